Context: an optimization exercise on an open-source flow, tuned for small area. The choices shown serve that exercise and are no tape-out recipe.
RTL that was checked went through simulation tests only; none was proved equivalent to the original.
Runs are listed by start time; runs that overlapped did not see each other's results, and the first one shown may already differ from the original design.
Some runs may be left out. An edit can pass the tests and still lose a function that they never use.
Function not checked in runs 3 and 6: the RTL went through the layout flow alone.

## run.sh

```bash
#!/bin/bash
# synth_recipe.tcl (not shown) runs the flow's synth.tcl, then flattens the netlist and writes it again
# the make line also repeats each setting of config.mk as NAME=value (left out here)
make -C /OpenROAD-flow-scripts/flow DESIGN_CONFIG=/design/flow/config.mk WORK_HOME=/design/flow/orfs CLKGATE_MAP_FILE= SYNTH_SCRIPT=/design/flow/synth_recipe.tcl finish
```

## config.mk

```make
export PLATFORM = sky130hd
export DESIGN_NAME = qseq
export DESIGN_NICKNAME = qseq
export VERILOG_FILES = /design/flow/design.v
export SDC_FILE = /design/flow/constraint.sdc
export NUM_CORES = 4
export LEC_CHECK = 0
export CAP_MARGIN = 20
export CORE_MARGIN = 2
export CORE_UTILIZATION = 40
export PLACE_DENSITY = 0.6
export SLEW_MARGIN = 20
```

## constraint.sdc

```tcl
create_clock -name core_clock -period 10.0 [get_ports {clk}]
set_input_delay 2.0000 -clock core_clock [delete_from_list [all_inputs] [get_ports {clk}]]
set_output_delay 2.0000 -clock core_clock [all_outputs]
set_load 0.01 [all_outputs]
```

## design.v

```verilog
module qseq #(
    parameter [31:0] PAGE_SIZE             = 32'd256,
    parameter [31:0] SUBSECTOR_SIZE        = 32'd4096,
    parameter [31:0] ABI_ADDR_MASK         = 32'h0FFF_FFFF,
    parameter [7:0]  OP_READ_STATUS        = 8'h05,
    parameter [7:0]  OP_WRITE_ENABLE       = 8'h06,
    parameter [7:0]  OP_RESET_ENABLE       = 8'h66,
    parameter [7:0]  OP_RESET_MEMORY       = 8'h99,
    parameter [7:0]  OP_QUAD_READ          = 8'hEB,
    parameter [7:0]  OP_QUAD_PROGRAM       = 8'h32,
    parameter [7:0]  OP_ERASE_4K           = 8'h20,
    parameter [7:0]  OP_ERASE_32K          = 8'h52,
    parameter [7:0]  OP_ERASE_64K          = 8'hD8,
    parameter [7:0]  OP_BULK_ERASE         = 8'hC7,
    parameter [4:0]  DUMMY_QUAD_READ       = 5'd6,
    parameter [2:0]  PROG_ADDR_LINES       = 3'd1,
    parameter [31:0] MAX_WAIT_SUBSECTOR_MS = 32'd800,
    parameter [31:0] MAX_WAIT_SECTOR_MS    = 32'd3000,
    parameter [31:0] MAX_WAIT_BULK_MS      = 32'd250000,
    parameter [31:0] BUS_WAIT_TICKS        = 32'd1000,
    parameter [31:0] WEL_RETRY             = 32'd100000,
    parameter [31:0] RESET_WAIT_TICKS      = 32'd1000,
    parameter [31:0] PROGRAM_WAIT_TICKS    = 32'd1000,
    parameter [31:0] TICKS_PER_MS          = 32'd100,
    parameter integer SR_BUSY_BIT          = 0,
    parameter integer SR_WEL_BIT           = 1
) (
    input  wire        clk,
    input  wire        rst,
    input  wire        cmd_valid,
    input  wire [7:0]  cmd_op,
    input  wire [31:0] cmd_addr,
    input  wire [31:0] cmd_len,
    input  wire [31:0] cmd_arg,
    output reg         rdy,
    output reg         done,
    output reg  [7:0]  res_code,
    output reg  [2:0]  res_cause,
    output reg  [63:0] res_value,
    output reg  [3:0]  bri_op,
    output reg         bri_clear_all,
    output reg  [7:0]  txn_opcode,
    output reg  [23:0] txn_addr,
    output reg  [2:0]  txn_addr_lines,
    output reg  [5:0]  txn_addr_bits,
    output reg  [2:0]  txn_data_lines,
    output reg  [4:0]  txn_dummy,
    output reg  [1:0]  txn_dir,
    output reg  [31:0] txn_len,
    output reg  [7:0]  bri_wdata,
    input  wire [2:0]  bri_flags,       
    input  wire [7:0]  bri_rdata,
    output reg         hbuf_we,
    output reg         hbuf_re,
    output reg  [31:0] hbuf_addr,
    output reg  [7:0]  hbuf_wdata,
    input  wire [7:0]  hbuf_rdata
);
    localparam [3:0] BRI_NOP       = 4'd0;
    localparam [3:0] BRI_CONFIGURE = 4'd1;
    localparam [3:0] BRI_TRIGGER   = 4'd2;
    localparam [3:0] BRI_FLAGS     = 4'd3;
    localparam [3:0] BRI_CLEAR     = 4'd4;
    localparam [3:0] BRI_READ      = 4'd5;
    localparam [3:0] BRI_WRITE     = 4'd6;
    localparam [3:0] BRI_INIT      = 4'd7;
    localparam [3:0] BRI_ENABLE    = 4'd8;
    localparam [3:0] BRI_DISABLE   = 4'd9;
    localparam [2:0] F_BUSY = 3'b001;
    localparam [2:0] F_TC   = 3'b010;
    localparam [2:0] F_FT   = 3'b100;
    localparam [7:0] HC_READ_STATUS    = 8'h01;
    localparam [7:0] HC_WAIT_NOT_BUSY  = 8'h02;
    localparam [7:0] HC_SEND_COMMAND   = 8'h03;
    localparam [7:0] HC_WRITE_ENABLE   = 8'h04;
    localparam [7:0] HC_RESET_MEMORY   = 8'h05;
    localparam [7:0] HC_READ           = 8'h06;
    localparam [7:0] HC_WRITE          = 8'h07;
    localparam [7:0] HC_ERASE          = 8'h08;
    localparam [7:0] HC_CHIP_ERASE     = 8'h09;
    localparam [7:0] HC_INIT_BUS       = 8'h0A;
    localparam [7:0] HC_DEINIT_BUS     = 8'h0B;
    localparam [7:0] HC_ABI_INITIALIZE = 8'h10;
    localparam [7:0] HC_ABI_PROGRAM    = 8'h11;
    localparam [7:0] HC_ABI_ERASE      = 8'h12;
    localparam [7:0] HC_ABI_VERIFY     = 8'h13;
    localparam [2:0] C_BUSTMO  = 3'd1;
    localparam [2:0] C_DEVTMO  = 3'd2;
    localparam [2:0] C_WEL     = 3'd3;
    localparam [2:0] C_NOTINIT = 3'd4;
    localparam [2:0] C_ILLEGAL = 3'd5;
    localparam [1:0] DIR_NONE  = 2'd0;
    localparam [1:0] DIR_READ  = 2'd1;
    localparam [1:0] DIR_WRITE = 2'd2;
    localparam [5:0] S_IDLE     = 6'd0;
    localparam [5:0] S_DISPATCH = 6'd1;
    localparam [5:0] S_DONE     = 6'd2;
    localparam [5:0] S_FAIL     = 6'd3;
    localparam [5:0] S_WF_S     = 6'd4;
    localparam [5:0] S_WF_T     = 6'd5;
    localparam [5:0] S_RS_CFG   = 6'd6;
    localparam [5:0] S_RS_TRIG  = 6'd7;
    localparam [5:0] S_RS_CLR   = 6'd8;
    localparam [5:0] S_RS_RD    = 6'd9;
    localparam [5:0] S_SC_CFG   = 6'd10;
    localparam [5:0] S_SC_TRIG  = 6'd11;
    localparam [5:0] S_SC_CLR   = 6'd12;
    localparam [5:0] S_WNB_CHK  = 6'd13;
    localparam [5:0] S_WE_B     = 6'd14;
    localparam [5:0] S_WE_CHK   = 6'd15;
    localparam [5:0] S_RM_B     = 6'd16;
    localparam [5:0] S_RM_C     = 6'd17;
    localparam [5:0] S_INIT_I   = 6'd18;
    localparam [5:0] S_INIT_E   = 6'd19;
    localparam [5:0] S_DEINIT   = 6'd20;
    localparam [5:0] S_RD_CFG   = 6'd21;
    localparam [5:0] S_RD_TRIG  = 6'd22;
    localparam [5:0] S_RD_BYTE  = 6'd23;
    localparam [5:0] S_RD_CLR   = 6'd24;
    localparam [5:0] S_WR_ISS   = 6'd25;
    localparam [5:0] S_WR_CFG   = 6'd26;
    localparam [5:0] S_WR_TRIG  = 6'd27;
    localparam [5:0] S_WR_BYTE  = 6'd28;
    localparam [5:0] S_WR_CLR   = 6'd29;
    localparam [5:0] S_WR_NEXT  = 6'd30;
    localparam [5:0] S_ER_B     = 6'd31;
    localparam [5:0] S_ER_C     = 6'd32;
    localparam [5:0] S_ER_D     = 6'd33;
    localparam [5:0] S_ER_E     = 6'd34;
    localparam [5:0] S_ER_NEXT  = 6'd35;
    localparam [5:0] S_CE_B     = 6'd36;
    localparam [5:0] S_CE_C     = 6'd37;
    reg [5:0]  state_q;
    reg        inited_q;
    reg [7:0]  cmd_op_q;
    reg [31:0] cmd_addr_q;
    reg [31:0] cmd_len_q;
    reg [31:0] cmd_arg_q;
    reg [31:0] cur_addr_q, cur_size_q, end_addr_q, buf_off_q, idx_q;
    reg [31:0] tmo_bus_q, tmo_dev_q;
    reg [31:0] er_addr_q, er_end_q;
    reg [7:0]  sr_snap_q;
    reg [2:0]  wf_mask_q;
    reg        wf_exp_q;
    reg [5:0]  wf_ret_q, rs_ret_q, sc_ret_q, wnb_ret_q, we_ret_q;
    reg [7:0]  sc_op_q;
    reg        sc_hasaddr_q;
    reg [23:0] sc_addr_q;
    reg [7:0]  stage_q, fcode_q;
    reg [2:0]  fcause_q;
    reg [5:0]  state_n;
    reg        inited_n;
    reg        rdy_n, done_n;
    reg [7:0]  res_code_n;
    reg [2:0]  res_cause_n;
    reg [63:0] res_value_n;
    reg [7:0]  cmd_op_n;
    reg [31:0] cmd_addr_n, cmd_len_n, cmd_arg_n;
    reg [31:0] cur_addr_n, cur_size_n, end_addr_n, buf_off_n, idx_n;
    reg [31:0] tmo_bus_n, tmo_dev_n;
    reg [31:0] er_addr_n, er_end_n;
    reg [7:0]  sr_snap_n;
    reg [2:0]  wf_mask_n;
    reg        wf_exp_n;
    reg [5:0]  wf_ret_n, rs_ret_n, sc_ret_n, wnb_ret_n, we_ret_n;
    reg [7:0]  sc_op_n;
    reg        sc_hasaddr_n;
    reg [23:0] sc_addr_n;
    reg [7:0]  stage_n, fcode_n;
    reg [2:0]  fcause_n;
    wire is_abi = (cmd_op_q == HC_ABI_INITIALIZE) || (cmd_op_q == HC_ABI_PROGRAM) ||
                  (cmd_op_q == HC_ABI_ERASE);
    wire legal_op = (cmd_op_q >= 8'h01 && cmd_op_q <= 8'h0B) ||
                    (cmd_op_q >= 8'h10 && cmd_op_q <= 8'h13);
    wire needs_init = !((cmd_op_q == HC_INIT_BUS) || (cmd_op_q == HC_DEINIT_BUS) ||
                        (cmd_op_q == HC_ABI_INITIALIZE) || (cmd_op_q == HC_ABI_VERIFY));
    wire [2:0] wf_hit  = bri_flags & wf_mask_q;
    wire       wf_cond = wf_exp_q ? (wf_hit != 3'b000) : (wf_hit == 3'b000);
    wire [31:0] wr_addr   = (cmd_op_q == HC_ABI_PROGRAM) ? (cmd_addr_q & ABI_ADDR_MASK) : cmd_addr_q;
    wire [31:0] wr_first  = PAGE_SIZE - (wr_addr & (PAGE_SIZE - 32'd1));    
    wire [31:0] wr_size0  = (wr_first < cmd_len_q) ? wr_first : cmd_len_q;
    wire [31:0] wr_cur_nx = cur_addr_q + cur_size_q;
    wire [31:0] wr_rem_nx = end_addr_q - wr_cur_nx;
    wire [31:0] wr_size_nx = (PAGE_SIZE < wr_rem_nx) ? PAGE_SIZE : wr_rem_nx;
    wire [1:0]  er_variant = (cmd_op_q == HC_ERASE) ? cmd_arg_q[1:0] : 2'd0;
    wire [23:0] er_target  = (cmd_op_q == HC_ERASE) ? cmd_addr_q[23:0] : er_addr_q[23:0];
    reg  [7:0]  er_opcode;
    reg  [31:0] er_budget;
    always @* begin
        case (er_variant)
            2'd0:    begin er_opcode = OP_ERASE_4K;  er_budget = MAX_WAIT_SUBSECTOR_MS * TICKS_PER_MS; end
            2'd1:    begin er_opcode = OP_ERASE_32K; er_budget = MAX_WAIT_SECTOR_MS * TICKS_PER_MS;    end
            default: begin er_opcode = OP_ERASE_64K; er_budget = MAX_WAIT_SECTOR_MS * TICKS_PER_MS;    end
        endcase
    end
    wire [31:0] abi_er_start = (cmd_addr_q & ABI_ADDR_MASK) & ~(SUBSECTOR_SIZE - 32'd1);
    wire [31:0] abi_er_end   = cmd_arg_q & ABI_ADDR_MASK;
    wire [31:0] er_addr_inc  = er_addr_q + SUBSECTOR_SIZE;
    always @* begin
        state_n      = state_q;
        inited_n     = inited_q;
        rdy_n        = rdy;
        done_n       = done;
        res_code_n   = res_code;
        res_cause_n  = res_cause;
        res_value_n  = res_value;
        cmd_op_n     = cmd_op_q;
        cmd_addr_n   = cmd_addr_q;
        cmd_len_n    = cmd_len_q;
        cmd_arg_n    = cmd_arg_q;
        cur_addr_n   = cur_addr_q;
        cur_size_n   = cur_size_q;
        end_addr_n   = end_addr_q;
        buf_off_n    = buf_off_q;
        idx_n        = idx_q;
        tmo_bus_n    = tmo_bus_q;
        tmo_dev_n    = tmo_dev_q;
        er_addr_n    = er_addr_q;
        er_end_n     = er_end_q;
        sr_snap_n    = sr_snap_q;
        wf_mask_n    = wf_mask_q;
        wf_exp_n     = wf_exp_q;
        wf_ret_n     = wf_ret_q;
        rs_ret_n     = rs_ret_q;
        sc_ret_n     = sc_ret_q;
        wnb_ret_n    = wnb_ret_q;
        we_ret_n     = we_ret_q;
        sc_op_n      = sc_op_q;
        sc_hasaddr_n = sc_hasaddr_q;
        sc_addr_n    = sc_addr_q;
        stage_n      = stage_q;
        fcode_n      = fcode_q;
        fcause_n     = fcause_q;
        bri_op         = BRI_NOP;
        bri_clear_all  = 1'b0;
        txn_opcode     = 8'd0;
        txn_addr       = 24'd0;
        txn_addr_lines = 3'd0;
        txn_addr_bits  = 6'd0;
        txn_data_lines = 3'd0;
        txn_dummy      = 5'd0;
        txn_dir        = DIR_NONE;
        txn_len        = 32'd0;
        bri_wdata      = 8'd0;
        hbuf_we        = 1'b0;
        hbuf_re        = 1'b0;
        hbuf_addr      = idx_q;
        hbuf_wdata     = 8'd0;
        case (state_q)
            S_IDLE: begin
                if (cmd_valid) begin
                    cmd_op_n   = cmd_op;
                    cmd_addr_n = cmd_addr;
                    cmd_len_n  = cmd_len;
                    cmd_arg_n  = cmd_arg;
                    rdy_n      = 1'b0;
                    done_n     = 1'b0;
                    state_n    = S_DISPATCH;
                end
            end
            S_DISPATCH: begin
                stage_n = 8'd1;
                if (!legal_op) begin
                    res_code_n  = 8'hFF;
                    res_cause_n = C_ILLEGAL;
                    res_value_n = 64'd0;
                    done_n      = 1'b1;
                    rdy_n       = 1'b1;
                    state_n     = S_IDLE;
                end else if (needs_init && !inited_q) begin
                    res_code_n  = 8'hFE;
                    res_cause_n = C_NOTINIT;
                    res_value_n = 64'd0;
                    done_n      = 1'b1;
                    rdy_n       = 1'b1;
                    state_n     = S_IDLE;
                end else begin
                    case (cmd_op_q)
                        HC_READ_STATUS:   begin rs_ret_n = S_DONE; begin tmo_bus_n = BUS_WAIT_TICKS; wf_mask_n = F_BUSY; wf_exp_n = 1'b0; wf_ret_n = S_RS_CFG; state_n = S_WF_S; end end
                        HC_WAIT_NOT_BUSY: begin wnb_ret_n = S_DONE; tmo_dev_n = cmd_arg_q; if ((cmd_arg_q) == 32'd0) begin fcause_n = C_DEVTMO; fcode_n = (cmd_op_q == HC_WAIT_NOT_BUSY) ? 8'd2 : stage_n; state_n = S_FAIL; end else begin rs_ret_n = S_WNB_CHK; begin tmo_bus_n = BUS_WAIT_TICKS; wf_mask_n = F_BUSY; wf_exp_n = 1'b0; wf_ret_n = S_RS_CFG; state_n = S_WF_S; end end end
                        HC_SEND_COMMAND:  begin sc_op_n = cmd_arg_q[7:0]; sc_hasaddr_n = cmd_arg_q[8]; sc_addr_n = cmd_addr_q[23:0]; sc_ret_n = S_DONE; begin tmo_bus_n = BUS_WAIT_TICKS; wf_mask_n = F_BUSY; wf_exp_n = 1'b0; wf_ret_n = S_SC_CFG; state_n = S_WF_S; end end
                        HC_WRITE_ENABLE:  begin we_ret_n = S_DONE; begin sc_op_n = OP_WRITE_ENABLE; sc_hasaddr_n = 1'b0; sc_addr_n = 24'd0; sc_ret_n = S_WE_B; begin tmo_bus_n = BUS_WAIT_TICKS; wf_mask_n = F_BUSY; wf_exp_n = 1'b0; wf_ret_n = S_SC_CFG; state_n = S_WF_S; end end end
                        HC_RESET_MEMORY:  begin sc_op_n = OP_RESET_ENABLE; sc_hasaddr_n = 1'b0; sc_addr_n = 24'd0; sc_ret_n = S_RM_B; begin tmo_bus_n = BUS_WAIT_TICKS; wf_mask_n = F_BUSY; wf_exp_n = 1'b0; wf_ret_n = S_SC_CFG; state_n = S_WF_S; end end
                        HC_READ: begin
                            if (cmd_len_q == 32'd0) state_n = S_DONE;
                            else begin tmo_bus_n = BUS_WAIT_TICKS; wf_mask_n = F_BUSY; wf_exp_n = 1'b0; wf_ret_n = S_RD_CFG; state_n = S_WF_S; end
                        end
                        HC_WRITE, HC_ABI_PROGRAM: begin
                            if (cmd_len_q == 32'd0) begin
                                state_n = S_DONE;
                            end else begin
                                end_addr_n = wr_addr + cmd_len_q;
                                cur_addr_n = wr_addr;
                                buf_off_n  = 32'd0;
                                cur_size_n = wr_size0;
                                begin we_ret_n = S_WR_ISS; begin sc_op_n = OP_WRITE_ENABLE; sc_hasaddr_n = 1'b0; sc_addr_n = 24'd0; sc_ret_n = S_WE_B; begin tmo_bus_n = BUS_WAIT_TICKS; wf_mask_n = F_BUSY; wf_exp_n = 1'b0; wf_ret_n = S_SC_CFG; state_n = S_WF_S; end end end
                            end
                        end
                        HC_ERASE: begin
                            if (cmd_arg_q[1:0] == 2'd3) begin we_ret_n = S_CE_B; begin sc_op_n = OP_WRITE_ENABLE; sc_hasaddr_n = 1'b0; sc_addr_n = 24'd0; sc_ret_n = S_WE_B; begin tmo_bus_n = BUS_WAIT_TICKS; wf_mask_n = F_BUSY; wf_exp_n = 1'b0; wf_ret_n = S_SC_CFG; state_n = S_WF_S; end end end
                            else begin we_ret_n = S_ER_B; begin sc_op_n = OP_WRITE_ENABLE; sc_hasaddr_n = 1'b0; sc_addr_n = 24'd0; sc_ret_n = S_WE_B; begin tmo_bus_n = BUS_WAIT_TICKS; wf_mask_n = F_BUSY; wf_exp_n = 1'b0; wf_ret_n = S_SC_CFG; state_n = S_WF_S; end end end
                        end
                        HC_CHIP_ERASE: begin we_ret_n = S_CE_B; begin sc_op_n = OP_WRITE_ENABLE; sc_hasaddr_n = 1'b0; sc_addr_n = 24'd0; sc_ret_n = S_WE_B; begin tmo_bus_n = BUS_WAIT_TICKS; wf_mask_n = F_BUSY; wf_exp_n = 1'b0; wf_ret_n = S_SC_CFG; state_n = S_WF_S; end end end
                        HC_INIT_BUS, HC_ABI_INITIALIZE: begin
                            inited_n = 1'b0;
                            state_n  = S_INIT_I;
                        end
                        HC_DEINIT_BUS: state_n = S_DEINIT;
                        HC_ABI_ERASE: begin
                            er_end_n  = abi_er_end;
                            er_addr_n = abi_er_start;
                            if (abi_er_start > abi_er_end) state_n = S_DONE;
                            else begin we_ret_n = S_ER_B; begin sc_op_n = OP_WRITE_ENABLE; sc_hasaddr_n = 1'b0; sc_addr_n = 24'd0; sc_ret_n = S_WE_B; begin tmo_bus_n = BUS_WAIT_TICKS; wf_mask_n = F_BUSY; wf_exp_n = 1'b0; wf_ret_n = S_SC_CFG; state_n = S_WF_S; end end end
                        end
                        default: state_n = S_DONE;    
                    endcase
                end
            end
            S_DONE: begin
                res_code_n  = 8'd0;
                res_cause_n = 3'd0;
                if (cmd_op_q == HC_READ_STATUS || cmd_op_q == HC_WAIT_NOT_BUSY)
                    res_value_n = {56'd0, sr_snap_q};
                else if (is_abi)
                    res_value_n = 64'd1;
                else
                    res_value_n = 64'd0;
                if (cmd_op_q == HC_INIT_BUS || cmd_op_q == HC_ABI_INITIALIZE)
                    inited_n = 1'b1;
                done_n  = 1'b1;
                rdy_n   = 1'b1;
                state_n = S_IDLE;
            end
            S_FAIL: begin
                bri_op        = BRI_CLEAR;
                bri_clear_all = 1'b1;
                res_code_n    = is_abi ? 8'd1 : fcode_q;
                res_cause_n   = fcause_q;
                res_value_n   = 64'd0;
                done_n        = 1'b1;
                rdy_n         = 1'b1;
                state_n       = S_IDLE;
            end
            S_WF_S: begin
                bri_op = BRI_FLAGS;
                if (wf_cond) state_n = wf_ret_q;
                else         state_n = S_WF_T;
            end
            S_WF_T: begin
                tmo_bus_n = tmo_bus_q - 32'd1;
                if (tmo_bus_q - 32'd1 == 32'd0) begin fcause_n = C_BUSTMO; fcode_n = stage_q; state_n = S_FAIL; end
                else state_n = S_WF_S;
            end
            S_RS_CFG: begin
                bri_op         = BRI_CONFIGURE;
                txn_opcode     = OP_READ_STATUS;
                txn_data_lines = 3'd1;
                txn_dir        = DIR_READ;
                txn_len        = 32'd1;
                state_n        = S_RS_TRIG;
            end
            S_RS_TRIG: begin
                bri_op = BRI_TRIGGER;
                begin tmo_bus_n = BUS_WAIT_TICKS; wf_mask_n = F_TC; wf_exp_n = 1'b1; wf_ret_n = S_RS_CLR; state_n = S_WF_S; end
            end
            S_RS_CLR: begin
                bri_op  = BRI_CLEAR;
                state_n = S_RS_RD;
            end
            S_RS_RD: begin
                bri_op    = BRI_READ;
                sr_snap_n = bri_rdata;
                state_n   = rs_ret_q;
            end
            S_SC_CFG: begin
                bri_op     = BRI_CONFIGURE;
                txn_opcode = sc_op_q;
                if (sc_hasaddr_q) begin
                    txn_addr       = sc_addr_q;
                    txn_addr_lines = 3'd1;
                    txn_addr_bits  = 6'd24;
                end
                state_n = S_SC_TRIG;
            end
            S_SC_TRIG: begin
                bri_op = BRI_TRIGGER;
                begin tmo_bus_n = BUS_WAIT_TICKS; wf_mask_n = F_TC; wf_exp_n = 1'b1; wf_ret_n = S_SC_CLR; state_n = S_WF_S; end
            end
            S_SC_CLR: begin
                bri_op  = BRI_CLEAR;
                state_n = sc_ret_q;
            end
            S_WNB_CHK: begin
                if (!sr_snap_q[SR_BUSY_BIT]) begin
                    state_n = wnb_ret_q;
                end else begin
                    tmo_dev_n = tmo_dev_q - 32'd1;
                    if (tmo_dev_q - 32'd1 == 32'd0)
                        begin fcause_n = C_DEVTMO; fcode_n = (cmd_op_q == HC_WAIT_NOT_BUSY) ? 8'd2 : stage_q; state_n = S_FAIL; end
                    else
                        begin rs_ret_n = S_WNB_CHK; begin tmo_bus_n = BUS_WAIT_TICKS; wf_mask_n = F_BUSY; wf_exp_n = 1'b0; wf_ret_n = S_RS_CFG; state_n = S_WF_S; end end
                end
            end
            S_WE_B: begin
                tmo_dev_n = WEL_RETRY;
                if (cmd_op_q == HC_WRITE_ENABLE) stage_n = 8'd2;
                if (WEL_RETRY == 32'd0)
                    begin fcause_n = C_WEL; fcode_n = (cmd_op_q == HC_WRITE_ENABLE) ? 8'd3 : stage_n; state_n = S_FAIL; end
                else
                    begin rs_ret_n = S_WE_CHK; begin tmo_bus_n = BUS_WAIT_TICKS; wf_mask_n = F_BUSY; wf_exp_n = 1'b0; wf_ret_n = S_RS_CFG; state_n = S_WF_S; end end
            end
            S_WE_CHK: begin
                if (sr_snap_q[SR_WEL_BIT]) begin
                    state_n = we_ret_q;
                end else begin
                    tmo_dev_n = tmo_dev_q - 32'd1;
                    if (tmo_dev_q - 32'd1 == 32'd0)
                        begin fcause_n = C_WEL; fcode_n = (cmd_op_q == HC_WRITE_ENABLE) ? 8'd3 : stage_q; state_n = S_FAIL; end
                    else
                        begin rs_ret_n = S_WE_CHK; begin tmo_bus_n = BUS_WAIT_TICKS; wf_mask_n = F_BUSY; wf_exp_n = 1'b0; wf_ret_n = S_RS_CFG; state_n = S_WF_S; end end
                end
            end
            S_RM_B: begin
                stage_n = 8'd2;
                begin sc_op_n = OP_RESET_MEMORY; sc_hasaddr_n = 1'b0; sc_addr_n = 24'd0; sc_ret_n = S_RM_C; begin tmo_bus_n = BUS_WAIT_TICKS; wf_mask_n = F_BUSY; wf_exp_n = 1'b0; wf_ret_n = S_SC_CFG; state_n = S_WF_S; end end
            end
            S_RM_C: begin
                stage_n = 8'd3;
                begin wnb_ret_n = S_DONE; tmo_dev_n = RESET_WAIT_TICKS; if ((RESET_WAIT_TICKS) == 32'd0) begin fcause_n = C_DEVTMO; fcode_n = (cmd_op_q == HC_WAIT_NOT_BUSY) ? 8'd2 : stage_n; state_n = S_FAIL; end else begin rs_ret_n = S_WNB_CHK; begin tmo_bus_n = BUS_WAIT_TICKS; wf_mask_n = F_BUSY; wf_exp_n = 1'b0; wf_ret_n = S_RS_CFG; state_n = S_WF_S; end end end
            end
            S_INIT_I: begin
                bri_op  = BRI_INIT;
                state_n = S_INIT_E;
            end
            S_INIT_E: begin
                bri_op  = BRI_ENABLE;
                stage_n = 8'd1;
                begin sc_op_n = OP_RESET_ENABLE; sc_hasaddr_n = 1'b0; sc_addr_n = 24'd0; sc_ret_n = S_RM_B; begin tmo_bus_n = BUS_WAIT_TICKS; wf_mask_n = F_BUSY; wf_exp_n = 1'b0; wf_ret_n = S_SC_CFG; state_n = S_WF_S; end end
            end
            S_DEINIT: begin
                bri_op   = BRI_DISABLE;
                inited_n = 1'b0;
                state_n  = S_DONE;
            end
            S_RD_CFG: begin
                bri_op         = BRI_CONFIGURE;
                txn_opcode     = OP_QUAD_READ;
                txn_addr       = cmd_addr_q[23:0];
                txn_addr_lines = 3'd4;
                txn_addr_bits  = 6'd24;
                txn_dummy      = DUMMY_QUAD_READ;
                txn_data_lines = 3'd4;
                txn_dir        = DIR_READ;
                txn_len        = cmd_len_q;
                state_n        = S_RD_TRIG;
            end
            S_RD_TRIG: begin
                bri_op  = BRI_TRIGGER;
                idx_n   = 32'd0;
                stage_n = 8'd2;
                begin tmo_bus_n = BUS_WAIT_TICKS; wf_mask_n = F_FT | F_TC; wf_exp_n = 1'b1; wf_ret_n = S_RD_BYTE; state_n = S_WF_S; end
            end
            S_RD_BYTE: begin
                bri_op     = BRI_READ;
                hbuf_we    = 1'b1;
                hbuf_addr  = idx_q;
                hbuf_wdata = bri_rdata;
                idx_n      = idx_q + 32'd1;
                if (idx_q + 32'd1 == cmd_len_q) begin
                    stage_n = 8'd3;
                    begin tmo_bus_n = BUS_WAIT_TICKS; wf_mask_n = F_TC; wf_exp_n = 1'b1; wf_ret_n = S_RD_CLR; state_n = S_WF_S; end
                end else begin
                    begin tmo_bus_n = BUS_WAIT_TICKS; wf_mask_n = F_FT | F_TC; wf_exp_n = 1'b1; wf_ret_n = S_RD_BYTE; state_n = S_WF_S; end
                end
            end
            S_RD_CLR: begin
                bri_op  = BRI_CLEAR;
                state_n = S_DONE;
            end
            S_WR_ISS: begin
                stage_n = 8'd2;
                begin tmo_bus_n = BUS_WAIT_TICKS; wf_mask_n = F_BUSY; wf_exp_n = 1'b0; wf_ret_n = S_WR_CFG; state_n = S_WF_S; end
            end
            S_WR_CFG: begin
                bri_op         = BRI_CONFIGURE;
                txn_opcode     = OP_QUAD_PROGRAM;
                txn_addr       = cur_addr_q[23:0];
                txn_addr_lines = PROG_ADDR_LINES;
                txn_addr_bits  = 6'd24;
                txn_data_lines = 3'd4;
                txn_dir        = DIR_WRITE;
                txn_len        = cur_size_q;
                state_n        = S_WR_TRIG;
            end
            S_WR_TRIG: begin
                bri_op  = BRI_TRIGGER;
                idx_n   = 32'd0;
                stage_n = 8'd3;
                begin tmo_bus_n = BUS_WAIT_TICKS; wf_mask_n = F_FT; wf_exp_n = 1'b1; wf_ret_n = S_WR_BYTE; state_n = S_WF_S; end
            end
            S_WR_BYTE: begin
                bri_op    = BRI_WRITE;
                hbuf_re   = 1'b1;
                hbuf_addr = buf_off_q + idx_q;
                bri_wdata = hbuf_rdata;
                idx_n     = idx_q + 32'd1;
                if (idx_q + 32'd1 == cur_size_q) begin
                    stage_n = 8'd4;
                    begin tmo_bus_n = BUS_WAIT_TICKS; wf_mask_n = F_TC; wf_exp_n = 1'b1; wf_ret_n = S_WR_CLR; state_n = S_WF_S; end
                end else begin
                    begin tmo_bus_n = BUS_WAIT_TICKS; wf_mask_n = F_FT; wf_exp_n = 1'b1; wf_ret_n = S_WR_BYTE; state_n = S_WF_S; end
                end
            end
            S_WR_CLR: begin
                bri_op  = BRI_CLEAR;
                stage_n = 8'd5;
                begin wnb_ret_n = S_WR_NEXT; tmo_dev_n = PROGRAM_WAIT_TICKS; if ((PROGRAM_WAIT_TICKS) == 32'd0) begin fcause_n = C_DEVTMO; fcode_n = (cmd_op_q == HC_WAIT_NOT_BUSY) ? 8'd2 : stage_n; state_n = S_FAIL; end else begin rs_ret_n = S_WNB_CHK; begin tmo_bus_n = BUS_WAIT_TICKS; wf_mask_n = F_BUSY; wf_exp_n = 1'b0; wf_ret_n = S_RS_CFG; state_n = S_WF_S; end end end
            end
            S_WR_NEXT: begin
                cur_addr_n = wr_cur_nx;
                buf_off_n  = buf_off_q + cur_size_q;
                cur_size_n = wr_size_nx;
                if (wr_cur_nx < end_addr_q) begin
                    stage_n = 8'd1;
                    begin we_ret_n = S_WR_ISS; begin sc_op_n = OP_WRITE_ENABLE; sc_hasaddr_n = 1'b0; sc_addr_n = 24'd0; sc_ret_n = S_WE_B; begin tmo_bus_n = BUS_WAIT_TICKS; wf_mask_n = F_BUSY; wf_exp_n = 1'b0; wf_ret_n = S_SC_CFG; state_n = S_WF_S; end end end
                end else begin
                    state_n = S_DONE;
                end
            end
            S_ER_B: begin
                stage_n = 8'd2;
                begin sc_op_n = er_opcode; sc_hasaddr_n = 1'b1; sc_addr_n = er_target; sc_ret_n = S_ER_C; begin tmo_bus_n = BUS_WAIT_TICKS; wf_mask_n = F_BUSY; wf_exp_n = 1'b0; wf_ret_n = S_SC_CFG; state_n = S_WF_S; end end
            end
            S_ER_C: begin
                stage_n = 8'd3;
                begin wnb_ret_n = S_ER_D; tmo_dev_n = er_budget; if ((er_budget) == 32'd0) begin fcause_n = C_DEVTMO; fcode_n = (cmd_op_q == HC_WAIT_NOT_BUSY) ? 8'd2 : stage_n; state_n = S_FAIL; end else begin rs_ret_n = S_WNB_CHK; begin tmo_bus_n = BUS_WAIT_TICKS; wf_mask_n = F_BUSY; wf_exp_n = 1'b0; wf_ret_n = S_RS_CFG; state_n = S_WF_S; end end end
            end
            S_ER_D: begin
                stage_n = 8'd4;
                begin tmo_bus_n = BUS_WAIT_TICKS; wf_mask_n = F_BUSY; wf_exp_n = 1'b0; wf_ret_n = S_ER_E; state_n = S_WF_S; end
            end
            S_ER_E: begin
                bri_op        = BRI_CLEAR;
                bri_clear_all = 1'b1;
                if (cmd_op_q == HC_ABI_ERASE) state_n = S_ER_NEXT;
                else                          state_n = S_DONE;
            end
            S_ER_NEXT: begin
                er_addr_n = er_addr_inc;
                if (er_addr_inc > er_end_q) begin
                    state_n = S_DONE;
                end else begin
                    stage_n = 8'd1;
                    begin we_ret_n = S_ER_B; begin sc_op_n = OP_WRITE_ENABLE; sc_hasaddr_n = 1'b0; sc_addr_n = 24'd0; sc_ret_n = S_WE_B; begin tmo_bus_n = BUS_WAIT_TICKS; wf_mask_n = F_BUSY; wf_exp_n = 1'b0; wf_ret_n = S_SC_CFG; state_n = S_WF_S; end end end
                end
            end
            S_CE_B: begin
                stage_n = 8'd2;
                begin sc_op_n = OP_BULK_ERASE; sc_hasaddr_n = 1'b0; sc_addr_n = 24'd0; sc_ret_n = S_CE_C; begin tmo_bus_n = BUS_WAIT_TICKS; wf_mask_n = F_BUSY; wf_exp_n = 1'b0; wf_ret_n = S_SC_CFG; state_n = S_WF_S; end end
            end
            S_CE_C: begin
                stage_n = 8'd3;
                begin wnb_ret_n = S_DONE; tmo_dev_n = MAX_WAIT_BULK_MS * TICKS_PER_MS; if ((MAX_WAIT_BULK_MS * TICKS_PER_MS) == 32'd0) begin fcause_n = C_DEVTMO; fcode_n = (cmd_op_q == HC_WAIT_NOT_BUSY) ? 8'd2 : stage_n; state_n = S_FAIL; end else begin rs_ret_n = S_WNB_CHK; begin tmo_bus_n = BUS_WAIT_TICKS; wf_mask_n = F_BUSY; wf_exp_n = 1'b0; wf_ret_n = S_RS_CFG; state_n = S_WF_S; end end end
            end
            default: state_n = S_IDLE;
        endcase
    end
    always @(posedge clk) begin
        if (rst) begin
            state_q   <= S_IDLE;
            inited_q  <= 1'b0;
            rdy       <= 1'b1;
            done      <= 1'b0;
            res_code  <= 8'd0;
            res_cause <= 3'd0;
            res_value <= 64'd0;
        end else begin
            state_q   <= state_n;
            inited_q  <= inited_n;
            rdy       <= rdy_n;
            done      <= done_n;
            res_code  <= res_code_n;
            res_cause <= res_cause_n;
            res_value <= res_value_n;
        end
    end
    always @(posedge clk) begin
        cmd_op_q     <= cmd_op_n;
        cmd_addr_q   <= cmd_addr_n;
        cmd_len_q    <= cmd_len_n;
        cmd_arg_q    <= cmd_arg_n;
        cur_addr_q   <= cur_addr_n;
        cur_size_q   <= cur_size_n;
        end_addr_q   <= end_addr_n;
        buf_off_q    <= buf_off_n;
        idx_q        <= idx_n;
        tmo_bus_q    <= tmo_bus_n;
        tmo_dev_q    <= tmo_dev_n;
        er_addr_q    <= er_addr_n;
        er_end_q     <= er_end_n;
        sr_snap_q    <= sr_snap_n;
        wf_mask_q    <= wf_mask_n;
        wf_exp_q     <= wf_exp_n;
        wf_ret_q     <= wf_ret_n;
        rs_ret_q     <= rs_ret_n;
        sc_ret_q     <= sc_ret_n;
        wnb_ret_q    <= wnb_ret_n;
        we_ret_q     <= we_ret_n;
        sc_op_q      <= sc_op_n;
        sc_hasaddr_q <= sc_hasaddr_n;
        sc_addr_q    <= sc_addr_n;
        stage_q      <= stage_n;
        fcode_q      <= fcode_n;
        fcause_q     <= fcause_n;
    end
endmodule
```

==> out/metrics.cfg, run 1 <==
[timing]
min_period_over_period=0.7283
drv_slew=0
skew_ns=0.06161
rsz0062_at_grt=false
hold_viol_final=0
finalSetupTns_ns=0
worstMarginPinSlew_ns=1.118
slew_headroom=0.2522
period_needed_ns=7.283
fmax_ghz=0.1373
final-setup-viol-count=0

[synth]
ys_seq_area_frac=0.4312
async_reset_ff_frac=0
avgSynthCellArea_um2=9.531
synthSimpleGateAreaFrac=0.1754
yosysUniqueCellTypes=99
synth_area_um2=32400
muxShareOfSynthArea=0.004209
ys.flop_type=edfxtp_1
synth-seq-cells=473
yosys.area.top_type_share=0.4170
synth_edf_count=450
syn_inst=3400
yosys.area.top_type=edfxtp_1
ys_warn_count=1
synth_adder_area_share=0.08027
ys_top_cells_by_area=edfxtp_1 42%, ha_1 7.5%, xnor2_1 4.4%
synth-xor-area-share=0.08186
synth_comb_area_leader=compound AO/OA/AOI/OAI gates
synth_compound_area_frac=0.1777

[routing]
dr_total_vias=27296
detail-route-antenna-nets=0
drtIter0Drc=2533
firstDrtPassIters=8
wl_per_cell_um=23.07
wl_mm=110.0
avgViaCountPerCell=5.724
drc=0

[final_layout]
final_cell_mix=450 x edfxtp_1, 343 x nand2_1, 332 x nor2_1
postLayoutCoreUtil=0.4746
n_antenna_cell=0
syn2layout_area_growth_pct=17.78
fin_cells=4769
final_common_cell=edfxtp_1
fin_nets=3989
drive_gt1_frac=0.05419
n_fill_cell=7737

[die]
die_width_um=288.6
ios=341
die-area_um2=83300
core-area_um2=80420
die_h_um=288.6
start_util=0.4030
rows=104

[min_path]
hold_end=done
min_from=done
hold_depth=2
min_path_type=flip-flop to flip-flop

[job]
cap_violations=0

[clock_network]
post_cts_buffers=0
cts_made_buffers=56
clock-root-buffer=clkbuf_16
cts_tree=built
clkSinkCount=473
clkLatencyLatePin_ns=0.67
holdBufCountCts=0
h-tree-depth=2
clk_pin_slew_worst_paths_ns=0.06
ctsLongestPathBuffers=3
ctsResizeCount=0

[setup_path]
crit_arrival_ns=7.60
cp_common_cell=a21oi_1
r2r_cells=28
critPathLaunchType=flip-flop
reg2reg_from=cur_size_q[0]
critPathSlowestCell=and4b_1
crit_type=flip-flop to flip-flop
ff2ff_setup_slack_ns=2.72
r2r-end=cur_size_q[8]
path_max_fanout=9
end_kind=flip-flop
cp.required_ns=10.31
max_stage_delay_ns=0.63

[placed_design]
place.gp.congestion=0.9637
place.port_buffers=275
place_hpwl_mm=83.95
placed_cells=4663

[global_route]
grt_max_degree=98
grt_pass1_vias=26052
gr-total-overflow=0
grt_pass1_wl_mm=162.5
grt_util_all_layers=0.2582
antenna_found_initial=7

[status]
status=timing/DRC/antenna clean

==> critical path: cells and delay by family (launching register included) <==
kind / cells / cell delay [ns]
xor+xnor: 1 / 0.12
buf+inv: 1 / 0.08
compound gates: 12 / 2.46
fa+ha+maj: 3 / 0.89
flops: 1 / 0.46
simple gates: 11 / 2.99
==> per-layer routing <==
layer / share of wire / GRT usage / wire, um / vias up
met4: 0.050 / 0.1178 / 5468 / 12
met3: 0.073 / 0.04376 / 7977 / 249
met2: 0.47 / 0.4281 / 51280 / 1159
met1: 0.41 / 0.3299 / 45200 / 12926
met5: 0.00069 / 0 / 76 / -
li1: - / - / - / 12950
==> kinds of logic after synthesis <==
| logic type | Yosys count |
|---|---|
| AND/OR/NAND/NOR | 1196 |
| AO/OA/AOI/OAI | 865 |
| flip-flops | 473 |
| buffers and inverters | 349 |
| XOR/XNOR | 297 |
| adder cells (fa/ha/maj) | 206 |
| multiplexers | 13 |
| other | 1 |
==> per-stage QoR <==
| stage | setup slack [ns] | area, um^2 | hold WS [ns] |
|---|---|---|---|
| finish | 2.717 | 38170 | 0.4554 |
| global route | 2.072 | 38170 | 0.4789 |
| CTS | 2.720 | 38120 | 0.4617 |
| detailed placement | 2.806 | 36140 | 0.4545 |
| global placement | 3.023 | 36140 | 0.4437 |
| floorplan | 2.462 | 32730 | 0.4244 |
==> cell type report <==
cell class / count / area, um^2 / share of cell area
clock inverters: 37 / 504.2 / 0.01321
inverters: 155 / 581.8 / 0.01524
repair buffers: 312 / 3058 / 0.08012
clock buffers: 67 / 1473 / 0.03859
well taps: 1060 / 1326 / 0.03475
flip-flops and latches: 473 / 13970 / 0.3661
multi-input cells: 2665 / 17250 / 0.4520
==> cells in the mapped netlist, types with 8 or more instances <==
cell type / number
edfxtp_1: 450
nand2_1: 345
nor2_1: 339
a21oi_1: 230
o21ai_0: 202
ha_1: 195
xnor2_1: 164
inv_1: 154
xor2_1: 128
clkbuf_1: 106
nor3_1: 84
buf_4: 73
nand3_1: 73
a21o_1: 64
nor4_1: 59
nand4_1: 51
a22o_1: 45
and3_1: 43
nand2b_1: 38
nor2b_1: 36
and2_1: 29
or3_1: 28
a222oi_1: 27
o21a_1: 24
a211oi_1: 23
dfxtp_1: 23
a31oi_1: 22
or2_2: 21
o21bai_1: 20
a21boi_0: 18
o211ai_1: 18
o22ai_1: 18
a22oi_1: 17
o31ai_1: 17
and4_1: 13
o221ai_1: 12
or4_1: 12
buf_1: 10
a2111oi_0: 8
mux2i_1: 8
o21ai_1: 8
o2bb2ai_2: 8
==> sequential cells by signal, indices dropped and copies added, names as in the netlist, 24 cells and up <==
name / count
end_addr_q: 32
sc_addr_q: 24
er_end_q: 28
idx_q: 32
cmd_len_q: 32
cmd_arg_q: 32
cur_addr_q: 32
cmd_addr_q: 32
tmo_bus_q: 32
tmo_dev_q: 32
buf_off_q: 32
cur_size_q: 32
==> worst max-delay path by stage <==
stage	from	endpoint	slack, ns	cells past startpoint
2_1_floorplan	cur_size_q[0]	tmo_bus_q[0]	2.46	27
3_3_place_gp	cur_size_q[0]	cur_size_q[8]	3.02	27
3_5_place_dp	cur_size_q[0]	cur_size_q[8]	2.81	27
4_1_cts	idx_q[0]	hbuf_addr[28]	2.72	18
5_1_grt	cur_size_q[0]	cur_size_q[8]	2.07	28
6_report	cur_size_q[0]	cur_size_q[8]	2.72	28
Power of run 1 is not shown: the default activity estimate is doubtful for this run.
==> run 2, diff against run 1 <==
==> design.v (replaced) <==
module qseq (
    input  wire        clk,
    input  wire        rst,
    input  wire        cmd_valid,
    input  wire [7:0]  cmd_op,
    input  wire [31:0] cmd_addr,
    input  wire [31:0] cmd_len,
    input  wire [31:0] cmd_arg,
    output wire        rdy,
    output reg         done,
    output reg  [7:0]  res_code,
    output wire [2:0]  res_cause,
    output reg  [63:0] res_value,
    output reg  [3:0]  bri_op,
    output reg         bri_clear_all,
    output reg  [7:0]  txn_opcode,
    output reg  [23:0] txn_addr,
    output reg  [2:0]  txn_addr_lines,
    output reg  [5:0]  txn_addr_bits,
    output reg  [2:0]  txn_data_lines,
    output reg  [4:0]  txn_dummy,
    output reg  [1:0]  txn_dir,
    output reg  [31:0] txn_len,
    output wire [7:0]  bri_wdata,
    input  wire [2:0]  bri_flags,
    input  wire [7:0]  bri_rdata,
    output reg         hbuf_we,
    output reg         hbuf_re,
    output wire [31:0] hbuf_addr,
    output wire [7:0]  hbuf_wdata,
    input  wire [7:0]  hbuf_rdata
);
    localparam [3:0] K_RS   = 4'd0;
    localparam [3:0] K_WNB  = 4'd1;
    localparam [3:0] K_SC   = 4'd2;
    localparam [3:0] K_WE   = 4'd3;
    localparam [3:0] K_RM   = 4'd4;
    localparam [3:0] K_RD   = 4'd5;
    localparam [3:0] K_WR   = 4'd6;
    localparam [3:0] K_ER4  = 4'd7;
    localparam [3:0] K_ER32 = 4'd8;
    localparam [3:0] K_ER64 = 4'd9;
    localparam [3:0] K_CE   = 4'd10;
    localparam [3:0] K_INIT = 4'd11;
    localparam [3:0] K_DEIN = 4'd12;
    localparam [3:0] K_VER  = 4'd13;
    localparam [1:0] P_X = 2'd0;    
    localparam [1:0] P_S = 2'd1;    
    localparam [1:0] P_T = 2'd2;    
    localparam [5:0] S_IDLE    = 6'd0;
    localparam [5:0] S_DISP    = 6'd1;
    localparam [5:0] S_DONE    = 6'd2;
    localparam [5:0] S_FAIL    = 6'd3;
    localparam [5:0] S_RS_CFG  = 6'd4;
    localparam [5:0] S_RS_TRIG = 6'd5;
    localparam [5:0] S_RS_CLR  = 6'd6;
    localparam [5:0] S_RS_RD   = 6'd7;
    localparam [5:0] S_SC_CFG  = 6'd8;
    localparam [5:0] S_SC_TRIG = 6'd9;
    localparam [5:0] S_SC_CLR  = 6'd10;
    localparam [5:0] S_CHK     = 6'd11;
    localparam [5:0] S_WE_B    = 6'd12;
    localparam [5:0] S_RM_B    = 6'd13;
    localparam [5:0] S_RM_C    = 6'd14;
    localparam [5:0] S_INIT_I  = 6'd15;
    localparam [5:0] S_INIT_E  = 6'd16;
    localparam [5:0] S_DEINIT  = 6'd17;
    localparam [5:0] S_RD_CFG  = 6'd18;
    localparam [5:0] S_RD_TRIG = 6'd19;
    localparam [5:0] S_RD_BYTE = 6'd20;
    localparam [5:0] S_RD_CLR  = 6'd21;
    localparam [5:0] S_WR_ISS  = 6'd22;
    localparam [5:0] S_WR_CFG  = 6'd23;
    localparam [5:0] S_WR_TRIG = 6'd24;
    localparam [5:0] S_WR_BYTE = 6'd25;
    localparam [5:0] S_WR_CLR  = 6'd26;
    localparam [5:0] S_WR_NEXT = 6'd27;
    localparam [5:0] S_ER_B    = 6'd28;
    localparam [5:0] S_ER_C    = 6'd29;
    localparam [5:0] S_ER_D    = 6'd30;
    localparam [5:0] S_ER_E    = 6'd31;
    localparam [5:0] S_ER_NEXT = 6'd32;
    localparam [5:0] S_CE_B    = 6'd33;
    localparam [5:0] S_CE_C    = 6'd34;
    localparam [9:0]  TB_1000   = 10'h3f7;
    localparam [16:0] TD_100000 = 17'h1f15b;
    localparam [16:0] TD_1000   = 17'h15089;
    localparam [16:0] TD_80000  = 17'h0df90;
    reg [5:0]  st, st_n;
    reg [1:0]  ph, ph_n;
    reg        done_n;
    reg        inited, inited_n;
    reg [3:0]  k, k_n;
    reg        abi, abi_n;
    reg [2:0]  stage, stage_n;
    reg [2:0]  cause, cause_n;
    reg        chk, chk_n;
    reg [9:0]  tb, tb_n;
    reg [16:0] td, td_n;
    reg [23:0] a, a_n;
    reg [31:0] r, r_n;
    reg [31:0] p, p_n;
    reg        stop, stop_n;
    assign rdy        = (st == S_IDLE);
    assign res_cause  = cause;
    assign bri_wdata  = hbuf_rdata;
    assign hbuf_wdata = bri_rdata;
    assign hbuf_addr  = p;
    always @* begin
        res_value = 64'd0;
        if (cause == 3'd0) begin
            if (k == K_RS || k == K_WNB) res_value[7:0] = p[7:0];
            else                         res_value[0]   = abi;
        end
        case (cause)
            3'd0: res_code = 8'd0;
            3'd4: res_code = 8'hFE;
            3'd5: res_code = 8'hFF;
            default: begin
                if (abi)                              res_code = 8'd1;
                else if (k == K_WNB && cause == 3'd2) res_code = 8'd2;
                else if (k == K_WE  && cause == 3'd3) res_code = 8'd3;
                else                                  res_code = {5'd0, stage};
            end
        endcase
    end
    reg [3:0] in_k;
    reg       in_legal, in_ninit;
    always @* begin
        in_legal = 1'b1;
        in_ninit = 1'b1;
        case (cmd_op)
            8'h01: in_k = K_RS;
            8'h02: in_k = K_WNB;
            8'h03: in_k = K_SC;
            8'h04: in_k = K_WE;
            8'h05: in_k = K_RM;
            8'h06: in_k = K_RD;
            8'h07: in_k = K_WR;
            8'h08: case (cmd_arg[1:0])
                       2'd0: in_k = K_ER4;
                       2'd1: in_k = K_ER32;
                       2'd2: in_k = K_ER64;
                       default: in_k = K_CE;
                   endcase
            8'h09: in_k = K_CE;
            8'h0A: begin in_k = K_INIT; in_ninit = 1'b0; end
            8'h0B: begin in_k = K_DEIN; in_ninit = 1'b0; end
            8'h10: begin in_k = K_INIT; in_ninit = 1'b0; end
            8'h11: in_k = K_WR;
            8'h12: in_k = K_ER4;
            8'h13: begin in_k = K_VER; in_ninit = 1'b0; end
            default: begin in_k = K_VER; in_legal = 1'b0; end
        endcase
    end
    wire        in_abi = (cmd_op == 8'h10) || (cmd_op == 8'h11) || (cmd_op == 8'h12);
    wire [31:0] in_wa  = (cmd_op == 8'h11) ? {4'd0, cmd_addr[27:0]} : cmd_addr;
    wire [32:0] in_we  = {1'b0, in_wa} + {1'b0, cmd_len};
    wire        in_stop = in_we[32] && !(&in_wa[31:8]);
    wire k_er   = (k == K_ER4) || (k == K_ER32) || (k == K_ER64);
    wire we_ctx = (k == K_WE) || (stage == 3'd1 && k != K_WNB);
    wire use_r  = !we_ctx && !abi && !(k == K_WR || k == K_RM || k == K_INIT);
    reg wf_ok;
    always @* begin
        case (st)
            S_RS_CLR, S_SC_CLR, S_RD_CLR, S_WR_CLR: wf_ok = bri_flags[1];
            S_RD_BYTE: wf_ok = bri_flags[1] | bri_flags[2];
            S_WR_BYTE: wf_ok = bri_flags[2];
            default:   wf_ok = !bri_flags[0];
        endcase
    end
    wire [8:0] pg_rem  = 9'd256 - {1'b0, a[7:0]};
    wire [8:0] wr_size = (r < {23'd0, pg_rem}) ? r[8:0] : pg_rem;
    always @* begin
        st_n     = st;
        ph_n     = P_X;
        done_n   = done;
        inited_n = inited;
        k_n      = k;
        abi_n    = abi;
        stage_n  = stage;
        cause_n  = cause;
        chk_n    = chk;
        tb_n     = tb;
        td_n     = td;
        a_n      = a;
        r_n      = r;
        p_n      = p;
        stop_n   = stop;
        bri_op         = 4'd0;
        bri_clear_all  = 1'b0;
        txn_opcode     = 8'd0;
        txn_addr       = 24'd0;
        txn_addr_lines = 3'd0;
        txn_addr_bits  = 6'd0;
        txn_data_lines = 3'd0;
        txn_dummy      = 5'd0;
        txn_dir        = 2'd0;
        txn_len        = 32'd0;
        hbuf_we        = 1'b0;
        hbuf_re        = 1'b0;
        if (ph == P_S) begin
            bri_op = 4'd3;
            ph_n   = wf_ok ? P_X : P_T;
        end else if (ph == P_T) begin
            tb_n = {tb[8:0], tb[9] ^ tb[6]};
            if (&tb) begin
                cause_n = 3'd1;
                st_n    = S_FAIL;
            end else begin
                ph_n = P_S;
            end
        end else begin
            case (st)
                S_IDLE: begin
                    if (cmd_valid) begin
                        k_n    = in_k;
                        abi_n  = in_abi;
                        done_n = 1'b0;
                        st_n   = S_DISP;
                        cause_n = !in_legal ? 3'd5 : (in_ninit && !inited) ? 3'd4 : 3'd0;
                        if (in_k == K_INIT || in_k == K_DEIN) inited_n = 1'b0;
                        a_n    = cmd_addr[23:0];
                        r_n    = (cmd_op == 8'h02 || cmd_op == 8'h03) ? cmd_arg :
                                 (cmd_op == 8'h12) ? {16'd0, cmd_arg[27:12]} : cmd_len;
                        p_n    = (cmd_op == 8'h12) ? {16'd0, cmd_addr[27:12]} : 32'd0;
                        stop_n = in_stop;
                    end
                end
                S_DISP: begin
                    stage_n = 3'd1;
                    if (cause != 3'd0) begin
                        done_n = 1'b1;
                        st_n   = S_IDLE;
                    end else begin
                        tb_n = TB_1000;
                        ph_n = P_S;
                        case (k)
                            K_RS:  st_n = S_RS_CFG;
                            K_WNB: begin
                                if (r == 32'd0) begin
                                    ph_n    = P_X;
                                    cause_n = 3'd2;
                                    st_n    = S_FAIL;
                                end else st_n = S_RS_CFG;
                            end
                            K_RD: begin
                                if (r == 32'd0) begin ph_n = P_X; st_n = S_DONE; end
                                else st_n = S_RD_CFG;
                            end
                            K_WR: begin
                                if (r == 32'd0) begin ph_n = P_X; st_n = S_DONE; end
                                else st_n = S_SC_CFG;
                            end
                            K_ER4: begin
                                if (abi && (p[15:0] > r[15:0])) begin ph_n = P_X; st_n = S_DONE; end
                                else st_n = S_SC_CFG;
                            end
                            K_INIT: begin ph_n = P_X; st_n = S_INIT_I; end
                            K_DEIN: begin ph_n = P_X; st_n = S_DEINIT; end
                            K_VER:  begin ph_n = P_X; st_n = S_DONE; end
                            default: st_n = S_SC_CFG;    
                        endcase
                    end
                end
                S_DONE: begin
                    if (k == K_INIT) inited_n = 1'b1;
                    done_n = 1'b1;
                    st_n   = S_IDLE;
                end
                S_FAIL: begin
                    bri_op        = 4'd4;
                    bri_clear_all = 1'b1;
                    done_n        = 1'b1;
                    st_n          = S_IDLE;
                end
                S_RS_CFG: begin
                    bri_op         = 4'd1;
                    txn_opcode     = 8'h05;
                    txn_data_lines = 3'd1;
                    txn_dir        = 2'd1;
                    txn_len        = 32'd1;
                    st_n           = S_RS_TRIG;
                end
                S_RS_TRIG: begin
                    bri_op = 4'd2;
                    tb_n   = TB_1000;
                    ph_n   = P_S;
                    st_n   = S_RS_CLR;
                end
                S_RS_CLR: begin
                    bri_op = 4'd4;
                    st_n   = S_RS_RD;
                end
                S_RS_RD: begin
                    bri_op = 4'd5;
                    chk_n  = we_ctx ? bri_rdata[1] : !bri_rdata[0];
                    if (k == K_RS || k == K_WNB) p_n[7:0] = bri_rdata;
                    st_n   = (k == K_RS) ? S_DONE : S_CHK;
                end
                S_SC_CFG: begin
                    bri_op = 4'd1;
                    if (k == K_SC) begin
                        txn_opcode = r[7:0];
                        if (r[8]) begin
                            txn_addr       = a;
                            txn_addr_lines = 3'd1;
                            txn_addr_bits  = 6'd24;
                        end
                    end else if (k == K_RM || k == K_INIT) begin
                        txn_opcode = (stage == 3'd1) ? 8'h66 : 8'h99;
                    end else if (stage == 3'd1) begin
                        txn_opcode = 8'h06;
                    end else if (k == K_CE) begin
                        txn_opcode = 8'hC7;
                    end else begin
                        txn_opcode     = (k == K_ER4) ? 8'h20 : (k == K_ER32) ? 8'h52 : 8'hD8;
                        txn_addr       = abi ? {p[11:0], 12'd0} : a;
                        txn_addr_lines = 3'd1;
                        txn_addr_bits  = 6'd24;
                    end
                    st_n = S_SC_TRIG;
                end
                S_SC_TRIG: begin
                    bri_op = 4'd2;
                    tb_n   = TB_1000;
                    ph_n   = P_S;
                    st_n   = S_SC_CLR;
                end
                S_SC_CLR: begin
                    bri_op = 4'd4;
                    if (k == K_SC)                     st_n = S_DONE;
                    else if (k == K_RM || k == K_INIT) st_n = (stage == 3'd1) ? S_RM_B : S_RM_C;
                    else if (stage == 3'd1)            st_n = S_WE_B;
                    else if (k == K_CE)                st_n = S_CE_C;
                    else                               st_n = S_ER_C;
                end
                S_WE_B: begin
                    td_n = TD_100000;
                    if (k == K_WE) stage_n = 3'd2;
                    tb_n = TB_1000;
                    ph_n = P_S;
                    st_n = S_RS_CFG;
                end
                S_CHK: begin
                    if (chk) begin
                        if (k == K_WE || k == K_WNB || k == K_RM || k == K_INIT ||
                            (k == K_CE && !we_ctx))
                            st_n = S_DONE;
                        else if (k == K_WR)
                            st_n = we_ctx ? S_WR_ISS : S_WR_NEXT;
                        else if (k == K_CE)
                            st_n = S_CE_B;
                        else
                            st_n = we_ctx ? S_ER_B : S_ER_D;
                    end else begin
                        if (use_r) r_n = r - 32'd1;
                        else       td_n = {td[15:0], td[16] ^ td[13]};
                        if (use_r ? (r == 32'd1) : (&td)) begin
                            cause_n = we_ctx ? 3'd3 : 3'd2;
                            st_n    = S_FAIL;
                        end else begin
                            tb_n = TB_1000;
                            ph_n = P_S;
                            st_n = S_RS_CFG;
                        end
                    end
                end
                S_RM_B: begin
                    stage_n = 3'd2;
                    tb_n    = TB_1000;
                    ph_n    = P_S;
                    st_n    = S_SC_CFG;
                end
                S_RM_C: begin
                    stage_n = 3'd3;
                    td_n    = TD_1000;
                    tb_n    = TB_1000;
                    ph_n    = P_S;
                    st_n    = S_RS_CFG;
                end
                S_INIT_I: begin
                    bri_op = 4'd7;
                    st_n   = S_INIT_E;
                end
                S_INIT_E: begin
                    bri_op  = 4'd8;
                    stage_n = 3'd1;
                    tb_n    = TB_1000;
                    ph_n    = P_S;
                    st_n    = S_SC_CFG;
                end
                S_DEINIT: begin
                    bri_op   = 4'd9;
                    inited_n = 1'b0;
                    st_n     = S_DONE;
                end
                S_RD_CFG: begin
                    bri_op         = 4'd1;
                    txn_opcode     = 8'hEB;
                    txn_addr       = a;
                    txn_addr_lines = 3'd4;
                    txn_addr_bits  = 6'd24;
                    txn_dummy      = 5'd6;
                    txn_data_lines = 3'd4;
                    txn_dir        = 2'd1;
                    txn_len        = r;
                    st_n           = S_RD_TRIG;
                end
                S_RD_TRIG: begin
                    bri_op  = 4'd2;
                    stage_n = 3'd2;
                    tb_n    = TB_1000;
                    ph_n    = P_S;
                    st_n    = S_RD_BYTE;
                end
                S_RD_BYTE: begin
                    bri_op  = 4'd5;
                    hbuf_we = 1'b1;
                    p_n     = p + 32'd1;
                    r_n     = r - 32'd1;
                    tb_n    = TB_1000;
                    ph_n    = P_S;
                    if (r == 32'd1) begin
                        stage_n = 3'd3;
                        st_n    = S_RD_CLR;
                    end
                end
                S_RD_CLR: begin
                    bri_op = 4'd4;
                    st_n   = S_DONE;
                end
                S_WR_ISS: begin
                    stage_n = 3'd2;
                    tb_n    = TB_1000;
                    ph_n    = P_S;
                    st_n    = S_WR_CFG;
                end
                S_WR_CFG: begin
                    bri_op         = 4'd1;
                    txn_opcode     = 8'h32;
                    txn_addr       = a;
                    txn_addr_lines = 3'd1;
                    txn_addr_bits  = 6'd24;
                    txn_data_lines = 3'd4;
                    txn_dir        = 2'd2;
                    txn_len        = {23'd0, wr_size};
                    st_n           = S_WR_TRIG;
                end
                S_WR_TRIG: begin
                    bri_op  = 4'd2;
                    stage_n = 3'd3;
                    tb_n    = TB_1000;
                    ph_n    = P_S;
                    st_n    = S_WR_BYTE;
                end
                S_WR_BYTE: begin
                    bri_op  = 4'd6;
                    hbuf_re = 1'b1;
                    p_n     = p + 32'd1;
                    r_n     = r - 32'd1;
                    a_n     = a + 24'd1;
                    tb_n    = TB_1000;
                    ph_n    = P_S;
                    if (r == 32'd1 || a[7:0] == 8'hFF) begin
                        stage_n = 3'd4;
                        st_n    = S_WR_CLR;
                    end
                end
                S_WR_CLR: begin
                    bri_op  = 4'd4;
                    stage_n = 3'd5;
                    td_n    = TD_1000;
                    tb_n    = TB_1000;
                    ph_n    = P_S;
                    st_n    = S_RS_CFG;
                end
                S_WR_NEXT: begin
                    if (r != 32'd0 && !stop) begin
                        stage_n = 3'd1;
                        tb_n    = TB_1000;
                        ph_n    = P_S;
                        st_n    = S_SC_CFG;
                    end else begin
                        st_n = S_DONE;
                    end
                end
                S_ER_B: begin
                    stage_n = 3'd2;
                    tb_n    = TB_1000;
                    ph_n    = P_S;
                    st_n    = S_SC_CFG;
                end
                S_ER_C: begin
                    stage_n = 3'd3;
                    if (abi) td_n = TD_80000;
                    else     r_n  = (k == K_ER4) ? 32'd80000 : 32'd300000;
                    tb_n    = TB_1000;
                    ph_n    = P_S;
                    st_n    = S_RS_CFG;
                end
                S_ER_D: begin
                    stage_n = 3'd4;
                    tb_n    = TB_1000;
                    ph_n    = P_S;
                    st_n    = S_ER_E;
                end
                S_ER_E: begin
                    bri_op        = 4'd4;
                    bri_clear_all = 1'b1;
                    st_n          = abi ? S_ER_NEXT : S_DONE;
                end
                S_ER_NEXT: begin
                    p_n = p + 32'd1;
                    if (p[15:0] == r[15:0]) begin
                        st_n = S_DONE;
                    end else begin
                        stage_n = 3'd1;
                        tb_n    = TB_1000;
                        ph_n    = P_S;
                        st_n    = S_SC_CFG;
                    end
                end
                S_CE_B: begin
                    stage_n = 3'd2;
                    tb_n    = TB_1000;
                    ph_n    = P_S;
                    st_n    = S_SC_CFG;
                end
                S_CE_C: begin
                    stage_n = 3'd3;
                    r_n     = 32'd25000000;
                    tb_n    = TB_1000;
                    ph_n    = P_S;
                    st_n    = S_RS_CFG;
                end
                default: st_n = S_IDLE;
            endcase
        end
    end
    always @(posedge clk) begin
        if (rst) begin
            st     <= S_IDLE;
            ph     <= P_X;
            done   <= 1'b0;
            inited <= 1'b0;
        end else begin
            st     <= st_n;
            ph     <= ph_n;
            done   <= done_n;
            inited <= inited_n;
        end
    end
    always @(posedge clk) begin
        k     <= k_n;
        abi   <= abi_n;
        stage <= stage_n;
        cause <= cause_n;
        chk   <= chk_n;
        tb    <= tb_n;
        td    <= td_n;
        a     <= a_n;
        r     <= r_n;
        p     <= p_n;
        stop  <= stop_n;
    end
endmodule
==> run 2 against run 1 <==
Sequential cell count down 335; first-iteration DRC count fell by 44%; synthesized cell count is 53% lower; clock skew fell by 0.042 ns; sequential share of layout area fell by 11 points; highest routed layer is now met4.
==> out/metrics.cfg, run 2 <==
[status]
status=timing/DRC/antenna clean

[routing]
wl_per_cell_um=25.28  ; +9.6%
avgViaCountPerCell=6.155  ; +7.5%
drc=0  ; unchanged
detail-route-antenna-nets=0  ; unchanged
drtIter0Drc=1430  ; -44%
wl_mm=55.43  ; -50%
firstDrtPassIters=5  ; -3
dr_total_vias=13499  ; -51%

[setup_path]
r2r-end=p[2]
cp.required_ns=8.00  ; -2.31 ns
crit_start=a[3]
end_kind=output port
crit_type=flip-flop to output port
ff2ff_setup_slack_ns=6.23  ; +3.51 ns
r2r_cells=7  ; -75%
path_max_fanout=8  ; -1
reg2reg_from=st[0]
crit_arrival_ns=4.44  ; -3.16 ns
critPathLaunchType=flip-flop

[synth]
synth-xor-area-share=0.05741  ; -0.02445
synth_compound_area_frac=0.2082  ; +0.03053
synth_adder_area_share=0.06368  ; -0.01659
muxShareOfSynthArea=0.008008  ; +0.003800
synth_edf_count=128  ; -72%
synth_comb_area_leader=simple AND/OR/NAND/NOR gates
ys_top_cells_by_area=edfxtp_1 30%, ha_1 6.4%, buf_4 5.1%
ys_seq_area_frac=0.3118  ; -0.1194
syn_inst=1591  ; -53%
synth_area_um2=12970  ; -60%
synthSimpleGateAreaFrac=0.2520  ; +0.07665
yosysUniqueCellTypes=78  ; -21%
ys.flop_type=edfxtp_1
ys_warn_count=1  ; unchanged
synth_most_common_cell=nand2_1
ys_top_cells_by_count=165 x nand2_1, 128 x edfxtp_1, 127 x nor2_1
yosys.area.top_type=edfxtp_1
yosys.area.top_type_share=0.2964  ; -0.1206
avgSynthCellArea_um2=8.150  ; -14%
synth-seq-cells=138  ; -71%
async_reset_ff_frac=0  ; unchanged

[clock_network]
clk_pin_slew_worst_paths_ns=0.08  ; +0.02 ns
ctsResizeCount=0  ; unchanged
clkLatencyLatePin_ns=0.44  ; -0.23 ns
cts_made_buffers=17  ; -70%
cts_tree=built
clkSinkCount=138  ; -71%
holdBufCountCts=0  ; unchanged
h-tree-depth=4  ; +2
ctsLongestPathBuffers=2  ; -1
post_cts_buffers=0  ; unchanged
clock-root-buffer=clkbuf_16

[min_path]
hold_end=tb[1]
min_from=tb[0]
hold_depth=1  ; -1
min_path_type=flip-flop to flip-flop

[final_layout]
final_common_cell=clkdlybuf4s50_1
fin_nets=1969  ; -51%
final_cell_mix=259 x clkdlybuf4s50_1, 165 x nand2_1, 128 x edfxtp_1
syn2layout_area_growth_pct=23.83
drive_gt1_frac=0.05084  ; -0.003355
reg.largest.list=p x32, r x32, a x24

[timing]
worstMarginPinSlew_ns=1.126  ; +0.008547 ns
hold_viol_final=0  ; unchanged
final-setup-viol-count=0  ; unchanged
rsz0062_at_grt=false
finalSetupTns_ns=0  ; unchanged
period_needed_ns=6.437  ; -0.8457 ns
min_period_over_period=0.6437  ; -0.08457
fmax_ghz=0.1553  ; +13%
drv_slew=0  ; unchanged
skew_ns=0.01984  ; -0.04177 ns
worst_slack_ns=3.563  ; +0.8457 ns
slew_headroom=0.2474  ; -0.004727

[placed_design]
place.port_buffers=259  ; -5.8%
pre_cts_ws_ns=4.209  ; +1.404 ns
place_hpwl_mm=42.43  ; -49%
place.gp.congestion=0.9918  ; +2.9%

[global_route]
grt_util_all_layers=0.3232  ; +0.06505
grt_max_degree=55  ; -44%
grt_pass1_wl_mm=81.41  ; -50%
gr-total-overflow=0  ; unchanged
grt_pass1_vias=12705  ; -51%
antenna_found_initial=0  ; -7

[die]
die-area_um2=33870  ; -59%
ios=341  ; unchanged
die_width_um=184.1  ; -36%
core-area_um2=31720  ; -61%
die_h_um=184.1  ; -36%
rows=65  ; -38%
start_util=0.4088  ; +0.005877

[job]
cap_violations=0  ; unchanged

## run 2: through the flow
step,std cells,instance area (um^2),hold slack [ns],util
floorplan,1655,13210,0.4544,-
CTS,2192,16050,0.5380,0.5059
global placement,2160,15430,0.5119,0.4866
finish,2193,16060,0.5410,0.5063
detailed placement,2160,15430,0.5182,0.4866
global route,2192,16060,0.5573,0.5062
## run 2: cell type report
type                            instances  area [um^2]
Antenna cell                            1        2.502
Clock buffer                           17        425.4
Clock inverter                         15        185.2
Fill cell                            3043        15660
Inverter                               49        183.9
Multi-Input combinational cell       1288         7941
Sequential cell                       138         4044
Tap cell                              402        503.0
Timing Repair Buffer                  283         2773
## run 2: routing by layer
| layer | vias to the layer above | GRT usage | wire length (um) | share of wire |
|---|---|---|---|---|
| li1 | 6110 | - | - | - |
| met1 | 6416 | 0.4120 | 21880 | 0.39 |
| met2 | 836 | 0.5238 | 25920 | 0.47 |
| met3 | 137 | 0.06339 | 4863 | 0.088 |
| met4 | 0 | 0.1584 | 2764 | 0.050 |
| met5 | - | 0 | 0 | 0 |
## run 2: cells by family (layout without fill, tap and decap cells)
logic type / after synthesis / in the layout
simple gates: 648 / 648
compound gates: 414 / 414
flops: 138 / 138
xor+xnor: 85 / 85
buf+inv: 229 / 364
other cells: 1 / 66
fa+ha+maj: 66 / 66
mux: 10 / 10
## run 2: how the worst max path moves through the flow
| stage | endpoint | slack (ns) | cells past startpoint |
|---|---|---|---|
| CTS | txn_addr[13] | 3.73 | 8 |
| global placement | txn_addr[13] | 4.32 | 9 |
| finish | txn_len[2] | 3.56 | 11 |
| detailed placement | txn_addr[13] | 4.21 | 8 |
| global route | txn_len[3] | 3.30 | 11 |
| floorplan | txn_len[1] | 5.40 | 11 |
## run 2: critical path, stage by stage (launching register included)
cell,delay [ns]
edfxtp_1,0.55
nor3_1,0.30
nand2b_1,0.14
nor4_1,0.27
xor2_1,0.33
ha_1,0.31
o21a_1,0.18
o211ai_1,0.58
a21oi_1,0.20
o31ai_4,0.39
o2bb2ai_1,0.17
clkdlybuf4s50_1,0.56
Power of run 2 is not shown: the default activity estimate is doubtful for this run.
==> run 3, diff against run 2 <==
--- a/design.v
+++ b/design.v
@@ -156,5 +156,80 @@
     wire        in_abi = (cmd_op == 8'h10) || (cmd_op == 8'h11) || (cmd_op == 8'h12);
-    wire [31:0] in_wa  = (cmd_op == 8'h11) ? {4'd0, cmd_addr[27:0]} : cmd_addr;
-    wire [32:0] in_we  = {1'b0, in_wa} + {1'b0, cmd_len};
-    wire        in_stop = in_we[32] && !(&in_wa[31:8]);
+    function [31:0] inc32(input [31:0] x);
+        integer i;
+        reg c;
+        begin
+            c = 1'b1;
+            for (i = 0; i < 32; i = i + 1) begin
+                inc32[i] = x[i] ^ c;
+                c = c & x[i];
+            end
+        end
+    endfunction
+    function [31:0] dec32(input [31:0] x);
+        integer i;
+        reg b;
+        begin
+            b = 1'b1;
+            for (i = 0; i < 32; i = i + 1) begin
+                dec32[i] = x[i] ^ b;
+                b = b & !x[i];
+            end
+        end
+    endfunction
+    function [23:0] inc24(input [23:0] x);
+        integer i;
+        reg c;
+        begin
+            c = 1'b1;
+            for (i = 0; i < 24; i = i + 1) begin
+                inc24[i] = x[i] ^ c;
+                c = c & x[i];
+            end
+        end
+    endfunction
+    function cout32(input [31:0] x, input [31:0] y);
+        integer i;
+        reg c;
+        begin
+            c = 1'b0;
+            for (i = 0; i < 32; i = i + 1)
+                c = (x[i] & y[i]) | (c & (x[i] | y[i]));
+            cout32 = c;
+        end
+    endfunction
+    function gt16(input [15:0] x, input [15:0] y);
+        integer i;
+        reg g;
+        begin
+            g = 1'b0;
+            for (i = 0; i < 16; i = i + 1)
+                g = (x[i] & !y[i]) | (!(x[i] ^ y[i]) & g);
+            gt16 = g;
+        end
+    endfunction
+    function cout8(input [7:0] x, input [7:0] y);
+        integer i;
+        reg c;
+        begin
+            c = 1'b0;
+            for (i = 0; i < 8; i = i + 1)
+                c = (x[i] & y[i]) | (c & (x[i] | y[i]));
+            cout8 = c;
+        end
+    endfunction
+    function [8:0] pgrem(input [7:0] x);
+        integer i;
+        reg z;
+        begin
+            z = 1'b1;                
+            for (i = 0; i < 8; i = i + 1) begin
+                pgrem[i] = x[i] ^ !z ;
+                z = z & !x[i];
+            end
+            pgrem[8] = z;
+        end
+    endfunction
+    wire [31:0] p_inc = inc32(p);
+    wire [31:0] r_dec = dec32(r);
+    wire [23:0] a_inc = inc24(a);
     wire k_er   = (k == K_ER4) || (k == K_ER32) || (k == K_ER64);
@@ -171,4 +246,5 @@
     end
-    wire [8:0] pg_rem  = 9'd256 - {1'b0, a[7:0]};
-    wire [8:0] wr_size = (r < {23'd0, pg_rem}) ? r[8:0] : pg_rem;
+    wire [8:0] pg_rem  = pgrem(a[7:0]);
+    wire       r_small = (r[31:8] == 24'd0) && !cout8(r[7:0], a[7:0]);    
+    wire [8:0] wr_size = r_small ? {1'b0, r[7:0]} : pg_rem;
     always @* begin
@@ -222,7 +298,6 @@
                         if (in_k == K_INIT || in_k == K_DEIN) inited_n = 1'b0;
-                        a_n    = cmd_addr[23:0];
+                        a_n    = (cmd_op == 8'h12) ? {8'd0, cmd_addr[27:12]} : cmd_addr[23:0];
                         r_n    = (cmd_op == 8'h02 || cmd_op == 8'h03) ? cmd_arg :
                                  (cmd_op == 8'h12) ? {16'd0, cmd_arg[27:12]} : cmd_len;
-                        p_n    = (cmd_op == 8'h12) ? {16'd0, cmd_addr[27:12]} : 32'd0;
-                        stop_n = in_stop;
+                        p_n    = (cmd_op == 8'h11) ? {4'd0, cmd_addr[27:0]} : cmd_addr;
                     end
@@ -231,2 +306,4 @@
                     stage_n = 3'd1;
+                    p_n     = 32'd0;
+                    stop_n  = cout32(p, r) && !(&p[31:8]);
                     if (cause != 3'd0) begin
@@ -255,3 +332,3 @@
                             K_ER4: begin
-                                if (abi && (p[15:0] > r[15:0])) begin ph_n = P_X; st_n = S_DONE; end
+                                if (abi && gt16(a[15:0], r[15:0])) begin ph_n = P_X; st_n = S_DONE; end
                                 else st_n = S_SC_CFG;
@@ -317,3 +394,3 @@
                         txn_opcode     = (k == K_ER4) ? 8'h20 : (k == K_ER32) ? 8'h52 : 8'hD8;
-                        txn_addr       = abi ? {p[11:0], 12'd0} : a;
+                        txn_addr       = abi ? {a[11:0], 12'd0} : a;
                         txn_addr_lines = 3'd1;
@@ -356,3 +433,3 @@
                     end else begin
-                        if (use_r) r_n = r - 32'd1;
+                        if (use_r) r_n = r_dec;
                         else       td_n = {td[15:0], td[16] ^ td[13]};
@@ -419,4 +496,4 @@
                     hbuf_we = 1'b1;
-                    p_n     = p + 32'd1;
-                    r_n     = r - 32'd1;
+                    p_n     = p_inc;
+                    r_n     = r_dec;
                     tb_n    = TB_1000;
@@ -459,5 +536,5 @@
                     hbuf_re = 1'b1;
-                    p_n     = p + 32'd1;
-                    r_n     = r - 32'd1;
-                    a_n     = a + 24'd1;
+                    p_n     = p_inc;
+                    r_n     = r_dec;
+                    a_n     = a_inc;
                     tb_n    = TB_1000;
@@ -513,4 +590,4 @@
                 S_ER_NEXT: begin
-                    p_n = p + 32'd1;
-                    if (p[15:0] == r[15:0]) begin
+                    a_n = a_inc;
+                    if (a[15:0] == r[15:0]) begin
                         st_n = S_DONE;
==> flow/run.sh (new file) <==
#!/bin/bash
# The standard layout, with each port buffered by the smallest plain buffer
# (sky130_fd_sc_hd__buf_1) instead of the default delay buffer.
set -euo pipefail
export BUFFER_PORTS_ARGS="-buffer_cell sky130_fd_sc_hd__buf_1"
bash standard.sh > standard.log 2>&1
==> standard.sh (new file) <==
#!/bin/bash
# synth_recipe.tcl (not shown) runs the flow's synth.tcl, then flattens the netlist and writes it again
# the make line also repeats each setting of config.mk as NAME=value (left out here)
make -C /OpenROAD-flow-scripts/flow DESIGN_CONFIG=/design/flow/config.mk WORK_HOME=/design/flow/orfs CLKGATE_MAP_FILE= SYNTH_SCRIPT=/design/flow/synth_recipe.tcl "${@:-finish}"
removed: run.sh
==> run 3 against run 2 <==
Clock skew fell by 0.0023 ns; core utilization fell by 5.1 points; setup slack got worse by 0.37 ns; non-clock buffer count did not move; synthesized cell count fell by 3.4%; die area fell by 0.66%.
==> out/metrics.cfg, run 3 <==
[status]
status=timing/DRC/antenna clean

[timing]
skew_ns=0.01756  ; -0.002278 ns
final-setup-viol-count=0  ; unchanged
hold_viol_final=0  ; unchanged
worst_slack_ns=3.190  ; -0.3731 ns
slew_headroom=0.2408  ; -0.006638
fmax_ghz=0.1468  ; -5.5%
min_period_over_period=0.6810  ; +0.03731
drv_slew=0  ; unchanged
rsz0062_at_grt=false
finalSetupTns_ns=0  ; unchanged
worstMarginPinSlew_ns=1.131  ; +0.004963 ns
period_needed_ns=6.810  ; +0.3731 ns

[global_route]
grt_pass1_wl_mm=71.59  ; -12%
grt_pass1_vias=11817  ; -7.0%
grt_util_all_layers=0.2801  ; -0.04310
gr-total-overflow=0  ; unchanged
grt_max_degree=61  ; +11%
antenna_found_initial=0  ; unchanged

[routing]
wl_mm=47.88  ; -14%
wl_per_cell_um=22.36  ; -12%
avgViaCountPerCell=6.001  ; -2.5%
drtIter0Drc=1877  ; +31%
drc=0  ; unchanged
detail-route-antenna-nets=0  ; unchanged
dr_total_vias=12849  ; -4.8%
firstDrtPassIters=8  ; +3

[synth]
async_reset_ff_frac=0  ; unchanged
ys_top_cells_by_count=156 x nor2_1, 143 x nand2_1, 128 x edfxtp_1
synth_most_common_cell=nor2_1
ys.flop_type=edfxtp_1
synth-seq-cells=138  ; unchanged
yosysUniqueCellTypes=76  ; -2.6%
ys_warn_count=1  ; unchanged
yosys.area.top_type_share=0.2984  ; +0.002016
yosys.area.top_type=edfxtp_1
ys_seq_area_frac=0.3140  ; +0.002121
syn_inst=1537  ; -3.4%
synth_area_um2=12880  ; -0.68%
synth_edf_count=128  ; unchanged
ys_top_cells_by_area=edfxtp_1 30%, ha_1 12%, buf_4 5.1%
avgSynthCellArea_um2=8.380  ; +2.8%

[clock_network]
clk_pin_slew_worst_paths_ns=0.06  ; -0.02 ns
holdBufCountCts=0  ; unchanged
cts_tree=built
ctsLongestPathBuffers=2  ; unchanged
clkSinkCount=138  ; unchanged
ctsResizeCount=0  ; unchanged
clock-root-buffer=clkbuf_16
cts_made_buffers=17  ; unchanged
post_cts_buffers=0  ; unchanged
h-tree-depth=4  ; unchanged
clkLatencyLatePin_ns=0.44  ; about the same

[setup_path]
end_kind=flip-flop
path_max_fanout=8  ; unchanged
critPathSlowestCell=edfxtp_1
crit_arrival_ns=6.97  ; +2.53 ns
cp_common_cell=ha_1
critPathLaunchType=flip-flop
cp.required_ns=10.16  ; +2.16 ns
crit_type=flip-flop to flip-flop
max_stage_delay_ns=0.56  ; -0.02 ns

[placed_design]
placed_cells=2109  ; -2.4%
place.gp.congestion=0.9774  ; -1.5%
place_hpwl_mm=37.21  ; -12%
pre_cts_ws_ns=3.284  ; -0.9257 ns
place.port_buffers=259  ; unchanged

[die]
die_h_um=183.4  ; -0.33%
die_width_um=183.4  ; -0.33%
core-area_um2=31640  ; -0.26%
ios=341  ; unchanged
die-area_um2=33650  ; -0.66%
rows=65  ; unchanged
start_util=0.4071  ; -0.001717

[final_layout]
fin_cells=2141  ; -2.4%
syn2layout_area_growth_pct=11.92
postLayoutCoreUtil=0.4556  ; -0.05063
reg.largest.list=p x32, r x32, a x24
final_cell_mix=259 x buf_1, 155 x nor2_1, 143 x nand2_1
fin_nets=1979  ; +0.51%
drive_gt1_frac=0.05060  ; -0.0002342
final_common_cell=buf_1
n_antenna_cell=0  ; -1

[job]
cap_violations=0  ; unchanged

[min_path]
min_path_type=flip-flop to flip-flop

## run 3: cell type report
type                    instances  area, um^2
clock buffers                  18       429.2
clock inverters                14       160.2
fillers                      3145       17220
inverters                      77       289.0
multi-input cells            1209        7838
flip-flops and latches        138        4044
well taps                     402       503.0
repair buffers                283        1152
## run 3: final timing paths
| kind | startpoint | endpoint | slack (ns) | cells past startpoint |
|---|---|---|---|---|
| min | inited | inited | 0.50 | 2 |
| min reg2reg | inited | inited | 0.50 | 2 |
| max reg2reg | r[0] | r[31] | 3.19 | 33 |
| max | r[0] | r[31] | 3.19 | 33 |
## run 3: critical path, delay by kind of cell (launching register included)
kind	cells	cell delay, ns
AOI/OAI and AO/OA	1	0.10
xor gates and xnor gates	1	0.13
DFF	1	0.56
buffers and inverters	1	0.12
adders and majority gates	30	5.63
## run 3: per-stage QoR
| step | hold WS [ns] | instance area (um^2) |
|---|---|---|
| 2_1_floorplan | 0.4457 | 13120 |
| 3_3_place_gp | 0.4927 | 13820 |
| 3_5_place_dp | 0.4860 | 13820 |
| 4_1_cts | 0.5024 | 14410 |
| 5_1_grt | 0.5267 | 14420 |
| 6_report | 0.4982 | 14420 |
## run 3: kinds of logic after synthesis
kind of cell             share of synthesized area
AO/OA/AOI/OAI                               0.2133
XOR/XNOR                                  0.006120
adder cells (fa/ha/maj)                     0.1257
buffers and inverters                       0.1007
flip-flops                                  0.3140
multiplexers                               0.02720
other                                    0.0002912
AND/OR/NAND/NOR                             0.2126
## run 3: per-layer routing
layer	GRT usage	share of wire	routed length [um]	vias up
met1	0.3817	0.42	19970	6078
met4	0.08800	0.029	1376	0
met3	0.05923	0.10	4795	82
met5	0	0	0	-
met2	0.4447	0.45	21730	775
li1	-	-	-	5914
Power of run 3 is not shown: the default activity estimate is doubtful for this run.
==> run 4, diff against run 3 <==
==> design.v (replaced) <==
module qseq (
    input  wire        clk,
    input  wire        rst,
    input  wire        cmd_valid,
    input  wire [7:0]  cmd_op,
    input  wire [31:0] cmd_addr,
    input  wire [31:0] cmd_len,
    input  wire [31:0] cmd_arg,
    output wire        rdy,
    output wire        done,
    output reg  [7:0]  res_code,
    output wire [2:0]  res_cause,
    output reg  [63:0] res_value,
    output reg  [3:0]  bri_op,
    output wire        bri_clear_all,
    output reg  [7:0]  txn_opcode,
    output wire [23:0] txn_addr,
    output wire [2:0]  txn_addr_lines,
    output wire [5:0]  txn_addr_bits,
    output wire [2:0]  txn_data_lines,
    output wire [4:0]  txn_dummy,
    output wire [1:0]  txn_dir,
    output wire [31:0] txn_len,
    output wire [7:0]  bri_wdata,
    input  wire [2:0]  bri_flags,
    input  wire [7:0]  bri_rdata,
    output wire        hbuf_we,
    output wire        hbuf_re,
    output wire [31:0] hbuf_addr,
    output wire [7:0]  hbuf_wdata,
    input  wire [7:0]  hbuf_rdata
);
    localparam [3:0] K_RS   = 4'b0000;
    localparam [3:0] K_WNB  = 4'b0001;
    localparam [3:0] K_SC   = 4'b0010;
    localparam [3:0] K_VER  = 4'b0011;
    localparam [3:0] K_RD   = 4'b0100;
    localparam [3:0] K_DEIN = 4'b0101;
    localparam [3:0] K_WE   = 4'b0110;
    localparam [3:0] K_WR   = 4'b0111;
    localparam [3:0] K_RM   = 4'b1000;
    localparam [3:0] K_INIT = 4'b1001;
    localparam [3:0] K_CE   = 4'b1011;
    localparam [3:0] K_ER4  = 4'b1100;
    localparam [3:0] K_ER32 = 4'b1101;
    localparam [3:0] K_ER64 = 4'b1110;
    localparam [1:0] P_X = 2'd0;    
    localparam [1:0] P_S = 2'd1;    
    localparam [1:0] P_T = 2'd2;    
    localparam [1:0] G_RS = 2'd0, G_SC = 2'd1, G_RD = 2'd2, G_WR = 2'd3;
    localparam [1:0] T_CFG = 2'd0, T_TRIG = 2'd1, T_XFER = 2'd2, T_CLR = 2'd3;
    localparam [4:0] S_RS_CFG  = {1'b0, G_RS, T_CFG};
    localparam [4:0] S_RS_TRIG = {1'b0, G_RS, T_TRIG};
    localparam [4:0] S_RS_RD   = {1'b0, G_RS, T_XFER};
    localparam [4:0] S_RS_CLR  = {1'b0, G_RS, T_CLR};
    localparam [4:0] S_SC_CFG  = {1'b0, G_SC, T_CFG};
    localparam [4:0] S_SC_TRIG = {1'b0, G_SC, T_TRIG};
    localparam [4:0] S_SC_CLR  = {1'b0, G_SC, T_CLR};
    localparam [4:0] S_RD_CFG  = {1'b0, G_RD, T_CFG};
    localparam [4:0] S_RD_TRIG = {1'b0, G_RD, T_TRIG};
    localparam [4:0] S_RD_BYTE = {1'b0, G_RD, T_XFER};
    localparam [4:0] S_RD_CLR  = {1'b0, G_RD, T_CLR};
    localparam [4:0] S_WR_CFG  = {1'b0, G_WR, T_CFG};
    localparam [4:0] S_WR_TRIG = {1'b0, G_WR, T_TRIG};
    localparam [4:0] S_WR_BYTE = {1'b0, G_WR, T_XFER};
    localparam [4:0] S_WR_CLR  = {1'b0, G_WR, T_CLR};
    localparam [4:0] S_IDLE    = 5'b10000;    
    localparam [4:0] S_IDLED   = 5'b11000;    
    localparam [4:0] S_DISP    = 5'b10001;
    localparam [4:0] S_DONE    = 5'b10010;
    localparam [4:0] S_CHK     = 5'b10011;
    localparam [4:0] S_WE_B    = 5'b10100;
    localparam [4:0] S_B       = 5'b10101;    
    localparam [4:0] S_C       = 5'b10110;    
    localparam [4:0] S_NEXT    = 5'b10111;    
    localparam [4:0] S_ER_D    = 5'b11001;
    localparam [4:0] S_FAIL    = 5'b11100;
    localparam [4:0] S_ER_E    = 5'b11101;
    localparam [4:0] S_INIT_I  = 5'b11111;
    localparam [4:0] S_INIT_E  = 5'b11010;
    localparam [4:0] S_DEINIT  = 5'b11011;
    localparam [9:0]  TB_1000   = 10'h3f7;
    localparam [16:0] TD_100000 = 17'h1f15b;
    localparam [16:0] TD_1000   = 17'h15089;
    localparam [16:0] TD_80000  = 17'h0df90;
    reg [4:0]  st, st_n;
    reg [1:0]  ph, ph_n;
    reg        inited, inited_n;
    reg [3:0]  k, k_n;
    reg        abi, abi_n;
    reg [2:0]  stage, stage_n;
    reg [2:0]  cause, cause_n;
    reg        chk, chk_n;
    reg [9:0]  tb, tb_n;
    reg [16:0] td, td_n;
    reg [23:0] a, a_n;
    reg [31:0] r, r_n;
    reg [31:0] p, p_n;
    reg        stop, stop_n;
    function [31:0] inc32(input [31:0] x);
        integer i;
        reg c;
        begin
            c = 1'b1;
            for (i = 0; i < 32; i = i + 1) begin
                inc32[i] = x[i] ^ c;
                c = c & x[i];
            end
        end
    endfunction
    function [31:0] dec32(input [31:0] x);
        integer i;
        reg b;
        begin
            b = 1'b1;
            for (i = 0; i < 32; i = i + 1) begin
                dec32[i] = x[i] ^ b;
                b = b & !x[i];
            end
        end
    endfunction
    function [23:0] inc24(input [23:0] x);
        integer i;
        reg c;
        begin
            c = 1'b1;
            for (i = 0; i < 24; i = i + 1) begin
                inc24[i] = x[i] ^ c;
                c = c & x[i];
            end
        end
    endfunction
    function cout32(input [31:0] x, input [31:0] y);
        integer i;
        reg c;
        begin
            c = 1'b0;
            for (i = 0; i < 32; i = i + 1)
                c = (x[i] & y[i]) | (c & (x[i] | y[i]));
            cout32 = c;
        end
    endfunction
    function cout8(input [7:0] x, input [7:0] y);
        integer i;
        reg c;
        begin
            c = 1'b0;
            for (i = 0; i < 8; i = i + 1)
                c = (x[i] & y[i]) | (c & (x[i] | y[i]));
            cout8 = c;
        end
    endfunction
    function gt16(input [15:0] x, input [15:0] y);
        integer i;
        reg g;
        begin
            g = 1'b0;
            for (i = 0; i < 16; i = i + 1)
                g = (x[i] & !y[i]) | (!(x[i] ^ y[i]) & g);
            gt16 = g;
        end
    endfunction
    function [8:0] pgrem(input [7:0] x);
        integer i;
        reg z;
        begin
            z = 1'b1;
            for (i = 0; i < 8; i = i + 1) begin
                pgrem[i] = x[i] ^ !z;
                z = z & !x[i];
            end
            pgrem[8] = z;
        end
    endfunction
    wire [31:0] p_inc = inc32(p);
    wire [31:0] r_dec = dec32(r);
    wire [23:0] a_inc = inc24(a);
    wire        r_is0 = (r == 32'd0);
    wire        r_is1 = (r == 32'd1);
    wire k_er   = k[3] && k[2];
    wire k_rmi  = k[3:1] == 3'b100;
    wire k_rsw  = k[3:1] == 3'b000;    
    wire we_ctx = (k == K_WE) || (stage == 3'd1 && k != K_WNB);
    wire use_r  = !we_ctx && !abi && !(k == K_WR || k_rmi);
    wire [1:0] g = st[3:2];
    wire [1:0] s = st[1:0];
    wire       xact = !st[4] && ph == P_X;
    assign rdy           = st[4] && (st[2:0] == 3'd0);
    assign done          = rdy && st[3];
    assign res_cause     = cause;
    assign bri_wdata     = hbuf_rdata;
    assign hbuf_wdata    = bri_rdata;
    assign hbuf_addr     = p;
    assign hbuf_we       = xact && st[3:0] == {G_RD, T_XFER};
    assign hbuf_re       = xact && st[3:0] == {G_WR, T_XFER};
    assign bri_clear_all = st[4];
    always @* begin
        bri_op = 4'd0;
        if (ph == P_S) begin
            bri_op = 4'd3;
        end else if (ph == P_X) begin
            if (!st[4]) begin
                case (s)
                    T_CFG:  bri_op = 4'd1;
                    T_TRIG: bri_op = 4'd2;
                    T_XFER: bri_op = (g == G_WR) ? 4'd6 : 4'd5;
                    default: bri_op = 4'd4;
                endcase
            end else begin
                case (st)
                    S_FAIL, S_ER_E: bri_op = 4'd4;
                    S_INIT_I:       bri_op = 4'd7;
                    S_INIT_E:       bri_op = 4'd8;
                    S_DEINIT:       bri_op = 4'd9;
                    default:        bri_op = 4'd0;
                endcase
            end
        end
    end
    wire       sc_addr  = (k == K_SC) ? r[8] : (stage == 3'd2 && k_er);
    wire       addr_en  = g[1] || (g == G_SC && sc_addr);
    wire       blk      = abi && !g[1];
    wire [8:0] pg_rem   = pgrem(a[7:0]);
    wire       r_small  = (r[31:8] == 24'd0) && !cout8(r[7:0], a[7:0]);    
    wire [8:0] wr_size  = r_small ? {1'b0, r[7:0]} : pg_rem;
    always @* begin
        case (g)
            G_RS: txn_opcode = 8'h05;
            G_RD: txn_opcode = 8'hEB;
            G_WR: txn_opcode = 8'h32;
            default: begin
                if (k == K_SC)          txn_opcode = r[7:0];
                else if (k_rmi)         txn_opcode = (stage == 3'd1) ? 8'h66 : 8'h99;
                else if (stage == 3'd1) txn_opcode = 8'h06;
                else if (k == K_CE)     txn_opcode = 8'hC7;
                else if (k == K_ER4)    txn_opcode = 8'h20;
                else if (k == K_ER32)   txn_opcode = 8'h52;
                else                    txn_opcode = 8'hD8;
            end
        endcase
    end
    assign txn_addr[23:12]  = !addr_en ? 12'd0 : blk ? a[11:0] : a[23:12];
    assign txn_addr[11:0]   = (addr_en && !blk) ? a[11:0] : 12'd0;
    assign txn_addr_lines   = (g == G_RD) ? 3'd4 : addr_en ? 3'd1 : 3'd0;
    assign txn_addr_bits    = addr_en ? 6'd24 : 6'd0;
    assign txn_data_lines   = (g == G_RS) ? 3'd1 : g[1] ? 3'd4 : 3'd0;
    assign txn_dummy        = (g == G_RD) ? 5'd6 : 5'd0;
    assign txn_dir          = (g == G_RS || g == G_RD) ? 2'd1 : (g == G_WR) ? 2'd2 : 2'd0;
    assign txn_len[31:9]    = (g == G_RD) ? r[31:9] : 23'd0;
    assign txn_len[8:0]     = (g == G_RS) ? 9'd1 : (g == G_RD) ? r[8:0] : (g == G_WR) ? wr_size : 9'd0;
    always @* begin
        res_value = {56'd0, p[7:0]};
        case (cause)
            3'd0: res_code = 8'd0;
            3'd4: res_code = 8'hFE;
            3'd5: res_code = 8'hFF;
            default: begin
                if (abi)                              res_code = 8'd1;
                else if (k == K_WNB && cause == 3'd2) res_code = 8'd2;
                else if (k == K_WE  && cause == 3'd3) res_code = 8'd3;
                else                                  res_code = {5'd0, stage};
            end
        endcase
    end
    reg [3:0] in_k;
    reg       in_legal, in_ninit;
    always @* begin
        in_legal = 1'b1;
        in_ninit = 1'b1;
        case (cmd_op)
            8'h01: in_k = K_RS;
            8'h02: in_k = K_WNB;
            8'h03: in_k = K_SC;
            8'h04: in_k = K_WE;
            8'h05: in_k = K_RM;
            8'h06: in_k = K_RD;
            8'h07: in_k = K_WR;
            8'h08: case (cmd_arg[1:0])
                       2'd0: in_k = K_ER4;
                       2'd1: in_k = K_ER32;
                       2'd2: in_k = K_ER64;
                       default: in_k = K_CE;
                   endcase
            8'h09: in_k = K_CE;
            8'h0A: begin in_k = K_INIT; in_ninit = 1'b0; end
            8'h0B: begin in_k = K_DEIN; in_ninit = 1'b0; end
            8'h10: begin in_k = K_INIT; in_ninit = 1'b0; end
            8'h11: in_k = K_WR;
            8'h12: in_k = K_ER4;
            8'h13: begin in_k = K_VER; in_ninit = 1'b0; end
            default: begin in_k = K_VER; in_legal = 1'b0; end
        endcase
    end
    wire in_abi = (cmd_op == 8'h10) || (cmd_op == 8'h11) || (cmd_op == 8'h12);
    wire wf_ok = (st[4] || s == T_CFG) ? !bri_flags[0] :
                 (s == T_CLR)          ? bri_flags[1] :
                 g[0]                  ? bri_flags[2] : (bri_flags[1] | bri_flags[2]);
    always @* begin
        st_n     = st;
        ph_n     = P_X;
        inited_n = inited;
        k_n      = k;
        abi_n    = abi;
        stage_n  = stage;
        cause_n  = cause;
        chk_n    = chk;
        tb_n     = tb;
        td_n     = td;
        a_n      = a;
        r_n      = r;
        p_n      = p;
        stop_n   = stop;
        if (ph == P_S) begin
            ph_n = wf_ok ? P_X : P_T;
        end else if (ph == P_T) begin
            tb_n = {tb[8:0], tb[9] ^ tb[6]};
            if (&tb) begin
                cause_n = 3'd1;
                st_n    = S_FAIL;
            end else begin
                ph_n = P_S;
            end
        end else begin
            case (st)
                S_IDLE, S_IDLED: begin
                    if (cmd_valid) begin
                        k_n     = in_k;
                        abi_n   = in_abi;
                        st_n    = S_DISP;
                        cause_n = !in_legal ? 3'd5 : (in_ninit && !inited) ? 3'd4 : 3'd0;
                        if (in_k == K_INIT || in_k == K_DEIN) inited_n = 1'b0;
                        a_n     = (cmd_op == 8'h12) ? {8'd0, cmd_addr[27:12]} : cmd_addr[23:0];
                        r_n     = (cmd_op == 8'h02 || cmd_op == 8'h03 || cmd_op == 8'h12) ? cmd_arg : cmd_len;
                        p_n[31:24] = (cmd_op == 8'h11) ? {4'd0, cmd_addr[27:24]} : cmd_addr[31:24];
                    end
                end
                S_DISP: begin
                    stage_n = 3'd1;
                    p_n     = 32'd0;
                    stop_n  = cout32({p[31:24], a}, r) && !(&{p[31:24], a[23:8]});
                    if (cause != 3'd0) begin
                        st_n   = S_IDLED;
                    end else begin
                        ph_n = P_S;
                        case (k)
                            K_RS:  st_n = S_RS_CFG;
                            K_WNB: begin
                                if (r_is0) begin
                                    ph_n    = P_X;
                                    cause_n = 3'd2;
                                    st_n    = S_FAIL;
                                end else st_n = S_RS_CFG;
                            end
                            K_RD: begin
                                if (r_is0) begin ph_n = P_X; st_n = S_DONE; end
                                else st_n = S_RD_CFG;
                            end
                            K_WR: begin
                                if (r_is0) begin ph_n = P_X; st_n = S_DONE; end
                                else st_n = S_SC_CFG;
                            end
                            K_ER4: begin
                                if (abi && gt16(a[15:0], r[27:12])) begin ph_n = P_X; st_n = S_DONE; end
                                else st_n = S_SC_CFG;
                            end
                            K_INIT: begin ph_n = P_X; st_n = S_INIT_I; end
                            K_DEIN: begin ph_n = P_X; st_n = S_DEINIT; end
                            K_VER:  begin ph_n = P_X; st_n = S_DONE; end
                            default: st_n = S_SC_CFG;    
                        endcase
                    end
                end
                S_DONE: begin
                    if (k == K_INIT) inited_n = 1'b1;
                    if (!k_rsw) p_n = {31'd0, abi};
                    st_n = S_IDLED;
                end
                S_FAIL: begin
                    p_n  = 32'd0;
                    st_n = S_IDLED;
                end
                S_RS_CFG:  st_n = S_RS_TRIG;
                S_RS_TRIG: begin
                    ph_n = P_S;
                    st_n = S_RS_CLR;
                end
                S_RS_CLR:  st_n = S_RS_RD;
                S_RS_RD: begin
                    chk_n = we_ctx ? bri_rdata[1] : !bri_rdata[0];
                    if (k_rsw) p_n[7:0] = bri_rdata;
                    st_n  = (k == K_RS) ? S_DONE : S_CHK;
                end
                S_SC_CFG:  st_n = S_SC_TRIG;
                S_SC_TRIG: begin
                    ph_n = P_S;
                    st_n = S_SC_CLR;
                end
                S_SC_CLR: begin
                    if (k == K_SC)          st_n = S_DONE;
                    else if (stage == 3'd1) st_n = k_rmi ? S_B : S_WE_B;
                    else                    st_n = S_C;
                end
                S_WE_B: begin
                    td_n = TD_100000;
                    if (k == K_WE) stage_n = 3'd2;
                    ph_n = P_S;
                    st_n = S_RS_CFG;
                end
                S_CHK: begin
                    if (chk) begin
                        if (we_ctx)          st_n = (k == K_WE) ? S_DONE : S_B;
                        else if (k == K_WR)  st_n = S_NEXT;
                        else if (k_er)       st_n = S_ER_D;
                        else                 st_n = S_DONE;
                    end else begin
                        if (use_r) r_n  = r_dec;
                        else       td_n = {td[15:0], td[16] ^ td[13]};
                        if (use_r ? r_is1 : (&td)) begin
                            cause_n = we_ctx ? 3'd3 : 3'd2;
                            st_n    = S_FAIL;
                        end else begin
                            ph_n = P_S;
                            st_n = S_RS_CFG;
                        end
                    end
                end
                S_B: begin
                    stage_n = 3'd2;
                    ph_n    = P_S;
                    st_n    = (k == K_WR) ? S_WR_CFG : S_SC_CFG;
                end
                S_C: begin
                    stage_n = 3'd3;
                    if (k_rmi)       td_n = TD_1000;
                    else if (k == K_CE) r_n = 32'd25000000;
                    else if (abi)    td_n = TD_80000;
                    else             r_n  = (k == K_ER4) ? 32'd80000 : 32'd300000;
                    ph_n    = P_S;
                    st_n    = S_RS_CFG;
                end
                S_NEXT: begin
                    if (k == K_WR ? (!r_is0 && !stop) : (a[15:0] != r[27:12])) begin
                        stage_n = 3'd1;
                        ph_n    = P_S;
                        st_n    = S_SC_CFG;
                    end else begin
                        st_n = S_DONE;
                    end
                    if (k != K_WR) a_n = a_inc;
                end
                S_ER_D: begin
                    stage_n = 3'd4;
                    ph_n    = P_S;
                    st_n    = S_ER_E;
                end
                S_ER_E: st_n = abi ? S_NEXT : S_DONE;
                S_INIT_I: st_n = S_INIT_E;
                S_INIT_E: begin
                    stage_n = 3'd1;
                    ph_n    = P_S;
                    st_n    = S_SC_CFG;
                end
                S_DEINIT: begin
                    inited_n = 1'b0;
                    st_n     = S_DONE;
                end
                S_RD_CFG:  st_n = S_RD_TRIG;
                S_RD_TRIG: begin
                    stage_n = 3'd2;
                    ph_n    = P_S;
                    st_n    = S_RD_BYTE;
                end
                S_RD_BYTE: begin
                    p_n  = p_inc;
                    r_n  = r_dec;
                    ph_n = P_S;
                    if (r_is1) begin
                        stage_n = 3'd3;
                        st_n    = S_RD_CLR;
                    end
                end
                S_RD_CLR: st_n = S_DONE;
                S_WR_CFG:  st_n = S_WR_TRIG;
                S_WR_TRIG: begin
                    stage_n = 3'd3;
                    ph_n    = P_S;
                    st_n    = S_WR_BYTE;
                end
                S_WR_BYTE: begin
                    p_n  = p_inc;
                    r_n  = r_dec;
                    a_n  = a_inc;
                    ph_n = P_S;
                    if (r_is1 || a[7:0] == 8'hFF) begin
                        stage_n = 3'd4;
                        st_n    = S_WR_CLR;
                    end
                end
                S_WR_CLR: begin
                    stage_n = 3'd5;
                    td_n    = TD_1000;
                    ph_n    = P_S;
                    st_n    = S_RS_CFG;
                end
                default: st_n = S_IDLE;
            endcase
        end
        if (ph == P_X && ph_n == P_S) tb_n = TB_1000;
    end
    always @(posedge clk) begin
        if (rst) begin
            st     <= S_IDLE;
            ph     <= P_X;
            inited <= 1'b0;
        end else begin
            st     <= st_n;
            ph     <= ph_n;
            inited <= inited_n;
        end
    end
    always @(posedge clk) begin
        k     <= k_n;
        abi   <= abi_n;
        stage <= stage_n;
        cause <= cause_n;
        chk   <= chk_n;
        tb    <= tb_n;
        td    <= td_n;
        a     <= a_n;
        r     <= r_n;
        p     <= p_n;
        stop  <= stop_n;
    end
endmodule
--- a/config.mk
+++ b/config.mk
@@ -7,2 +7,3 @@
 export LEC_CHECK = 0
+export ABC_AREA = 1
 export CAP_MARGIN = 20
==> run 4 against run 3 <==
Via count down 13%; non-clock buffer count down 11; clock skew up 0.00084 ns; critical endpoint unchanged; synthesized area down 12%; critical path type unchanged.
==> out/metrics.cfg, run 4 <==
[synth]
ys.flop_type=edfxtp_1
synth-seq-cells=136  ; -1.4%
synth_edf_count=118  ; -7.8%
ys_top_cells_by_count=223 x nor2_1, 220 x nand2_1, 177 x inv_1
ys_warn_count=1  ; unchanged
syn_inst=1483  ; -3.5%
synth_most_common_cell=nor2_1
yosys.area.top_type_share=0.3141  ; +0.01572
yosysUniqueCellTypes=49  ; -36%
ys_seq_area_frac=0.3461  ; +0.03212
yosys.area.top_type=edfxtp_1
avgSynthCellArea_um2=7.606  ; -9.2%
synth_area_um2=11280  ; -12%
ys_top_cells_by_area=edfxtp_1 31%, ha_1 12%, nor2_1 7.4%
async_reset_ff_frac=0  ; unchanged

[timing]
fmax_ghz=0.1522  ; +3.7%
slew_headroom=0.2835  ; +0.04272
drv_slew=0  ; unchanged
final-setup-viol-count=0  ; unchanged
rsz0062_at_grt=false
skew_ns=0.01840  ; +0.0008413 ns
period_needed_ns=6.570  ; -0.2402 ns
timing.hold.ws_ns=0.4778  ; -0.02045 ns
min_period_over_period=0.6570  ; -0.02402
worstMarginPinSlew_ns=1.071  ; -0.06037 ns
finalSetupTns_ns=0  ; unchanged
hold_viol_final=0  ; unchanged

[placed_design]
place.port_buffers=259  ; unchanged
place.gp.congestion=0.9877  ; +1.1%
place_hpwl_mm=32.10  ; -14%

[min_path]
min_path_type=flip-flop to flip-flop

[routing]
wl_mm=40.44  ; -16%
drc=0  ; unchanged
dr_total_vias=11211  ; -13%
detail-route-antenna-nets=0  ; unchanged
avgViaCountPerCell=5.382  ; -10%
drtIter0Drc=1000  ; -47%
wl_per_cell_um=19.41  ; -13%
firstDrtPassIters=5  ; -3

[clock_network]
h-tree-depth=4  ; unchanged
clock-root-buffer=clkbuf_16
clkLatencyLatePin_ns=0.44  ; about the same
clkSinkCount=136  ; -1.4%
ctsLongestPathBuffers=2  ; unchanged
ctsResizeCount=0  ; unchanged
holdBufCountCts=0  ; unchanged
cts_tree=built
cts_made_buffers=17  ; unchanged
clk_pin_slew_worst_paths_ns=0.07  ; about the same
post_cts_buffers=0  ; unchanged

[global_route]
grt_util_all_layers=0.2716  ; -0.008582
grt.busiest_layer=met2
grt_max_degree=40  ; -34%
grt_util_met2=0.4231  ; -0.02160
grt_pass1_wl_mm=60.30  ; -16%
use_met1=0.3780  ; -0.003726
grt_pass1_vias=10440  ; -12%
gr-usage-met3=0.04189  ; -0.01735
antenna_found_initial=0  ; unchanged
gr-total-overflow=0  ; unchanged

[setup_path]
path_max_fanout=6  ; -2
crit_buf_inv=1  ; unchanged
end_kind=flip-flop
crit_type=flip-flop to flip-flop
critPathSlowestCell=edfxtp_1
cp.required_ns=10.17  ; about the same
crit_family=adder cells
critPathLaunchType=flip-flop
cp_common_cell=ha_1
max_stage_delay_ns=0.47  ; -0.09 ns
crit_arrival_ns=6.74  ; -0.23 ns

[status]
status=timing/DRC/antenna clean

[job]
cap_violations=0  ; unchanged

[final_layout]
syn2layout_area_growth_pct=13.19
n_antenna_cell=0  ; unchanged
drive_gt1_frac=0.06041  ; +0.009807
final_cell_mix=259 x buf_1, 220 x nor2_1, 220 x nand2_1
reg.largest.list=p x32, r x32, a x24
final_common_cell=buf_1
n_fill_cell=2914  ; -7.3%
fin_nets=1927  ; -2.6%

[die]
start_util=0.4060  ; -0.001111
rows=61  ; -6.2%
die_width_um=171.9  ; -6.3%
core-area_um2=27780  ; -12%
die_h_um=171.9  ; -6.3%
die-area_um2=29560  ; -12%
ios=341  ; unchanged

## run 4: logic make-up (layout without fill, tap and decap cells)
kind of cell / after synthesis / after routing / synth area share
other cells: 1 / 65 / 0.0003325
simple gates: 569 / 569 / 0.2116
flops: 136 / 136 / 0.3461
xor+xnor: 4 / 4 / 0.003106
fa+ha+maj: 109 / 109 / 0.1209
buf+inv: 362 / 520 / 0.1533
compound gates: 302 / 302 / 0.1646
## run 4: path summary, 6_finish.rpt
check                            start  cells after the start  slack [ns]     end
worst min register to register  inited                      2        0.48  inited
worst max register to register    r[0]                     33        3.43   r[31]
worst min-delay path            inited                      2        0.48  inited
worst max-delay path              r[0]                     33        3.43   r[31]
## run 4: layout make-up
| type | count | area [um^2] | area share |
|---|---|---|---|
| repair buffers | 272 | 1070 | 0.08379 |
| inverters | 216 | 810.8 | 0.06350 |
| clock inverters | 15 | 160.2 | 0.01254 |
| well taps | 378 | 473.0 | 0.03704 |
| flip-flops and latches | 136 | 3904 | 0.3058 |
| multi-input cells | 1049 | 5924 | 0.4640 |
| clock buffers | 17 | 425.4 | 0.03332 |
## run 4: metrics by stage
stage	instances	util	setup slack [ns]	cell area, um^2
after floorplan	1547	-	2.148	11520
after global placement	2051	0.4385	3.610	12180
after detailed placement	2051	0.4385	3.464	12180
after CTS	2083	0.4596	3.450	12770
after global routing	2083	0.4596	3.121	12770
final	2083	0.4596	3.430	12770
## run 4: routing by layer
metal	vias to the layer above	wire, um
met5	-	0
met4	0	1351
met3	98	3430
met2	602	17820
met1	5181	17840
li1	5330	-
## run 4: tightest hold or removal path, delay by kind of cell, from the launching register on
kind	cells	cell delay, ns
flip-flops	1	0.30
AO/OA/AOI/OAI	1	0.07
buffers and inverters	1	0.06
Power of run 4 is not shown: the default activity estimate is doubtful for this run.
==> run 5, diff against run 4 <==
--- a/config.mk
+++ b/config.mk
@@ -11,2 +11,3 @@
 export CORE_UTILIZATION = 40
+export CTS_BUF_LIST = sky130_fd_sc_hd__clkbuf_8
 export PLACE_DENSITY = 0.6
==> run 5 against run 4 <==
Still clean; core utilization shrank 0.69 points; sequential cell count unchanged; critical path depth did not move; largest cell class unchanged; highest routed layer unchanged.
==> out/metrics.cfg, run 5 <==
[clock_network]
h-tree-depth=4  ; unchanged
clk_pin_slew_worst_paths_ns=0.10  ; +0.03 ns
clock-root-buffer=clkbuf_8
ctsLongestPathBuffers=2  ; unchanged
cts_made_buffers=17  ; unchanged
clkSinkCount=136  ; unchanged
holdBufCountCts=0  ; unchanged
post_cts_buffers=0  ; unchanged
clkLatencyLatePin_ns=0.47  ; +0.03 ns
ctsResizeCount=0  ; unchanged
cts_tree=built

[placed_design]
placed_cells=2051  ; unchanged
place.port_buffers=259  ; unchanged
placed_cell_area_um2=12180  ; unchanged
place.gp.congestion=0.9877  ; unchanged
place_hpwl_mm=32.10  ; unchanged

[die]
die_width_um=171.9  ; unchanged
core-area_um2=27780  ; unchanged
start_util=0.4060  ; unchanged
rows=61  ; unchanged
ios=341  ; unchanged
die-area_um2=29560  ; unchanged
die_h_um=171.9  ; unchanged

[timing]
final-setup-viol-count=0  ; unchanged
hold_viol_final=0  ; unchanged
skew_ns=0.02725  ; +0.008844 ns
worstMarginPinSlew_ns=1.105  ; +0.03411 ns
rsz0062_at_grt=false
min_period_over_period=0.6575  ; about the same
slew_headroom=0.2566  ; -0.02690
period_needed_ns=6.575  ; +0.004760 ns
finalSetupTns_ns=0  ; unchanged
fmax_ghz=0.1521  ; about the same
drv_slew=0  ; unchanged

[routing]
avgViaCountPerCell=5.387  ; about the same
wl_per_cell_um=19.41  ; about the same
firstDrtPassIters=6  ; +1
drtIter0Drc=952  ; -4.8%
dr_total_vias=11222  ; +0.098%
wl_mm=40.42  ; about the same
drc=0  ; unchanged
detail-route-antenna-nets=0  ; unchanged

[setup_path]
crit_type=flip-flop to flip-flop
crit_arrival_ns=6.77  ; +0.03 ns
cp.required_ns=10.20  ; +0.03 ns
path_max_fanout=6  ; unchanged
critPathLaunchType=flip-flop
crit_buf_inv=1  ; unchanged
critPathSlowestCell=edfxtp_1
end_kind=flip-flop
max_stage_delay_ns=0.48  ; about the same
crit_family=adder cells
cp_common_cell=ha_1

[global_route]
grt_pass1_vias=10443  ; +0.029%
grt_util_all_layers=0.2719  ; +0.0003083
antenna_found_initial=0  ; unchanged
grt_pass1_wl_mm=60.41  ; +0.18%
gr-total-overflow=0  ; unchanged
grt_max_degree=40  ; unchanged

[job]
cap_violations=0  ; unchanged

[final_layout]
fin_cells=2083  ; unchanged
drive_gt1_frac=0.06041  ; unchanged
final_area_um2=12580  ; -1.5%
postLayoutCoreUtil=0.4527  ; -0.006891
final_common_cell=buf_1
n_antenna_cell=0  ; unchanged
reg.largest.list=p x32, r x32, a x24
fin_nets=1927  ; unchanged
syn2layout_area_growth_pct=11.49
final_cell_mix=259 x buf_1, 220 x nor2_1, 220 x nand2_1

[synth]
yosys.area.top_type=edfxtp_1
ys_top_cells_by_area=edfxtp_1 31%, ha_1 12%, nor2_1 7.4%
synth_most_common_cell=nor2_1
synth-seq-cells=136  ; unchanged
ys_top_cells_by_count=223 x nor2_1, 220 x nand2_1, 177 x inv_1
synth_area_um2=11280  ; unchanged
avgSynthCellArea_um2=7.606  ; unchanged
ys.flop_type=edfxtp_1
async_reset_ff_frac=0  ; unchanged
yosysUniqueCellTypes=49  ; unchanged
syn_inst=1483  ; unchanged
ys_seq_area_frac=0.3461  ; unchanged
ys_warn_count=1  ; unchanged
synth_edf_count=118  ; unchanged
yosys.area.top_type_share=0.3141  ; unchanged

[status]
status=timing/DRC/antenna clean

[min_path]
min_path_type=flip-flop to flip-flop

-- run 5: metal layers --
layer / share of wire / GRT usage / vias up / wire [um]
met3: 0.092 / 0.04395 / 93 / 3736
met4: 0.031 / 0.09244 / 0 / 1253
met2: 0.44 / 0.4288 / 615 / 17880
met1: 0.43 / 0.3792 / 5195 / 17550
met5: 0 / 0 / - / 0
li1: - / - / 5319 / -
-- run 5: worst reg2reg max path, delay by kind of cell, from the launching register on --
kind / cells / cell delay (ns)
DFF: 1 / 0.48
adders and majority gates: 30 / 5.54
AOI/OAI and AO/OA: 1 / 0.09
buffers and inverters: 1 / 0.09
xor gates and xnor gates: 1 / 0.13
-- run 5: area by class of cell --
cell class | instances | area [um^2]
inverter | 216 | 810.8
clock buffer | 17 | 234.0
multi-input combinational | 1049 | 5924
tap | 378 | 473.0
fill | 2939 | 15210
clock inverter | 15 | 160.2
timing repair buffer | 272 | 1070
sequential | 136 | 3904
-- run 5: cell families (layout without fill, tap and decap cells) --
logic type               Yosys count  in the layout  synth area share
buffers and inverters            362            520            0.1533
AO/OA/AOI/OAI                    302            302            0.1646
flip-flops                       136            136            0.3461
AND/OR/NAND/NOR                  569            569            0.2116
adder cells (fa/ha/maj)          109            109            0.1209
other                              1             65         0.0003325
XOR/XNOR                           4              4          0.003106
-- run 5: path summary, 6_finish.rpt --
check | startpoint | to | slack (ns) | depth (start not counted)
worst max-delay path | r[0] | r[31] | 3.42 | 33
worst min-delay path | inited | inited | 0.48 | 2
worst max register to register | r[0] | r[31] | 3.42 | 33
worst min register to register | inited | inited | 0.48 | 2
-- run 5: metrics by stage --
stage          setup WS (ns)  hold WS [ns]
2_1_floorplan          2.148        0.4399
3_3_place_gp           3.610        0.4585
3_5_place_dp           3.464        0.4659
4_1_cts                3.445        0.4817
5_1_grt                3.120        0.5161
6_report               3.425        0.4834
Power of run 5 is not shown: the default activity estimate is doubtful for this run.
==> run 6, diff against run 5 <==
--- a/design.v
+++ b/design.v
@@ -507,3 +507,3 @@
         end
-        if (ph == P_X && ph_n == P_S) tb_n = TB_1000;
+        if (ph == P_X) tb_n = TB_1000;
     end
==> flow/run.sh (replaced) <==
#!/bin/bash
# The standard layout (standard.sh), with two changes:
# - synthesis maps the logic with ABC's default script (flow/abc.script) and
#   leaves adders to ABC instead of extracting half/full-adder cells; the
#   registers are those of the standard synthesis;
# - each port is buffered by the smallest plain buffer (buf_1).
set -euo pipefail
here=$(pwd)
export BUFFER_PORTS_ARGS="-buffer_cell sky130_fd_sc_hd__buf_1"
export MY_ABC_SCRIPT="$here/flow/abc.script"
{
  cat <<'TCL'
# ABC with this flow's script in place of the one the platform picks
proc abc {args} {
  set out {}
  set skip 0
  foreach a $args {
    if {$skip} { set skip 0; lappend out $::env(MY_ABC_SCRIPT); continue }
    if {$a eq "-script"} { set skip 1 }
    lappend out $a
  }
  yosys abc {*}$out
}
# no half/full-adder extraction: ABC maps the adders
proc extract_fa {args} { }
TCL
  cat synth_recipe.tcl
} > my_synth.tcl
sed "s|SYNTH_SCRIPT=[^ ]*|SYNTH_SCRIPT=$here/my_synth.tcl|" standard.sh > my_standard.sh
grep -q "SYNTH_SCRIPT=$here/my_synth.tcl" my_standard.sh
bash my_standard.sh > standard.log 2>&1
==> flow/abc.script (new file) <==
strash
&get -n
&fraig -x
&put
scorr
dc2
dretime
strash
&get -n
&dch -f
&nf
&put
--- a/config.mk
+++ b/config.mk
@@ -7,3 +7,2 @@
 export LEC_CHECK = 0
-export ABC_AREA = 1
 export CAP_MARGIN = 20
@@ -11,3 +10,2 @@
 export CORE_UTILIZATION = 40
-export CTS_BUF_LIST = sky130_fd_sc_hd__clkbuf_8
 export PLACE_DENSITY = 0.6
==> run 6 against run 5 <==
Via count is 1.1% higher; non-clock buffer count rose by 6; die area down 7.9%; hold slack got worse by 0.035 ns; setup slack improved by 1.1 ns; sequential share of layout area up 1.3 points; critical path depth is 28 lower; global-route usage rose by 2.0 points; cell area decreased by 4.1%.
==> out/metrics.cfg, run 6 <==
[timing]
worstMarginPinSlew_ns=1.006  ; -0.09906 ns
skew_ns=0.01530  ; -0.01194 ns
slew_headroom=0.3285  ; +0.07192
fmax_ghz=0.1819  ; +20%
hold_viol_final=0  ; unchanged
finalSetupTns_ns=0  ; unchanged
period_needed_ns=5.496  ; -1.079 ns
min_period_over_period=0.5496  ; -0.1079
rsz0062_at_grt=false
worst_slack_ns=4.504  ; +1.079 ns
final-setup-viol-count=0  ; unchanged
drv_slew=0  ; unchanged

[global_route]
antenna_found_initial=1  ; +1
grt_util_all_layers=0.2923  ; +0.02048
gr-total-overflow=0  ; unchanged
grt.busiest_layer=met2
use_met1=0.4251  ; +0.04587
grt_pass1_vias=10175  ; -2.6%
grt_max_degree=50  ; +25%
gr-usage-met3=0.05299  ; +0.009042
grt_util_met2=0.4333  ; +0.004488
grt_pass1_wl_mm=60.25  ; -0.26%

[synth]
synth_area_um2=10370  ; -8.1%
yosys.area.top_type=edfxtp_1
syn_inst=1300  ; -12%
synth-seq-cells=136  ; unchanged
ys_top_cells_by_count=195 x nor2_1, 137 x nand2_1, 137 x o21ai_0
yosys.area.top_type_share=0.3418  ; +0.02764
ys_warn_count=1  ; unchanged
ys.flop_type=edfxtp_1
async_reset_ff_frac=0  ; unchanged
avgSynthCellArea_um2=7.975  ; +4.9%
ys_seq_area_frac=0.3765  ; +0.03045
yosysUniqueCellTypes=56  ; +14%
synth_edf_count=118  ; unchanged
ys_top_cells_by_area=edfxtp_1 34%, nor2_1 7.1%, buf_4 7.0%
synth_most_common_cell=nor2_1

[min_path]
hold_depth=2  ; unchanged
min_path_type=flip-flop to flip-flop

[final_layout]
n_fill_cell=2580  ; -12%
postLayoutCoreUtil=0.4761  ; +0.02342
drive_gt1_frac=0.03807  ; -0.02234
final_cell_mix=259 x buf_1, 190 x nor2_1, 137 x nand2_1, 137 x o21ai_0, 118 x edfxtp_1
syn2layout_area_growth_pct=16.30
reg.largest.list=p x32, r x32, a x24
final_common_cell=buf_1
fin_nets=1689  ; -12%
n_antenna_cell=0  ; unchanged

[clock_network]
post_cts_buffers=0  ; unchanged
holdBufCountCts=0  ; unchanged
clock-root-buffer=clkbuf_16
clkLatencyLatePin_ns=0.44  ; -0.03 ns
cts_tree=built
ctsLongestPathBuffers=2  ; unchanged
clk_pin_slew_worst_paths_ns=0.07  ; -0.03 ns
ctsResizeCount=0  ; unchanged
clkSinkCount=136  ; unchanged
h-tree-depth=4  ; unchanged
cts_made_buffers=17  ; unchanged

[routing]
drtIter0Drc=1333  ; +40%
detail-route-antenna-nets=0  ; unchanged
dr_total_vias=11345  ; +1.1%
wl_mm=40.72  ; +0.73%
wl_per_cell_um=21.36  ; +10%
avgViaCountPerCell=5.952  ; +10%
firstDrtPassIters=9  ; +3
drc=0  ; unchanged

[placed_design]
place.port_buffers=259  ; unchanged
pre_cts_ws_ns=5.101  ; +1.638 ns
place.gp.congestion=0.9758  ; -1.2%
place_hpwl_mm=30.78  ; -4.1%

[die]
die_h_um=165.0  ; -4.0%
ios=341  ; unchanged
rows=58  ; -4.9%
start_util=0.4093  ; +0.003339
core-area_um2=25330  ; -8.8%
die-area_um2=27220  ; -7.9%
die_width_um=165.0  ; -4.0%

[setup_path]
worstSetupEndpoint=bri_op[3]
crit_type=flip-flop to output port
ff2ff_setup_slack_ns=5.23  ; +1.81 ns
path_max_fanout=26  ; +20
crit_start=st[2]
cp.required_ns=8.00  ; -2.20 ns
cp.depth=5  ; -85%
reg2reg_from=p[0]
end_kind=output port
crit_chain=clkinv_1 > nand2_1 > clkinv_1 > and4_1 > buf_1
max_stage_delay_ns=0.69  ; +0.21 ns
r2r_cells=16  ; -52%
crit_arrival_ns=3.50  ; -3.27 ns
r2r-end=p[29]
critPathLaunchType=flip-flop
crit_buf_inv=3  ; +2
critPathSlowestCell=nand2_1
crit_family=buffers and inverters
cp_common_cell=clkinv_1

[job]
cap_violations=0  ; unchanged

[status]
status=timing/DRC/antenna clean

## run 6: changes by cell type after synthesis, moves of 27 or more
cell      previous run  this run
inv_2               38         0
nor2b_1              0        33
and3_1               2        31
inv_1              177         0
clkbuf_1            36         0
o21ai_0            110       137
ha_1               109         0
nor2_1             223       195
nor3_1              18        52
nand2_1            220       137
a21oi_1             39        81
## run 6: final cells by class
| type | count | area, um^2 | share of cell area |
|---|---|---|---|
| Inverter | 25 | 93.84 | 0.007783 |
| Sequential cell | 136 | 3904 | 0.3238 |
| Tap cell | 330 | 412.9 | 0.03424 |
| Multi-Input combinational cell | 1105 | 5929 | 0.4918 |
| Clock buffer | 17 | 425.4 | 0.03528 |
| Timing Repair Buffer | 278 | 1115 | 0.09246 |
| Clock inverter | 15 | 177.7 | 0.01473 |
## run 6: kinds of logic (layout without fill, tap and decap cells)
kind of cell	after synthesis	in the layout	synth area share
flip-flops	136	136	0.3765
buffers and inverters	123	335	0.07965
other	1	65	0.0003617
AND/OR/NAND/NOR	611	611	0.2796
XOR/XNOR	42	42	0.03548
multiplexers	1	1	0.001086
AO/OA/AOI/OAI	386	386	0.2273
## run 6: worst min-delay path: stages (launching register included)
cell and delay, ns:
dfxtp_1 0.31, clkinv_1 0.05, a21oi_1 0.05
## run 6: per-stage QoR
| stage | std cells | instance area (um^2) | hold WS (ns) |
|---|---|---|---|
| after CTS | 1906 | 12060 | 0.4547 |
| after floorplan | 1364 | 10610 | 0.4330 |
| after global routing | 1906 | 12060 | 0.4686 |
| after global placement | 1874 | 11450 | 0.4454 |
| after detailed placement | 1874 | 11450 | 0.4470 |
| final | 1906 | 12060 | 0.4485 |
## run 6: routing by layer
| metal | up-vias | wire (um) |
|---|---|---|
| li1 | 5236 | - |
| met1 | 5323 | 17760 |
| met2 | 697 | 17770 |
| met3 | 87 | 3961 |
| met4 | 2 | 1210 |
| met5 | - | 13 |
## run 6: worst min path at each step
stage	from	end	slack [ns]
after floorplan	tb[1]	tb[1]	0.43
after global routing	tb[8]	tb[9]	0.47
after CTS	tb[8]	tb[9]	0.45
after detailed placement	tb[1]	tb[2]	0.45
final	tb[8]	tb[9]	0.45
after global placement	tb[4]	tb[4]	0.45
Power of run 6 is not shown: the default activity estimate is doubtful for this run.
==> run 7, diff against run 6 <==
--- a/design.v
+++ b/design.v
@@ -183,3 +183,4 @@
     wire we_ctx = (k == K_WE) || (stage == 3'd1 && k != K_WNB);
-    wire use_r  = !we_ctx && !abi && !(k == K_WR || k_rmi);
+    wire use_p  = !we_ctx && !abi && !(k == K_WR || k_rmi);    
+    wire p_hi1  = &p[31:1];
     wire [1:0] g = st[3:2];
@@ -219,3 +220,3 @@
     end
-    wire       sc_addr  = (k == K_SC) ? r[8] : (stage == 3'd2 && k_er);
+    wire       sc_addr  = (k == K_SC) ? !p[8] : (stage == 3'd2 && k_er);
     wire       addr_en  = g[1] || (g == G_SC && sc_addr);
@@ -231,3 +232,3 @@
             default: begin
-                if (k == K_SC)          txn_opcode = r[7:0];
+                if (k == K_SC)          txn_opcode = ~p[7:0];
                 else if (k_rmi)         txn_opcode = (stage == 3'd1) ? 8'h66 : 8'h99;
@@ -251,3 +252,3 @@
     always @* begin
-        res_value = {56'd0, p[7:0]};
+        res_value = {56'd0, a[7:0]};
         case (cause)
@@ -332,4 +333,6 @@
                         a_n     = (cmd_op == 8'h12) ? {8'd0, cmd_addr[27:12]} : cmd_addr[23:0];
-                        r_n     = (cmd_op == 8'h02 || cmd_op == 8'h03 || cmd_op == 8'h12) ? cmd_arg : cmd_len;
-                        p_n[31:24] = (cmd_op == 8'h11) ? {4'd0, cmd_addr[27:24]} : cmd_addr[31:24];
+                        r_n     = cmd_len;
+                        p_n     = ~cmd_arg;
+                        if (cmd_op == 8'h07) p_n[31:24] = cmd_addr[31:24];
+                        if (cmd_op == 8'h11) p_n[31:24] = {4'd0, cmd_addr[27:24]};
                     end
@@ -338,5 +341,6 @@
                     stage_n = 3'd1;
-                    p_n     = 32'd0;
+                    if (k == K_RD || k == K_WR) p_n = 32'd0;
                     stop_n  = cout32({p[31:24], a}, r) && !(&{p[31:24], a[23:8]});
                     if (cause != 3'd0) begin
+                        a_n[7:0] = 8'd0;
                         st_n   = S_IDLED;
@@ -347,3 +351,3 @@
                             K_WNB: begin
-                                if (r_is0) begin
+                                if (p_hi1 && p[0]) begin
                                     ph_n    = P_X;
@@ -362,3 +366,3 @@
                             K_ER4: begin
-                                if (abi && gt16(a[15:0], r[27:12])) begin ph_n = P_X; st_n = S_DONE; end
+                                if (abi && gt16(a[15:0], ~p[27:12])) begin ph_n = P_X; st_n = S_DONE; end
                                 else st_n = S_SC_CFG;
@@ -374,3 +378,3 @@
                     if (k == K_INIT) inited_n = 1'b1;
-                    if (!k_rsw) p_n = {31'd0, abi};
+                    if (!k_rsw) a_n[7:0] = {7'd0, abi};
                     st_n = S_IDLED;
@@ -378,3 +382,3 @@
                 S_FAIL: begin
-                    p_n  = 32'd0;
+                    a_n[7:0] = 8'd0;
                     st_n = S_IDLED;
@@ -389,3 +393,3 @@
                     chk_n = we_ctx ? bri_rdata[1] : !bri_rdata[0];
-                    if (k_rsw) p_n[7:0] = bri_rdata;
+                    if (k_rsw) a_n[7:0] = bri_rdata;
                     st_n  = (k == K_RS) ? S_DONE : S_CHK;
@@ -415,5 +419,5 @@
                     end else begin
-                        if (use_r) r_n  = r_dec;
+                        if (use_p) p_n  = p_inc;
                         else       td_n = {td[15:0], td[16] ^ td[13]};
-                        if (use_r ? r_is1 : (&td)) begin
+                        if (use_p ? (p_hi1 && !p[0]) : (&td)) begin
                             cause_n = we_ctx ? 3'd3 : 3'd2;
@@ -434,5 +438,5 @@
                     if (k_rmi)       td_n = TD_1000;
-                    else if (k == K_CE) r_n = 32'd25000000;
+                    else if (k == K_CE) p_n = ~32'd25000000;
                     else if (abi)    td_n = TD_80000;
-                    else             r_n  = (k == K_ER4) ? 32'd80000 : 32'd300000;
+                    else             p_n  = (k == K_ER4) ? ~32'd80000 : ~32'd300000;
                     ph_n    = P_S;
@@ -441,3 +445,3 @@
                 S_NEXT: begin
-                    if (k == K_WR ? (!r_is0 && !stop) : (a[15:0] != r[27:12])) begin
+                    if (k == K_WR ? (!r_is0 && !stop) : (a[15:0] != ~p[27:12])) begin
                         stage_n = 3'd1;
==> run 7 against run 6 <==
Still clean on timing, DRC and antenna; first-iteration DRC count down 0.30%; sequential cell count unchanged; cell area down 1.9%; non-clock buffer count up 1.
==> out/metrics.cfg, run 7 <==
[synth]
syn_inst=1239  ; -4.7%
synth_edf_count=118  ; unchanged
ys_top_cells_by_area=edfxtp_1 35%, buf_4 7.1%, nor2_1 6.8%
synth_area_um2=10210  ; -1.5%
avgSynthCellArea_um2=8.241  ; +3.3%
ys_seq_area_frac=0.3823  ; +0.005767
ys.flop_type=edfxtp_1
synth_most_common_cell=nor2_1
yosysUniqueCellTypes=58  ; +3.6%
yosys.area.top_type=edfxtp_1
yosys.area.top_type_share=0.3470  ; +0.005235
synth-seq-cells=136  ; unchanged
async_reset_ff_frac=0  ; unchanged
ys_warn_count=1  ; unchanged
ys_top_cells_by_count=185 x nor2_1, 130 x nand2_1, 118 x edfxtp_1

[timing]
min_period_over_period=0.5242  ; -0.02541
worstMarginPinSlew_ns=0.9873  ; -0.01854 ns
period_needed_ns=5.242  ; -0.2541 ns
fmax_ghz=0.1908  ; +4.8%
finalSetupTns_ns=0  ; unchanged
rsz0062_at_grt=false
drv_slew=0  ; unchanged
slew_headroom=0.3349  ; +0.006321
skew_ns=0.01274  ; -0.002569 ns
hold_viol_final=0  ; unchanged
final-setup-viol-count=0  ; unchanged

[min_path]
min_path_type=flip-flop to flip-flop

[setup_path]
crit_start=st[3]
r2r_cells=18  ; +2
crit_arrival_ns=3.24  ; -0.26 ns
cp_common_cell=nor2_1
ff2ff_setup_slack_ns=5.49  ; +0.26 ns
end_kind=output port
crit_chain=nand2_1 > nor2_1 > nand2_1 > nor2_1 > nor2_1 > a21oi_1 > buf_1
critPathLaunchType=flip-flop
max_stage_delay_ns=0.70  ; about the same
path_max_fanout=14  ; -46%
worstSetupEndpoint=bri_op[1]
r2r-end=st[4]
critPathSlowestCell=dfxtp_1
cp.required_ns=8.00  ; about the same
crit_type=flip-flop to output port
reg2reg_from=p[1]

[die]
die-area_um2=26820  ; -1.5%
rows=58  ; unchanged
core-area_um2=25110  ; -0.86%
die_h_um=163.8  ; -0.74%
die_width_um=163.8  ; -0.74%
ios=341  ; unchanged
start_util=0.4067  ; -0.002680

[clock_network]
h-tree-depth=4  ; unchanged
ctsLongestPathBuffers=2  ; unchanged
holdBufCountCts=0  ; unchanged
cts_made_buffers=17  ; unchanged
post_cts_buffers=0  ; unchanged
cts_tree=built
clkLatencyLatePin_ns=0.43  ; about the same
clk_pin_slew_worst_paths_ns=0.07  ; about the same
ctsResizeCount=0  ; unchanged
clock-root-buffer=clkbuf_16
clkSinkCount=136  ; unchanged

[global_route]
grt_pass1_wl_mm=59.46  ; -1.3%
grt_pass1_vias=9769  ; -4.0%
grt_util_all_layers=0.2904  ; -0.001923
grt_max_degree=62  ; +24%
gr-total-overflow=0  ; unchanged
antenna_found_initial=0  ; -1

[final_layout]
drive_gt1_frac=0.03694  ; -0.001132
n_fill_cell=2646  ; +2.6%
syn2layout_area_growth_pct=15.81
reg.largest.list=p x32, r x32, a x24
final_common_cell=buf_1
final_cell_mix=259 x buf_1, 185 x nor2_1, 129 x nand2_1
fin_nets=1629  ; -3.6%

[routing]
drc=0  ; unchanged
wl_per_cell_um=21.82  ; +2.1%
firstDrtPassIters=6  ; -3
detail-route-antenna-nets=0  ; unchanged
dr_total_vias=11229  ; -1.0%
avgViaCountPerCell=6.080  ; +2.1%
drtIter0Drc=1329  ; -0.30%
wl_mm=40.30  ; -1.0%

[placed_design]
place_hpwl_mm=29.70  ; -3.5%
place.gp.congestion=0.9896  ; +1.4%
place.port_buffers=259  ; unchanged

[job]
cap_violations=0  ; unchanged

[status]
status=timing/DRC/antenna clean

run 7: cell types whose count changed after synthesis, sizes merged, moves of 13 or more:
cell    previous run  this run
a21oi             81        94
and2              19        40
o21ai            137        93
o221ai             1        26
nand2b            22         8
o22ai             39        24
nor2b             33        10
a31oi              9        22
a211oi            20         6
and3              31        17
run 7: layer usage:
| layer | vias to the layer above | wire length (um) | share of wire | global-route usage |
|---|---|---|---|---|
| met4 | 0 | 1061 | 0.026 | 0.09370 |
| li1 | 5116 | - | - | - |
| met1 | 5305 | 17100 | 0.42 | 0.4075 |
| met5 | - | 0 | 0 | 0 |
| met3 | 81 | 3972 | 0.099 | 0.04697 |
| met2 | 727 | 18170 | 0.45 | 0.4580 |
run 7: metrics by stage:
stage                     setup WS (ns)  std cells  utilization  hold slack [ns]  cell area, um^2
final                             4.758       1847       0.4709           0.4632            11830
after floorplan                   5.016       1303            -           0.4335            10450
after global routing              4.573       1846       0.4708           0.4901            11820
after CTS                         4.609       1846       0.4708           0.4652            11820
after detailed placement          4.937       1814       0.4487           0.4534            11270
after global placement            5.075       1814       0.4487           0.4522            11270
run 7: worst min path at each step:
stage | cells after the start | slack (ns) | start | to
global placement | 2 | 0.45 | tb[5] | tb[5]
global route | 2 | 0.49 | tb[5] | tb[6]
detailed placement | 2 | 0.45 | tb[5] | tb[6]
floorplan | 2 | 0.43 | tb[5] | tb[5]
CTS | 2 | 0.47 | tb[5] | tb[6]
finish | 2 | 0.46 | tb[5] | tb[6]
run 7: area by class of cell:
cell class / instances / area [um^2] / share of cell area
Tap cell: 330 / 412.9 / 0.03492
Antenna cell: 1 / 2.502 / 0.0002116
Timing Repair Buffer: 279 / 1122 / 0.09491
Clock inverter: 15 / 131.4 / 0.01111
Sequential cell: 136 / 3904 / 0.3301
Multi-Input combinational cell: 1055 / 5774 / 0.4883
Inverter: 14 / 52.55 / 0.004444
Clock buffer: 17 / 425.4 / 0.03598
run 7: kinds of logic (layout without fill, tap and decap cells):
group | after synthesis | after routing | share of synthesized area
XOR/XNOR | 41 | 41 | 0.03517
other | 1 | 66 | 0.0003672
multiplexers | 3 | 3 | 0.002941
flip-flops | 136 | 136 | 0.3823
AND/OR/NAND/NOR | 567 | 567 | 0.2632
AO/OA/AOI/OAI | 379 | 379 | 0.2392
buffers and inverters | 112 | 325 | 0.07683
run 7: worst max-delay path, delay by kind of cell, from the launching register on:
family	cells	cell delay [ns]
AOI/OAI and AO/OA	1	0.16
buffers and inverters	1	0.17
and+or+nand+nor	5	1.79
DFF	1	0.70
Power of run 7 is not shown: the default activity estimate is doubtful for this run.
==> run 8, diff against run 7 <==
--- a/config.mk
+++ b/config.mk
@@ -9,4 +9,5 @@
 export CORE_MARGIN = 2
-export CORE_UTILIZATION = 40
-export PLACE_DENSITY = 0.6
+export CORE_UTILIZATION = 50
+export CTS_BUF_LIST = sky130_fd_sc_hd__clkbuf_8
+export PLACE_DENSITY = 0.7
 export SLEW_MARGIN = 20
==> run 8 against run 7 <==
Synthesized cell count did not move; non-clock buffer count shrank 3; register-to-register slack worse by 0.07 ns; cell area is 2.4% lower; still clean on timing, DRC and antenna; sequential cell count did not move; highest routed layer unchanged.
==> out/metrics.cfg, run 8 <==
[setup_path]
critPathLaunchType=flip-flop
end_kind=output port
crit_type=flip-flop to output port
cp.required_ns=8.00  ; about the same
path_max_fanout=14  ; unchanged
crit_arrival_ns=3.97  ; +0.73 ns

[final_layout]
n_antenna_cell=0  ; -1
drive_gt1_frac=0.03239  ; -0.004553
n_fill_cell=1978  ; -25%
final_cell_mix=259 x buf_1, 185 x nor2_1, 129 x nand2_1
fin_nets=1626  ; -0.18%
reg.largest.list=p x32, r x32, a x24
final_common_cell=buf_1
syn2layout_area_growth_pct=13.00

[clock_network]
ctsResizeCount=0  ; unchanged
cts_made_buffers=17  ; unchanged
clkLatencyLatePin_ns=0.47  ; +0.04 ns
clkSinkCount=136  ; unchanged
cts_tree=built
post_cts_buffers=0  ; unchanged
h-tree-depth=4  ; unchanged
clk_pin_slew_worst_paths_ns=0.08  ; about the same
holdBufCountCts=0  ; unchanged
clock-root-buffer=clkbuf_8
ctsLongestPathBuffers=2  ; unchanged

[synth]
ys_top_cells_by_area=edfxtp_1 35%, buf_4 7.1%, nor2_1 6.8%
ys_seq_area_frac=0.3823  ; unchanged
synth-seq-cells=136  ; unchanged
async_reset_ff_frac=0  ; unchanged
ys.flop_type=edfxtp_1
synth_edf_count=118  ; unchanged
synth_area_um2=10210  ; unchanged
ys_warn_count=1  ; unchanged
avgSynthCellArea_um2=8.241  ; unchanged
yosys.area.top_type=edfxtp_1
yosysUniqueCellTypes=58  ; unchanged
synth_most_common_cell=nor2_1
ys_top_cells_by_count=185 x nor2_1, 130 x nand2_1, 118 x edfxtp_1
yosys.area.top_type_share=0.3470  ; unchanged
syn_inst=1239  ; unchanged

[timing]
drv_slew=0  ; unchanged
skew_ns=0.01186  ; -0.0008733 ns
min_period_over_period=0.5973  ; +0.07310
worstMarginPinSlew_ns=1.062  ; +0.07452 ns
slew_headroom=0.2907  ; -0.04418
hold_viol_final=0  ; unchanged
rsz0062_at_grt=false
fmax_ghz=0.1674  ; -12%
period_needed_ns=5.973  ; +0.7310 ns
finalSetupTns_ns=0  ; unchanged
final-setup-viol-count=0  ; unchanged

[global_route]
grt_util_met2=0.5477  ; +0.08967
gr-usage-met3=0.07764  ; +0.03067
grt_max_degree=62  ; unchanged
use_met1=0.4804  ; +0.07281
grt_util_all_layers=0.3527  ; +0.06228
gr-total-overflow=0  ; unchanged
grt_pass1_vias=10287  ; +5.3%
grt_pass1_wl_mm=59.05  ; -0.68%
antenna_found_initial=0  ; unchanged
grt.busiest_layer=met2

[status]
status=timing/DRC/antenna clean

[routing]
avgViaCountPerCell=6.388  ; +5.1%
wl_mm=39.22  ; -2.7%
drtIter0Drc=1294  ; -2.6%
detail-route-antenna-nets=0  ; unchanged
drc=0  ; unchanged
wl_per_cell_um=22.00  ; +0.82%
dr_total_vias=11389  ; +1.4%
firstDrtPassIters=7  ; +1

[die]
die_width_um=146.9  ; -10%
die_h_um=146.9  ; -10%
die-area_um2=21580  ; -20%
core-area_um2=20170  ; -20%
ios=341  ; unchanged
rows=52  ; -10%
start_util=0.5063  ; +0.09960

[placed_design]
place_hpwl_mm=29.42  ; -0.95%
place.port_buffers=259  ; unchanged
place.gp.congestion=1.030  ; +4.1%

[job]
cap_violations=0  ; unchanged

[min_path]
min_path_type=flip-flop to flip-flop

[run 8: cell count changes in the layout (fill, tap and decap cells not counted), sizes merged]
cell and delta:
buf -3, clkinv +9, bufinv +1, clkinvlp -2, inv -8, diode -1
[run 8: final cells by class]
cell class / count / area (um^2) / area share
repair buffers: 276 / 1107 / 0.09597
multi-input cells: 1055 / 5774 / 0.5004
inverters: 14 / 52.55 / 0.004554
clock buffers: 17 / 234.0 / 0.02028
well taps: 270 / 337.8 / 0.02928
clock inverters: 15 / 128.9 / 0.01117
flip-flops and latches: 136 / 3904 / 0.3383
[run 8: worst paths after layout]
kind,start,to,slack [ns],cells after the start
min,tb[5],tb[6],0.47,2
max,k[0],txn_addr[3],4.03,8
min reg2reg,tb[5],tb[6],0.47,2
max reg2reg,p[1],st[4],5.42,18
[run 8: cells by family (layout without fill, tap and decap cells)]
logic type	Yosys count	in the layout	synth area share
XOR/XNOR	41	41	0.03517
other	1	65	0.0003672
multiplexers	3	3	0.002941
buffers and inverters	112	322	0.07683
flip-flops	136	136	0.3823
AND/OR/NAND/NOR	567	567	0.2632
AO/OA/AOI/OAI	379	379	0.2392
[run 8: worst max-delay path, cell delays in order (launching register included)]
cell and delay [ns]:
edfxtp_1 0.52, nand2b_1 0.23, nor3_1 0.81, a21oi_1 0.08, a211o_1 0.36, and2_0 0.48
nor2_1 0.60, and2_0 0.25, buf_1 0.16
[run 8: through the flow]
step	hold slack, ns	setup WS [ns]	util	area [um^2]	cells
after floorplan	0.4335	5.016	-	10450	1303
after global placement	0.4521	4.702	0.5534	11160	1750
after detailed placement	0.4562	4.575	0.5534	11160	1750
after CTS	0.4688	4.032	0.5713	11520	1782
after global routing	0.4927	3.695	0.5721	11540	1783
final	0.4672	4.027	0.5721	11540	1783
[run 8: layer usage]
metal | vias to the layer above | part of all wire
met2 | 822 | 0.45
met5 | - | 0
met4 | 0 | 0.036
met3 | 104 | 0.11
met1 | 5357 | 0.40
li1 | 5106 | -
Power of run 8 is not shown: the default activity estimate is doubtful for this run.
==> run 9, diff against run 8 <==
--- a/design.v
+++ b/design.v
@@ -81,3 +81,3 @@
     localparam [4:0] S_DEINIT  = 5'b11011;
-    localparam [9:0]  TB_1000   = 10'h3f7;
+    localparam [10:0] TB_1000   = 11'h7f6;
     localparam [16:0] TD_100000 = 17'h1f15b;
@@ -93,3 +93,3 @@
     reg        chk, chk_n;
-    reg [9:0]  tb, tb_n;
+    reg [10:0] tb, tb_n;
     reg [16:0] td, td_n;
@@ -99,3 +99,3 @@
     reg        stop, stop_n;
-    function [31:0] inc32(input [31:0] x);
+    function [31:0] inc32(input [31:0] x, input ci);
         integer i;
@@ -103,3 +103,3 @@
         begin
-            c = 1'b1;
+            c = ci;
             for (i = 0; i < 32; i = i + 1) begin
@@ -110,3 +110,3 @@
     endfunction
-    function [31:0] dec32(input [31:0] x);
+    function [31:0] dec32(input [31:0] x, input bi);
         integer i;
@@ -114,3 +114,3 @@
         begin
-            b = 1'b1;
+            b = bi;
             for (i = 0; i < 32; i = i + 1) begin
@@ -121,3 +121,3 @@
     endfunction
-    function [23:0] inc24(input [23:0] x);
+    function [23:0] inc24(input [23:0] x, input ci);
         integer i;
@@ -125,3 +125,3 @@
         begin
-            c = 1'b1;
+            c = ci;
             for (i = 0; i < 24; i = i + 1) begin
@@ -174,5 +174,2 @@
     endfunction
-    wire [31:0] p_inc = inc32(p);
-    wire [31:0] r_dec = dec32(r);
-    wire [23:0] a_inc = inc24(a);
     wire        r_is0 = (r == 32'd0);
@@ -185,2 +182,9 @@
     wire p_hi1  = &p[31:1];
+    wire        in_x  = (ph == P_X);
+    wire        p_en  = in_x && (st == S_RD_BYTE || st == S_WR_BYTE || (st == S_CHK && !chk && use_p));
+    wire        r_en  = in_x && (st == S_RD_BYTE || st == S_WR_BYTE);
+    wire        a_en  = in_x && (st == S_WR_BYTE || (st == S_NEXT && k != K_WR));
+    wire [31:0] p_cnt = inc32(p, p_en);
+    wire [31:0] r_cnt = dec32(r, r_en);
+    wire [23:0] a_cnt = inc24(a, a_en);
     wire [1:0] g = st[3:2];
@@ -307,7 +311,6 @@
         chk_n    = chk;
-        tb_n     = tb;
         td_n     = td;
-        a_n      = a;
-        r_n      = r;
-        p_n      = p;
+        a_n      = a_cnt;
+        r_n      = r_cnt;
+        p_n      = p_cnt;
         stop_n   = stop;
@@ -316,3 +319,2 @@
         end else if (ph == P_T) begin
-            tb_n = {tb[8:0], tb[9] ^ tb[6]};
             if (&tb) begin
@@ -419,4 +421,3 @@
                     end else begin
-                        if (use_p) p_n  = p_inc;
-                        else       td_n = {td[15:0], td[16] ^ td[13]};
+                        if (!use_p) td_n = {td[15:0], td[16] ^ td[13]};
                         if (use_p ? (p_hi1 && !p[0]) : (&td)) begin
@@ -452,3 +453,2 @@
                     end
-                    if (k != K_WR) a_n = a_inc;
                 end
@@ -477,4 +477,2 @@
                 S_RD_BYTE: begin
-                    p_n  = p_inc;
-                    r_n  = r_dec;
                     ph_n = P_S;
@@ -493,5 +491,2 @@
                 S_WR_BYTE: begin
-                    p_n  = p_inc;
-                    r_n  = r_dec;
-                    a_n  = a_inc;
                     ph_n = P_S;
@@ -511,3 +506,3 @@
         end
-        if (ph == P_X) tb_n = TB_1000;
+        tb_n = (ph == P_X) ? TB_1000 : {tb[9:0], tb[10] ^ tb[8]};
     end
==> run 9 against run 8 <==
Clock-buffer cell count unchanged; core utilization up 1.1 points; highest routed layer unchanged; clock skew rose by 0.0098 ns.
==> out/metrics.cfg, run 9 <==
[status]
status=timing/DRC/antenna clean

[final_layout]
syn2layout_area_growth_pct=13.41
reg.largest.list=p x32, r x32, a x24
fin_cells=1843  ; +3.4%
n_antenna_cell=0  ; unchanged
final_common_cell=buf_1
n_fill_cell=1903  ; -3.8%
fin_nets=1696  ; +4.3%
drive_gt1_frac=0.02716  ; -0.005222
final_cell_mix=259 x buf_1, 207 x nor2_1, 139 x nand2_1

[synth]
ys.flop_type=dfxtp_1
yosys.area.top_type_share=0.2212  ; -0.1258
synth_most_common_cell=nor2_1
ys_warn_count=1  ; unchanged
avgSynthCellArea_um2=7.364  ; -11%
synth-seq-cells=137  ; +0.74%
ys_seq_area_frac=0.3143  ; -0.06805
yosys.area.top_type=dfxtp_1
syn_inst=1315  ; +6.1%
synth_area_um2=9683  ; -5.2%
ys_top_cells_by_count=207 x nor2_1, 140 x nand2_1, 117 x o21ai_0
async_reset_ff_frac=0  ; unchanged
yosysUniqueCellTypes=60  ; +3.4%
ys_top_cells_by_area=dfxtp_1 22%, edfxtp_1 9.3%, nor2_1 8.0%
synth_edf_count=30  ; -75%

[timing]
fmax_ghz=0.1755  ; +4.8%
worstMarginPinSlew_ns=1.117  ; +0.05496 ns
rsz0062_at_grt=false
timing.hold.ws_ns=0.4450  ; -0.02228 ns
drv_slew=0  ; unchanged
skew_ns=0.02167  ; +0.009812 ns
period_needed_ns=5.697  ; -0.2758 ns
min_period_over_period=0.5697  ; -0.02758
hold_viol_final=0  ; unchanged
final-setup-viol-count=0  ; unchanged
slew_headroom=0.2498  ; -0.04091
finalSetupTns_ns=0  ; unchanged

[placed_design]
placed_cells=1811  ; +3.5%
place.port_buffers=259  ; unchanged
place_hpwl_mm=28.28  ; -3.9%
place.gp.congestion=1.032  ; +0.22%

[global_route]
gr-total-overflow=0  ; unchanged
grt_pass1_wl_mm=56.65  ; -4.1%
use_met1=0.4950  ; +0.01464
grt_util_all_layers=0.3597  ; +0.006993
grt.busiest_layer=met2
grt_pass1_vias=10204  ; -0.81%
gr-usage-met3=0.06036  ; -0.01728
grt_util_met2=0.5510  ; +0.003342
antenna_found_initial=0  ; unchanged
grt_max_degree=48  ; -23%

[routing]
wl_per_cell_um=20.56  ; -6.5%
firstDrtPassIters=6  ; -1
detail-route-antenna-nets=0  ; unchanged
avgViaCountPerCell=6.195  ; -3.0%
wl_mm=37.89  ; -3.4%
drc=0  ; unchanged
dr_total_vias=11417  ; +0.25%
drtIter0Drc=1111  ; -14%

[setup_path]
end_kind=output port
path_max_fanout=14  ; unchanged
cp.required_ns=8.00  ; about the same
crit_arrival_ns=3.70  ; -0.27 ns
critPathLaunchType=flip-flop
crit_type=flip-flop to output port

[clock_network]
post_cts_buffers=0  ; unchanged
ctsResizeCount=0  ; unchanged
cts_made_buffers=17  ; unchanged
holdBufCountCts=0  ; unchanged
clock-root-buffer=clkbuf_8
clk_pin_slew_worst_paths_ns=0.08  ; about the same
ctsLongestPathBuffers=2  ; unchanged
cts_tree=built
h-tree-depth=4  ; unchanged
clkSinkCount=137  ; +0.74%
clkLatencyLatePin_ns=0.47  ; about the same

[die]
die-area_um2=20490  ; -5.0%
die_h_um=143.2  ; -2.5%
ios=341  ; unchanged
die_width_um=143.2  ; -2.5%
core-area_um2=18830  ; -6.6%
start_util=0.5142  ; +0.007954
rows=50  ; -3.8%

[min_path]
min_path_type=flip-flop to flip-flop

[job]
cap_violations=0  ; unchanged

==> run 9: cell types whose count changed in the layout (fill, tap and decap cells not counted), sizes merged, moves of 7 or more <==
cell | before | now
dfxtp | 18 | 107
edfxtp | 118 | 30
o21ai | 93 | 117
nor2 | 185 | 207
nand2b | 8 | 25
o221ai | 26 | 10
o31ai | 5 | 17
and2 | 40 | 50
nand2 | 130 | 140
nand3 | 40 | 33
==> run 9: logic make-up (layout without fill, tap and decap cells) <==
logic type                after synthesis  in the layout  share of synthesized area
and+or+nand+nor                       623            623                     0.3069
other                                   1             65                  0.0003873
DFF                                   137            137                     0.3143
xor gates and xnor gates               42             42                    0.03799
AOI/OAI and AO/OA                     399            399                     0.2591
buffers and inverters                 113            317                    0.08141
==> run 9: per-stage QoR <==
step | area, um^2 | util | setup slack (ns)
finish | 10980 | 0.5832 | 4.303
global route | 10980 | 0.5832 | 4.045
floorplan | 9923 | - | 5.183
detailed placement | 10570 | 0.5615 | 4.872
CTS | 10980 | 0.5832 | 4.359
global placement | 10570 | 0.5615 | 4.937
==> run 9: path summary, 6_finish.rpt <==
check | start | to | slack (ns) | cells past startpoint
worst max-delay path | k[3] | txn_addr[11] | 4.30 | 7
worst min-delay path | tb[0] | tb[1] | 0.44 | 1
worst max register to register | k[3] | p[30] | 4.89 | 18
worst min register to register | tb[0] | tb[1] | 0.44 | 1
==> run 9: layout make-up <==
cell class / instances / area [um^2] / share of cell area
Clock buffer: 17 / 234.0 / 0.02131
Clock inverter: 15 / 173.9 / 0.01584
Inverter: 15 / 56.30 / 0.005127
Multi-Input combinational cell: 1129 / 6095 / 0.5550
Sequential cell: 137 / 3043 / 0.2771
Tap cell: 260 / 325.3 / 0.02962
Timing Repair Buffer: 270 / 1055 / 0.09605
==> run 9: per-layer routing <==
layer	up-vias	wire length [um]
li1	5235	-
met3	108	4316
met4	0	1441
met2	808	16650
met1	5266	15480
met5	-	0
==> run 9: critical path, stage by stage (launching register included) <==
cell and delay [ns]:
edfxtp_1 0.51, or2_0 0.38, nor2_1 0.42, a211o_1 0.23, nor2b_1 0.81, nor2_1 0.45, and2_0 0.29, buf_1 0.13
Power of run 9 is not shown: the default activity estimate is doubtful for this run.
==> run 10, diff against run 9 <==
--- a/design.v
+++ b/design.v
@@ -310,3 +310,3 @@
         cause_n  = cause;
-        chk_n    = chk;
+        chk_n    = we_ctx ? bri_rdata[1] : !bri_rdata[0];
         td_n     = td;
@@ -394,3 +394,2 @@
                 S_RS_RD: begin
-                    chk_n = we_ctx ? bri_rdata[1] : !bri_rdata[0];
                     if (k_rsw) a_n[7:0] = bri_rdata;
--- a/flow/run.sh
+++ b/flow/run.sh
@@ -1,3 +1,3 @@
 #!/bin/bash
-# The standard layout (standard.sh), with two changes:
+# The standard layout (standard.sh), with these changes:
 # - synthesis maps the logic with ABC's default script (flow/abc.script) and
@@ -5,3 +5,4 @@
 #   registers are those of the standard synthesis;
-# - each port is buffered by the smallest plain buffer (buf_1).
+# - each port is buffered by the smallest plain buffer (buf_1);
+# - clock tree synthesis uses clkbuf_8 and adds no dummy loads.
 set -euo pipefail
@@ -9,2 +10,3 @@
 export BUFFER_PORTS_ARGS="-buffer_cell sky130_fd_sc_hd__buf_1"
+export CTS_ARGS="-sink_clustering_enable -repair_clock_nets -buf_list sky130_fd_sc_hd__clkbuf_8 -dont_use_dummy_load"
 export MY_ABC_SCRIPT="$here/flow/abc.script"
==> run 10 against run 9 <==
Still clean on timing, DRC and antenna; clock skew increased by 0.0039 ns; sequential share of layout area grew 0.45 points; sequential cell count is the same; clock-buffer cell count stayed put; register-to-register slack worse by 0.33 ns; maximum frequency increased by 4.7%; global-route usage grew 0.73 points; via count fell by 0.75%; critical path depth is 10 higher; critical path type is now flip-flop to flip-flop; critical endpoint is now p[30]; largest cell class unchanged.
==> out/metrics.cfg, run 10 <==
[status]
status=timing/DRC/antenna clean

[setup_path]
critPathSlowestCell=dfxtp_1
crit_family=simple AND/OR/NAND/NOR gates
crit_buf_inv=1  ; unchanged
ff2ff_setup_slack_ns=4.56  ; -0.33 ns
critPathLaunchType=flip-flop
end_kind=flip-flop
crit_type=flip-flop to flip-flop
crit_chain=nand2_1 > nor3_1 > nand2_1 > nor2_1 > nor2_1 > nand2_1 > or4b_1 > nor2_1 > clkinv_1 > or3_1 > nor3_1 > and3_1 > and3_1 > xnor2_1 > a21oi_1 > o21ai_0 > o21ai_0
cp.required_ns=10.34  ; +2.34 ns
crit_arrival_ns=5.78  ; +2.08 ns
path_max_fanout=17  ; +3
max_stage_delay_ns=0.77  ; -0.04 ns

[job]
cap_violations=0  ; unchanged

[synth]
avgSynthCellArea_um2=7.300  ; -0.86%
yosysUniqueCellTypes=60  ; unchanged
yosys.area.top_type=dfxtp_1
ys_warn_count=1  ; unchanged
synth_area_um2=9629  ; -0.56%
synth-seq-cells=137  ; unchanged
ys_top_cells_by_count=192 x nor2_1, 169 x nand2_1, 123 x o21ai_0
async_reset_ff_frac=0  ; unchanged
synth_edf_count=29  ; -3.3%
syn_inst=1319  ; +0.30%
synth_most_common_cell=nor2_1
ys.flop_type=dfxtp_1
ys_top_cells_by_area=dfxtp_1 22%, edfxtp_1 9.0%, buf_4 7.6%
yosys.area.top_type_share=0.2245  ; +0.003315
ys_seq_area_frac=0.3150  ; +0.0007163

[die]
rows=50  ; unchanged
core-area_um2=18830  ; unchanged
die_h_um=142.8  ; -0.27%
start_util=0.5114  ; -0.002857
ios=341  ; unchanged
die-area_um2=20380  ; -0.54%
die_width_um=142.8  ; -0.27%

[final_layout]
final_common_cell=buf_1
n_fill_cell=1913  ; +0.53%
syn2layout_area_growth_pct=11.85
multi_input_area_um2=6045  ; -0.82%
fin_nets=1701  ; +0.29%
reg.largest.list=p x32, r x32, a x24
final_cell_mix=259 x buf_1, 192 x nor2_1, 168 x nand2_1
drive_gt1_frac=0.02034  ; -0.006820
seqCellArea_um2=3033  ; -0.33%
fin_cells=1833  ; -0.54%
n_antenna_cell=0  ; unchanged

[placed_design]
place_hpwl_mm=29.07  ; +2.8%
place.gp.congestion=0.9952  ; -3.6%
placed_cells=1816  ; +0.28%
place.port_buffers=259  ; unchanged

[clock_network]
post_cts_buffers=0  ; unchanged
clkLatencyLatePin_ns=0.47  ; about the same
holdBufCountCts=0  ; unchanged
cts_tree=built
ctsLongestPathBuffers=2  ; unchanged
clk_pin_slew_worst_paths_ns=0.09  ; about the same
clkSinkCount=137  ; unchanged
h-tree-depth=4  ; unchanged
ctsResizeCount=0  ; unchanged
clock-root-buffer=clkbuf_8
cts_made_buffers=17  ; unchanged

[timing]
min_period_over_period=0.5441  ; -0.02564
final-setup-viol-count=0  ; unchanged
fmax_ghz=0.1838  ; +4.7%
hold_viol_final=0  ; unchanged
worstMarginPinSlew_ns=1.026  ; -0.09080 ns
finalSetupTns_ns=0  ; unchanged
skew_ns=0.02560  ; +0.003926 ns
period_needed_ns=5.441  ; -0.2564 ns
drv_slew=0  ; unchanged
slew_headroom=0.3144  ; +0.06460
rsz0062_at_grt=false

[routing]
detail-route-antenna-nets=0  ; unchanged
drtIter0Drc=1090  ; -1.9%
dr_total_vias=11331  ; -0.75%
drc=0  ; unchanged
avgViaCountPerCell=6.182  ; -0.21%
firstDrtPassIters=6  ; unchanged
wl_mm=38.44  ; +1.5%
wl_per_cell_um=20.97  ; +2.0%

[global_route]
use_met1=0.4856  ; -0.009405
grt_util_met2=0.5886  ; +0.03757
gr-usage-met3=0.06103  ; +0.0006707
grt.busiest_layer=met2
antenna_found_initial=0  ; unchanged
grt_pass1_vias=10085  ; -1.2%
grt_max_degree=61  ; +27%
gr-total-overflow=0  ; unchanged
grt_pass1_wl_mm=57.21  ; +1.0%
grt_util_all_layers=0.3670  ; +0.007264

[min_path]
min_path_type=flip-flop to flip-flop

run 10: final timing paths:
check	endpoint	from	cells after the start
max	p[30]	st[3]	17
min	tb[8]	tb[7]	1
max reg2reg	p[30]	st[3]	17
min reg2reg	tb[8]	tb[7]	1
run 10: cell families (layout without fill, tap and decap cells):
kind of cell,after synthesis,after routing,share of synthesized area
muxes,3,3,0.003119
other,1,65,0.0003894
buffers and inverters,117,307,0.08342
DFF,137,137,0.3150
and+or+nand+nor,627,627,0.3055
AOI/OAI and AO/OA,389,389,0.2517
xor gates and xnor gates,45,45,0.04093
run 10: routing by layer:
layer,vias to the layer above,share of wire
met5,-,0
met4,0,0.043
met1,5304,0.42
met3,104,0.093
met2,706,0.45
li1,5217,-
run 10: through the flow:
stage,util,hold slack [ns],worst slack [ns],cell area [um^2]
floorplan,-,0.4105,5.046,9869
global placement,0.5594,0.4161,4.966,10530
detailed placement,0.5594,0.4259,4.779,10530
CTS,0.5718,0.4399,4.697,10770
global route,0.5720,0.4488,4.098,10770
finish,0.5720,0.4409,4.559,10770
run 10: cell type report:
class / instances / share of cell area
inverter: 19 / 0.006622
clock buffer: 17 / 0.02172
tap: 260 / 0.03020
sequential: 137 / 0.2816
multi-input combinational: 1129 / 0.5612
timing repair buffer: 271 / 0.09863
Power of run 10 is not shown: the default activity estimate is doubtful for this run.
==> run 11, diff against run 10 <==
--- a/design.v
+++ b/design.v
@@ -298,2 +298,3 @@
     end
+    wire [31:0] in_wa = (cmd_op == 8'h11) ? {4'd0, cmd_addr[27:0]} : cmd_addr;
     wire in_abi = (cmd_op == 8'h10) || (cmd_op == 8'h11) || (cmd_op == 8'h12);
@@ -337,4 +338,3 @@
                         p_n     = ~cmd_arg;
-                        if (cmd_op == 8'h07) p_n[31:24] = cmd_addr[31:24];
-                        if (cmd_op == 8'h11) p_n[31:24] = {4'd0, cmd_addr[27:24]};
+                        stop_n  = cout32(in_wa, cmd_len) && !(&in_wa[31:8]);
                     end
@@ -344,3 +344,2 @@
                     if (k == K_RD || k == K_WR) p_n = 32'd0;
-                    stop_n  = cout32({p[31:24], a}, r) && !(&{p[31:24], a[23:8]});
                     if (cause != 3'd0) begin
==> run 11 against run 10 <==
Still clean on timing, DRC and antenna; core utilization shrank 0.38 points; clock-buffer cell count unchanged; global-route usage down 0.88 points; critical path depth fell by 8; sequential share of layout area increased by 0.47 points; synthesized cell count down 4.2%; clock skew up 0.015 ns; critical endpoint is now txn_addr[5].
==> out/metrics.cfg, run 11 <==
[synth]
synth_area_um2=9498  ; -1.4%
ys_top_cells_by_area=dfxtp_1 23%, edfxtp_1 9.2%, buf_4 7.7%
synth_edf_count=29  ; unchanged
yosys.area.top_type_share=0.2276  ; +0.003106
synth_most_common_cell=nor2_1
ys_seq_area_frac=0.3193  ; +0.004357
ys.flop_type=dfxtp_1
yosysUniqueCellTypes=58  ; -3.3%
syn_inst=1263  ; -4.2%
async_reset_ff_frac=0  ; unchanged
ys_warn_count=1  ; unchanged
ys_top_cells_by_count=180 x nor2_1, 126 x nand2_1, 108 x dfxtp_1
synth-seq-cells=137  ; unchanged
avgSynthCellArea_um2=7.520  ; +3.0%
yosys.area.top_type=dfxtp_1

[die]
core-area_um2=18640  ; -1.0%
ios=341  ; unchanged
die_width_um=141.8  ; -0.67%
die_h_um=141.8  ; -0.67%
rows=50  ; unchanged
die-area_um2=20110  ; -1.3%
start_util=0.5095  ; -0.001899

[clock_network]
clock-root-buffer=clkbuf_8
ctsResizeCount=0  ; unchanged
clk_pin_slew_worst_paths_ns=0.09  ; about the same
holdBufCountCts=0  ; unchanged
cts_made_buffers=17  ; unchanged
post_cts_buffers=0  ; unchanged
cts_tree=built
ctsLongestPathBuffers=2  ; unchanged
clkSinkCount=137  ; unchanged
clkLatencyLatePin_ns=0.48  ; about the same
h-tree-depth=4  ; unchanged

[routing]
avgViaCountPerCell=6.319  ; +2.2%
wl_per_cell_um=21.26  ; +1.4%
wl_mm=37.20  ; -3.2%
drc=0  ; unchanged
detail-route-antenna-nets=0  ; unchanged
dr_total_vias=11058  ; -2.4%
drtIter0Drc=1149  ; +5.4%
firstDrtPassIters=6  ; unchanged

[final_layout]
fin_nets=1644  ; -3.4%
final_common_cell=buf_1
postLayoutCoreUtil=0.5682  ; -0.003772
syn2layout_area_growth_pct=11.53
seqCellArea_um2=3033  ; unchanged
n_fill_cell=1913  ; unchanged
drive_gt1_frac=0.01913  ; -0.001214
final_cell_mix=259 x buf_1, 180 x nor2_1, 126 x nand2_1
n_antenna_cell=0  ; unchanged
multi_input_area_um2=5914  ; -2.2%
reg.largest.list=p x32, r x32, a x24

[timing]
hold_viol_final=0  ; unchanged
period_needed_ns=5.739  ; +0.2978 ns
skew_ns=0.04045  ; +0.01485 ns
min_period_over_period=0.5739  ; +0.02978
fmax_ghz=0.1743  ; -5.2%
finalSetupTns_ns=0  ; unchanged
worstMarginPinSlew_ns=1.061  ; +0.03539 ns
drv_slew=0  ; unchanged
slew_headroom=0.2909  ; -0.02346
final-setup-viol-count=0  ; unchanged
rsz0062_at_grt=false

[placed_design]
place.port_buffers=259  ; unchanged
place_hpwl_mm=28.24  ; -2.8%
place.gp.congestion=0.9857  ; -0.95%

[global_route]
grt_util_all_layers=0.3581  ; -0.008819
grt_pass1_vias=9938  ; -1.5%
gr-total-overflow=0  ; unchanged
antenna_found_initial=1  ; +1
grt_pass1_wl_mm=55.99  ; -2.1%
grt_max_degree=83  ; +36%

[setup_path]
critPathLaunchType=flip-flop
path_max_fanout=32  ; +15
crit_type=flip-flop to output port
cp.required_ns=8.00  ; -2.34 ns
end_kind=output port
crit_arrival_ns=3.74  ; -2.04 ns

[status]
status=timing/DRC/antenna clean

[min_path]
min_path_type=flip-flop to flip-flop

[job]
cap_violations=0  ; unchanged

==> run 11: final timing paths <==
kind                            startpoint     endpoint  slack, ns  cells after the start
worst max-delay path                 st[3]  txn_addr[5]       4.26                      9
worst min-delay path                 tb[0]        tb[1]       0.43                      1
worst max register to register       st[2]        a[23]       4.74                     17
worst min register to register       tb[0]        tb[1]       0.43                      1
==> run 11: through the flow <==
| stage | cells | worst slack (ns) | cell area, um^2 | hold slack (ns) |
|---|---|---|---|---|
| final | 1750 | 4.261 | 10590 | 0.4345 |
| after global routing | 1750 | 4.042 | 10590 | 0.4387 |
| after detailed placement | 1733 | 4.849 | 10360 | 0.4266 |
| after floorplan | 1327 | 4.634 | 9738 | 0.4105 |
| after global placement | 1733 | 4.893 | 10360 | 0.4162 |
| after CTS | 1750 | 4.357 | 10590 | 0.4294 |
==> run 11: cell type report <==
class                      instances  share of cell area
clock buffer                      17             0.02209
sequential                       137              0.2863
timing repair buffer             270             0.09957
tap                              234             0.02764
multi-input combinational       1075              0.5583
inverter                          17            0.006024
==> run 11: worst max-delay path: stages, from the launching register on <==
cell,delay (ns)
dfxtp_1,0.39
buf_4,0.38
clkinv_1,0.47
nand2_1,0.40
a21oi_1,0.06
o21ai_0,0.19
and2_0,0.69
nor2_1,0.30
and2_0,0.25
buf_1,0.13
==> run 11: cell families (layout without fill, tap and decap cells) <==
logic type / count (synthesis) / in the layout / synth area share
flip-flops: 137 / 137 / 0.3193
AO/OA/AOI/OAI: 377 / 377 / 0.2566
other: 1 / 65 / 0.0003948
buffers and inverters: 115 / 304 / 0.08378
AND/OR/NAND/NOR: 600 / 600 / 0.3094
XOR/XNOR: 33 / 33 / 0.03043
==> run 11: per-layer routing <==
layer | part of all wire | track usage | vias up | wire length, um
met5 | 0 | 0 | - | 0
met4 | 0.036 | 0.1405 | 0 | 1321
met3 | 0.099 | 0.06514 | 100 | 3676
met2 | 0.46 | 0.5764 | 715 | 16990
met1 | 0.41 | 0.4782 | 5141 | 15220
li1 | - | - | 5102 | -
Power of run 11 is not shown: the default activity estimate is doubtful for this run.
==> run 12, diff against run 11 <==
--- a/design.v
+++ b/design.v
@@ -95,6 +95,6 @@
     reg [16:0] td, td_n;
-    reg [23:0] a, a_n;
-    reg [31:0] r, r_n;
-    reg [31:0] p, p_n;
-    reg        stop, stop_n;
+    reg [23:0] a, a_n;        
+    reg [31:0] r, r_n;        
+    reg [31:0] p, p_n;        
+    reg        stop, stop_n;  
     function [31:0] inc32(input [31:0] x, input ci);
==> run 12 against run 11 <==
Still clean; cell count did not move; synthesized cell count is the same; die area unchanged; synthesized area did not move; global-route usage stayed put; critical endpoint unchanged.
==> out/metrics.cfg, run 12 <==
[status]
status=timing/DRC/antenna clean

[die]
core-area_um2=18640  ; unchanged
ios=341  ; unchanged
die-area_um2=20110  ; unchanged
die_h_um=141.8  ; unchanged
start_util=0.5095  ; unchanged
rows=50  ; unchanged
die_width_um=141.8  ; unchanged

[timing]
min_period_over_period=0.5739  ; unchanged
worst_slack_ns=4.261  ; unchanged
final-setup-viol-count=0  ; unchanged
slew_headroom=0.2909  ; unchanged
period_needed_ns=5.739  ; unchanged
hold_viol_final=0  ; unchanged
rsz0062_at_grt=false
drv_slew=0  ; unchanged
fmax_ghz=0.1743  ; unchanged
worstMarginPinSlew_ns=1.061  ; unchanged
skew_ns=0.04045  ; unchanged
finalSetupTns_ns=0  ; unchanged

[synth]
ys_top_cells_by_count=180 x nor2_1, 126 x nand2_1, 108 x dfxtp_1
syn_inst=1263  ; unchanged
async_reset_ff_frac=0  ; unchanged
synth-seq-cells=137  ; unchanged
synth_most_common_cell=nor2_1
synth_area_um2=9498  ; unchanged
synth_edf_count=29  ; unchanged
ys_top_cells_by_area=dfxtp_1 23%, edfxtp_1 9.2%, buf_4 7.7%
yosys.area.top_type=dfxtp_1
avgSynthCellArea_um2=7.520  ; unchanged
ys.flop_type=dfxtp_1
yosysUniqueCellTypes=58  ; unchanged
ys_seq_area_frac=0.3193  ; unchanged
ys_warn_count=1  ; unchanged
yosys.area.top_type_share=0.2276  ; unchanged

[placed_design]
place.port_buffers=259  ; unchanged
place_hpwl_mm=28.24  ; unchanged
pre_cts_ws_ns=4.849  ; unchanged
placed_cell_area_um2=10360  ; unchanged
place.gp.congestion=0.9857  ; unchanged

[routing]
dr_total_vias=11058  ; unchanged
wl_mm=37.20  ; unchanged
detail-route-antenna-nets=0  ; unchanged
drc=0  ; unchanged
firstDrtPassIters=6  ; unchanged
avgViaCountPerCell=6.319  ; unchanged
drtIter0Drc=1149  ; unchanged
wl_per_cell_um=21.26  ; unchanged

[global_route]
grt_max_degree=83  ; unchanged
grt.busiest_layer=met2
grt_pass1_wl_mm=55.99  ; unchanged
grt_util_all_layers=0.3581  ; unchanged
grt_util_met2=0.5764  ; unchanged
gr-total-overflow=0  ; unchanged
use_met1=0.4782  ; unchanged
gr-usage-met3=0.06514  ; unchanged
grt_pass1_vias=9938  ; unchanged
antenna_found_initial=1  ; unchanged

[final_layout]
n_antenna_cell=0  ; unchanged
fin_nets=1644  ; unchanged
n_fill_cell=1913  ; unchanged
final_area_um2=10590  ; unchanged
final_common_cell=buf_1
final_cell_mix=259 x buf_1, 180 x nor2_1, 126 x nand2_1
seqCellArea_um2=3033  ; unchanged
reg.largest.list=p x32, r x32, a x24
syn2layout_area_growth_pct=11.53  ; unchanged
postLayoutCoreUtil=0.5682  ; unchanged
drive_gt1_frac=0.01913  ; unchanged
multi_input_area_um2=5914  ; unchanged

[clock_network]
clkSinkCount=137  ; unchanged
ctsLongestPathBuffers=2  ; unchanged
clk_pin_slew_worst_paths_ns=0.09  ; about the same
ctsResizeCount=0  ; unchanged
cts_made_buffers=17  ; unchanged
clkLatencyLatePin_ns=0.48  ; about the same
cts_tree=built
holdBufCountCts=0  ; unchanged
post_cts_buffers=0  ; unchanged
h-tree-depth=4  ; unchanged
clock-root-buffer=clkbuf_8

[setup_path]
critPathLaunchType=flip-flop
crit_type=flip-flop to output port
cp.required_ns=8.00  ; about the same
path_max_fanout=32  ; unchanged
crit_arrival_ns=3.74  ; about the same
end_kind=output port

[min_path]
min_path_type=flip-flop to flip-flop

[job]
cap_violations=0  ; unchanged

-- run 12: final timing paths --
check / from / end / slack (ns) / cells past startpoint
worst max register to register: st[2] / a[23] / 4.74 / 17
worst min-delay path: tb[0] / tb[1] / 0.43 / 1
worst min register to register: tb[0] / tb[1] / 0.43 / 1
worst max-delay path: st[3] / txn_addr[5] / 4.26 / 9
-- run 12: layer usage --
| layer | wire (um) | share of wire |
|---|---|---|
| met1 | 15220 | 0.41 |
| met2 | 16990 | 0.46 |
| met3 | 3676 | 0.099 |
| met4 | 1321 | 0.036 |
| met5 | 0 | 0 |
-- run 12: layout make-up --
type / instances / share of cell area
tap: 234 / 0.02764
clock buffer: 17 / 0.02209
multi-input combinational: 1075 / 0.5583
sequential: 137 / 0.2863
timing repair buffer: 270 / 0.09957
inverter: 17 / 0.006024
-- run 12: kinds of logic (layout without fill, tap and decap cells) --
logic type,after synthesis,in the layout,share of synthesized area
flip-flops,137,137,0.3193
other,1,65,0.0003948
AO/OA/AOI/OAI,377,377,0.2566
XOR/XNOR,33,33,0.03043
buffers and inverters,115,304,0.08378
AND/OR/NAND/NOR,600,600,0.3094
-- run 12: metrics by stage --
stage	instances	hold WS, ns
after global placement	1733	0.4162
after CTS	1750	0.4294
after global routing	1750	0.4387
final	1750	0.4345
after floorplan	1327	0.4105
after detailed placement	1733	0.4266
-- run 12: worst max-delay path, stage by stage, from the launching register on --
cell	delay (ns)
dfxtp_1	0.39
buf_4	0.38
clkinv_1	0.47
nand2_1	0.40
a21oi_1	0.06
o21ai_0	0.19
and2_0	0.69
nor2_1	0.30
and2_0	0.25
buf_1	0.13
Power of run 12 is not shown: the default activity estimate is doubtful for this run.
==> run 13, diff against run 12 <==
--- a/flow/run.sh
+++ b/flow/run.sh
@@ -7,2 +7,4 @@
 # - clock tree synthesis uses clkbuf_8 and adds no dummy loads.
+# - after global routing, cells on paths with timing slack are downsized
+#   (repair_timing -recover_power), which only makes them smaller.
 set -euo pipefail
@@ -12,2 +14,3 @@
 export MY_ABC_SCRIPT="$here/flow/abc.script"
+export RECOVER_POWER=100
 {
==> run 13 against run 12 <==
Now fails the layout checks on max-capacitance violations, max-slew violations; non-clock buffer count unchanged; core utilization decreased by 0.15 points; sequential cell count unchanged; die area unchanged; largest cell class unchanged; highest routed layer unchanged.
==> out/metrics.cfg, run 13 <==
[status]
status=failed layout checks
check.faults=max-capacitance violations, max-slew violations

[placed_design]
place_hpwl_mm=28.24  ; unchanged
place.port_buffers=259  ; unchanged
place.gp.congestion=0.9857  ; unchanged

[final_layout]
syn2layout_area_growth_pct=11.24
n_antenna_cell=0  ; unchanged
final_common_cell=buf_1
fin_nets=1644  ; unchanged
postLayoutCoreUtil=0.5667  ; -0.001477
final_cell_mix=258 x buf_1, 180 x nor2_1, 126 x nand2_1
reg.largest.list=p x32, r x32, a x24
drive_gt1_frac=0.01451  ; -0.004617

[timing]
finalSetupTns_ns=0  ; unchanged
fmax_ghz=0.1417  ; -19%
worstMarginPinSlew_ns=1.597  ; +0.5355 ns
hold_viol_final=0  ; unchanged
slew_headroom=-0.06453  ; -0.3554
skew_ns=0.03703  ; -0.003424 ns
rsz0062_at_grt=false
min_period_over_period=0.7057  ; +0.1318
final-setup-viol-count=0  ; unchanged
drv_slew=33  ; +33
period_needed_ns=7.057  ; +1.318 ns

[setup_path]
crit_arrival_ns=5.06  ; +1.32 ns
reg2reg_from=st[3]
crit_chain=clkbuf_1 > clkinv_1 > nand2_1 > a21oi_1 > o21ai_0 > and2_0 > nor2_1 > and2_0 > buf_1
max_stage_delay_ns=1.17  ; +0.48 ns
cp_common_cell=and2_0
end_kind=output port
crit_type=flip-flop to output port
r2r_cells=16  ; -1
ff2ff_setup_slack_ns=4.00  ; -0.74 ns
critPathSlowestCell=clkbuf_1
critPathLaunchType=flip-flop
r2r-end=r[31]
path_max_fanout=32  ; unchanged
cp.required_ns=8.00  ; about the same

[synth]
yosys.area.top_type=dfxtp_1
syn_inst=1263  ; unchanged
ys_seq_area_frac=0.3193  ; unchanged
synth-seq-cells=137  ; unchanged
ys_warn_count=1  ; unchanged
async_reset_ff_frac=0  ; unchanged
synth_area_um2=9498  ; unchanged
ys.flop_type=dfxtp_1
ys_top_cells_by_count=180 x nor2_1, 126 x nand2_1, 108 x dfxtp_1
synth_most_common_cell=nor2_1
avgSynthCellArea_um2=7.520  ; unchanged
yosysUniqueCellTypes=58  ; unchanged
ys_top_cells_by_area=dfxtp_1 23%, edfxtp_1 9.2%, buf_4 7.7%
yosys.area.top_type_share=0.2276  ; unchanged
synth_edf_count=29  ; unchanged

[clock_network]
post_cts_buffers=0  ; unchanged
clkSinkCount=137  ; unchanged
cts_made_buffers=17  ; unchanged
h-tree-depth=4  ; unchanged
holdBufCountCts=0  ; unchanged
clkLatencyLatePin_ns=0.47  ; about the same
clock-root-buffer=clkbuf_8
cts_tree=built
ctsLongestPathBuffers=2  ; unchanged
clk_pin_slew_worst_paths_ns=0.09  ; about the same
ctsResizeCount=0  ; unchanged

[routing]
avgViaCountPerCell=6.298  ; -0.33%
dr_total_vias=11022  ; -0.33%
wl_per_cell_um=21.29  ; +0.13%
detail-route-antenna-nets=0  ; unchanged
drc=0  ; unchanged
firstDrtPassIters=6  ; unchanged
wl_mm=37.25  ; +0.13%
drtIter0Drc=1109  ; -3.5%

[global_route]
gr-total-overflow=0  ; unchanged
grt_pass1_vias=9938  ; unchanged
antenna_found_initial=1  ; unchanged
grt_max_degree=83  ; unchanged
grt_util_all_layers=0.3581  ; unchanged
grt_pass1_wl_mm=55.99  ; unchanged

[die]
die-area_um2=20110  ; unchanged
die_h_um=141.8  ; unchanged
rows=50  ; unchanged
core-area_um2=18640  ; unchanged
die_width_um=141.8  ; unchanged
ios=341  ; unchanged
start_util=0.5095  ; unchanged

[job]
cap_violations=1  ; +1

[min_path]
min_from=tb[0]
hold_end=tb[1]
min_path_type=flip-flop to flip-flop
hold_depth=1  ; unchanged

-- run 13: worst max path at each step --
| stage | start | to | slack [ns] | depth (start not counted) |
|---|---|---|---|---|
| after floorplan | cmd_valid | a[15] | 4.63 | 5 |
| after global placement | st[3] | txn_addr[8] | 4.89 | 9 |
| after detailed placement | st[3] | txn_addr[5] | 4.85 | 9 |
| after CTS | st[3] | txn_addr[5] | 4.36 | 9 |
| after global routing | st[3] | txn_addr[5] | 2.77 | 9 |
| final | st[3] | txn_addr[5] | 2.94 | 9 |
-- run 13: metrics by stage --
stage               setup slack [ns]  hold WS, ns  std cells  area, um^2
floorplan                      4.634       0.4105       1327        9738
global placement               4.893       0.4162       1733       10360
detailed placement             4.849       0.4266       1733       10360
CTS                            4.357       0.4294       1750       10590
global route                   2.773       0.4387       1750       10570
finish                         2.943       0.4383       1750       10570
-- run 13: layout make-up --
type                    instances  area [um^2]
well taps                     234        292.8
clock buffers                  17        234.0
inverters                      17        63.81
flip-flops and latches        137         3033
fillers                      1919         8078
multi-input cells            1075         5909
repair buffers                270         1032
-- run 13: cells by family (layout without fill, tap and decap cells) --
logic type	count (synthesis)	after routing	share of synthesized area
compound gates	377	377	0.2566
xor+xnor	33	33	0.03043
buf+inv	115	304	0.08378
flops	137	137	0.3193
other cells	1	65	0.0003948
simple gates	600	600	0.3094
-- run 13: worst max-delay path, delay by kind of cell, from the launching register on --
kind | cells | cell delay, ns
simple gates | 4 | 1.75
buf+inv | 3 | 2.19
compound gates | 2 | 0.25
flops | 1 | 0.39
-- run 13: routing by layer --
layer / GRT usage / vias up / routed length, um
met2: 0.5764 / 695 / 17090
met3: 0.06514 / 90 / 3712
li1: - / 5100 / -
met1: 0.4782 / 5137 / 15200
met5: 0 / - / 0
met4: 0.1405 / 0 / 1243
Power of run 13 is not shown: the default activity estimate is doubtful for this run.

[re-timing with driven ports]
In the flow no input, the clock included, has a driving cell. The finished layouts below were timed again as built, in two steps. Step 1 assumes that a clkbuf_16 drives the clock port and a buf_2 every other input. Step 2, shift: input delay + t, output delay - t, t = (earliest + latest rising clock arrival at the registers) / 2. This alone moves slack from input paths to output paths. a / b / c = no drivers / after step 1 / after step 2; a / b = the first two.
run	t, ns	slack for setup (ns)	clock arrival spread, ns
run 1	0.709	2.717 / 2.691 / 2.717	0.061 / 0.062
run 2	0.486	3.563 / 3.507 / 3.994	0.022 / 0.021
run 3	0.488	3.190 / 3.190 / 3.190	0.018 / 0.017
run 4	0.483	3.430 / 3.430 / 3.430	0.019 / 0.019
run 5	0.504	3.425 / 3.425 / 3.425	0.028 / 0.027
run 6	0.479	4.504 / 4.456 / 4.936	0.015 / 0.015
run 7	0.475	4.758 / 4.711 / 4.905	0.013 / 0.014
run 8	0.505	4.027 / 3.986 / 4.491	0.012 / 0.012
run 9	0.509	4.303 / 4.258 / 4.767	0.022 / 0.022
run 10	0.499	4.559 / 4.527 / 4.559	0.027 / 0.028
run 11	0.505	4.261 / 4.218 / 4.723	0.042 / 0.042
run 12	0.505	4.261 / 4.218 / 4.723	0.042 / 0.042
run 13	0.496	2.943 / 2.901 / 3.398	0.038 / 0.039
